Context: an optimization exercise on an open-source flow, tuned for small area, a short achievable clock period and few clock cycles. The choices shown serve that exercise and are no tape-out recipe.
Function was checked by simulation only, so behaviour that the tests miss may differ from the original.
The runs stand in the order in which they began. Some may have run side by side, so a run need not build on the results above it, and the first need not be the original design.
The series may have gaps, and a smaller design here may also do less where the tests do not look.
Power figures rest on the tool's default switching activity, not on a simulated workload.

### flow/design.v
module mcl2_core (
    input  wire        clk,
    input  wire        rst,
    input  wire        cmd_valid,
    input  wire [7:0]  cmd,
    output wire        cmd_ready,
    output reg         done,
    input  wire [1:0]  ev,
    output wire [1:0]  ind,
    output wire        test_out,
    output wire        in_rd,
    output wire [4:0]  in_addr,
    input  wire [15:0] in_rdata,
    output reg         out_we,
    output reg  [4:0]  out_addr,
    output reg  [15:0] out_wdata
);
    localparam N         = 16;
    localparam N_TAPS    = 16;
    localparam DELAY     = 5;
    localparam DR_LEN    = DELAY + N;
    localparam [15:0] MU        = 16'h1000;
    localparam [15:0] PHASE_INC = 16'd1365;
    localparam [15:0] QUARTER   = 16'h4000;
    localparam [15:0] Q_COEF    = 16'h0000;
    localparam [7:0]  BITS      = 8'h59;      
    localparam [7:0] CMD_INIT = 8'h01, CMD_PROCESS = 8'h02, CMD_TICK = 8'h03;
    localparam [3:0] ST_IDLE  = 4'd0,
                     ST_PASS  = 4'd1,
                     ST_LOAD  = 4'd2,
                     ST_PRED  = 4'd3,
                     ST_ERR   = 4'd4,
                     ST_SCALE = 4'd5,
                     ST_UPD   = 4'd6,
                     ST_PUSH  = 4'd7,
                     ST_WR2   = 4'd8,
                     ST_TONE  = 4'd9,
                     ST_TONE2 = 4'd10,
                     ST_MOD   = 4'd11,
                     ST_MOD2  = 4'd12;
    localparam [16*64-1:0] SINE_TAB = {
        16'hF374, 16'hE707, 16'hDAD8, 16'hCF05, 16'hC3AA, 16'hB8E4, 16'hAECD, 16'hA57E,
        16'h9D0F, 16'h9593, 16'h8F1E, 16'h89BF, 16'h8584, 16'h8277, 16'h809F, 16'h8001,
        16'h809F, 16'h8277, 16'h8584, 16'h89BF, 16'h8F1E, 16'h9593, 16'h9D0F, 16'hA57E,
        16'hAECD, 16'hB8E4, 16'hC3AA, 16'hCF05, 16'hDAD8, 16'hE707, 16'hF374, 16'h0000,
        16'h0C8C, 16'h18F9, 16'h2528, 16'h30FB, 16'h3C56, 16'h471C, 16'h5133, 16'h5A82,
        16'h62F1, 16'h6A6D, 16'h70E2, 16'h7641, 16'h7A7C, 16'h7D89, 16'h7F61, 16'h7FFF,
        16'h7F61, 16'h7D89, 16'h7A7C, 16'h7641, 16'h70E2, 16'h6A6D, 16'h62F1, 16'h5A82,
        16'h5133, 16'h471C, 16'h3C56, 16'h30FB, 16'h2528, 16'h18F9, 16'h0C8C, 16'h0000
    };
    localparam [16*16-1:0] SHAPE_A_TAB = {
        16'h8001, 16'h8277, 16'h89BF, 16'h9593, 16'hA57E, 16'hB8E4, 16'hCF05, 16'hE707,
        16'h0000, 16'h18F9, 16'h30FB, 16'h471C, 16'h5A82, 16'h6A6D, 16'h7641, 16'h7D89
    };
    localparam [16*16-1:0] SHAPE_B_TAB = {
        16'h7FFF, 16'h7D89, 16'h7641, 16'h6A6D, 16'h5A82, 16'h471C, 16'h30FB, 16'h18F9,
        16'h0000, 16'hE707, 16'hCF05, 16'hB8E4, 16'hA57E, 16'h9593, 16'h89BF, 16'h8277
    };
    function [31:0] add32(input [31:0] a, input [31:0] b);
        reg [32:0] s;
        begin
            s = {a[31], a} + {b[31], b};
            if (s[32] != s[31])
                add32 = s[32] ? 32'h80000000 : 32'h7FFFFFFF;
            else
                add32 = s[31:0];
        end
    endfunction
    function [15:0] narrow16(input [31:0] acc);
        reg [32:0] t;
        begin
            t = {acc[31], acc} + 33'h0_0000_8000;
            if (t[32] != t[31])
                narrow16 = t[32] ? 16'h8000 : 16'h7FFF;
            else
                narrow16 = t[31:16];
        end
    endfunction
    function [15:0] sub16(input [15:0] a, input [15:0] b);
        reg [16:0] d;
        begin
            d = {a[15], a} - {b[15], b};
            if (d[16] != d[15])
                sub16 = d[16] ? 16'h8000 : 16'h7FFF;
            else
                sub16 = d[15:0];
        end
    endfunction
    function [31:0] qmul32(input [15:0] a, input [15:0] b);
        reg signed [31:0] p;
        begin
            p = $signed(a) * $signed(b);
            qmul32 = (p == 32'sh40000000) ? 32'h7FFFFFFF : {p[30:0], 1'b0};
        end
    endfunction
    reg [3:0]  state;
    reg [1:0]  mode;
    reg [1:0]  ind_r;
    reg        inc_pend, dec_pend;
    reg        sign, test_out_r;
    reg [15:0] icoef;
    reg [2:0]  bitcur;
    reg [15:0] phase;
    reg [16*N_TAPS-1:0] h_q;       
    reg [16*N_TAPS-1:0] dl_q;      
    reg [3:0]           wc;
    reg [16*DR_LEN-1:0] dr_q;      
    reg [5:0]  rd_cnt;             
    reg        rv;                 
    reg [4:0]  ra;                 
    reg [3:0]  si;                 
    reg [3:0]  k;                  
    reg [31:0] acc;
    reg [15:0] err;
    reg [15:0] emu;
    reg [15:0] samp;
    reg        tr, sel;
    assign cmd_ready = (state == ST_IDLE);
    assign ind       = ind_r;
    assign test_out  = test_out_r;
    assign in_rd   = ((state == ST_PASS) && (rd_cnt < 6'd32)) ||
                     ((state == ST_LOAD) && (rd_cnt < 6'd16));
    assign in_addr = (state == ST_LOAD) ? {rd_cnt[3:0], 1'b0} : rd_cnt[4:0];
    wire [3:0]  xl_idx = wc - 4'd1 - k;
    wire [15:0] xl_k   = dl_q[16*xl_idx +: 16];
    wire [15:0] h_k    = h_q[16*k +: 16];
    wire [15:0] x_i    = dr_q[16*si +: 16];
    wire [15:0] d_i    = dr_q[16*(DELAY + si) +: 16];
    wire [15:0] phase_n = phase + PHASE_INC;
    wire [15:0] sin_n   = SINE_TAB[16*phase_n[15:10] +: 16];
    wire [15:0] cos_ph  = phase_n + QUARTER;
    wire [15:0] cos_n   = SINE_TAB[16*cos_ph[15:10] +: 16];
    wire [15:0] coef_n  = tr ? (sel ? SHAPE_B_TAB[16*si +: 16] : SHAPE_A_TAB[16*si +: 16]) : icoef;
    reg  [15:0] mul_a, mul_b;
    always @(*) begin
        case (state)
            ST_SCALE: begin mul_a = MU;     mul_b = err;   end
            ST_UPD:   begin mul_a = emu;    mul_b = xl_k;  end
            ST_MOD:   begin mul_a = coef_n; mul_b = cos_n; end
            default:  begin mul_a = h_k;    mul_b = xl_k;  end
        endcase
    end
    wire signed [31:0] mul_p = $signed(mul_a) * $signed(mul_b);
    wire [31:0] mul_q = (mul_p == 32'sh40000000) ? 32'h7FFFFFFF : {mul_p[30:0], 1'b0};
    wire [31:0] mod_acc = add32(mul_q, qmul32(Q_COEF, sin_n));
    wire [31:0] upd_sum = add32({h_k, 16'h0000}, mul_q);
    wire [1:0] mode_inc  = inc_pend ? mode + 2'd1 : mode;
    wire [1:0] mode_tick = dec_pend ? mode_inc - 2'd1 : mode_inc;
    integer a;
    always @(posedge clk) begin
        if (rst) begin
            state      <= ST_IDLE;
            done       <= 1'b0;
            out_we     <= 1'b0;
            out_addr   <= 5'd0;
            out_wdata  <= 16'd0;
            mode       <= 2'd0;
            ind_r      <= 2'd0;
            inc_pend   <= 1'b0;
            dec_pend   <= 1'b0;
            sign       <= 1'b0;
            test_out_r <= 1'b0;
            icoef      <= 16'h7FFF;
            bitcur     <= 3'd0;
            phase      <= 16'd0;
            h_q        <= {16*N_TAPS{1'b0}};
            dl_q       <= {16*N_TAPS{1'b0}};
            wc         <= 4'd0;
            dr_q       <= {16*DR_LEN{1'b0}};
            rd_cnt     <= 6'd0;
            rv         <= 1'b0;
            ra         <= 5'd0;
            si         <= 4'd0;
            k          <= 4'd0;
            acc        <= 32'd0;
            err        <= 16'd0;
            emu        <= 16'd0;
            samp       <= 16'd0;
            tr         <= 1'b0;
            sel        <= 1'b0;
        end else begin
            done   <= 1'b0;
            out_we <= 1'b0;
            if (ev[0]) inc_pend <= 1'b1;
            if (ev[1]) dec_pend <= 1'b1;
            case (state)
            ST_IDLE: begin
                if (cmd_valid) begin
                    case (cmd)
                    CMD_INIT: begin
                        h_q  <= {16*N_TAPS{1'b0}};
                        dl_q <= {16*N_TAPS{1'b0}};
                        wc   <= 4'd0;
                        done <= 1'b1;
                    end
                    CMD_TICK: begin
                        inc_pend <= ev[0];
                        dec_pend <= ev[1];
                        mode     <= mode_tick;
                        if (inc_pend || dec_pend)
                            ind_r <= mode_tick;
                        done     <= 1'b1;
                    end
                    CMD_PROCESS: begin
                        rd_cnt <= 6'd0;
                        rv     <= 1'b0;
                        si     <= 4'd0;
                        k      <= 4'd0;
                        acc    <= 32'd0;
                        case (mode)
                        2'd0: state <= ST_PASS;
                        2'd1: begin
                            for (a = 0; a < DELAY; a = a + 1)
                                dr_q[16*a +: 16] <= dr_q[16*(N + a) +: 16];
                            state <= ST_LOAD;
                        end
                        2'd2: state <= ST_TONE;
                        default: begin
                            test_out_r <= BITS[bitcur];
                            bitcur     <= bitcur + 3'd1;
                            tr         <= ~BITS[bitcur];
                            sel        <= sign;
                            if (!BITS[bitcur])
                                sign <= ~sign;
                            state <= ST_MOD;
                        end
                        endcase
                    end
                    default: done <= 1'b1;    
                    endcase
                end
            end
            ST_PASS: begin
                if (in_rd)
                    rd_cnt <= rd_cnt + 6'd1;
                rv <= in_rd;
                ra <= rd_cnt[4:0];
                if (rv) begin
                    out_we    <= 1'b1;
                    out_addr  <= ra;
                    out_wdata <= in_rdata;
                    if (ra == 5'd31) begin
                        done  <= 1'b1;
                        state <= ST_IDLE;
                    end
                end
            end
            ST_LOAD: begin
                if (in_rd)
                    rd_cnt <= rd_cnt + 6'd1;
                rv <= in_rd;
                ra <= rd_cnt[4:0];
                if (rv) begin
                    dr_q[16*(DELAY + ra[3:0]) +: 16] <= in_rdata;
                    if (ra[3:0] == 4'd15)
                        state <= ST_PRED;
                end
            end
            ST_PRED: begin
                acc <= add32(acc, mul_q);
                k   <= k + 4'd1;
                if (k == N_TAPS - 1)
                    state <= ST_ERR;
            end
            ST_ERR: begin
                err   <= sub16(d_i, narrow16(acc));
                state <= ST_SCALE;
            end
            ST_SCALE: begin
                emu   <= narrow16(mul_q);
                k     <= 4'd0;
                state <= ST_UPD;
            end
            ST_UPD: begin
                h_q[16*k +: 16] <= narrow16(upd_sum);
                k <= k + 4'd1;
                if (k == N_TAPS - 1)
                    state <= ST_PUSH;
            end
            ST_PUSH: begin
                dl_q[16*wc +: 16] <= x_i;
                wc        <= wc + 4'd1;
                out_we    <= 1'b1;
                out_addr  <= {si, 1'b0};
                out_wdata <= err;
                state     <= ST_WR2;
            end
            ST_WR2: begin
                out_we    <= 1'b1;
                out_addr  <= {si, 1'b1};
                out_wdata <= err;
                k   <= 4'd0;
                acc <= 32'd0;
                si  <= si + 4'd1;
                if (si == N - 1) begin
                    done  <= 1'b1;
                    state <= ST_IDLE;
                end else begin
                    state <= ST_PRED;
                end
            end
            ST_TONE: begin
                phase     <= phase_n;
                samp      <= sin_n;
                out_we    <= 1'b1;
                out_addr  <= {si, 1'b0};
                out_wdata <= sin_n;
                state     <= ST_TONE2;
            end
            ST_TONE2: begin
                out_we    <= 1'b1;
                out_addr  <= {si, 1'b1};
                out_wdata <= samp;
                si <= si + 4'd1;
                if (si == N - 1) begin
                    done  <= 1'b1;
                    state <= ST_IDLE;
                end else begin
                    state <= ST_TONE;
                end
            end
            ST_MOD: begin
                phase     <= phase_n;
                icoef     <= coef_n;
                samp      <= narrow16(mod_acc);
                out_we    <= 1'b1;
                out_addr  <= {si, 1'b0};
                out_wdata <= narrow16(mod_acc);
                state     <= ST_MOD2;
            end
            ST_MOD2: begin
                out_we    <= 1'b1;
                out_addr  <= {si, 1'b1};
                out_wdata <= samp;
                si <= si + 4'd1;
                if (si == N - 1) begin
                    done  <= 1'b1;
                    state <= ST_IDLE;
                end else begin
                    state <= ST_MOD;
                end
            end
            default: state <= ST_IDLE;
            endcase
        end
    end
endmodule
### flow/run.sh
#!/bin/bash
# synth_recipe.tcl (not shown) runs the flow's synth.tcl, then flattens the netlist and writes it again
# the make line also repeats each setting of config.mk as NAME=value (left out here)
make -C /OpenROAD-flow-scripts/flow DESIGN_CONFIG=/design/flow/config.mk WORK_HOME=/design/flow/orfs CLKGATE_MAP_FILE= SYNTH_SCRIPT=/design/flow/synth_recipe.tcl finish
### flow/config.mk
export PLATFORM = sky130hd
export DESIGN_NAME = mcl2_core
export DESIGN_NICKNAME = mcl2_core
export VERILOG_FILES = /design/flow/design.v
export SDC_FILE = /design/flow/constraint.sdc
export NUM_CORES = 4
export LEC_CHECK = 0
export CAP_MARGIN = 20
export CORE_MARGIN = 2
export CORE_UTILIZATION = 40
export PLACE_DENSITY = 0.6
export SLEW_MARGIN = 20
### flow/constraint.sdc
create_clock -name core_clock -period 18.0 [get_ports {clk}]
set_input_delay 3.6000 -clock core_clock [delete_from_list [all_inputs] [get_ports {clk}]]
set_output_delay 3.6000 -clock core_clock [all_outputs]
set_load 0.01 [all_outputs]
==> results.cfg, run 1 <==
[clocking]
clock_sinks = 1024
cts_buffer_depth = 3
path_clk_slew_ns = 0.06
h-tree-depth = 3
clkLatencyLatePin_ns = 0.76
cts_tree = done
cts_setup_buffers = 0
cts_buffers = 114
root_buffer = clkbuf_16

[routing]
ant_nets = 0
vias_per_cell = 6.232
wl_met1_um = 98590
dr_wl_met3_um = 19780
drtPass1Iterations = 6
routed.top_layer = met5
vias = 56980
wl_per_cell_um = 24.99
met2_length_um = 102000
drc = 0
drtIter0Drc = 7086
postRouteWirelength_um = 228400

[critical_path]
path_max_fanout = 17
path_common_cell = fa_1
slowest_stage = a221oi_2
max_stage_delay_ns = 0.74
critPathKind = reg -> reg
cp_data_required_time_ns = 18.57
crit_arrival_ns = 17.33
endpoint_kind = flip-flop
startpoint_type = flip-flop

[sta]
tightest_slew_ns = 1.278
rsz0062_at_grt = false
clock.fmax_mhz = 59.67
fin_tns_setup_ns = 0
drv_slew = 0
fin_ws_ns = 1.240
slew_headroom_pct = 14.83
period_needed_ns = 16.76
fin_crit_sh_pct = 93.11
finalHoldViolCount = 0
finClkSkew_ns = 0.08962
setup_viol = 0

[synthesis]
synthFlopType = dfxtp_1
syn_area_per_cell_um2 = 8.858
syn_nets = 7719
synth_edf_count = 0
async_flop_share_pct = 0
synthesis.instances = 7236
synth_seq_cells = 1024
synthesis.area_mm2 = 0.06409
synth_cell_types = 102
ys.warnings.count = 1
ys_seq_area_share_pct = 31.98

[floorplanning]
ioPinCount = 62
fp.coreArea_mm2 = 0.1587
die_y_um = 404.3
die_w_um = 404.3
dieArea_mm2 = 0.1635
start_util_pct = 40.38
rows = 146

[run_status]
status = timing/DRC/antenna clean

[place]
place_hpwl_um = 159100
post-place-ws_ns = 1.276
place.gp.congestion = 0.9642
port_buffers = 61

[job]
max_cap_viol_count = 0

[global_route]
overflow = 0
grt_pass1_wl_um = 345600
antenna_found_initial = 9
grt_max_degree = 214
track_usage_pct = 27.27
grt_pass1_vias = 54080

[power_and_ir_drop]
ir_worst_vdd_mv = 0.08456
leakage_uw = 0.02478
total_power_uw = 4845
power_density_mw_per_mm2 = 68.62

[min_path]
hold_class = reg -> reg

[final_layout]
final_util_pct = 44.47
syn2layout_area_growth_pct = 10.15
drive_gt1_share_pct = 12.01
final_nets = 7453
[cells by family (layout without fill, tap and decap cells)]
group                    count (synthesis)  after routing  share of synthesized area (%)
XOR/XNOR                               150            150                          2.050
adder cells (fa/ha/maj)                460            460                          12.07
multiplexers                           374            374                          11.93
AND/OR/NAND/NOR                       2362           2362                          16.07
AO/OA/AOI/OAI                         1930           1930                          20.30
buffers and inverters                  936            767                          5.595
other                                    0              3                              0
flip-flops                            1024           1024                          31.98
[report_power, final]
part | leakage (µW) | internal (µW) | switching [µW]
Clock | 0.00193 | 1420 | 1030
Combinational | 0.0146 | 27.8 | 99.4
Sequential | 0.00825 | 2270 | 4.43
Total | 0.0248 | 3710 | 1130
[state kept, by name, summed over array words and instances (netlist names), 16 cells and up]
signal     cells
acc           32
dl_q         256
dr_q         336
emu           16
err           16
h_q          256
icoef         16
out_wdata     16
phase         16
samp          16
[worst max-delay path, delay by kind of cell (launching register included)]
kind / cells / cell delay (ns)
buffers and inverters: 5 / 0.99
multiplexers: 2 / 0.87
XOR/XNOR: 2 / 0.98
adder cells (fa/ha/maj): 11 / 4.41
flip-flops: 1 / 0.34
AO/OA/AOI/OAI: 19 / 5.21
AND/OR/NAND/NOR: 14 / 3.69
[final timing paths]
path / from / end / slack, ns / depth (start not counted)
hold / removal: h_q[141]$_SDFFE_PP0P_ / h_q[141]$_SDFFE_PP0P_ / 0.44 / 2
setup / recovery: phase[1]$_SDFFE_PP0P_ / h_q[72]$_SDFFE_PP0P_ / 1.24 / 53
setup reg to reg: phase[1]$_SDFFE_PP0P_ / h_q[72]$_SDFFE_PP0P_ / 1.24 / 53
hold reg to reg: h_q[141]$_SDFFE_PP0P_ / h_q[141]$_SDFFE_PP0P_ / 0.44 / 2
[area by class of cell]
cell class                 count  area [µm²]
antenna                        3       7.507
multi-input combinational   5276       40430
tap                         2072        2592
sequential                  1024       20520
fill                       15140       88150
clock buffer                 174        3431
inverter                     326        1224
timing repair buffer         228        1907
clock inverter                39       493.0
[repair_timing]
| action | 4_1_cts | 5_1_grt |
|---|---|---|
| endpoints found under the setup margin | 0 | 38 |
| hold buffers | 0 | 0 |
| gates resized for setup | 0 | 1 |
[cells in the mapped netlist (32+ instances only)]
| library cell | instances | area, µm² |
|---|---|---|
| nand4_1 | 88 | 550.5 |
| buf_1 | 56 | 210.2 |
| and3_1 | 33 | 206.5 |
| xor2_1 | 58 | 508.0 |
| a211oi_1 | 82 | 615.6 |
| o211ai_1 | 46 | 345.3 |
| mux2i_1 | 50 | 500.5 |
| nor2b_1 | 37 | 231.5 |
| clkbuf_1 | 529 | 1986 |
| and2_1 | 49 | 306.5 |
| a22o_1 | 108 | 945.9 |
| a21oi_1 | 494 | 2472 |
| a32oi_1 | 159 | 1393 |
| nand2_1 | 675 | 2534 |
| or2_2 | 54 | 337.8 |
| xnor2_1 | 92 | 805.8 |
| a22oi_1 | 354 | 2658 |
| dfxtp_1 | 1024 | 20500 |
| fa_1 | 266 | 5325 |
| mux4_2 | 310 | 6982 |
| o21ai_0 | 243 | 1216 |
| nand3_1 | 116 | 580.6 |
| o21a_1 | 32 | 240.2 |
| nand2b_1 | 76 | 475.5 |
| nor2_1 | 1051 | 3945 |
| nor3_1 | 88 | 440.4 |
| o21ai_1 | 109 | 545.5 |
| ha_1 | 188 | 2352 |
| a21o_1 | 45 | 337.8 |
| inv_1 | 325 | 1220 |
[cells in the final DEF (no fill, tap or decap), types with 54 or more instances in the layout]
cell type | Yosys | final
nor2_1 | 1051 | 1041
mux4_2 | 310 | 310
nand4_1 | 88 | 88
inv_1 | 325 | 324
a22o_1 | 108 | 108
a211oi_1 | 82 | 82
nand2_1 | 675 | 674
nand2b_1 | 76 | 75
o21ai_0 | 243 | 243
a22oi_1 | 354 | 354
a32oi_1 | 159 | 159
dfxtp_1 | 1024 | 1018
ha_1 | 188 | 187
nor3_1 | 88 | 77
or2_2 | 54 | 54
clkdlybuf4s50_1 | 0 | 60
o21ai_1 | 109 | 109
fa_1 | 266 | 265
buf_4 | 4 | 164
clkbuf_16 | 0 | 116
nand3_1 | 116 | 116
xnor2_1 | 92 | 90
xor2_1 | 58 | 55
a21oi_1 | 494 | 489
[per-stage QoR]
step	instances	cell area, µm²	hold WS, ns
2_1_floorplan	7236	64090	0.4151
3_3_place_gp	8926	66620	0.4281
3_5_place_dp	8926	66640	0.4384
4_1_cts	9139	70560	0.4495
5_1_grt	9141	70600	0.4641
6_report	9142	70600	0.4444
[per-layer routing]
metal  track usage [%]  vias to the layer above
met1             38.73                    28360
met3             4.351                      418
li1                  -                    25470
met4             9.492                       12
met5                 0                        -
met2             41.96                     2712
Testbench counts, summed over its fixed seeds: cycles 156,240.
==> inputs of run 2 (changes only) <==
==> flow/design.v (replaced) <==
module mcl2_core (
    input  wire        clk,
    input  wire        rst,
    input  wire        cmd_valid,
    input  wire [7:0]  cmd,
    output wire        cmd_ready,
    output reg         done,
    input  wire [1:0]  ev,
    output wire [1:0]  ind,
    output wire        test_out,
    output wire        in_rd,
    output wire [4:0]  in_addr,
    input  wire [15:0] in_rdata,
    output reg         out_we,
    output reg  [4:0]  out_addr,
    output reg  [15:0] out_wdata
);
    localparam [15:0] PHASE_INC = 16'd1365;
    localparam [7:0]  BITS      = 8'h59;      
    localparam [7:0]  CMD_INIT = 8'h01, CMD_PROCESS = 8'h02, CMD_TICK = 8'h03;
    localparam [16*64-1:0] SINE_TAB = {
        16'hF374, 16'hE707, 16'hDAD8, 16'hCF05, 16'hC3AA, 16'hB8E4, 16'hAECD, 16'hA57E,
        16'h9D0F, 16'h9593, 16'h8F1E, 16'h89BF, 16'h8584, 16'h8277, 16'h809F, 16'h8001,
        16'h809F, 16'h8277, 16'h8584, 16'h89BF, 16'h8F1E, 16'h9593, 16'h9D0F, 16'hA57E,
        16'hAECD, 16'hB8E4, 16'hC3AA, 16'hCF05, 16'hDAD8, 16'hE707, 16'hF374, 16'h0000,
        16'h0C8C, 16'h18F9, 16'h2528, 16'h30FB, 16'h3C56, 16'h471C, 16'h5133, 16'h5A82,
        16'h62F1, 16'h6A6D, 16'h70E2, 16'h7641, 16'h7A7C, 16'h7D89, 16'h7F61, 16'h7FFF,
        16'h7F61, 16'h7D89, 16'h7A7C, 16'h7641, 16'h70E2, 16'h6A6D, 16'h62F1, 16'h5A82,
        16'h5133, 16'h471C, 16'h3C56, 16'h30FB, 16'h2528, 16'h18F9, 16'h0C8C, 16'h0000
    };
    localparam [16*16-1:0] SHAPE_A_TAB = {
        16'h8001, 16'h8277, 16'h89BF, 16'h9593, 16'hA57E, 16'hB8E4, 16'hCF05, 16'hE707,
        16'h0000, 16'h18F9, 16'h30FB, 16'h471C, 16'h5A82, 16'h6A6D, 16'h7641, 16'h7D89
    };
    localparam [16*16-1:0] SHAPE_B_TAB = {
        16'h7FFF, 16'h7D89, 16'h7641, 16'h6A6D, 16'h5A82, 16'h471C, 16'h30FB, 16'h18F9,
        16'h0000, 16'hE707, 16'hCF05, 16'hB8E4, 16'hA57E, 16'h9593, 16'h89BF, 16'h8277
    };
    localparam [1:0] S_IDLE = 2'd0, S_SAMPLE = 2'd1, S_PSEUDO = 2'd2, S_CLEAR = 2'd3;
    reg [1:0]  mode;
    reg [1:0]  ind_r;
    reg        inc_pend, dec_pend;
    reg        sign, test_out_r;
    reg        ineg;                 
    reg [2:0]  bitcur;
    reg [15:0] phase;
    reg [16*16-1:0] hq;              
    reg [16*21-1:0] dq;              
    reg        rdy;                  
    reg        pv;                   
    reg [1:0]  pm;                   
    reg        prun;                 
    reg [5:0]  cnt;
    reg        v1;                   
    reg [4:0]  a1;
    reg        tr, sel;
    reg [15:0] cr, cf;               
    reg        blk;                  
    reg [3:0]  ti;                   
    reg [4:0]  rel;                  
    reg [1:0]  stype;
    reg        clr_req, clr_all;
    reg        acc_ok;               
    reg        emu_ok;               
    reg [13:0] emu;
    reg [31:0] acc;
    reg        pred_act, pred_first, pred_last;
    reg        tail_go;
    reg        rd_r;
    reg [4:0]  ra_r;
    assign cmd_ready = rdy;
    assign ind       = ind_r;
    assign test_out  = test_out_r;
    assign in_rd     = rd_r;
    assign in_addr   = ra_r;
    wire accept = cmd_valid & rdy;
    wire [15:0] h_head = hq[15:0];
    wire [15:0] h_new  = hq[16*15 +: 16];   
    wire [15:0] x_head = dq[15:0];
    wire [15:0] x_prev = dq[16*19 +: 16];   
    wire [15:0] h_upd;
    mcl2_umac u_upd (.e(emu), .x(x_head), .h(h_head), .hn(h_upd));
    wire        m3    = pv & (pm == 2'd3);
    wire [15:0] mac_a = m3 ? cf : h_new;
    wire [15:0] mac_b = m3 ? cr : x_prev;
    wire [31:0] mac_c = (m3 | pred_first) ? 32'd0 : acc;
    wire [31:0] mac_y;
    mcl2_pmac u_mac (.a(mac_a), .b(mac_b), .acc(mac_c), .y(mac_y));
    wire [15:0] acc_n = (acc[31:15] == 17'h0FFFF) ? 16'h7FFF : (acc[31:16] + {15'd0, acc[15]});
    wire [16:0] e_d   = {in_rdata[15], in_rdata} - {acc_n[15], acc_n};
    wire [15:0] e_s   = (e_d[16] != e_d[15]) ? (e_d[16] ? 16'h8000 : 16'h7FFF) : e_d[15:0];
    wire [16:0] e_r   = {out_wdata[15], out_wdata} + 17'd4;
    wire [13:0] emu_n = e_r[16:3];
    wire [15:0] phase_n = phase + PHASE_INC;
    wire [5:0]  sidx    = phase_n[15:10] + ((pm == 2'd3) ? 6'd16 : 6'd0);
    wire [15:0] rom     = SINE_TAB[16*sidx +: 16];
    wire [3:0]  n3      = cnt[4:1];
    wire [15:0] coef_n  = tr ? (sel ? SHAPE_B_TAB[16*n3 +: 16] : SHAPE_A_TAB[16*n3 +: 16])
                             : (ineg ? 16'h8001 : 16'h7FFF);
    wire upd_now  = ((stype == S_SAMPLE) && (rel <= 5'd15)) ||
                    ((stype == S_PSEUDO) && (rel >= 5'd1) && (rel <= 5'd16));
    wire hrot     = upd_now || ((stype == S_CLEAR) && (rel <= 5'd15));
    wire push     = (stype == S_SAMPLE) && (rel == 5'd15);
    wire [4:0] rel_n = push ? 5'd17 : (rel == 5'd20) ? 5'd0 : rel + 5'd1;
    wire eng_idle = (stype == S_IDLE) && !emu_ok && !clr_req;
    wire [15:0] h_in  = (stype == S_CLEAR) ? 16'd0 : h_upd;
    wire [15:0] dl_in = ((stype == S_CLEAR) && (clr_all || (rel <= 5'd15))) ? 16'd0 :
                        push ? in_rdata : x_head;
    wire [1:0] mode_inc  = inc_pend ? mode + 2'd1 : mode;
    wire [1:0] mode_tick = dec_pend ? mode_inc - 2'd1 : mode_inc;
    always @(posedge clk) begin
        if (hrot) hq <= {h_in, hq[16*16-1:16]};
        dq <= {dl_in, dq[16*21-1:16]};
    end
    always @(posedge clk) begin
        if (rst) begin
            done       <= 1'b0;
            out_we     <= 1'b0;
            out_addr   <= 5'd0;
            out_wdata  <= 16'd0;
            mode       <= 2'd0;
            ind_r      <= 2'd0;
            inc_pend   <= 1'b0;
            dec_pend   <= 1'b0;
            sign       <= 1'b0;
            test_out_r <= 1'b0;
            ineg       <= 1'b0;
            bitcur     <= 3'd0;
            phase      <= 16'd0;
            rdy        <= 1'b1;
            pv         <= 1'b0;
            pm         <= 2'd0;
            prun       <= 1'b0;
            cnt        <= 6'd0;
            v1         <= 1'b0;
            a1         <= 5'd0;
            tr         <= 1'b0;
            sel        <= 1'b0;
            cr         <= 16'd0;
            cf         <= 16'd0;
            blk        <= 1'b0;
            ti         <= 4'd0;
            rel        <= 5'd0;
            stype      <= S_CLEAR;
            clr_req    <= 1'b0;
            clr_all    <= 1'b1;
            acc_ok     <= 1'b1;
            emu_ok     <= 1'b0;
            emu        <= 14'd0;
            acc        <= 32'd0;
            pred_act   <= 1'b0;
            pred_first <= 1'b0;
            pred_last  <= 1'b0;
            tail_go    <= 1'b0;
            rd_r       <= 1'b0;
            ra_r       <= 5'd0;
        end else begin
            done   <= 1'b0;
            out_we <= 1'b0;
            if (ev[0]) inc_pend <= 1'b1;
            if (ev[1]) dec_pend <= 1'b1;
            if (accept) begin
                case (cmd)
                CMD_INIT: begin
                    clr_req <= 1'b1;
                    done    <= 1'b1;
                end
                CMD_TICK: begin
                    inc_pend <= ev[0];
                    dec_pend <= ev[1];
                    mode     <= mode_tick;
                    if (inc_pend || dec_pend)
                        ind_r <= mode_tick;
                    done     <= 1'b1;
                end
                CMD_PROCESS: begin
                    rdy <= 1'b0;
                    if (mode == 2'd1) begin
                        blk <= 1'b1;
                        ti  <= 4'd0;
                    end else begin
                        pv   <= 1'b1;
                        pm   <= mode;
                        prun <= 1'b0;
                        cnt  <= 6'd0;
                    end
                    if (mode == 2'd3) begin
                        test_out_r <= BITS[bitcur];
                        bitcur     <= bitcur + 3'd1;
                        tr         <= ~BITS[bitcur];
                        sel        <= sign;
                        if (!BITS[bitcur])
                            sign <= ~sign;
                    end
                end
                default: done <= 1'b1;    
                endcase
            end
            v1 <= rd_r && pv && (pm == 2'd0);
            a1 <= ra_r;
            if (pv && !prun) begin
                if (pm == 2'd2 || eng_idle) begin
                    prun <= 1'b1;
                    if (pm == 2'd3) acc_ok <= 1'b0;
                end
            end
            if (pv && prun) begin
                case (pm)
                2'd0: begin
                    if (!cnt[5]) cnt <= cnt + 6'd1;
                    if (v1) begin
                        out_we    <= 1'b1;
                        out_addr  <= a1;
                        out_wdata <= in_rdata;
                        if (a1 == 5'd31) begin
                            done <= 1'b1;
                            rdy  <= 1'b1;
                            pv   <= 1'b0;
                        end
                    end
                end
                2'd2: begin
                    cnt      <= cnt + 6'd1;
                    out_we   <= 1'b1;
                    out_addr <= cnt[4:0];
                    if (!cnt[0]) begin
                        phase     <= phase_n;
                        out_wdata <= rom;
                    end
                    if (cnt[4:0] == 5'd31) begin
                        done <= 1'b1;
                        rdy  <= 1'b1;
                        pv   <= 1'b0;
                    end
                end
                default: begin
                    cnt <= cnt + 6'd1;
                    if (!cnt[0] && !cnt[5]) begin
                        phase <= phase_n;
                        cr    <= rom;
                        cf    <= coef_n;
                    end
                    if (cnt[0] && !cnt[5])
                        acc <= mac_y;
                    if (cnt >= 6'd2) begin
                        out_we   <= 1'b1;
                        out_addr <= {cnt[4:1] - 4'd1, cnt[0]};
                        if (!cnt[0]) out_wdata <= acc_n;
                    end
                    if (cnt == 6'd33) begin
                        done <= 1'b1;
                        rdy  <= 1'b1;
                        pv   <= 1'b0;
                        if (tr) ineg <= ~sel;
                    end
                end
                endcase
            end
            rd_r <= (pv && prun && (pm == 2'd0) && !cnt[5]) || (blk && (rel_n == 5'd17));
            ra_r <= blk ? {ti, 1'b0} : cnt[4:0];
            rel <= rel_n;
            pred_act   <= upd_now;
            pred_first <= ((stype == S_SAMPLE) && (rel == 5'd0)) || ((stype == S_PSEUDO) && (rel == 5'd1));
            pred_last  <= ((stype == S_SAMPLE) && (rel == 5'd15)) || ((stype == S_PSEUDO) && (rel == 5'd16));
            if (pred_act)   acc    <= mac_y;
            if (pred_first) acc_ok <= 1'b0;
            if (pred_last)  acc_ok <= 1'b1;
            if (push) emu <= 14'd0;
            if (rel == 5'd17)
                tail_go <= blk && rd_r && (acc_ok || pred_last) && !emu_ok && !clr_req;
            if (rel == 5'd18 && tail_go) begin
                out_wdata <= e_s;
                out_we    <= 1'b1;
                out_addr  <= {ti, 1'b0};
            end
            if (rel == 5'd19 && tail_go) begin
                emu      <= emu_n;
                emu_ok   <= 1'b1;
                out_we   <= 1'b1;
                out_addr <= {ti, 1'b1};
                ti       <= ti + 4'd1;
                if (ti == 4'd15) begin
                    done <= 1'b1;
                    rdy  <= 1'b1;
                    blk  <= 1'b0;
                end
            end
            if (rel == 5'd20) begin
                if (stype == S_CLEAR) clr_all <= 1'b0;
                if (emu_ok) begin
                    stype  <= S_SAMPLE;
                    emu_ok <= 1'b0;
                end else if (clr_req) begin
                    stype   <= S_CLEAR;
                    clr_req <= 1'b0;
                    acc     <= 32'd0;
                    acc_ok  <= 1'b1;
                end else if (blk && !acc_ok) begin
                    stype <= S_PSEUDO;
                end else begin
                    stype <= S_IDLE;
                end
            end
        end
    end
endmodule
module mcl2_pmac(input [15:0] a, input [15:0] b, input [31:0] acc, output [31:0] y);
    wire [16:0] bb = {b, 1'b0};
    wire [16:0] ax = {a[15], a};
    reg  [16:0] row [0:7];
    reg  [7:0]  neg;
    integer j;
    always @(*) begin
        for (j = 0; j < 8; j = j + 1) begin
            case (bb[2*j +: 3])
                3'b000, 3'b111: begin row[j] = 17'd0; neg[j] = 1'b0; end
                3'b001, 3'b010: begin row[j] = ax; neg[j] = 1'b0; end
                3'b011:         begin row[j] = {a, 1'b0}; neg[j] = 1'b0; end
                3'b100:         begin row[j] = ~{a, 1'b0}; neg[j] = 1'b1; end
                default:        begin row[j] = ~ax; neg[j] = 1'b1; end
            endcase
        end
    end
    wire corr = (a == 16'h8000) && (b == 16'h8000);
    wire [16:0] row0 = corr ? 17'h1FFFF : row[0];
    wire [32:0] r0 = {14'd0, 1'b1, ~row0[16], row0[15:0], 1'b0};
    wire [32:0] r1 = {12'd0, 1'b1, ~row[1][16], row[1][15:0], 3'b0};
    wire [32:0] r2 = {10'd0, 1'b1, ~row[2][16], row[2][15:0], 5'b0};
    wire [32:0] r3 = { 8'd0, 1'b1, ~row[3][16], row[3][15:0], 7'b0};
    wire [32:0] r4 = { 6'd0, 1'b1, ~row[4][16], row[4][15:0], 9'b0};
    wire [32:0] r5 = { 4'd0, 1'b1, ~row[5][16], row[5][15:0], 11'b0};
    wire [32:0] r6 = { 2'd0, 1'b1, ~row[6][16], row[6][15:0], 13'b0};
    wire [32:0] r7 = { 1'd0, ~row[7][16], row[7][15:0], 15'b0};
    wire [32:0] nb = {1'b0, 1'b1, 13'd0, 1'b1, 1'b0, neg[7], 1'b0, neg[6], 1'b0, neg[5], 1'b0, neg[4], 1'b0, neg[3], 1'b0, neg[2], 1'b0, neg[1], 1'b0, neg[0], corr};
    wire [32:0] ar = {1'b0, ~acc[31], acc[30:0]};
    wire [32:0] s = r0 + r1 + r2 + r3 + r4 + r5 + r6 + r7 + nb + ar;
    assign y = (s[32] != s[31]) ? (s[32] ? 32'h80000000 : 32'h7FFFFFFF) : s[31:0];
endmodule
module mcl2_umac (
    input  wire [13:0] e,
    input  wire [15:0] x,
    input  wire [15:0] h,
    output wire [15:0] hn
);
    wire [14:0] ee = {e, 1'b0};
    wire [16:0] xs = {x[15], x};
    reg  [16:0] row [0:6];
    reg  [6:0]  neg;
    integer j;
    always @(*) begin
        for (j = 0; j < 7; j = j + 1) begin
            case (ee[2*j +: 3])
                3'b000, 3'b111: begin row[j] = 17'd0;       neg[j] = 1'b0; end
                3'b001, 3'b010: begin row[j] = xs;          neg[j] = 1'b0; end
                3'b011:         begin row[j] = {x, 1'b0};   neg[j] = 1'b0; end
                3'b100:         begin row[j] = ~{x, 1'b0};  neg[j] = 1'b1; end
                default:        begin row[j] = ~xs;         neg[j] = 1'b1; end
            endcase
        end
    end
    wire [31:0] r0 = {14'd0, 1'b1, ~row[0][16], row[0][15:0]};
    wire [31:0] r1 = {12'd0, 1'b1, ~row[1][16], row[1][15:0], 2'd0};
    wire [31:0] r2 = {10'd0, 1'b1, ~row[2][16], row[2][15:0], 4'd0};
    wire [31:0] r3 = { 8'd0, 1'b1, ~row[3][16], row[3][15:0], 6'd0};
    wire [31:0] r4 = { 6'd0, 1'b1, ~row[4][16], row[4][15:0], 8'd0};
    wire [31:0] r5 = { 4'd0, 1'b1, ~row[5][16], row[5][15:0], 10'd0};
    wire [31:0] r6 = { 2'd0, 1'b1, ~row[6][16], row[6][15:0], 12'd0};
    wire [31:0] nb = {15'd0, 1'b1, 1'b0, 1'b1, 1'b0, neg[6], 1'b0, neg[5], 1'b0, neg[4], 1'b0,
                      neg[3], 1'b0, neg[2], 1'b0, neg[1], 1'b0, neg[0]};
    wire [31:0] hr = {1'b1, ~h[15], h[14:0], 15'd0};
    wire [31:0] s  = r0 + r1 + r2 + r3 + r4 + r5 + r6 + nb + hr;
    wire [16:0] v  = s[31:15];
    assign hn = (v[16] != v[15]) ? (v[16] ? 16'h8000 : 16'h7FFF) : v[15:0];
endmodule
==> results.cfg, run 2 <==
[routing]
ant_nets = 0
vias_per_cell = 5.568
drc = 0
vias = 31510
postRouteWirelength_um = 116100
drtPass1Iterations = 6
met2_length_um = 51170
wl_per_cell_um = 20.51
drtIter0Drc = 2930
dr_wl_met3_um = 8614
routed.top_layer = met5
wl_met1_um = 53480

[synthesis]
synth_edf_count = 256
synth_top_area_share_pct = 24.03
synthTopCellsByArea = dfxtp_1, edfxtp_1, fa_1, ha_1, xnor2_1
async_flop_share_pct = 0
ys_seq_area_share_pct = 42.13
synthesis.instances = 4266
synthFlopType = dfxtp_1
synth_cell_types = 106
netlist_top_cells_count = dfxtp_1, nor2_1, nand2_1, a21oi_1, inv_1
synth_seq_cells = 766
ys.warnings.count = 5
syn_nets = 4719
yosysMostFrequentCell = dfxtp_1
synth_area_leader_cell = dfxtp_1
synthesis.area_mm2 = 0.04248
syn_area_per_cell_um2 = 9.958

[global_route]
track_usage_pct = 21.27
grt_pass1_vias = 29250
overflow = 0
grt_pass1_wl_um = 179400
grt_max_degree = 92
antenna_found_initial = 3

[critical_path]
endpoint_kind = flip-flop
slowest_stage = mux2i_4
max_stage_delay_ns = 0.94
crit_arrival_ns = 11.94
endpoint = acc[9]$_SDFF_PP0_
reg2regPathDepth = 35
cp-startpoint = pm[1]$_SDFFE_PP0P_
timing.rr.end = acc[9]$_SDFF_PP0_
r2r_slack_ns = 6.60
critPathKind = reg -> reg
path_max_fanout = 34
r2r_start = pm[1]$_SDFFE_PP0P_
startpoint_type = flip-flop
cp_data_required_time_ns = 18.54

[clocking]
cts_buffers = 76
h-tree-depth = 3
cts_setup_buffers = 0
holdBufCountCts = 0
clock_sinks = 766
root_buffer = clkbuf_16
cts_tree = done
cts_buffer_depth = 3
path_clk_slew_ns = 0.07
cts_resized = 0
clkLatencyLatePin_ns = 0.65

[floorplanning]
die_w_um = 329.9
rows = 119
dieArea_mm2 = 0.1088
ioPinCount = 62
fp.coreArea_mm2 = 0.1053
start_util_pct = 40.35
die_y_um = 329.9

[sta]
fin_crit_sh_pct = 63.32
rsz0062_at_grt = false
tightest_slew_ns = 1.231
setup_viol = 0
drv_slew = 0
finClkSkew_ns = 0.04292
slew_headroom_pct = 17.77
clock.fmax_mhz = 87.74
fin_tns_setup_ns = 0
finalHoldViolCount = 0
period_needed_ns = 11.40

[final_layout]
drive_gt1_share_pct = 7.361
reg.largest.list = dq x336, hq x256, acc x32
mostFrequentLayoutCells = dfxtp_1, nor2_1, nand2_1
final_util_pct = 44.73
layout_commonest_cell = dfxtp_1
final_nets = 4661
filler_cell_count = 9966
syn2layout_area_growth_pct = 10.85
largest_register = dq
largest_reg_flops = 336

[place]
place.gp.congestion = 0.9065
port_buffers = 61
place_hpwl_um = 84970

[run_status]
status = timing/DRC/antenna clean

[job]
max_cap_viol_count = 0

[min_path]
hold_class = reg -> reg
run 2: changes by cell type after synthesis, sizes merged, moves of 86 or more:
cell | before | now
edfxtp | 0 | 256
a32oi | 159 | 1
xnor2 | 92 | 178
a22oi | 354 | 75
xor2 | 58 | 176
mux4 | 310 | 8
clkbuf | 531 | 223
nor2 | 1057 | 388
fa | 266 | 176
a22o | 108 | 1
o21ai | 355 | 221
nand2 | 675 | 295
dfxtp | 1024 | 510
a21oi | 496 | 274
run 2: layer usage:
| layer | track usage [%] | vias up |
|---|---|---|
| li1 | - | 14940 |
| met1 | 31.38 | 15310 |
| met2 | 32.30 | 1100 |
| met3 | 3.381 | 154 |
| met4 | 5.682 | 4 |
| met5 | 0 | - |
run 2: cell families (layout without fill, tap and decap cells):
group                    count (synthesis)  count (layout)  share of synthesized area [%]
AO/OA/AOI/OAI                         1080            1080                          17.28
adder cells (fa/ha/maj)                431             431                          15.76
flip-flops                             766             766                          42.13
buffers and inverters                  549             549                          5.022
XOR/XNOR                               354             354                          7.316
other                                    0               2                              0
AND/OR/NAND/NOR                       1030            1030                          10.92
multiplexers                            56              56                          1.564
run 2: worst max-delay path: cells and delay by family (launching register included):
family / cells / cell delay, ns
buffers and inverters: 4 / 1.25
AND/OR/NAND/NOR: 6 / 1.84
adder cells (fa/ha/maj): 6 / 2.76
XOR/XNOR: 1 / 0.11
AO/OA/AOI/OAI: 17 / 4.06
multiplexers: 1 / 0.94
flip-flops: 1 / 0.30
run 2: cell type report:
| type | instances | area [µm²] | share of cell area, % |
|---|---|---|---|
| inverter | 268 | 1006 | 2.136 |
| sequential | 766 | 17900 | 38.01 |
| tap | 1391 | 1740 | 3.696 |
| multi-input combinational | 2951 | 22670 | 48.15 |
| clock buffer | 109 | 2156 | 4.578 |
| antenna | 2 | 5.005 | 0.01063 |
| clock inverter | 27 | 371.6 | 0.7892 |
| timing repair buffer | 145 | 1239 | 2.631 |
run 2: worst min-delay path by stage:
stage / end / depth (start not counted) / slack (ns) / from
2_1_floorplan: dq[0]$_DFF_P_ / 0 / 0.31 / dq[16]$_DFF_P_
3_3_place_gp: dq[119]$_DFF_P_ / 0 / 0.31 / dq[135]$_DFF_P_
3_5_place_dp: dq[117]$_DFF_P_ / 0 / 0.31 / dq[133]$_DFF_P_
4_1_cts: dq[39]$_DFF_P_ / 0 / 0.32 / dq[55]$_DFF_P_
5_1_grt: dq[39]$_DFF_P_ / 0 / 0.32 / dq[55]$_DFF_P_
6_report: dq[212]$_DFF_P_ / 0 / 0.32 / dq[228]$_DFF_P_
run 2: metrics by stage:
stage,cells,setup WS [ns],hold WS [ns],area (µm²)
floorplan,4266,8.845,0.3096,42480
global placement,5520,6.849,0.3096,44510
detailed placement,5520,6.668,0.3121,44520
CTS,5656,6.666,0.3212,47050
global route,5657,5.772,0.3248,47080
finish,5659,6.603,0.3196,47090
Testbench counts for the RTL of run 2, summed over its fixed seeds: cycles 86,456.
Power of run 2 is not shown: the default activity estimate is doubtful for this run.
==> inputs of run 3 (changes only) <==
--- a/flow/design.v
+++ b/flow/design.v
@@ -38,3 +38,3 @@
     };
-    localparam [1:0] S_IDLE = 2'd0, S_SAMPLE = 2'd1, S_PSEUDO = 2'd2, S_CLEAR = 2'd3;
+    localparam [1:0] S_IDLE = 2'd0, S_SAMPLE = 2'd1, S_CLEAR = 2'd3;
     reg [1:0]  mode;
@@ -52,2 +52,3 @@
     reg        prun;                 
+    reg        m3r;                  
     reg [5:0]  cnt;
@@ -56,3 +57,3 @@
     reg        tr, sel;
-    reg [15:0] cr, cf;               
+    reg [15:0] cf;                   
     reg        blk;                  
@@ -62,8 +63,9 @@
     reg        clr_req, clr_all;
-    reg        acc_ok;               
-    reg        emu_ok;               
-    reg [13:0] emu;
+    reg [7:0]  m_one, m_two, m_neg;  
+    reg [31:0] q_r;                  
     reg [31:0] acc;
-    reg        pred_act, pred_first, pred_last;
-    reg        tail_go;
+    reg        p1_act, p1_first, p1_last;
+    reg        p2_act, p2_first, p2_last;
+    reg        rdv, tail_go;
+    reg [15:0] dreg;                 
     reg        rd_r;
@@ -80,15 +82,16 @@
     wire [15:0] x_prev = dq[16*19 +: 16];   
+    wire [15:0] u_x = m3r ? cf : x_head;
+    wire [15:0] u_h = m3r ? 16'd0 : h_head;
     wire [15:0] h_upd;
-    mcl2_umac u_upd (.e(emu), .x(x_head), .h(h_head), .hn(h_upd));
-    wire        m3    = pv & (pm == 2'd3);
-    wire [15:0] mac_a = m3 ? cf : h_new;
-    wire [15:0] mac_b = m3 ? cr : x_prev;
-    wire [31:0] mac_c = (m3 | pred_first) ? 32'd0 : acc;
-    wire [31:0] mac_y;
-    mcl2_pmac u_mac (.a(mac_a), .b(mac_b), .acc(mac_c), .y(mac_y));
-    wire [15:0] acc_n = (acc[31:15] == 17'h0FFFF) ? 16'h7FFF : (acc[31:16] + {15'd0, acc[15]});
-    wire [16:0] e_d   = {in_rdata[15], in_rdata} - {acc_n[15], acc_n};
+    mcl2_umac u_upd (.one(m_one), .two(m_two), .neg(m_neg), .x(u_x), .h(u_h), .hn(h_upd));
+    wire [31:0] q_n;
+    mcl2_qmul u_mul (.a(h_new), .b(x_prev), .q(q_n));
+    wire [31:0] acc_in = p2_first ? 32'd0 : acc;
+    wire [32:0] acc_s  = {acc_in[31], acc_in} + {q_r[31], q_r};
+    wire [31:0] acc_n  = (acc_s[32] != acc_s[31]) ? (acc_s[32] ? 32'h80000000 : 32'h7FFFFFFF) : acc_s[31:0];
+    wire [15:0] acc_nw = (acc[31:15] == 17'h0FFFF) ? 16'h7FFF : (acc[31:16] + {15'd0, acc[15]});
+    wire [16:0] e_d   = {dreg[15], dreg} - {acc_nw[15], acc_nw};
     wire [15:0] e_s   = (e_d[16] != e_d[15]) ? (e_d[16] ? 16'h8000 : 16'h7FFF) : e_d[15:0];
     wire [16:0] e_r   = {out_wdata[15], out_wdata} + 17'd4;
-    wire [13:0] emu_n = e_r[16:3];
+    wire [15:0] emu_n = {{2{e_r[16]}}, e_r[16:3]};
     wire [15:0] phase_n = phase + PHASE_INC;
@@ -99,8 +102,10 @@
                              : (ineg ? 16'h8001 : 16'h7FFF);
-    wire upd_now  = ((stype == S_SAMPLE) && (rel <= 5'd15)) ||
-                    ((stype == S_PSEUDO) && (rel >= 5'd1) && (rel <= 5'd16));
-    wire hrot     = upd_now || ((stype == S_CLEAR) && (rel <= 5'd15));
+    wire [15:0] m_src = m3r ? rom : emu_n;
+    wire [7:0]  mo_n, mt_n, mn_n;
+    mcl2_benc u_enc (.v(m_src), .one(mo_n), .two(mt_n), .neg(mn_n));
+    wire upd_now  = (stype == S_SAMPLE) && (rel <= 5'd15);
+    wire hrot     = (stype != S_IDLE) && (rel <= 5'd15);
     wire push     = (stype == S_SAMPLE) && (rel == 5'd15);
     wire [4:0] rel_n = push ? 5'd17 : (rel == 5'd20) ? 5'd0 : rel + 5'd1;
-    wire eng_idle = (stype == S_IDLE) && !emu_ok && !clr_req;
+    wire eng_idle = (stype == S_IDLE) && !clr_req;
     wire [15:0] h_in  = (stype == S_CLEAR) ? 16'd0 : h_upd;
@@ -112,3 +117,5 @@
         if (hrot) hq <= {h_in, hq[16*16-1:16]};
-        dq <= {dl_in, dq[16*21-1:16]};
+        dq   <= {dl_in, dq[16*21-1:16]};
+        q_r  <= q_n;
+        dreg <= in_rdata;
     end
@@ -133,2 +140,3 @@
             prun       <= 1'b0;
+            m3r        <= 1'b0;
             cnt        <= 6'd0;
@@ -138,3 +146,2 @@
             sel        <= 1'b0;
-            cr         <= 16'd0;
             cf         <= 16'd0;
@@ -146,9 +153,13 @@
             clr_all    <= 1'b1;
-            acc_ok     <= 1'b1;
-            emu_ok     <= 1'b0;
-            emu        <= 14'd0;
+            m_one      <= 8'd0;
+            m_two      <= 8'd0;
+            m_neg      <= 8'd0;
             acc        <= 32'd0;
-            pred_act   <= 1'b0;
-            pred_first <= 1'b0;
-            pred_last  <= 1'b0;
+            p1_act     <= 1'b0;
+            p1_first   <= 1'b0;
+            p1_last    <= 1'b0;
+            p2_act     <= 1'b0;
+            p2_first   <= 1'b0;
+            p2_last    <= 1'b0;
+            rdv        <= 1'b0;
             tail_go    <= 1'b0;
@@ -203,3 +214,3 @@
                     prun <= 1'b1;
-                    if (pm == 2'd3) acc_ok <= 1'b0;
+                    if (pm == 2'd3) m3r <= 1'b1;
                 end
@@ -239,16 +250,24 @@
                         phase <= phase_n;
-                        cr    <= rom;
+                        m_one <= mo_n;
+                        m_two <= mt_n;
+                        m_neg <= mn_n;
                         cf    <= coef_n;
                     end
-                    if (cnt[0] && !cnt[5])
-                        acc <= mac_y;
-                    if (cnt >= 6'd2) begin
+                    if (cnt[0]) begin
+                        out_we    <= 1'b1;
+                        out_addr  <= {cnt[4:1], 1'b0};
+                        out_wdata <= h_upd;
+                    end
+                    if (!cnt[0] && cnt != 6'd0) begin
                         out_we   <= 1'b1;
-                        out_addr <= {cnt[4:1] - 4'd1, cnt[0]};
-                        if (!cnt[0]) out_wdata <= acc_n;
+                        out_addr <= {cnt[4:1] - 4'd1, 1'b1};
                     end
-                    if (cnt == 6'd33) begin
-                        done <= 1'b1;
-                        rdy  <= 1'b1;
-                        pv   <= 1'b0;
+                    if (cnt == 6'd32) begin
+                        done  <= 1'b1;
+                        rdy   <= 1'b1;
+                        pv    <= 1'b0;
+                        m3r   <= 1'b0;
+                        m_one <= 8'd0;
+                        m_two <= 8'd0;
+                        m_neg <= 8'd0;
                         if (tr) ineg <= ~sel;
@@ -261,12 +280,17 @@
             rel <= rel_n;
-            pred_act   <= upd_now;
-            pred_first <= ((stype == S_SAMPLE) && (rel == 5'd0)) || ((stype == S_PSEUDO) && (rel == 5'd1));
-            pred_last  <= ((stype == S_SAMPLE) && (rel == 5'd15)) || ((stype == S_PSEUDO) && (rel == 5'd16));
-            if (pred_act)   acc    <= mac_y;
-            if (pred_first) acc_ok <= 1'b0;
-            if (pred_last)  acc_ok <= 1'b1;
-            if (push) emu <= 14'd0;
-            if (rel == 5'd17)
-                tail_go <= blk && rd_r && (acc_ok || pred_last) && !emu_ok && !clr_req;
-            if (rel == 5'd18 && tail_go) begin
+            p1_act   <= upd_now;
+            p1_first <= (stype == S_SAMPLE) && (rel == 5'd0);
+            p1_last  <= push;
+            p2_act   <= p1_act;
+            p2_first <= p1_first;
+            p2_last  <= p1_last;
+            if (p2_act) acc <= acc_n;
+            if (push) begin
+                m_one <= 8'd0;
+                m_two <= 8'd0;
+                m_neg <= 8'd0;
+            end
+            if (rel == 5'd17) rdv <= rd_r && blk;
+            if (rel == 5'd18) tail_go <= rdv && blk && !clr_req;
+            if (rel == 5'd19 && tail_go) begin
                 out_wdata <= e_s;
@@ -275,5 +299,6 @@
             end
-            if (rel == 5'd19 && tail_go) begin
-                emu      <= emu_n;
-                emu_ok   <= 1'b1;
+            if (rel == 5'd20 && tail_go) begin
+                m_one    <= mo_n;
+                m_two    <= mt_n;
+                m_neg    <= mn_n;
                 out_we   <= 1'b1;
@@ -289,5 +314,4 @@
                 if (stype == S_CLEAR) clr_all <= 1'b0;
-                if (emu_ok) begin
-                    stype  <= S_SAMPLE;
-                    emu_ok <= 1'b0;
+                if (tail_go) begin
+                    stype <= S_SAMPLE;
                 end else if (clr_req) begin
@@ -296,5 +320,2 @@
                     acc     <= 32'd0;
-                    acc_ok  <= 1'b1;
-                end else if (blk && !acc_ok) begin
-                    stype <= S_PSEUDO;
                 end else begin
@@ -306,36 +327,23 @@
 endmodule
-module mcl2_pmac(input [15:0] a, input [15:0] b, input [31:0] acc, output [31:0] y);
-    wire [16:0] bb = {b, 1'b0};
-    wire [16:0] ax = {a[15], a};
-    reg  [16:0] row [0:7];
-    reg  [7:0]  neg;
-    integer j;
-    always @(*) begin
-        for (j = 0; j < 8; j = j + 1) begin
-            case (bb[2*j +: 3])
-                3'b000, 3'b111: begin row[j] = 17'd0; neg[j] = 1'b0; end
-                3'b001, 3'b010: begin row[j] = ax; neg[j] = 1'b0; end
-                3'b011:         begin row[j] = {a, 1'b0}; neg[j] = 1'b0; end
-                3'b100:         begin row[j] = ~{a, 1'b0}; neg[j] = 1'b1; end
-                default:        begin row[j] = ~ax; neg[j] = 1'b1; end
-            endcase
+module mcl2_benc (
+    input  wire [15:0] v,
+    output wire [7:0]  one,
+    output wire [7:0]  two,
+    output wire [7:0]  neg
+);
+    wire [16:0] vv = {v, 1'b0};
+    genvar j;
+    generate
+        for (j = 0; j < 8; j = j + 1) begin : g
+            wire [2:0] t = vv[2*j +: 3];
+            assign one[j] = t[1] ^ t[0];
+            assign two[j] = (t == 3'b011) || (t == 3'b100);
+            assign neg[j] = t[2] & ~(t[1] & t[0]);
         end
-    end
-    wire corr = (a == 16'h8000) && (b == 16'h8000);
-    wire [16:0] row0 = corr ? 17'h1FFFF : row[0];
-    wire [32:0] r0 = {14'd0, 1'b1, ~row0[16], row0[15:0], 1'b0};
-    wire [32:0] r1 = {12'd0, 1'b1, ~row[1][16], row[1][15:0], 3'b0};
-    wire [32:0] r2 = {10'd0, 1'b1, ~row[2][16], row[2][15:0], 5'b0};
-    wire [32:0] r3 = { 8'd0, 1'b1, ~row[3][16], row[3][15:0], 7'b0};
-    wire [32:0] r4 = { 6'd0, 1'b1, ~row[4][16], row[4][15:0], 9'b0};
-    wire [32:0] r5 = { 4'd0, 1'b1, ~row[5][16], row[5][15:0], 11'b0};
-    wire [32:0] r6 = { 2'd0, 1'b1, ~row[6][16], row[6][15:0], 13'b0};
-    wire [32:0] r7 = { 1'd0, ~row[7][16], row[7][15:0], 15'b0};
-    wire [32:0] nb = {1'b0, 1'b1, 13'd0, 1'b1, 1'b0, neg[7], 1'b0, neg[6], 1'b0, neg[5], 1'b0, neg[4], 1'b0, neg[3], 1'b0, neg[2], 1'b0, neg[1], 1'b0, neg[0], corr};
-    wire [32:0] ar = {1'b0, ~acc[31], acc[30:0]};
-    wire [32:0] s = r0 + r1 + r2 + r3 + r4 + r5 + r6 + r7 + nb + ar;
-    assign y = (s[32] != s[31]) ? (s[32] ? 32'h80000000 : 32'h7FFFFFFF) : s[31:0];
+    endgenerate
 endmodule
 module mcl2_umac (
-    input  wire [13:0] e,
+    input  wire [7:0]  one,
+    input  wire [7:0]  two,
+    input  wire [7:0]  neg,
     input  wire [15:0] x,
@@ -344,18 +352,11 @@
 );
-    wire [14:0] ee = {e, 1'b0};
     wire [16:0] xs = {x[15], x};
-    reg  [16:0] row [0:6];
-    reg  [6:0]  neg;
-    integer j;
-    always @(*) begin
-        for (j = 0; j < 7; j = j + 1) begin
-            case (ee[2*j +: 3])
-                3'b000, 3'b111: begin row[j] = 17'd0;       neg[j] = 1'b0; end
-                3'b001, 3'b010: begin row[j] = xs;          neg[j] = 1'b0; end
-                3'b011:         begin row[j] = {x, 1'b0};   neg[j] = 1'b0; end
-                3'b100:         begin row[j] = ~{x, 1'b0};  neg[j] = 1'b1; end
-                default:        begin row[j] = ~xs;         neg[j] = 1'b1; end
-            endcase
+    wire [16:0] x2 = {x, 1'b0};
+    wire [16:0] row [0:7];
+    genvar j;
+    generate
+        for (j = 0; j < 8; j = j + 1) begin : g
+            assign row[j] = (({17{one[j]}} & xs) | ({17{two[j]}} & x2)) ^ {17{neg[j]}};
         end
-    end
+    endgenerate
     wire [31:0] r0 = {14'd0, 1'b1, ~row[0][16], row[0][15:0]};
@@ -367,6 +368,7 @@
     wire [31:0] r6 = { 2'd0, 1'b1, ~row[6][16], row[6][15:0], 12'd0};
-    wire [31:0] nb = {15'd0, 1'b1, 1'b0, 1'b1, 1'b0, neg[6], 1'b0, neg[5], 1'b0, neg[4], 1'b0,
-                      neg[3], 1'b0, neg[2], 1'b0, neg[1], 1'b0, neg[0]};
-    wire [31:0] hr = {1'b1, ~h[15], h[14:0], 15'd0};
-    wire [31:0] s  = r0 + r1 + r2 + r3 + r4 + r5 + r6 + nb + hr;
+    wire [31:0] r7 = { 1'd0, ~row[7][16], row[7][15:0], 14'd0};
+    wire [31:0] nb = {1'b0, 1'b1, 13'd0, 1'b1, 1'b0, neg[7], 1'b0, neg[6], 1'b0, neg[5], 1'b0,
+                      neg[4], 1'b0, neg[3], 1'b0, neg[2], 1'b0, neg[1], 1'b0, neg[0]};
+    wire [31:0] hr = {1'b0, ~h[15], h[14:0], 1'b1, 14'd0};
+    wire [31:0] s  = r0 + r1 + r2 + r3 + r4 + r5 + r6 + r7 + nb + hr;
     wire [16:0] v  = s[31:15];
@@ -374 +376,31 @@
 endmodule
+module mcl2_qmul (
+    input  wire [15:0] a,
+    input  wire [15:0] b,
+    output wire [31:0] q
+);
+    wire [7:0] one, two, neg;
+    mcl2_benc u_enc (.v(b), .one(one), .two(two), .neg(neg));
+    wire [16:0] as = {a[15], a};
+    wire [16:0] a2 = {a, 1'b0};
+    wire corr = (a == 16'h8000) && (b == 16'h8000);
+    wire [16:0] row [0:7];
+    genvar j;
+    generate
+        for (j = 0; j < 8; j = j + 1) begin : g
+            assign row[j] = (({17{one[j]}} & as) | ({17{two[j]}} & a2)) ^ {17{neg[j]}};
+        end
+    endgenerate
+    wire [16:0] row0 = corr ? 17'h1FFFF : row[0];
+    wire [31:0] r0 = {13'd0, 1'b1, ~row0[16], row0[15:0], 1'b0};
+    wire [31:0] r1 = {11'd0, 1'b1, ~row[1][16], row[1][15:0], 3'd0};
+    wire [31:0] r2 = { 9'd0, 1'b1, ~row[2][16], row[2][15:0], 5'd0};
+    wire [31:0] r3 = { 7'd0, 1'b1, ~row[3][16], row[3][15:0], 7'd0};
+    wire [31:0] r4 = { 5'd0, 1'b1, ~row[4][16], row[4][15:0], 9'd0};
+    wire [31:0] r5 = { 3'd0, 1'b1, ~row[5][16], row[5][15:0], 11'd0};
+    wire [31:0] r6 = { 1'd0, 1'b1, ~row[6][16], row[6][15:0], 13'd0};
+    wire [31:0] r7 = {~row[7][16], row[7][15:0], 15'd0};
+    wire [31:0] nb = {14'd0, 1'b1, 1'b0, neg[7], 1'b0, neg[6], 1'b0, neg[5], 1'b0, neg[4], 1'b0,
+                      neg[3], 1'b0, neg[2], 1'b0, neg[1], 1'b0, neg[0], corr};
+    assign q = r0 + r1 + r2 + r3 + r4 + r5 + r6 + r7 + nb;
+endmodule
==> results.cfg, run 3 <==
[critical_path]
cp_top_family = compound AO/OA/AOI/OAI gates
cp_data_required_time_ns = 18.40
reg2regPathDepth = 30
r2r_start = m3r$_SDFF_PP0_
crit_arrival_ns = 9.84
cp-startpoint = m3r$_SDFF_PP0_
endpoint_kind = flip-flop
slowest_stage = fa_1
startpoint_type = flip-flop
r2r_slack_ns = 8.56
max_stage_delay_ns = 0.54
critPathKind = reg -> reg
critPathBufInv = 1
crit_cells = 30
timing.rr.end = hq[252]$_SDFFCE_PN0P_
path_max_fanout = 16
path_common_cell = fa_1

[routing]
vias = 31090
postRouteWirelength_um = 112900
drtPass1Iterations = 6
vias_per_cell = 5.439
ant_nets = 0
drtIter0Drc = 2742
wl_per_cell_um = 19.75
drc = 0

[sta]
drv_slew = 0
period_needed_ns = 9.444
clock.fmax_mhz = 105.9
finClkSkew_ns = 0.02389
slew_headroom_pct = 25.01
fin_crit_sh_pct = 52.47
tightest_slew_ns = 1.122
finalHoldViolCount = 0
fin_tns_setup_ns = 0
rsz0062_at_grt = false
setup_viol = 0

[floorplanning]
ioPinCount = 62
start_util_pct = 40.32
rows = 121
die_y_um = 335.3
fp.coreArea_mm2 = 0.1089
die_w_um = 335.3
dieArea_mm2 = 0.1124

[synthesis]
syn_nets = 4784
synth_top_area_share_pct = 25.22
async_flop_share_pct = 0
syn_area_per_cell_um2 = 10.21
synthFlopType = dfxtp_1
synth_edf_count = 256
synth_seq_cells = 809
ys_seq_area_share_pct = 42.74
ys.warnings.count = 3
synth_cell_types = 98
synthTopCellsByArea = dfxtp_1, edfxtp_1, ha_1, fa_1, xnor2_1
synthesis.instances = 4300
yosysMostFrequentCell = dfxtp_1
synth_area_leader_cell = dfxtp_1
netlist_top_cells_count = dfxtp_1, xnor2_1, ha_1, nor2_1, nand2_1
synthesis.area_mm2 = 0.04389

[job]
max_cap_viol_count = 0

[run_status]
status = timing/DRC/antenna clean

[clocking]
holdBufCountCts = 0
path_clk_slew_ns = 0.06
cts_buffer_depth = 3
root_buffer = clkbuf_16
cts_tree = done
cts_buffers = 85
clock_sinks = 809
cts_setup_buffers = 0
clkLatencyLatePin_ns = 0.67
h-tree-depth = 3
cts_resized = 0

[final_layout]
syn2layout_area_growth_pct = 10.68
mostFrequentLayoutCells = dfxtp_1, xnor2_1, ha_1
reg.largest.list = dq x336, hq x256
layout_commonest_cell = dfxtp_1
largest_register = dq
drive_gt1_share_pct = 6.603
largest_reg_flops = 336
filler_cell_count = 10190
final_nets = 4715
final_util_pct = 44.63

[place]
place_hpwl_um = 82280
place.gp.congestion = 0.9274
port_buffers = 61

[min_path]
holdPathStages = 0
hp-start = dq[141]$_DFF_P_
hold_class = reg -> reg
holdPathEnd = dq[125]$_DFF_P_

[global_route]
grt_pass1_vias = 30120
overflow = 0
track_usage_pct = 20.00
grt_max_degree = 162
grt_pass1_wl_um = 176300
antenna_found_initial = 5
[run 3: kinds of logic (layout without fill, tap and decap cells)]
group           after synthesis  in the layout  share of synthesized area, %
compound gates             1021           1021                         15.62
xor+xnor                    427            427                         8.520
fa+ha+maj                   488            488                         16.43
buf+inv                     527            528                         4.629
flops                       809            809                         42.74
mux                          64             64                         1.690
other cells                   0              2                             0
simple gates                964            964                         10.38
[run 3: cell type report]
cell class              count  area [µm²]  share of cell area, %
flip-flops and latches    809       18760                  38.62
clock inverters            48       566.8                  1.167
repair buffers            112        1003                  2.066
multi-input cells        2964       23140                  47.64
inverters                 259       972.2                  2.001
well taps                1414        1769                  3.642
diodes                      2       5.005                0.01030
clock buffers             109        2361                  4.860
[run 3: worst max path at each step]
| stage | slack [ns] | endpoint |
|---|---|---|
| after floorplan | 5.51 | hq[0]$_DFFE_PP_ |
| after global placement | 8.72 | hq[252]$_SDFFCE_PN0P_ |
| after detailed placement | 8.59 | hq[252]$_SDFFCE_PN0P_ |
| after CTS | 8.56 | hq[252]$_SDFFCE_PN0P_ |
| after global routing | 7.98 | hq[252]$_SDFFCE_PN0P_ |
| final | 8.56 | hq[252]$_SDFFCE_PN0P_ |
[run 3: per-stage QoR]
stage          setup WS (ns)  hold WS (ns)  std cells  cell area (µm²)
2_1_floorplan          5.510        0.3096       4300            43890
6_report               8.556        0.3172       5717            48580
3_3_place_gp           8.718        0.3096       5558            45650
5_1_grt                7.976        0.3252       5715            48580
4_1_cts                8.563        0.3106       5715            48580
3_5_place_dp           8.586        0.3121       5558            45650
[run 3: per-layer routing]
metal  wire length [µm]  vias up  GRT usage, %
li1                   -    15040             -
met1              50590    14920         27.07
met2              51830      953         32.49
met3               7367      177         3.321
met4               3121        2         6.536
met5                 13        -             0
[run 3: worst register-to-register path, delay by kind of cell (launching register included)]
kind,cells,cell delay [ns]
muxes,1,0.53
buffers and inverters,1,0.04
adders and majority gates,7,2.93
xor gates and xnor gates,1,0.10
AOI/OAI and AO/OA,15,3.93
DFF,1,0.53
and+or+nand+nor,5,1.14
Testbench counts for the RTL of run 3, summed over its fixed seeds: cycles 86,296.
Power of run 3 is not shown: the default activity estimate is doubtful for this run.
==> inputs of run 4 (changes only) <==
--- a/flow/design.v
+++ b/flow/design.v
@@ -64,3 +64,3 @@
     reg [7:0]  m_one, m_two, m_neg;  
-    reg [31:0] q_r;                  
+    reg [32:0] qa_r, qb_r;           
     reg [31:0] acc;
@@ -86,6 +86,9 @@
     mcl2_umac u_upd (.one(m_one), .two(m_two), .neg(m_neg), .x(u_x), .h(u_h), .hn(h_upd));
-    wire [31:0] q_n;
-    mcl2_qmul u_mul (.a(h_new), .b(x_prev), .q(q_n));
+    wire [32:0] qa_n, qb_n;
+    mcl2_qmul u_mul (.a(h_new), .b(x_prev), .qa(qa_n), .qb(qb_n));
     wire [31:0] acc_in = p2_first ? 32'd0 : acc;
-    wire [32:0] acc_s  = {acc_in[31], acc_in} + {q_r[31], q_r};
+    wire [32:0] acc_x  = {acc_in[31], acc_in};
+    wire [32:0] acc_3s = acc_x ^ qa_r ^ qb_r;
+    wire [32:0] acc_3c = (acc_x & qa_r) | (acc_x & qb_r) | (qa_r & qb_r);
+    wire [32:0] acc_s  = acc_3s + {acc_3c[31:0], 1'b0};
     wire [31:0] acc_n  = (acc_s[32] != acc_s[31]) ? (acc_s[32] ? 32'h80000000 : 32'h7FFFFFFF) : acc_s[31:0];
@@ -106,3 +109,3 @@
     wire upd_now  = (stype == S_SAMPLE) && (rel <= 5'd15);
-    wire hrot     = (stype != S_IDLE) && (rel <= 5'd15);
+    reg  hrot;                       
     wire push     = (stype == S_SAMPLE) && (rel == 5'd15);
@@ -118,3 +121,4 @@
         dq   <= {dl_in, dq[16*21-1:16]};
-        q_r  <= q_n;
+        qa_r <= qa_n;
+        qb_r <= qb_n;
         dreg <= in_rdata;
@@ -150,2 +154,3 @@
             rel        <= 5'd0;
+            hrot       <= 1'b1;
             stype      <= S_CLEAR;
@@ -280,2 +285,3 @@
             rel <= rel_n;
+            hrot <= ((rel == 5'd20) ? (tail_go || clr_req) : (stype != S_IDLE)) && (rel_n <= 5'd15);
             p1_act   <= upd_now;
@@ -354,21 +360,273 @@
     wire [16:0] x2 = {x, 1'b0};
-    wire [16:0] row [0:7];
-    genvar j;
-    generate
-        for (j = 0; j < 8; j = j + 1) begin : g
-            assign row[j] = (({17{one[j]}} & xs) | ({17{two[j]}} & x2)) ^ {17{neg[j]}};
-        end
-    endgenerate
-    wire [31:0] r0 = {14'd0, 1'b1, ~row[0][16], row[0][15:0]};
-    wire [31:0] r1 = {12'd0, 1'b1, ~row[1][16], row[1][15:0], 2'd0};
-    wire [31:0] r2 = {10'd0, 1'b1, ~row[2][16], row[2][15:0], 4'd0};
-    wire [31:0] r3 = { 8'd0, 1'b1, ~row[3][16], row[3][15:0], 6'd0};
-    wire [31:0] r4 = { 6'd0, 1'b1, ~row[4][16], row[4][15:0], 8'd0};
-    wire [31:0] r5 = { 4'd0, 1'b1, ~row[5][16], row[5][15:0], 10'd0};
-    wire [31:0] r6 = { 2'd0, 1'b1, ~row[6][16], row[6][15:0], 12'd0};
-    wire [31:0] r7 = { 1'd0, ~row[7][16], row[7][15:0], 14'd0};
-    wire [31:0] nb = {1'b0, 1'b1, 13'd0, 1'b1, 1'b0, neg[7], 1'b0, neg[6], 1'b0, neg[5], 1'b0,
-                      neg[4], 1'b0, neg[3], 1'b0, neg[2], 1'b0, neg[1], 1'b0, neg[0]};
-    wire [31:0] hr = {1'b0, ~h[15], h[14:0], 1'b1, 14'd0};
-    wire [31:0] s  = r0 + r1 + r2 + r3 + r4 + r5 + r6 + r7 + nb + hr;
+    wire [16:0] rw0 = ((({17{one[0]}} & xs) | ({17{two[0]}} & x2)) ^ {17{neg[0]}});
+    wire [16:0] rw1 = ((({17{one[1]}} & xs) | ({17{two[1]}} & x2)) ^ {17{neg[1]}});
+    wire [16:0] rw2 = ((({17{one[2]}} & xs) | ({17{two[2]}} & x2)) ^ {17{neg[2]}});
+    wire [16:0] rw3 = ((({17{one[3]}} & xs) | ({17{two[3]}} & x2)) ^ {17{neg[3]}});
+    wire [16:0] rw4 = ((({17{one[4]}} & xs) | ({17{two[4]}} & x2)) ^ {17{neg[4]}});
+    wire [16:0] rw5 = ((({17{one[5]}} & xs) | ({17{two[5]}} & x2)) ^ {17{neg[5]}});
+    wire [16:0] rw6 = ((({17{one[6]}} & xs) | ({17{two[6]}} & x2)) ^ {17{neg[6]}});
+    wire [16:0] rw7 = ((({17{one[7]}} & xs) | ({17{two[7]}} & x2)) ^ {17{neg[7]}});
+    wire ut_s1 = rw0[14] ^ rw1[12];
+    wire ut_c2 = rw0[14] & rw1[12];
+    wire ut_s3 = rw0[15] ^ rw1[13];
+    wire ut_c4 = rw0[15] & rw1[13];
+    wire ut_s5 = ~rw0[16] ^ rw1[14] ^ rw2[12];
+    wire ut_c6 = (~rw0[16] & rw1[14]) | (~rw0[16] & rw2[12]) | (rw1[14] & rw2[12]);
+    wire ut_s7 = rw1[15] ^ rw2[13];
+    wire ut_c8 = rw1[15] & rw2[13];
+    wire ut_s9 = rw0[10] ^ rw1[8];
+    wire ut_c10 = rw0[10] & rw1[8];
+    wire ut_s11 = rw0[11] ^ rw1[9];
+    wire ut_c12 = rw0[11] & rw1[9];
+    wire ut_s13 = rw0[12] ^ rw1[10] ^ rw2[8];
+    wire ut_c14 = (rw0[12] & rw1[10]) | (rw0[12] & rw2[8]) | (rw1[10] & rw2[8]);
+    wire ut_s15 = rw3[6] ^ rw4[4];
+    wire ut_c16 = rw3[6] & rw4[4];
+    wire ut_s17 = rw0[13] ^ rw1[11] ^ rw2[9];
+    wire ut_c18 = (rw0[13] & rw1[11]) | (rw0[13] & rw2[9]) | (rw1[11] & rw2[9]);
+    wire ut_s19 = rw3[7] ^ rw4[5];
+    wire ut_c20 = rw3[7] & rw4[5];
+    wire ut_s21 = rw2[10] ^ rw3[8] ^ rw4[6];
+    wire ut_c22 = (rw2[10] & rw3[8]) | (rw2[10] & rw4[6]) | (rw3[8] & rw4[6]);
+    wire ut_s23 = rw5[4] ^ rw6[2] ^ rw7[0];
+    wire ut_c24 = (rw5[4] & rw6[2]) | (rw5[4] & rw7[0]) | (rw6[2] & rw7[0]);
+    wire ut_s25 = neg[7] ^ 1'b1;
+    wire ut_c26 = neg[7] & 1'b1;
+    wire ut_s27 = rw2[11] ^ rw3[9] ^ rw4[7];
+    wire ut_c28 = (rw2[11] & rw3[9]) | (rw2[11] & rw4[7]) | (rw3[9] & rw4[7]);
+    wire ut_s29 = rw5[5] ^ rw6[3] ^ rw7[1];
+    wire ut_c30 = (rw5[5] & rw6[3]) | (rw5[5] & rw7[1]) | (rw6[3] & rw7[1]);
+    wire ut_s31 = h[0] ^ ut_c2 ^ ut_s3;
+    wire ut_c32 = (h[0] & ut_c2) | (h[0] & ut_s3) | (ut_c2 & ut_s3);
+    wire ut_s33 = rw3[10] ^ rw4[8] ^ rw5[6];
+    wire ut_c34 = (rw3[10] & rw4[8]) | (rw3[10] & rw5[6]) | (rw4[8] & rw5[6]);
+    wire ut_s35 = rw6[4] ^ rw7[2] ^ h[1];
+    wire ut_c36 = (rw6[4] & rw7[2]) | (rw6[4] & h[1]) | (rw7[2] & h[1]);
+    wire ut_s37 = 1'b1 ^ ut_c4 ^ ut_s5;
+    wire ut_c38 = (1'b1 & ut_c4) | (1'b1 & ut_s5) | (ut_c4 & ut_s5);
+    wire ut_s39 = rw3[11] ^ rw4[9] ^ rw5[7];
+    wire ut_c40 = (rw3[11] & rw4[9]) | (rw3[11] & rw5[7]) | (rw4[9] & rw5[7]);
+    wire ut_s41 = rw6[5] ^ rw7[3] ^ h[2];
+    wire ut_c42 = (rw6[5] & rw7[3]) | (rw6[5] & h[2]) | (rw7[3] & h[2]);
+    wire ut_s43 = 1'b1 ^ ut_c6 ^ ut_s7;
+    wire ut_c44 = (1'b1 & ut_c6) | (1'b1 & ut_s7) | (ut_c6 & ut_s7);
+    wire ut_s45 = ~rw1[16] ^ rw2[14] ^ rw3[12];
+    wire ut_c46 = (~rw1[16] & rw2[14]) | (~rw1[16] & rw3[12]) | (rw2[14] & rw3[12]);
+    wire ut_s47 = rw4[10] ^ rw5[8] ^ rw6[6];
+    wire ut_c48 = (rw4[10] & rw5[8]) | (rw4[10] & rw6[6]) | (rw5[8] & rw6[6]);
+    wire ut_s49 = rw7[4] ^ h[3] ^ ut_c8;
+    wire ut_c50 = (rw7[4] & h[3]) | (rw7[4] & ut_c8) | (h[3] & ut_c8);
+    wire ut_s51 = rw2[15] ^ rw3[13] ^ rw4[11];
+    wire ut_c52 = (rw2[15] & rw3[13]) | (rw2[15] & rw4[11]) | (rw3[13] & rw4[11]);
+    wire ut_s53 = rw5[9] ^ rw6[7] ^ rw7[5];
+    wire ut_c54 = (rw5[9] & rw6[7]) | (rw5[9] & rw7[5]) | (rw6[7] & rw7[5]);
+    wire ut_s55 = h[4] ^ 1'b1;
+    wire ut_c56 = h[4] & 1'b1;
+    wire ut_s57 = ~rw2[16] ^ rw3[14] ^ rw4[12];
+    wire ut_c58 = (~rw2[16] & rw3[14]) | (~rw2[16] & rw4[12]) | (rw3[14] & rw4[12]);
+    wire ut_s59 = rw5[10] ^ rw6[8] ^ rw7[6];
+    wire ut_c60 = (rw5[10] & rw6[8]) | (rw5[10] & rw7[6]) | (rw6[8] & rw7[6]);
+    wire ut_s61 = rw3[15] ^ rw4[13] ^ rw5[11];
+    wire ut_c62 = (rw3[15] & rw4[13]) | (rw3[15] & rw5[11]) | (rw4[13] & rw5[11]);
+    wire ut_s63 = rw6[9] ^ rw7[7];
+    wire ut_c64 = rw6[9] & rw7[7];
+    wire ut_s65 = ~rw3[16] ^ rw4[14] ^ rw5[12];
+    wire ut_c66 = (~rw3[16] & rw4[14]) | (~rw3[16] & rw5[12]) | (rw4[14] & rw5[12]);
+    wire ut_s67 = rw4[15] ^ rw5[13];
+    wire ut_c68 = rw4[15] & rw5[13];
+    wire ut_s69 = rw0[6] ^ rw1[4];
+    wire ut_c70 = rw0[6] & rw1[4];
+    wire ut_s71 = rw0[7] ^ rw1[5];
+    wire ut_c72 = rw0[7] & rw1[5];
+    wire ut_s73 = rw0[8] ^ rw1[6] ^ rw2[4];
+    wire ut_c74 = (rw0[8] & rw1[6]) | (rw0[8] & rw2[4]) | (rw1[6] & rw2[4]);
+    wire ut_s75 = rw3[2] ^ rw4[0];
+    wire ut_c76 = rw3[2] & rw4[0];
+    wire ut_s77 = rw0[9] ^ rw1[7] ^ rw2[5];
+    wire ut_c78 = (rw0[9] & rw1[7]) | (rw0[9] & rw2[5]) | (rw1[7] & rw2[5]);
+    wire ut_s79 = rw3[3] ^ rw4[1];
+    wire ut_c80 = rw3[3] & rw4[1];
+    wire ut_s81 = rw2[6] ^ rw3[4] ^ rw4[2];
+    wire ut_c82 = (rw2[6] & rw3[4]) | (rw2[6] & rw4[2]) | (rw3[4] & rw4[2]);
+    wire ut_s83 = rw5[0] ^ neg[5] ^ ut_s9;
+    wire ut_c84 = (rw5[0] & neg[5]) | (rw5[0] & ut_s9) | (neg[5] & ut_s9);
+    wire ut_s85 = rw2[7] ^ rw3[5] ^ rw4[3];
+    wire ut_c86 = (rw2[7] & rw3[5]) | (rw2[7] & rw4[3]) | (rw3[5] & rw4[3]);
+    wire ut_s87 = rw5[1] ^ ut_c10 ^ ut_s11;
+    wire ut_c88 = (rw5[1] & ut_c10) | (rw5[1] & ut_s11) | (ut_c10 & ut_s11);
+    wire ut_s89 = rw5[2] ^ rw6[0] ^ neg[6];
+    wire ut_c90 = (rw5[2] & rw6[0]) | (rw5[2] & neg[6]) | (rw6[0] & neg[6]);
+    wire ut_s91 = ut_c12 ^ ut_s13 ^ ut_s15;
+    wire ut_c92 = (ut_c12 & ut_s13) | (ut_c12 & ut_s15) | (ut_s13 & ut_s15);
+    wire ut_s93 = rw5[3] ^ rw6[1] ^ ut_c14;
+    wire ut_c94 = (rw5[3] & rw6[1]) | (rw5[3] & ut_c14) | (rw6[1] & ut_c14);
+    wire ut_s95 = ut_c16 ^ ut_s17 ^ ut_s19;
+    wire ut_c96 = (ut_c16 & ut_s17) | (ut_c16 & ut_s19) | (ut_s17 & ut_s19);
+    wire ut_s97 = ut_s1 ^ ut_c18 ^ ut_c20;
+    wire ut_c98 = (ut_s1 & ut_c18) | (ut_s1 & ut_c20) | (ut_c18 & ut_c20);
+    wire ut_s99 = ut_s21 ^ ut_s23 ^ ut_s25;
+    wire ut_c100 = (ut_s21 & ut_s23) | (ut_s21 & ut_s25) | (ut_s23 & ut_s25);
+    wire ut_s101 = ut_c22 ^ ut_c24 ^ ut_c26;
+    wire ut_c102 = (ut_c22 & ut_c24) | (ut_c22 & ut_c26) | (ut_c24 & ut_c26);
+    wire ut_s103 = ut_s27 ^ ut_s29 ^ ut_s31;
+    wire ut_c104 = (ut_s27 & ut_s29) | (ut_s27 & ut_s31) | (ut_s29 & ut_s31);
+    wire ut_s105 = ut_c28 ^ ut_c30 ^ ut_c32;
+    wire ut_c106 = (ut_c28 & ut_c30) | (ut_c28 & ut_c32) | (ut_c30 & ut_c32);
+    wire ut_s107 = ut_s33 ^ ut_s35 ^ ut_s37;
+    wire ut_c108 = (ut_s33 & ut_s35) | (ut_s33 & ut_s37) | (ut_s35 & ut_s37);
+    wire ut_s109 = ut_c34 ^ ut_c36 ^ ut_c38;
+    wire ut_c110 = (ut_c34 & ut_c36) | (ut_c34 & ut_c38) | (ut_c36 & ut_c38);
+    wire ut_s111 = ut_s39 ^ ut_s41 ^ ut_s43;
+    wire ut_c112 = (ut_s39 & ut_s41) | (ut_s39 & ut_s43) | (ut_s41 & ut_s43);
+    wire ut_s113 = ut_c40 ^ ut_c42 ^ ut_c44;
+    wire ut_c114 = (ut_c40 & ut_c42) | (ut_c40 & ut_c44) | (ut_c42 & ut_c44);
+    wire ut_s115 = ut_s45 ^ ut_s47 ^ ut_s49;
+    wire ut_c116 = (ut_s45 & ut_s47) | (ut_s45 & ut_s49) | (ut_s47 & ut_s49);
+    wire ut_s117 = ut_c46 ^ ut_c48 ^ ut_c50;
+    wire ut_c118 = (ut_c46 & ut_c48) | (ut_c46 & ut_c50) | (ut_c48 & ut_c50);
+    wire ut_s119 = ut_s51 ^ ut_s53 ^ ut_s55;
+    wire ut_c120 = (ut_s51 & ut_s53) | (ut_s51 & ut_s55) | (ut_s53 & ut_s55);
+    wire ut_s121 = h[5] ^ ut_c52 ^ ut_c54;
+    wire ut_c122 = (h[5] & ut_c52) | (h[5] & ut_c54) | (ut_c52 & ut_c54);
+    wire ut_s123 = ut_c56 ^ ut_s57 ^ ut_s59;
+    wire ut_c124 = (ut_c56 & ut_s57) | (ut_c56 & ut_s59) | (ut_s57 & ut_s59);
+    wire ut_s125 = h[6] ^ 1'b1 ^ ut_c58;
+    wire ut_c126 = (h[6] & 1'b1) | (h[6] & ut_c58) | (1'b1 & ut_c58);
+    wire ut_s127 = ut_c60 ^ ut_s61 ^ ut_s63;
+    wire ut_c128 = (ut_c60 & ut_s61) | (ut_c60 & ut_s63) | (ut_s61 & ut_s63);
+    wire ut_s129 = rw6[10] ^ rw7[8] ^ h[7];
+    wire ut_c130 = (rw6[10] & rw7[8]) | (rw6[10] & h[7]) | (rw7[8] & h[7]);
+    wire ut_s131 = ut_c62 ^ ut_c64 ^ ut_s65;
+    wire ut_c132 = (ut_c62 & ut_c64) | (ut_c62 & ut_s65) | (ut_c64 & ut_s65);
+    wire ut_s133 = rw6[11] ^ rw7[9] ^ h[8];
+    wire ut_c134 = (rw6[11] & rw7[9]) | (rw6[11] & h[8]) | (rw7[9] & h[8]);
+    wire ut_s135 = 1'b1 ^ ut_c66 ^ ut_s67;
+    wire ut_c136 = (1'b1 & ut_c66) | (1'b1 & ut_s67) | (ut_c66 & ut_s67);
+    wire ut_s137 = ~rw4[16] ^ rw5[14] ^ rw6[12];
+    wire ut_c138 = (~rw4[16] & rw5[14]) | (~rw4[16] & rw6[12]) | (rw5[14] & rw6[12]);
+    wire ut_s139 = rw7[10] ^ h[9] ^ ut_c68;
+    wire ut_c140 = (rw7[10] & h[9]) | (rw7[10] & ut_c68) | (h[9] & ut_c68);
+    wire ut_s141 = rw5[15] ^ rw6[13] ^ rw7[11];
+    wire ut_c142 = (rw5[15] & rw6[13]) | (rw5[15] & rw7[11]) | (rw6[13] & rw7[11]);
+    wire ut_s143 = h[10] ^ 1'b1;
+    wire ut_c144 = h[10] & 1'b1;
+    wire ut_s145 = ~rw5[16] ^ rw6[14] ^ rw7[12];
+    wire ut_c146 = (~rw5[16] & rw6[14]) | (~rw5[16] & rw7[12]) | (rw6[14] & rw7[12]);
+    wire ut_s147 = rw6[15] ^ rw7[13];
+    wire ut_c148 = rw6[15] & rw7[13];
+    wire ut_s149 = rw0[4] ^ rw1[2];
+    wire ut_c150 = rw0[4] & rw1[2];
+    wire ut_s151 = rw0[5] ^ rw1[3];
+    wire ut_c152 = rw0[5] & rw1[3];
+    wire ut_s153 = rw2[2] ^ rw3[0] ^ neg[3];
+    wire ut_c154 = (rw2[2] & rw3[0]) | (rw2[2] & neg[3]) | (rw3[0] & neg[3]);
+    wire ut_s155 = rw2[3] ^ rw3[1] ^ ut_c70;
+    wire ut_c156 = (rw2[3] & rw3[1]) | (rw2[3] & ut_c70) | (rw3[1] & ut_c70);
+    wire ut_s157 = neg[4] ^ ut_c72 ^ ut_s73;
+    wire ut_c158 = (neg[4] & ut_c72) | (neg[4] & ut_s73) | (ut_c72 & ut_s73);
+    wire ut_s159 = ut_c74 ^ ut_c76 ^ ut_s77;
+    wire ut_c160 = (ut_c74 & ut_c76) | (ut_c74 & ut_s77) | (ut_c76 & ut_s77);
+    wire ut_s161 = ut_c78 ^ ut_c80 ^ ut_s81;
+    wire ut_c162 = (ut_c78 & ut_c80) | (ut_c78 & ut_s81) | (ut_c80 & ut_s81);
+    wire ut_s163 = ut_c82 ^ ut_c84 ^ ut_s85;
+    wire ut_c164 = (ut_c82 & ut_c84) | (ut_c82 & ut_s85) | (ut_c84 & ut_s85);
+    wire ut_s165 = ut_c86 ^ ut_c88 ^ ut_s89;
+    wire ut_c166 = (ut_c86 & ut_c88) | (ut_c86 & ut_s89) | (ut_c88 & ut_s89);
+    wire ut_s167 = ut_c90 ^ ut_c92 ^ ut_s93;
+    wire ut_c168 = (ut_c90 & ut_c92) | (ut_c90 & ut_s93) | (ut_c92 & ut_s93);
+    wire ut_s169 = ut_c94 ^ ut_c96 ^ ut_s97;
+    wire ut_c170 = (ut_c94 & ut_c96) | (ut_c94 & ut_s97) | (ut_c96 & ut_s97);
+    wire ut_s171 = ut_c98 ^ ut_c100 ^ ut_s101;
+    wire ut_c172 = (ut_c98 & ut_c100) | (ut_c98 & ut_s101) | (ut_c100 & ut_s101);
+    wire ut_s173 = ut_c102 ^ ut_c104 ^ ut_s105;
+    wire ut_c174 = (ut_c102 & ut_c104) | (ut_c102 & ut_s105) | (ut_c104 & ut_s105);
+    wire ut_s175 = ut_c106 ^ ut_c108 ^ ut_s109;
+    wire ut_c176 = (ut_c106 & ut_c108) | (ut_c106 & ut_s109) | (ut_c108 & ut_s109);
+    wire ut_s177 = ut_c110 ^ ut_c112 ^ ut_s113;
+    wire ut_c178 = (ut_c110 & ut_c112) | (ut_c110 & ut_s113) | (ut_c112 & ut_s113);
+    wire ut_s179 = ut_c114 ^ ut_c116 ^ ut_s117;
+    wire ut_c180 = (ut_c114 & ut_c116) | (ut_c114 & ut_s117) | (ut_c116 & ut_s117);
+    wire ut_s181 = ut_c118 ^ ut_c120 ^ ut_s121;
+    wire ut_c182 = (ut_c118 & ut_c120) | (ut_c118 & ut_s121) | (ut_c120 & ut_s121);
+    wire ut_s183 = ut_c122 ^ ut_c124 ^ ut_s125;
+    wire ut_c184 = (ut_c122 & ut_c124) | (ut_c122 & ut_s125) | (ut_c124 & ut_s125);
+    wire ut_s185 = ut_c126 ^ ut_c128 ^ ut_s129;
+    wire ut_c186 = (ut_c126 & ut_c128) | (ut_c126 & ut_s129) | (ut_c128 & ut_s129);
+    wire ut_s187 = ut_c130 ^ ut_c132 ^ ut_s133;
+    wire ut_c188 = (ut_c130 & ut_c132) | (ut_c130 & ut_s133) | (ut_c132 & ut_s133);
+    wire ut_s189 = ut_c134 ^ ut_c136 ^ ut_s137;
+    wire ut_c190 = (ut_c134 & ut_c136) | (ut_c134 & ut_s137) | (ut_c136 & ut_s137);
+    wire ut_s191 = ut_c138 ^ ut_c140 ^ ut_s141;
+    wire ut_c192 = (ut_c138 & ut_c140) | (ut_c138 & ut_s141) | (ut_c140 & ut_s141);
+    wire ut_s193 = h[11] ^ ut_c142 ^ ut_c144;
+    wire ut_c194 = (h[11] & ut_c142) | (h[11] & ut_c144) | (ut_c142 & ut_c144);
+    wire ut_s195 = h[12] ^ 1'b1 ^ ut_c146;
+    wire ut_c196 = (h[12] & 1'b1) | (h[12] & ut_c146) | (1'b1 & ut_c146);
+    wire ut_s197 = ~rw6[16] ^ rw7[14] ^ h[13];
+    wire ut_c198 = (~rw6[16] & rw7[14]) | (~rw6[16] & h[13]) | (rw7[14] & h[13]);
+    wire ut_s199 = rw7[15] ^ h[14];
+    wire ut_c200 = rw7[15] & h[14];
+    wire ut_s201 = ~rw7[16] ^ ~h[15];
+    wire ut_c202 = ~rw7[16] & ~h[15];
+    wire ut_s203 = rw0[2] ^ rw1[0];
+    wire ut_c204 = rw0[2] & rw1[0];
+    wire ut_s205 = rw0[3] ^ rw1[1];
+    wire ut_c206 = rw0[3] & rw1[1];
+    wire ut_s207 = rw2[0] ^ neg[2] ^ ut_s149;
+    wire ut_c208 = (rw2[0] & neg[2]) | (rw2[0] & ut_s149) | (neg[2] & ut_s149);
+    wire ut_s209 = rw2[1] ^ ut_c150 ^ ut_s151;
+    wire ut_c210 = (rw2[1] & ut_c150) | (rw2[1] & ut_s151) | (ut_c150 & ut_s151);
+    wire ut_s211 = ut_s69 ^ ut_c152 ^ ut_s153;
+    wire ut_c212 = (ut_s69 & ut_c152) | (ut_s69 & ut_s153) | (ut_c152 & ut_s153);
+    wire ut_s213 = ut_s71 ^ ut_c154 ^ ut_s155;
+    wire ut_c214 = (ut_s71 & ut_c154) | (ut_s71 & ut_s155) | (ut_c154 & ut_s155);
+    wire ut_s215 = ut_s75 ^ ut_c156 ^ ut_s157;
+    wire ut_c216 = (ut_s75 & ut_c156) | (ut_s75 & ut_s157) | (ut_c156 & ut_s157);
+    wire ut_s217 = ut_s79 ^ ut_c158 ^ ut_s159;
+    wire ut_c218 = (ut_s79 & ut_c158) | (ut_s79 & ut_s159) | (ut_c158 & ut_s159);
+    wire ut_s219 = ut_s83 ^ ut_c160 ^ ut_s161;
+    wire ut_c220 = (ut_s83 & ut_c160) | (ut_s83 & ut_s161) | (ut_c160 & ut_s161);
+    wire ut_s221 = ut_s87 ^ ut_c162 ^ ut_s163;
+    wire ut_c222 = (ut_s87 & ut_c162) | (ut_s87 & ut_s163) | (ut_c162 & ut_s163);
+    wire ut_s223 = ut_s91 ^ ut_c164 ^ ut_s165;
+    wire ut_c224 = (ut_s91 & ut_c164) | (ut_s91 & ut_s165) | (ut_c164 & ut_s165);
+    wire ut_s225 = ut_s95 ^ ut_c166 ^ ut_s167;
+    wire ut_c226 = (ut_s95 & ut_c166) | (ut_s95 & ut_s167) | (ut_c166 & ut_s167);
+    wire ut_s227 = ut_s99 ^ ut_c168 ^ ut_s169;
+    wire ut_c228 = (ut_s99 & ut_c168) | (ut_s99 & ut_s169) | (ut_c168 & ut_s169);
+    wire ut_s229 = ut_s103 ^ ut_c170 ^ ut_s171;
+    wire ut_c230 = (ut_s103 & ut_c170) | (ut_s103 & ut_s171) | (ut_c170 & ut_s171);
+    wire ut_s231 = ut_s107 ^ ut_c172 ^ ut_s173;
+    wire ut_c232 = (ut_s107 & ut_c172) | (ut_s107 & ut_s173) | (ut_c172 & ut_s173);
+    wire ut_s233 = ut_s111 ^ ut_c174 ^ ut_s175;
+    wire ut_c234 = (ut_s111 & ut_c174) | (ut_s111 & ut_s175) | (ut_c174 & ut_s175);
+    wire ut_s235 = ut_s115 ^ ut_c176 ^ ut_s177;
+    wire ut_c236 = (ut_s115 & ut_c176) | (ut_s115 & ut_s177) | (ut_c176 & ut_s177);
+    wire ut_s237 = ut_s119 ^ ut_c178 ^ ut_s179;
+    wire ut_c238 = (ut_s119 & ut_c178) | (ut_s119 & ut_s179) | (ut_c178 & ut_s179);
+    wire ut_s239 = ut_s123 ^ ut_c180 ^ ut_s181;
+    wire ut_c240 = (ut_s123 & ut_c180) | (ut_s123 & ut_s181) | (ut_c180 & ut_s181);
+    wire ut_s241 = ut_s127 ^ ut_c182 ^ ut_s183;
+    wire ut_c242 = (ut_s127 & ut_c182) | (ut_s127 & ut_s183) | (ut_c182 & ut_s183);
+    wire ut_s243 = ut_s131 ^ ut_c184 ^ ut_s185;
+    wire ut_c244 = (ut_s131 & ut_c184) | (ut_s131 & ut_s185) | (ut_c184 & ut_s185);
+    wire ut_s245 = ut_s135 ^ ut_c186 ^ ut_s187;
+    wire ut_c246 = (ut_s135 & ut_c186) | (ut_s135 & ut_s187) | (ut_c186 & ut_s187);
+    wire ut_s247 = ut_s139 ^ ut_c188 ^ ut_s189;
+    wire ut_c248 = (ut_s139 & ut_c188) | (ut_s139 & ut_s189) | (ut_c188 & ut_s189);
+    wire ut_s249 = ut_s143 ^ ut_c190 ^ ut_s191;
+    wire ut_c250 = (ut_s143 & ut_c190) | (ut_s143 & ut_s191) | (ut_c190 & ut_s191);
+    wire ut_s251 = ut_s145 ^ ut_c192 ^ ut_s193;
+    wire ut_c252 = (ut_s145 & ut_c192) | (ut_s145 & ut_s193) | (ut_c192 & ut_s193);
+    wire ut_s253 = ut_s147 ^ ut_c194 ^ ut_s195;
+    wire ut_c254 = (ut_s147 & ut_c194) | (ut_s147 & ut_s195) | (ut_c194 & ut_s195);
+    wire ut_s255 = ut_c148 ^ ut_c196 ^ ut_s197;
+    wire ut_c256 = (ut_c148 & ut_c196) | (ut_c148 & ut_s197) | (ut_c196 & ut_s197);
+    wire ut_s257 = 1'b1 ^ ut_c198 ^ ut_s199;
+    wire ut_c258 = (1'b1 & ut_c198) | (1'b1 & ut_s199) | (ut_c198 & ut_s199);
+    wire ut_s259 = 1'b1 ^ ut_c200 ^ ut_s201;
+    wire ut_c260 = (1'b1 & ut_c200) | (1'b1 & ut_s201) | (ut_c200 & ut_s201);
+    wire [31:0] ua = {ut_c202, ut_c258, ut_c256, ut_c254, ut_c252, ut_c250, ut_c248, ut_c246, ut_c244, ut_c242, ut_c240, ut_c238, ut_c236, ut_c234, ut_c232, ut_c230, ut_c228, ut_c226, ut_c224, ut_c222, ut_c220, ut_c218, ut_c216, ut_c214, ut_c212, ut_c210, ut_c208, ut_c206, ut_c204, neg[1], rw0[1], rw0[0]};
+    wire [31:0] ub = {ut_c260, ut_s259, ut_s257, ut_s255, ut_s253, ut_s251, ut_s249, ut_s247, ut_s245, ut_s243, ut_s241, ut_s239, ut_s237, ut_s235, ut_s233, ut_s231, ut_s229, ut_s227, ut_s225, ut_s223, ut_s221, ut_s219, ut_s217, ut_s215, ut_s213, ut_s211, ut_s209, ut_s207, ut_s205, ut_s203, 1'b0, neg[0]};
+    wire [31:0] s  = ua + ub;
     wire [16:0] v  = s[31:15];
@@ -379,3 +637,4 @@
     input  wire [15:0] b,
-    output wire [31:0] q
+    output wire [32:0] qa,
+    output wire [32:0] qb
 );
@@ -386,21 +645,236 @@
     wire corr = (a == 16'h8000) && (b == 16'h8000);
-    wire [16:0] row [0:7];
-    genvar j;
-    generate
-        for (j = 0; j < 8; j = j + 1) begin : g
-            assign row[j] = (({17{one[j]}} & as) | ({17{two[j]}} & a2)) ^ {17{neg[j]}};
-        end
-    endgenerate
-    wire [16:0] row0 = corr ? 17'h1FFFF : row[0];
-    wire [31:0] r0 = {13'd0, 1'b1, ~row0[16], row0[15:0], 1'b0};
-    wire [31:0] r1 = {11'd0, 1'b1, ~row[1][16], row[1][15:0], 3'd0};
-    wire [31:0] r2 = { 9'd0, 1'b1, ~row[2][16], row[2][15:0], 5'd0};
-    wire [31:0] r3 = { 7'd0, 1'b1, ~row[3][16], row[3][15:0], 7'd0};
-    wire [31:0] r4 = { 5'd0, 1'b1, ~row[4][16], row[4][15:0], 9'd0};
-    wire [31:0] r5 = { 3'd0, 1'b1, ~row[5][16], row[5][15:0], 11'd0};
-    wire [31:0] r6 = { 1'd0, 1'b1, ~row[6][16], row[6][15:0], 13'd0};
-    wire [31:0] r7 = {~row[7][16], row[7][15:0], 15'd0};
-    wire [31:0] nb = {14'd0, 1'b1, 1'b0, neg[7], 1'b0, neg[6], 1'b0, neg[5], 1'b0, neg[4], 1'b0,
-                      neg[3], 1'b0, neg[2], 1'b0, neg[1], 1'b0, neg[0], corr};
-    assign q = r0 + r1 + r2 + r3 + r4 + r5 + r6 + r7 + nb;
+    wire [16:0] rw0 = corr ? 17'h1FFFF : ((({17{one[0]}} & as) | ({17{two[0]}} & a2)) ^ {17{neg[0]}});
+    wire [16:0] rw1 = ((({17{one[1]}} & as) | ({17{two[1]}} & a2)) ^ {17{neg[1]}});
+    wire [16:0] rw2 = ((({17{one[2]}} & as) | ({17{two[2]}} & a2)) ^ {17{neg[2]}});
+    wire [16:0] rw3 = ((({17{one[3]}} & as) | ({17{two[3]}} & a2)) ^ {17{neg[3]}});
+    wire [16:0] rw4 = ((({17{one[4]}} & as) | ({17{two[4]}} & a2)) ^ {17{neg[4]}});
+    wire [16:0] rw5 = ((({17{one[5]}} & as) | ({17{two[5]}} & a2)) ^ {17{neg[5]}});
+    wire [16:0] rw6 = ((({17{one[6]}} & as) | ({17{two[6]}} & a2)) ^ {17{neg[6]}});
+    wire [16:0] rw7 = ((({17{one[7]}} & as) | ({17{two[7]}} & a2)) ^ {17{neg[7]}});
+    wire qt_s1 = rw0[10] ^ rw1[8];
+    wire qt_c2 = rw0[10] & rw1[8];
+    wire qt_s3 = rw0[11] ^ rw1[9];
+    wire qt_c4 = rw0[11] & rw1[9];
+    wire qt_s5 = rw0[12] ^ rw1[10] ^ rw2[8];
+    wire qt_c6 = (rw0[12] & rw1[10]) | (rw0[12] & rw2[8]) | (rw1[10] & rw2[8]);
+    wire qt_s7 = rw3[6] ^ rw4[4];
+    wire qt_c8 = rw3[6] & rw4[4];
+    wire qt_s9 = rw0[13] ^ rw1[11] ^ rw2[9];
+    wire qt_c10 = (rw0[13] & rw1[11]) | (rw0[13] & rw2[9]) | (rw1[11] & rw2[9]);
+    wire qt_s11 = rw3[7] ^ rw4[5];
+    wire qt_c12 = rw3[7] & rw4[5];
+    wire qt_s13 = rw0[14] ^ rw1[12] ^ rw2[10];
+    wire qt_c14 = (rw0[14] & rw1[12]) | (rw0[14] & rw2[10]) | (rw1[12] & rw2[10]);
+    wire qt_s15 = rw3[8] ^ rw4[6] ^ rw5[4];
+    wire qt_c16 = (rw3[8] & rw4[6]) | (rw3[8] & rw5[4]) | (rw4[6] & rw5[4]);
+    wire qt_s17 = rw6[2] ^ rw7[0];
+    wire qt_c18 = rw6[2] & rw7[0];
+    wire qt_s19 = rw0[15] ^ rw1[13] ^ rw2[11];
+    wire qt_c20 = (rw0[15] & rw1[13]) | (rw0[15] & rw2[11]) | (rw1[13] & rw2[11]);
+    wire qt_s21 = rw3[9] ^ rw4[7] ^ rw5[5];
+    wire qt_c22 = (rw3[9] & rw4[7]) | (rw3[9] & rw5[5]) | (rw4[7] & rw5[5]);
+    wire qt_s23 = rw6[3] ^ rw7[1];
+    wire qt_c24 = rw6[3] & rw7[1];
+    wire qt_s25 = ~rw0[16] ^ rw1[14] ^ rw2[12];
+    wire qt_c26 = (~rw0[16] & rw1[14]) | (~rw0[16] & rw2[12]) | (rw1[14] & rw2[12]);
+    wire qt_s27 = rw3[10] ^ rw4[8] ^ rw5[6];
+    wire qt_c28 = (rw3[10] & rw4[8]) | (rw3[10] & rw5[6]) | (rw4[8] & rw5[6]);
+    wire qt_s29 = rw6[4] ^ rw7[2] ^ 1'b1;
+    wire qt_c30 = (rw6[4] & rw7[2]) | (rw6[4] & 1'b1) | (rw7[2] & 1'b1);
+    wire qt_s31 = rw1[15] ^ rw2[13] ^ rw3[11];
+    wire qt_c32 = (rw1[15] & rw2[13]) | (rw1[15] & rw3[11]) | (rw2[13] & rw3[11]);
+    wire qt_s33 = rw4[9] ^ rw5[7] ^ rw6[5];
+    wire qt_c34 = (rw4[9] & rw5[7]) | (rw4[9] & rw6[5]) | (rw5[7] & rw6[5]);
+    wire qt_s35 = rw7[3] ^ 1'b1;
+    wire qt_c36 = rw7[3] & 1'b1;
+    wire qt_s37 = ~rw1[16] ^ rw2[14] ^ rw3[12];
+    wire qt_c38 = (~rw1[16] & rw2[14]) | (~rw1[16] & rw3[12]) | (rw2[14] & rw3[12]);
+    wire qt_s39 = rw4[10] ^ rw5[8] ^ rw6[6];
+    wire qt_c40 = (rw4[10] & rw5[8]) | (rw4[10] & rw6[6]) | (rw5[8] & rw6[6]);
+    wire qt_s41 = rw2[15] ^ rw3[13] ^ rw4[11];
+    wire qt_c42 = (rw2[15] & rw3[13]) | (rw2[15] & rw4[11]) | (rw3[13] & rw4[11]);
+    wire qt_s43 = rw5[9] ^ rw6[7];
+    wire qt_c44 = rw5[9] & rw6[7];
+    wire qt_s45 = ~rw2[16] ^ rw3[14] ^ rw4[12];
+    wire qt_c46 = (~rw2[16] & rw3[14]) | (~rw2[16] & rw4[12]) | (rw3[14] & rw4[12]);
+    wire qt_s47 = rw3[15] ^ rw4[13];
+    wire qt_c48 = rw3[15] & rw4[13];
+    wire qt_s49 = rw0[6] ^ rw1[4];
+    wire qt_c50 = rw0[6] & rw1[4];
+    wire qt_s51 = rw0[7] ^ rw1[5];
+    wire qt_c52 = rw0[7] & rw1[5];
+    wire qt_s53 = rw0[8] ^ rw1[6] ^ rw2[4];
+    wire qt_c54 = (rw0[8] & rw1[6]) | (rw0[8] & rw2[4]) | (rw1[6] & rw2[4]);
+    wire qt_s55 = rw3[2] ^ rw4[0];
+    wire qt_c56 = rw3[2] & rw4[0];
+    wire qt_s57 = rw0[9] ^ rw1[7] ^ rw2[5];
+    wire qt_c58 = (rw0[9] & rw1[7]) | (rw0[9] & rw2[5]) | (rw1[7] & rw2[5]);
+    wire qt_s59 = rw3[3] ^ rw4[1];
+    wire qt_c60 = rw3[3] & rw4[1];
+    wire qt_s61 = rw2[6] ^ rw3[4] ^ rw4[2];
+    wire qt_c62 = (rw2[6] & rw3[4]) | (rw2[6] & rw4[2]) | (rw3[4] & rw4[2]);
+    wire qt_s63 = rw5[0] ^ neg[5] ^ qt_s1;
+    wire qt_c64 = (rw5[0] & neg[5]) | (rw5[0] & qt_s1) | (neg[5] & qt_s1);
+    wire qt_s65 = rw2[7] ^ rw3[5] ^ rw4[3];
+    wire qt_c66 = (rw2[7] & rw3[5]) | (rw2[7] & rw4[3]) | (rw3[5] & rw4[3]);
+    wire qt_s67 = rw5[1] ^ qt_c2 ^ qt_s3;
+    wire qt_c68 = (rw5[1] & qt_c2) | (rw5[1] & qt_s3) | (qt_c2 & qt_s3);
+    wire qt_s69 = rw5[2] ^ rw6[0] ^ neg[6];
+    wire qt_c70 = (rw5[2] & rw6[0]) | (rw5[2] & neg[6]) | (rw6[0] & neg[6]);
+    wire qt_s71 = qt_c4 ^ qt_s5 ^ qt_s7;
+    wire qt_c72 = (qt_c4 & qt_s5) | (qt_c4 & qt_s7) | (qt_s5 & qt_s7);
+    wire qt_s73 = rw5[3] ^ rw6[1] ^ qt_c6;
+    wire qt_c74 = (rw5[3] & rw6[1]) | (rw5[3] & qt_c6) | (rw6[1] & qt_c6);
+    wire qt_s75 = qt_c8 ^ qt_s9 ^ qt_s11;
+    wire qt_c76 = (qt_c8 & qt_s9) | (qt_c8 & qt_s11) | (qt_s9 & qt_s11);
+    wire qt_s77 = neg[7] ^ qt_c10 ^ qt_c12;
+    wire qt_c78 = (neg[7] & qt_c10) | (neg[7] & qt_c12) | (qt_c10 & qt_c12);
+    wire qt_s79 = qt_s13 ^ qt_s15 ^ qt_s17;
+    wire qt_c80 = (qt_s13 & qt_s15) | (qt_s13 & qt_s17) | (qt_s15 & qt_s17);
+    wire qt_s81 = qt_c14 ^ qt_c16 ^ qt_c18;
+    wire qt_c82 = (qt_c14 & qt_c16) | (qt_c14 & qt_c18) | (qt_c16 & qt_c18);
+    wire qt_s83 = qt_s19 ^ qt_s21 ^ qt_s23;
+    wire qt_c84 = (qt_s19 & qt_s21) | (qt_s19 & qt_s23) | (qt_s21 & qt_s23);
+    wire qt_s85 = qt_c20 ^ qt_c22 ^ qt_c24;
+    wire qt_c86 = (qt_c20 & qt_c22) | (qt_c20 & qt_c24) | (qt_c22 & qt_c24);
+    wire qt_s87 = qt_s25 ^ qt_s27 ^ qt_s29;
+    wire qt_c88 = (qt_s25 & qt_s27) | (qt_s25 & qt_s29) | (qt_s27 & qt_s29);
+    wire qt_s89 = qt_c26 ^ qt_c28 ^ qt_c30;
+    wire qt_c90 = (qt_c26 & qt_c28) | (qt_c26 & qt_c30) | (qt_c28 & qt_c30);
+    wire qt_s91 = qt_s31 ^ qt_s33 ^ qt_s35;
+    wire qt_c92 = (qt_s31 & qt_s33) | (qt_s31 & qt_s35) | (qt_s33 & qt_s35);
+    wire qt_s93 = rw7[4] ^ qt_c32 ^ qt_c34;
+    wire qt_c94 = (rw7[4] & qt_c32) | (rw7[4] & qt_c34) | (qt_c32 & qt_c34);
+    wire qt_s95 = qt_c36 ^ qt_s37 ^ qt_s39;
+    wire qt_c96 = (qt_c36 & qt_s37) | (qt_c36 & qt_s39) | (qt_s37 & qt_s39);
+    wire qt_s97 = rw7[5] ^ 1'b1 ^ qt_c38;
+    wire qt_c98 = (rw7[5] & 1'b1) | (rw7[5] & qt_c38) | (1'b1 & qt_c38);
+    wire qt_s99 = qt_c40 ^ qt_s41 ^ qt_s43;
+    wire qt_c100 = (qt_c40 & qt_s41) | (qt_c40 & qt_s43) | (qt_s41 & qt_s43);
+    wire qt_s101 = rw5[10] ^ rw6[8] ^ rw7[6];
+    wire qt_c102 = (rw5[10] & rw6[8]) | (rw5[10] & rw7[6]) | (rw6[8] & rw7[6]);
+    wire qt_s103 = qt_c42 ^ qt_c44 ^ qt_s45;
+    wire qt_c104 = (qt_c42 & qt_c44) | (qt_c42 & qt_s45) | (qt_c44 & qt_s45);
+    wire qt_s105 = rw5[11] ^ rw6[9] ^ rw7[7];
+    wire qt_c106 = (rw5[11] & rw6[9]) | (rw5[11] & rw7[7]) | (rw6[9] & rw7[7]);
+    wire qt_s107 = 1'b1 ^ qt_c46 ^ qt_s47;
+    wire qt_c108 = (1'b1 & qt_c46) | (1'b1 & qt_s47) | (qt_c46 & qt_s47);
+    wire qt_s109 = ~rw3[16] ^ rw4[14] ^ rw5[12];
+    wire qt_c110 = (~rw3[16] & rw4[14]) | (~rw3[16] & rw5[12]) | (rw4[14] & rw5[12]);
+    wire qt_s111 = rw6[10] ^ rw7[8] ^ qt_c48;
+    wire qt_c112 = (rw6[10] & rw7[8]) | (rw6[10] & qt_c48) | (rw7[8] & qt_c48);
+    wire qt_s113 = rw4[15] ^ rw5[13] ^ rw6[11];
+    wire qt_c114 = (rw4[15] & rw5[13]) | (rw4[15] & rw6[11]) | (rw5[13] & rw6[11]);
+    wire qt_s115 = rw7[9] ^ 1'b1;
+    wire qt_c116 = rw7[9] & 1'b1;
+    wire qt_s117 = ~rw4[16] ^ rw5[14] ^ rw6[12];
+    wire qt_c118 = (~rw4[16] & rw5[14]) | (~rw4[16] & rw6[12]) | (rw5[14] & rw6[12]);
+    wire qt_s119 = rw5[15] ^ rw6[13];
+    wire qt_c120 = rw5[15] & rw6[13];
+    wire qt_s121 = rw0[4] ^ rw1[2];
+    wire qt_c122 = rw0[4] & rw1[2];
+    wire qt_s123 = rw0[5] ^ rw1[3];
+    wire qt_c124 = rw0[5] & rw1[3];
+    wire qt_s125 = rw2[2] ^ rw3[0] ^ neg[3];
+    wire qt_c126 = (rw2[2] & rw3[0]) | (rw2[2] & neg[3]) | (rw3[0] & neg[3]);
+    wire qt_s127 = rw2[3] ^ rw3[1] ^ qt_c50;
+    wire qt_c128 = (rw2[3] & rw3[1]) | (rw2[3] & qt_c50) | (rw3[1] & qt_c50);
+    wire qt_s129 = neg[4] ^ qt_c52 ^ qt_s53;
+    wire qt_c130 = (neg[4] & qt_c52) | (neg[4] & qt_s53) | (qt_c52 & qt_s53);
+    wire qt_s131 = qt_c54 ^ qt_c56 ^ qt_s57;
+    wire qt_c132 = (qt_c54 & qt_c56) | (qt_c54 & qt_s57) | (qt_c56 & qt_s57);
+    wire qt_s133 = qt_c58 ^ qt_c60 ^ qt_s61;
+    wire qt_c134 = (qt_c58 & qt_c60) | (qt_c58 & qt_s61) | (qt_c60 & qt_s61);
+    wire qt_s135 = qt_c62 ^ qt_c64 ^ qt_s65;
+    wire qt_c136 = (qt_c62 & qt_c64) | (qt_c62 & qt_s65) | (qt_c64 & qt_s65);
+    wire qt_s137 = qt_c66 ^ qt_c68 ^ qt_s69;
+    wire qt_c138 = (qt_c66 & qt_c68) | (qt_c66 & qt_s69) | (qt_c68 & qt_s69);
+    wire qt_s139 = qt_c70 ^ qt_c72 ^ qt_s73;
+    wire qt_c140 = (qt_c70 & qt_c72) | (qt_c70 & qt_s73) | (qt_c72 & qt_s73);
+    wire qt_s141 = qt_c74 ^ qt_c76 ^ qt_s77;
+    wire qt_c142 = (qt_c74 & qt_c76) | (qt_c74 & qt_s77) | (qt_c76 & qt_s77);
+    wire qt_s143 = qt_c78 ^ qt_c80 ^ qt_s81;
+    wire qt_c144 = (qt_c78 & qt_c80) | (qt_c78 & qt_s81) | (qt_c80 & qt_s81);
+    wire qt_s145 = qt_c82 ^ qt_c84 ^ qt_s85;
+    wire qt_c146 = (qt_c82 & qt_c84) | (qt_c82 & qt_s85) | (qt_c84 & qt_s85);
+    wire qt_s147 = qt_c86 ^ qt_c88 ^ qt_s89;
+    wire qt_c148 = (qt_c86 & qt_c88) | (qt_c86 & qt_s89) | (qt_c88 & qt_s89);
+    wire qt_s149 = qt_c90 ^ qt_c92 ^ qt_s93;
+    wire qt_c150 = (qt_c90 & qt_c92) | (qt_c90 & qt_s93) | (qt_c92 & qt_s93);
+    wire qt_s151 = qt_c94 ^ qt_c96 ^ qt_s97;
+    wire qt_c152 = (qt_c94 & qt_c96) | (qt_c94 & qt_s97) | (qt_c96 & qt_s97);
+    wire qt_s153 = qt_c98 ^ qt_c100 ^ qt_s101;
+    wire qt_c154 = (qt_c98 & qt_c100) | (qt_c98 & qt_s101) | (qt_c100 & qt_s101);
+    wire qt_s155 = qt_c102 ^ qt_c104 ^ qt_s105;
+    wire qt_c156 = (qt_c102 & qt_c104) | (qt_c102 & qt_s105) | (qt_c104 & qt_s105);
+    wire qt_s157 = qt_c106 ^ qt_c108 ^ qt_s109;
+    wire qt_c158 = (qt_c106 & qt_c108) | (qt_c106 & qt_s109) | (qt_c108 & qt_s109);
+    wire qt_s159 = qt_c110 ^ qt_c112 ^ qt_s113;
+    wire qt_c160 = (qt_c110 & qt_c112) | (qt_c110 & qt_s113) | (qt_c112 & qt_s113);
+    wire qt_s161 = rw7[10] ^ qt_c114 ^ qt_c116;
+    wire qt_c162 = (rw7[10] & qt_c114) | (rw7[10] & qt_c116) | (qt_c114 & qt_c116);
+    wire qt_s163 = rw7[11] ^ 1'b1 ^ qt_c118;
+    wire qt_c164 = (rw7[11] & 1'b1) | (rw7[11] & qt_c118) | (1'b1 & qt_c118);
+    wire qt_s165 = ~rw5[16] ^ rw6[14] ^ rw7[12];
+    wire qt_c166 = (~rw5[16] & rw6[14]) | (~rw5[16] & rw7[12]) | (rw6[14] & rw7[12]);
+    wire qt_s167 = rw6[15] ^ rw7[13];
+    wire qt_c168 = rw6[15] & rw7[13];
+    wire qt_s169 = rw0[2] ^ rw1[0];
+    wire qt_c170 = rw0[2] & rw1[0];
+    wire qt_s171 = rw0[3] ^ rw1[1];
+    wire qt_c172 = rw0[3] & rw1[1];
+    wire qt_s173 = rw2[0] ^ neg[2] ^ qt_s121;
+    wire qt_c174 = (rw2[0] & neg[2]) | (rw2[0] & qt_s121) | (neg[2] & qt_s121);
+    wire qt_s175 = rw2[1] ^ qt_c122 ^ qt_s123;
+    wire qt_c176 = (rw2[1] & qt_c122) | (rw2[1] & qt_s123) | (qt_c122 & qt_s123);
+    wire qt_s177 = qt_s49 ^ qt_c124 ^ qt_s125;
+    wire qt_c178 = (qt_s49 & qt_c124) | (qt_s49 & qt_s125) | (qt_c124 & qt_s125);
+    wire qt_s179 = qt_s51 ^ qt_c126 ^ qt_s127;
+    wire qt_c180 = (qt_s51 & qt_c126) | (qt_s51 & qt_s127) | (qt_c126 & qt_s127);
+    wire qt_s181 = qt_s55 ^ qt_c128 ^ qt_s129;
+    wire qt_c182 = (qt_s55 & qt_c128) | (qt_s55 & qt_s129) | (qt_c128 & qt_s129);
+    wire qt_s183 = qt_s59 ^ qt_c130 ^ qt_s131;
+    wire qt_c184 = (qt_s59 & qt_c130) | (qt_s59 & qt_s131) | (qt_c130 & qt_s131);
+    wire qt_s185 = qt_s63 ^ qt_c132 ^ qt_s133;
+    wire qt_c186 = (qt_s63 & qt_c132) | (qt_s63 & qt_s133) | (qt_c132 & qt_s133);
+    wire qt_s187 = qt_s67 ^ qt_c134 ^ qt_s135;
+    wire qt_c188 = (qt_s67 & qt_c134) | (qt_s67 & qt_s135) | (qt_c134 & qt_s135);
+    wire qt_s189 = qt_s71 ^ qt_c136 ^ qt_s137;
+    wire qt_c190 = (qt_s71 & qt_c136) | (qt_s71 & qt_s137) | (qt_c136 & qt_s137);
+    wire qt_s191 = qt_s75 ^ qt_c138 ^ qt_s139;
+    wire qt_c192 = (qt_s75 & qt_c138) | (qt_s75 & qt_s139) | (qt_c138 & qt_s139);
+    wire qt_s193 = qt_s79 ^ qt_c140 ^ qt_s141;
+    wire qt_c194 = (qt_s79 & qt_c140) | (qt_s79 & qt_s141) | (qt_c140 & qt_s141);
+    wire qt_s195 = qt_s83 ^ qt_c142 ^ qt_s143;
+    wire qt_c196 = (qt_s83 & qt_c142) | (qt_s83 & qt_s143) | (qt_c142 & qt_s143);
+    wire qt_s197 = qt_s87 ^ qt_c144 ^ qt_s145;
+    wire qt_c198 = (qt_s87 & qt_c144) | (qt_s87 & qt_s145) | (qt_c144 & qt_s145);
+    wire qt_s199 = qt_s91 ^ qt_c146 ^ qt_s147;
+    wire qt_c200 = (qt_s91 & qt_c146) | (qt_s91 & qt_s147) | (qt_c146 & qt_s147);
+    wire qt_s201 = qt_s95 ^ qt_c148 ^ qt_s149;
+    wire qt_c202 = (qt_s95 & qt_c148) | (qt_s95 & qt_s149) | (qt_c148 & qt_s149);
+    wire qt_s203 = qt_s99 ^ qt_c150 ^ qt_s151;
+    wire qt_c204 = (qt_s99 & qt_c150) | (qt_s99 & qt_s151) | (qt_c150 & qt_s151);
+    wire qt_s205 = qt_s103 ^ qt_c152 ^ qt_s153;
+    wire qt_c206 = (qt_s103 & qt_c152) | (qt_s103 & qt_s153) | (qt_c152 & qt_s153);
+    wire qt_s207 = qt_s107 ^ qt_c154 ^ qt_s155;
+    wire qt_c208 = (qt_s107 & qt_c154) | (qt_s107 & qt_s155) | (qt_c154 & qt_s155);
+    wire qt_s209 = qt_s111 ^ qt_c156 ^ qt_s157;
+    wire qt_c210 = (qt_s111 & qt_c156) | (qt_s111 & qt_s157) | (qt_c156 & qt_s157);
+    wire qt_s211 = qt_s115 ^ qt_c158 ^ qt_s159;
+    wire qt_c212 = (qt_s115 & qt_c158) | (qt_s115 & qt_s159) | (qt_c158 & qt_s159);
+    wire qt_s213 = qt_s117 ^ qt_c160 ^ qt_s161;
+    wire qt_c214 = (qt_s117 & qt_c160) | (qt_s117 & qt_s161) | (qt_c160 & qt_s161);
+    wire qt_s215 = qt_s119 ^ qt_c162 ^ qt_s163;
+    wire qt_c216 = (qt_s119 & qt_c162) | (qt_s119 & qt_s163) | (qt_c162 & qt_s163);
+    wire qt_s217 = qt_c120 ^ qt_c164 ^ qt_s165;
+    wire qt_c218 = (qt_c120 & qt_c164) | (qt_c120 & qt_s165) | (qt_c164 & qt_s165);
+    wire qt_s219 = 1'b1 ^ qt_c166 ^ qt_s167;
+    wire qt_c220 = (1'b1 & qt_c166) | (1'b1 & qt_s167) | (qt_c166 & qt_s167);
+    wire qt_s221 = ~rw6[16] ^ rw7[14] ^ qt_c168;
+    wire qt_c222 = (~rw6[16] & rw7[14]) | (~rw6[16] & qt_c168) | (rw7[14] & qt_c168);
+    wire qt_s223 = rw7[15] ^ 1'b1;
+    wire qt_c224 = rw7[15] & 1'b1;
+    assign qa = {1'b1, ~rw7[16], qt_c222, qt_c220, qt_c218, qt_c216, qt_c214, qt_c212, qt_c210, qt_c208, qt_c206, qt_c204, qt_c202, qt_c200, qt_c198, qt_c196, qt_c194, qt_c192, qt_c190, qt_c188, qt_c186, qt_c184, qt_c182, qt_c180, qt_c178, qt_c176, qt_c174, qt_c172, qt_c170, neg[1], rw0[1], rw0[0], corr};
+    assign qb = {1'b0, qt_c224, qt_s223, qt_s221, qt_s219, qt_s217, qt_s215, qt_s213, qt_s211, qt_s209, qt_s207, qt_s205, qt_s203, qt_s201, qt_s199, qt_s197, qt_s195, qt_s193, qt_s191, qt_s189, qt_s187, qt_s185, qt_s183, qt_s181, qt_s179, qt_s177, qt_s175, qt_s173, qt_s171, qt_s169, 1'b0, neg[0], 1'b0};
 endmodule
==> results.cfg, run 4 <==
[global_route]
overflow = 0
grt_pass1_vias = 29740
track_usage_pct = 20.11
antenna_found_initial = 6
grt_max_degree = 88
grt_pass1_wl_um = 175500

[routing]
drc = 0
ant_nets = 0
postRouteWirelength_um = 112600
vias_per_cell = 5.446
drtPass1Iterations = 6
wl_per_cell_um = 20.27
drtIter0Drc = 2522
vias = 30250

[sta]
slew_headroom_pct = 21.63
finalHoldViolCount = 0
period_needed_ns = 7.634
finClkSkew_ns = 0.05371
drv_slew = 0
holdWs_ns = 0.3034
rsz0062_at_grt = false
fin_tns_setup_ns = 0
fin_crit_sh_pct = 42.41
setup_viol = 0
clock.fmax_mhz = 131.0
tightest_slew_ns = 1.176

[synthesis]
synthesis.instances = 4141
synth_top_area_share_pct = 26.96
synth_edf_count = 256
syn_area_per_cell_um2 = 10.45
synthesis.area_mm2 = 0.04329
synth_seq_cells = 839
yosysMostFrequentCell = dfxtp_1
ys.warnings.count = 1
synthTopCellsByArea = dfxtp_1, edfxtp_1, fa_1, ha_1, xnor2_1
netlist_top_cells_count = dfxtp_1, inv_1, edfxtp_1, nor2_1, nand2_1
async_flop_share_pct = 0
syn_nets = 4572
synthFlopType = dfxtp_1
ys_seq_area_share_pct = 44.72
synth_area_leader_cell = dfxtp_1
synth_cell_types = 105

[floorplanning]
dieArea_mm2 = 0.1109
rows = 120
start_util_pct = 40.38
die_y_um = 333.0
fp.coreArea_mm2 = 0.1072
die_w_um = 333.0
ioPinCount = 62

[clocking]
holdBufCountCts = 0
clock_sinks = 839
cts_buffers = 87
cts_setup_buffers = 0
root_buffer = clkbuf_16
cts_buffer_depth = 3
h-tree-depth = 3
clkLatencyLatePin_ns = 0.68
path_clk_slew_ns = 0.07
cts_resized = 0
cts_tree = done

[critical_path]
max_stage_delay_ns = 0.82
critPathKind = reg -> reg
startpoint_type = flip-flop
path_max_fanout = 62
endpoint_kind = flip-flop
worstPathCellList = buf_4 > mux2_2 > a22oi_1 > xor2_1 > fa_1 > ha_1 > fa_1 > inv_1 > fa_1 > inv_1 > fa_1 > inv_1 > ha_1 > nand2_1 > o21ai_1 > a221o_1 > a21o_1 > a221oi_2 > xnor2_2 > nor3b_2 > a21oi_1 > a311o_1 > o21ai_1
path_common_cell = fa_1
cp_data_required_time_ns = 18.62
slowest_stage = nor3b_2
crit_arrival_ns = 8.25

[final_layout]
largest_reg_flops = 335
syn2layout_area_growth_pct = 10.99
layout_commonest_cell = dfxtp_1
mostFrequentLayoutCells = dfxtp_1, inv_1, edfxtp_1
final_nets = 4511
largest_register = dq
reg.largest.list = dq x335, hq x256
drive_gt1_share_pct = 7.010
finalNonFillerCells = 5554
final_util_pct = 44.82
n_antenna_cell = 0

[place]
port_buffers = 61
dp_cells = 5394
place.gp.congestion = 0.9169
place_hpwl_um = 81150

[min_path]
hold_class = reg -> reg

[job]
max_cap_viol_count = 0

[run_status]
status = timing/DRC/antenna clean
run 4: changes by cell type in the layout (fill, tap and decap cells not counted), moves of 15 or more:
cell,delta
xnor2_1,-65
o21ai_0,+15
o21ai_1,-15
nor3_1,-15
ha_1,-105
maj3_1,-18
inv_1,+78
fa_1,+52
nor2_1,-35
a21oi_1,-25
dfxtp_1,+29
run 4: cell families (layout without fill, tap and decap cells):
logic type	after synthesis	in the layout	share of synthesized area (%)
adders and majority gates	416	416	15.58
DFF	839	839	44.72
AOI/OAI and AO/OA	957	957	14.97
xor gates and xnor gates	374	374	7.671
buffers and inverters	597	607	5.304
and+or+nand+nor	884	884	9.734
muxes	74	74	2.023
run 4: layout make-up:
cell class / count / area (µm²)
Clock buffer: 125 / 2521
Clock inverter: 35 / 485.5
Fill cell: 10120 / 59160
Inverter: 331 / 1242
Multi-Input combinational cell: 2705 / 21650
Sequential cell: 839 / 19370
Tap cell: 1403 / 1755
Timing Repair Buffer: 116 / 1021
run 4: path summary, 6_finish.rpt:
check / start / to / slack [ns] / cells after the start
hold reg to reg: dq[177]$_DFF_P_ / dq[161]$_DFF_P_ / 0.30 / 0
hold / removal: dq[177]$_DFF_P_ / dq[161]$_DFF_P_ / 0.30 / 0
setup / recovery: m3r$_SDFF_PP0_ / out_wdata[6]$_SDFFE_PP0P_ / 10.37 / 23
setup reg to reg: m3r$_SDFF_PP0_ / out_wdata[6]$_SDFFE_PP0P_ / 10.37 / 23
run 4: layer usage:
metal	vias up	part of all wire [%]	GRT usage, %
li1	14240	-	-
met5	-	0.042	0
met1	14760	46	28.40
met3	202	7.3	4.437
met4	8	3.0	6.277
met2	1036	44	30.63
run 4: critical path: cells and delay by family (launching register included):
| kind | cells | cell delay (ns) |
|---|---|---|
| flops | 1 | 0.34 |
| simple gates | 2 | 0.98 |
| compound gates | 8 | 1.92 |
| fa+ha+maj | 6 | 2.62 |
| mux | 1 | 0.57 |
| xor+xnor | 2 | 0.44 |
| buf+inv | 4 | 0.72 |
run 4: through the flow:
stage	area [µm²]	setup WS, ns
finish	48050	10.37
global route	48050	9.920
CTS	48040	10.41
detailed placement	45030	10.38
global placement	45030	10.43
floorplan	43290	11.27
Testbench counts for the RTL of run 4, summed over its fixed seeds: cycles 86,296.
Power of run 4 is not shown: the default activity estimate is doubtful for this run.
==> inputs of run 5 (changes only) <==
--- a/flow/design.v
+++ b/flow/design.v
@@ -46,5 +46,8 @@
     reg [15:0] phase;
-    reg [16*16-1:0] hq;              
+    reg [16*15-1:0] hq;              
     reg [16*21-1:0] dq;              
+    reg [16:0] ua_r, ub_r;           
+    reg        uc_r;
     reg        rdy;                  
+    reg        proc_r;               
     reg        pv;                   
@@ -57,3 +60,2 @@
     reg        tr, sel;
-    reg [15:0] cf;                   
     reg        blk;                  
@@ -62,10 +64,17 @@
     reg [1:0]  stype;
+    reg        hrot;                 
     reg        clr_req, clr_all;
     reg [7:0]  m_one, m_two, m_neg;  
+    reg [15:0] hn_r;                 
+    reg [15:0] xb_r;                 
     reg [32:0] qa_r, qb_r;           
     reg [31:0] acc;
-    reg        p1_act, p1_first, p1_last;
-    reg        p2_act, p2_first, p2_last;
-    reg        rdv, tail_go;
+    reg        p1_act, p2_act, p3_act;
+    reg        p1_first, p2_first, p3_first;
+    reg        p1_last, p2_last;
+    reg        rdv, tail_go, tail_2;
     reg [15:0] dreg;                 
+    reg [16:0] dreg4;                
+    reg        tick_r;               
+    reg [1:0]  pend_r, ev_r;         
     reg        rd_r;
@@ -79,12 +88,12 @@
     wire [15:0] h_head = hq[15:0];
-    wire [15:0] h_new  = hq[16*15 +: 16];   
     wire [15:0] x_head = dq[15:0];
-    wire [15:0] x_prev = dq[16*19 +: 16];   
-    wire [15:0] u_x = m3r ? cf : x_head;
-    wire [15:0] u_h = m3r ? 16'd0 : h_head;
-    wire [15:0] h_upd;
-    mcl2_umac u_upd (.one(m_one), .two(m_two), .neg(m_neg), .x(u_x), .h(u_h), .hn(h_upd));
+    wire [16:0] ua_n, ub_n;
+    wire        uc_n;
+    mcl2_umac u_upd (.one(m_one), .two(m_two), .neg(m_neg), .x(x_head), .h(h_head),
+                     .sa(ua_n), .sb(ub_n), .c15(uc_n));
+    wire [16:0] u_v   = ua_r + ub_r + {16'd0, uc_r};
+    wire [15:0] h_upd = (u_v[16] != u_v[15]) ? (u_v[16] ? 16'h8000 : 16'h7FFF) : u_v[15:0];
     wire [32:0] qa_n, qb_n;
-    mcl2_qmul u_mul (.a(h_new), .b(x_prev), .qa(qa_n), .qb(qb_n));
-    wire [31:0] acc_in = p2_first ? 32'd0 : acc;
+    mcl2_qmul u_mul (.a(hn_r), .b(xb_r), .qa(qa_n), .qb(qb_n));
+    wire [31:0] acc_in = m3r ? 32'h00008000 : p3_first ? 32'd0 : acc;
     wire [32:0] acc_x  = {acc_in[31], acc_in};
@@ -94,7 +103,12 @@
     wire [31:0] acc_n  = (acc_s[32] != acc_s[31]) ? (acc_s[32] ? 32'h80000000 : 32'h7FFFFFFF) : acc_s[31:0];
-    wire [15:0] acc_nw = (acc[31:15] == 17'h0FFFF) ? 16'h7FFF : (acc[31:16] + {15'd0, acc[15]});
-    wire [16:0] e_d   = {dreg[15], dreg} - {acc_nw[15], acc_nw};
-    wire [15:0] e_s   = (e_d[16] != e_d[15]) ? (e_d[16] ? 16'h8000 : 16'h7FFF) : e_d[15:0];
-    wire [16:0] e_r   = {out_wdata[15], out_wdata} + 17'd4;
-    wire [15:0] emu_n = {{2{e_r[16]}}, e_r[16:3]};
+    wire        nsp   = (acc[31:15] == 17'h0FFFF);
+    wire        cin   = ~acc[15] | nsp;
+    wire [16:0] ny    = {~acc[31], ~acc[31:16]};
+    wire [16:0] e_d   = {dreg[15], dreg} + ny + {16'd0, cin};
+    wire [17:0] e_d4  = {dreg4[16], dreg4} + {ny[16], ny} + {17'd0, cin};
+    wire        e_sat = (e_d[16] != e_d[15]);
+    wire [15:0] e_s   = e_sat ? (e_d[16] ? 16'h8000 : 16'h7FFF) : e_d[15:0];
+    wire [15:0] emu_n = e_sat ? (e_d[16] ? 16'hF000 : 16'h1000) : {e_d4[17], e_d4[17:3]};
+    wire [7:0]  mo_n, mt_n, mn_n;
+    mcl2_benc u_enc (.v(emu_n), .one(mo_n), .two(mt_n), .neg(mn_n));
     wire [15:0] phase_n = phase + PHASE_INC;
@@ -105,7 +119,3 @@
                              : (ineg ? 16'h8001 : 16'h7FFF);
-    wire [15:0] m_src = m3r ? rom : emu_n;
-    wire [7:0]  mo_n, mt_n, mn_n;
-    mcl2_benc u_enc (.v(m_src), .one(mo_n), .two(mt_n), .neg(mn_n));
     wire upd_now  = (stype == S_SAMPLE) && (rel <= 5'd15);
-    reg  hrot;                       
     wire push     = (stype == S_SAMPLE) && (rel == 5'd15);
@@ -115,11 +125,25 @@
     wire [15:0] dl_in = ((stype == S_CLEAR) && (clr_all || (rel <= 5'd15))) ? 16'd0 :
-                        push ? in_rdata : x_head;
-    wire [1:0] mode_inc  = inc_pend ? mode + 2'd1 : mode;
-    wire [1:0] mode_tick = dec_pend ? mode_inc - 2'd1 : mode_inc;
+                        push ? dreg : x_head;
+    wire [1:0] mode_inc  = pend_r[0] ? mode + 2'd1 : mode;
+    wire [1:0] mode_tick = pend_r[1] ? mode_inc - 2'd1 : mode_inc;
     always @(posedge clk) begin
-        if (hrot) hq <= {h_in, hq[16*16-1:16]};
+        if (hrot) hq <= {h_in, hq[16*15-1:16]};
+        if (stype == S_CLEAR) begin
+            ua_r <= 17'd0;
+            ub_r <= 17'd0;
+            uc_r <= 1'b0;
+        end else if (upd_now) begin
+            ua_r <= ua_n;
+            ub_r <= ub_n;
+            uc_r <= uc_n;
+        end
         dq   <= {dl_in, dq[16*21-1:16]};
+        hn_r <= m3r ? coef_n : h_upd;
+        xb_r <= m3r ? rom : dq[16*19 +: 16];
         qa_r <= qa_n;
         qb_r <= qb_n;
-        dreg <= in_rdata;
+        dreg  <= in_rdata;
+        dreg4 <= {dreg[15], dreg} + 17'd4;
+        pend_r <= {dec_pend, inc_pend};
+        ev_r   <= ev;
     end
@@ -141,2 +165,4 @@
             rdy        <= 1'b1;
+            proc_r     <= 1'b0;
+            tick_r     <= 1'b0;
             pv         <= 1'b0;
@@ -150,3 +176,2 @@
             sel        <= 1'b0;
-            cf         <= 16'd0;
             blk        <= 1'b0;
@@ -154,4 +179,4 @@
             rel        <= 5'd0;
-            hrot       <= 1'b1;
             stype      <= S_CLEAR;
+            hrot       <= 1'b1;
             clr_req    <= 1'b0;
@@ -163,6 +188,8 @@
             p1_act     <= 1'b0;
-            p1_first   <= 1'b0;
-            p1_last    <= 1'b0;
             p2_act     <= 1'b0;
+            p3_act     <= 1'b0;
+            p1_first   <= 1'b0;
             p2_first   <= 1'b0;
+            p3_first   <= 1'b0;
+            p1_last    <= 1'b0;
             p2_last    <= 1'b0;
@@ -170,2 +197,3 @@
             tail_go    <= 1'b0;
+            tail_2     <= 1'b0;
             rd_r       <= 1'b0;
@@ -175,2 +203,4 @@
             out_we <= 1'b0;
+            proc_r <= 1'b0;
+            tick_r <= 1'b0;
             if (ev[0]) inc_pend <= 1'b1;
@@ -184,28 +214,8 @@
                 CMD_TICK: begin
-                    inc_pend <= ev[0];
-                    dec_pend <= ev[1];
-                    mode     <= mode_tick;
-                    if (inc_pend || dec_pend)
-                        ind_r <= mode_tick;
-                    done     <= 1'b1;
+                    rdy    <= 1'b0;
+                    tick_r <= 1'b1;
                 end
                 CMD_PROCESS: begin
-                    rdy <= 1'b0;
-                    if (mode == 2'd1) begin
-                        blk <= 1'b1;
-                        ti  <= 4'd0;
-                    end else begin
-                        pv   <= 1'b1;
-                        pm   <= mode;
-                        prun <= 1'b0;
-                        cnt  <= 6'd0;
-                    end
-                    if (mode == 2'd3) begin
-                        test_out_r <= BITS[bitcur];
-                        bitcur     <= bitcur + 3'd1;
-                        tr         <= ~BITS[bitcur];
-                        sel        <= sign;
-                        if (!BITS[bitcur])
-                            sign <= ~sign;
-                    end
+                    rdy    <= 1'b0;
+                    proc_r <= 1'b1;
                 end
@@ -214,2 +224,30 @@
             end
+            if (tick_r) begin
+                inc_pend <= ev_r[0] | ev[0];
+                dec_pend <= ev_r[1] | ev[1];
+                mode     <= mode_tick;
+                if (pend_r[0] || pend_r[1])
+                    ind_r <= mode_tick;
+                done     <= 1'b1;
+                rdy      <= 1'b1;
+            end
+            if (proc_r) begin
+                if (mode == 2'd1) begin
+                    blk <= 1'b1;
+                    ti  <= 4'd0;
+                end else begin
+                    pv   <= 1'b1;
+                    pm   <= mode;
+                    prun <= 1'b0;
+                    cnt  <= 6'd0;
+                end
+                if (mode == 2'd3) begin
+                    test_out_r <= BITS[bitcur];
+                    bitcur     <= bitcur + 3'd1;
+                    tr         <= ~BITS[bitcur];
+                    sel        <= sign;
+                    if (!BITS[bitcur])
+                        sign <= ~sign;
+                end
+            end
             v1 <= rd_r && pv && (pm == 2'd0);
@@ -253,26 +291,14 @@
                     cnt <= cnt + 6'd1;
-                    if (!cnt[0] && !cnt[5]) begin
+                    if (!cnt[0] && !cnt[5])
                         phase <= phase_n;
-                        m_one <= mo_n;
-                        m_two <= mt_n;
-                        m_neg <= mn_n;
-                        cf    <= coef_n;
-                    end
-                    if (cnt[0]) begin
-                        out_we    <= 1'b1;
-                        out_addr  <= {cnt[4:1], 1'b0};
-                        out_wdata <= h_upd;
-                    end
-                    if (!cnt[0] && cnt != 6'd0) begin
+                    if (cnt >= 6'd2) begin
                         out_we   <= 1'b1;
-                        out_addr <= {cnt[4:1] - 4'd1, 1'b1};
+                        out_addr <= {cnt[4:1] - 4'd1, cnt[0]};
+                        if (!cnt[0]) out_wdata <= acc_s[31:16];
                     end
-                    if (cnt == 6'd32) begin
-                        done  <= 1'b1;
-                        rdy   <= 1'b1;
-                        pv    <= 1'b0;
-                        m3r   <= 1'b0;
-                        m_one <= 8'd0;
-                        m_two <= 8'd0;
-                        m_neg <= 8'd0;
+                    if (cnt == 6'd33) begin
+                        done <= 1'b1;
+                        rdy  <= 1'b1;
+                        pv   <= 1'b0;
+                        m3r  <= 1'b0;
                         if (tr) ineg <= ~sel;
@@ -284,3 +310,3 @@
             ra_r <= blk ? {ti, 1'b0} : cnt[4:0];
-            rel <= rel_n;
+            rel  <= rel_n;
             hrot <= ((rel == 5'd20) ? (tail_go || clr_req) : (stype != S_IDLE)) && (rel_n <= 5'd15);
@@ -292,3 +318,5 @@
             p2_last  <= p1_last;
-            if (p2_act) acc <= acc_n;
+            p3_act   <= p2_act;
+            p3_first <= p2_first;
+            if (p3_act) acc <= acc_n;
             if (push) begin
@@ -299,5 +327,9 @@
             if (rel == 5'd17) rdv <= rd_r && blk;
-            if (rel == 5'd18) tail_go <= rdv && blk && !clr_req;
-            if (rel == 5'd19 && tail_go) begin
+            if (rel == 5'd19) tail_go <= rdv && blk && !clr_req;
+            tail_2 <= (rel == 5'd20) && tail_go;
+            if (rel == 5'd20 && tail_go) begin
                 out_wdata <= e_s;
+                m_one     <= mo_n;
+                m_two     <= mt_n;
+                m_neg     <= mn_n;
                 out_we    <= 1'b1;
@@ -305,6 +337,3 @@
             end
-            if (rel == 5'd20 && tail_go) begin
-                m_one    <= mo_n;
-                m_two    <= mt_n;
-                m_neg    <= mn_n;
+            if (tail_2) begin
                 out_we   <= 1'b1;
@@ -356,3 +385,5 @@
     input  wire [15:0] h,
-    output wire [15:0] hn
+    output wire [16:0] sa,
+    output wire [16:0] sb,
+    output wire        c15
 );
@@ -630,5 +661,6 @@
     wire [31:0] ub = {ut_c260, ut_s259, ut_s257, ut_s255, ut_s253, ut_s251, ut_s249, ut_s247, ut_s245, ut_s243, ut_s241, ut_s239, ut_s237, ut_s235, ut_s233, ut_s231, ut_s229, ut_s227, ut_s225, ut_s223, ut_s221, ut_s219, ut_s217, ut_s215, ut_s213, ut_s211, ut_s209, ut_s207, ut_s205, ut_s203, 1'b0, neg[0]};
-    wire [31:0] s  = ua + ub;
-    wire [16:0] v  = s[31:15];
-    assign hn = (v[16] != v[15]) ? (v[16] ? 16'h8000 : 16'h7FFF) : v[15:0];
+    wire [15:0] lo = {1'b0, ua[14:0]} + {1'b0, ub[14:0]};
+    assign sa  = ua[31:15];
+    assign sb  = ub[31:15];
+    assign c15 = lo[15];
 endmodule
==> results.cfg, run 5 <==
[synthesis]
synth_comb_area_leader = compound AO/OA/AOI/OAI gates
synth_seq_cells = 900
synthTopCellsByArea = dfxtp_1, edfxtp_1, fa_1, ha_1, xnor2_1
yosysMostFrequentCell = dfxtp_1
synth-compound-area-share_pct = 15.71
synthesis.instances = 4419
ys.warnings.count = 1
synthXorXnorAreaFrac_pct = 6.922
synthMuxAreaShare_pct = 1.111
syn_area_per_cell_um2 = 10.19
synthAdderAreaFrac_pct = 15.71
synth_top_area_share_pct = 29.33
synthesis.area_mm2 = 0.04504
syn_nets = 4868
netlist_top_cells_count = dfxtp_1, inv_1, nand2_1, a21oi_1, edfxtp_1
synth_edf_count = 240
synth_cell_types = 98
async_flop_share_pct = 0
synth-simple-area-share_pct = 8.758
ys_seq_area_share_pct = 45.33
synthFlopType = dfxtp_1
synth_area_leader_cell = dfxtp_1

[critical_path]
r2r_start = m3r$_SDFF_PP0_
critPathBufInv = 1
cp_data_required_time_ns = 14.40
crit_arrival_ns = 1.86
critPathKind = reg -> out
slowest_stage = clkdlybuf4s50_1
path_max_fanout = 2
endpoint_kind = primary output
cp_top_family = buffers and inverters
r2r_slack_ns = 12.86
startpoint_type = flip-flop
max_stage_delay_ns = 0.62
worstPathCellList = clkdlybuf4s50_1
reg2regPathDepth = 19
timing.rr.end = acc[9]$_SDFF_PP0_

[clocking]
h-tree-depth = 3
cts_resized = 0
path_clk_slew_ns = 0.07
holdBufCountCts = 0
cts_buffer_depth = 3
cts_tree = done
clkLatencyLatePin_ns = 0.66
cts_setup_buffers = 0
clock_sinks = 900
root_buffer = clkbuf_16
cts_buffers = 89

[sta]
rsz0062_at_grt = false
fin_crit_sh_pct = 30.31
clock.fmax_mhz = 183.3
finalHoldViolCount = 0
slew_headroom_pct = 18.98
tightest_slew_ns = 1.214
fin_tns_setup_ns = 0
period_needed_ns = 5.455
setup_viol = 0
finClkSkew_ns = 0.02478
drv_slew = 0

[floorplanning]
die_w_um = 339.6
dieArea_mm2 = 0.1153
ioPinCount = 62
rows = 123
start_util_pct = 40.20
die_y_um = 339.6
fp.coreArea_mm2 = 0.1120

[global_route]
grt-busiest-layer = met2
grtUsageMet1_pct = 29.20
grt_pass1_wl_um = 184200
met2_usage_pct = 30.61
track_usage_pct = 20.22
grt_max_degree = 86
grt_util_met3_pct = 3.842
grt_pass1_vias = 31010
overflow = 0
antenna_found_initial = 6

[final_layout]
finalNonFillerCells = 5909
syn2layout_area_growth_pct = 10.77
mostFrequentLayoutCells = dfxtp_1, inv_1, nand2_1
filler_cell_count = 10640
largest_reg_flops = 336
layout_commonest_cell = dfxtp_1
seq_area_mm2 = 0.02043
largest_register = dq
drive_gt1_share_pct = 6.559
final_nets = 4781
reg.largest.list = dq x336, hq x240
multi_input_area_mm2 = 0.02178

[place]
place_hpwl_um = 83430
dp_cells = 5741
port_buffers = 61
place.gp.congestion = 0.9228

[min_path]
holdPathStages = 0
hold_class = reg -> reg
hp-start = dq[83]$_DFF_P_
holdPathEnd = dq[67]$_DFF_P_

[routing]
drc = 0
ant_nets = 0
postRouteWirelength_um = 117700
drtIter0Drc = 3076
drtPass1Iterations = 8
wl_per_cell_um = 19.92
vias = 31790
vias_per_cell = 5.381

[power_and_ir_drop]
power_density_mw_per_mm2 = 81.40
ir_worst_vdd_mv = 0.07353
leakage_uw = 0.01957

[job]
max_cap_viol_count = 0

[run_status]
status = timing/DRC/antenna clean
[run 5: cell types whose count changed in the layout (fill, tap and decap cells not counted), moves of 16 or more]
cell,delta
nor2b_1,-35
mux2_2,-16
a21oi_1,+52
inv_1,+135
dfxtp_1,+77
nand2_1,+86
edfxtp_1,-16
nor2_1,-60
[run 5: worst max path at each step]
stage                                     startpoint                    end  slack (ns)  cells past startpoint
after floorplan                      hrot$_SDFF_PP1_        hq[0]$_DFFE_PP_       11.84                      0
after global placement                           rst  m_neg[5]$_SDFFE_PP0P_       12.40                      6
after detailed placement                         rst  m_neg[5]$_SDFFE_PP0P_       12.41                      6
after CTS                 out_wdata[15]$_SDFFE_PP0P_          out_wdata[15]       12.56                      1
after global routing      out_wdata[15]$_SDFFE_PP0P_          out_wdata[15]       12.49                      1
final                     out_wdata[15]$_SDFFE_PP0P_          out_wdata[15]       12.54                      1
[run 5: cell type report]
class	instances	share of cell area, %
Multi-Input combinational cell	2761	43.66
Sequential cell	900	40.94
Clock buffer	116	5.055
Tap cell	1500	3.761
Inverter	466	3.506
Timing Repair Buffer	114	2.016
Clock inverter	49	1.053
Antenna cell	3	0.01505
[run 5: per-layer routing]
layer	share of wire (%)	wire length, µm
met5	0.0068	8
met4	2.9	3415
met3	7.3	8552
met2	43	50860
met1	47	54870
[run 5: report_power, final]
group | leakage (µW) | switching, µW | internal (µW)
sequential | 0.00829 | 7.04 | 2070
combinational | 0.00978 | 50.7 | 34.9
clock | 0.00150 | 808 | 1090
total | 0.0196 | 866 | 3200
[run 5: per-stage QoR]
stage	utilization [%]	total power (µW)	hold slack [ns]	cell area, µm²	worst slack (ns)
floorplan	-	2178	0.3096	45040	11.84
global placement	41.80	2207	0.3099	46830	12.40
detailed placement	41.80	2208	0.3121	46830	12.41
CTS	44.52	4104	0.3189	49880	12.56
global route	44.53	4192	0.3260	49890	12.49
finish	44.54	4062	0.3213	49900	12.54
[run 5: kinds of logic after synthesis]
group	Yosys count
buffers and inverters	758
adder cells (fa/ha/maj)	442
flip-flops	900
multiplexers	44
AO/OA/AOI/OAI	1061
XOR/XNOR	356
AND/OR/NAND/NOR	858
Testbench counts for the RTL of run 5, summed over its fixed seeds: cycles 86,472.
==> inputs of run 6 (changes only) <==
--- a/flow/design.v
+++ b/flow/design.v
@@ -66,3 +66,3 @@
     reg        clr_req, clr_all;
-    reg [7:0]  m_one, m_two, m_neg;  
+    reg [6:0]  m_one, m_two, m_neg;  
     reg [15:0] hn_r;                 
@@ -183,5 +183,5 @@
             clr_all    <= 1'b1;
-            m_one      <= 8'd0;
-            m_two      <= 8'd0;
-            m_neg      <= 8'd0;
+            m_one      <= 7'd0;
+            m_two      <= 7'd0;
+            m_neg      <= 7'd0;
             acc        <= 32'd0;
@@ -322,5 +322,5 @@
             if (push) begin
-                m_one <= 8'd0;
-                m_two <= 8'd0;
-                m_neg <= 8'd0;
+                m_one <= 7'd0;
+                m_two <= 7'd0;
+                m_neg <= 7'd0;
             end
@@ -331,5 +331,5 @@
                 out_wdata <= e_s;
-                m_one     <= mo_n;
-                m_two     <= mt_n;
-                m_neg     <= mn_n;
+                m_one     <= mo_n[6:0];
+                m_two     <= mt_n[6:0];
+                m_neg     <= mn_n[6:0];
                 out_we    <= 1'b1;
@@ -380,5 +380,5 @@
 module mcl2_umac (
-    input  wire [7:0]  one,
-    input  wire [7:0]  two,
-    input  wire [7:0]  neg,
+    input  wire [6:0]  one,
+    input  wire [6:0]  two,
+    input  wire [6:0]  neg,
     input  wire [15:0] x,
@@ -398,265 +398,224 @@
     wire [16:0] rw6 = ((({17{one[6]}} & xs) | ({17{two[6]}} & x2)) ^ {17{neg[6]}});
-    wire [16:0] rw7 = ((({17{one[7]}} & xs) | ({17{two[7]}} & x2)) ^ {17{neg[7]}});
-    wire ut_s1 = rw0[14] ^ rw1[12];
-    wire ut_c2 = rw0[14] & rw1[12];
-    wire ut_s3 = rw0[15] ^ rw1[13];
-    wire ut_c4 = rw0[15] & rw1[13];
-    wire ut_s5 = ~rw0[16] ^ rw1[14] ^ rw2[12];
-    wire ut_c6 = (~rw0[16] & rw1[14]) | (~rw0[16] & rw2[12]) | (rw1[14] & rw2[12]);
-    wire ut_s7 = rw1[15] ^ rw2[13];
-    wire ut_c8 = rw1[15] & rw2[13];
-    wire ut_s9 = rw0[10] ^ rw1[8];
-    wire ut_c10 = rw0[10] & rw1[8];
-    wire ut_s11 = rw0[11] ^ rw1[9];
-    wire ut_c12 = rw0[11] & rw1[9];
-    wire ut_s13 = rw0[12] ^ rw1[10] ^ rw2[8];
-    wire ut_c14 = (rw0[12] & rw1[10]) | (rw0[12] & rw2[8]) | (rw1[10] & rw2[8]);
-    wire ut_s15 = rw3[6] ^ rw4[4];
-    wire ut_c16 = rw3[6] & rw4[4];
-    wire ut_s17 = rw0[13] ^ rw1[11] ^ rw2[9];
-    wire ut_c18 = (rw0[13] & rw1[11]) | (rw0[13] & rw2[9]) | (rw1[11] & rw2[9]);
-    wire ut_s19 = rw3[7] ^ rw4[5];
-    wire ut_c20 = rw3[7] & rw4[5];
-    wire ut_s21 = rw2[10] ^ rw3[8] ^ rw4[6];
-    wire ut_c22 = (rw2[10] & rw3[8]) | (rw2[10] & rw4[6]) | (rw3[8] & rw4[6]);
-    wire ut_s23 = rw5[4] ^ rw6[2] ^ rw7[0];
-    wire ut_c24 = (rw5[4] & rw6[2]) | (rw5[4] & rw7[0]) | (rw6[2] & rw7[0]);
-    wire ut_s25 = neg[7] ^ 1'b1;
-    wire ut_c26 = neg[7] & 1'b1;
-    wire ut_s27 = rw2[11] ^ rw3[9] ^ rw4[7];
-    wire ut_c28 = (rw2[11] & rw3[9]) | (rw2[11] & rw4[7]) | (rw3[9] & rw4[7]);
-    wire ut_s29 = rw5[5] ^ rw6[3] ^ rw7[1];
-    wire ut_c30 = (rw5[5] & rw6[3]) | (rw5[5] & rw7[1]) | (rw6[3] & rw7[1]);
-    wire ut_s31 = h[0] ^ ut_c2 ^ ut_s3;
-    wire ut_c32 = (h[0] & ut_c2) | (h[0] & ut_s3) | (ut_c2 & ut_s3);
-    wire ut_s33 = rw3[10] ^ rw4[8] ^ rw5[6];
-    wire ut_c34 = (rw3[10] & rw4[8]) | (rw3[10] & rw5[6]) | (rw4[8] & rw5[6]);
-    wire ut_s35 = rw6[4] ^ rw7[2] ^ h[1];
-    wire ut_c36 = (rw6[4] & rw7[2]) | (rw6[4] & h[1]) | (rw7[2] & h[1]);
-    wire ut_s37 = 1'b1 ^ ut_c4 ^ ut_s5;
-    wire ut_c38 = (1'b1 & ut_c4) | (1'b1 & ut_s5) | (ut_c4 & ut_s5);
-    wire ut_s39 = rw3[11] ^ rw4[9] ^ rw5[7];
-    wire ut_c40 = (rw3[11] & rw4[9]) | (rw3[11] & rw5[7]) | (rw4[9] & rw5[7]);
-    wire ut_s41 = rw6[5] ^ rw7[3] ^ h[2];
-    wire ut_c42 = (rw6[5] & rw7[3]) | (rw6[5] & h[2]) | (rw7[3] & h[2]);
-    wire ut_s43 = 1'b1 ^ ut_c6 ^ ut_s7;
-    wire ut_c44 = (1'b1 & ut_c6) | (1'b1 & ut_s7) | (ut_c6 & ut_s7);
-    wire ut_s45 = ~rw1[16] ^ rw2[14] ^ rw3[12];
-    wire ut_c46 = (~rw1[16] & rw2[14]) | (~rw1[16] & rw3[12]) | (rw2[14] & rw3[12]);
-    wire ut_s47 = rw4[10] ^ rw5[8] ^ rw6[6];
-    wire ut_c48 = (rw4[10] & rw5[8]) | (rw4[10] & rw6[6]) | (rw5[8] & rw6[6]);
-    wire ut_s49 = rw7[4] ^ h[3] ^ ut_c8;
-    wire ut_c50 = (rw7[4] & h[3]) | (rw7[4] & ut_c8) | (h[3] & ut_c8);
-    wire ut_s51 = rw2[15] ^ rw3[13] ^ rw4[11];
-    wire ut_c52 = (rw2[15] & rw3[13]) | (rw2[15] & rw4[11]) | (rw3[13] & rw4[11]);
-    wire ut_s53 = rw5[9] ^ rw6[7] ^ rw7[5];
-    wire ut_c54 = (rw5[9] & rw6[7]) | (rw5[9] & rw7[5]) | (rw6[7] & rw7[5]);
-    wire ut_s55 = h[4] ^ 1'b1;
-    wire ut_c56 = h[4] & 1'b1;
-    wire ut_s57 = ~rw2[16] ^ rw3[14] ^ rw4[12];
-    wire ut_c58 = (~rw2[16] & rw3[14]) | (~rw2[16] & rw4[12]) | (rw3[14] & rw4[12]);
-    wire ut_s59 = rw5[10] ^ rw6[8] ^ rw7[6];
-    wire ut_c60 = (rw5[10] & rw6[8]) | (rw5[10] & rw7[6]) | (rw6[8] & rw7[6]);
-    wire ut_s61 = rw3[15] ^ rw4[13] ^ rw5[11];
-    wire ut_c62 = (rw3[15] & rw4[13]) | (rw3[15] & rw5[11]) | (rw4[13] & rw5[11]);
-    wire ut_s63 = rw6[9] ^ rw7[7];
-    wire ut_c64 = rw6[9] & rw7[7];
-    wire ut_s65 = ~rw3[16] ^ rw4[14] ^ rw5[12];
-    wire ut_c66 = (~rw3[16] & rw4[14]) | (~rw3[16] & rw5[12]) | (rw4[14] & rw5[12]);
-    wire ut_s67 = rw4[15] ^ rw5[13];
-    wire ut_c68 = rw4[15] & rw5[13];
-    wire ut_s69 = rw0[6] ^ rw1[4];
-    wire ut_c70 = rw0[6] & rw1[4];
-    wire ut_s71 = rw0[7] ^ rw1[5];
-    wire ut_c72 = rw0[7] & rw1[5];
-    wire ut_s73 = rw0[8] ^ rw1[6] ^ rw2[4];
-    wire ut_c74 = (rw0[8] & rw1[6]) | (rw0[8] & rw2[4]) | (rw1[6] & rw2[4]);
-    wire ut_s75 = rw3[2] ^ rw4[0];
-    wire ut_c76 = rw3[2] & rw4[0];
-    wire ut_s77 = rw0[9] ^ rw1[7] ^ rw2[5];
-    wire ut_c78 = (rw0[9] & rw1[7]) | (rw0[9] & rw2[5]) | (rw1[7] & rw2[5]);
-    wire ut_s79 = rw3[3] ^ rw4[1];
-    wire ut_c80 = rw3[3] & rw4[1];
-    wire ut_s81 = rw2[6] ^ rw3[4] ^ rw4[2];
-    wire ut_c82 = (rw2[6] & rw3[4]) | (rw2[6] & rw4[2]) | (rw3[4] & rw4[2]);
-    wire ut_s83 = rw5[0] ^ neg[5] ^ ut_s9;
-    wire ut_c84 = (rw5[0] & neg[5]) | (rw5[0] & ut_s9) | (neg[5] & ut_s9);
-    wire ut_s85 = rw2[7] ^ rw3[5] ^ rw4[3];
-    wire ut_c86 = (rw2[7] & rw3[5]) | (rw2[7] & rw4[3]) | (rw3[5] & rw4[3]);
-    wire ut_s87 = rw5[1] ^ ut_c10 ^ ut_s11;
-    wire ut_c88 = (rw5[1] & ut_c10) | (rw5[1] & ut_s11) | (ut_c10 & ut_s11);
-    wire ut_s89 = rw5[2] ^ rw6[0] ^ neg[6];
-    wire ut_c90 = (rw5[2] & rw6[0]) | (rw5[2] & neg[6]) | (rw6[0] & neg[6]);
-    wire ut_s91 = ut_c12 ^ ut_s13 ^ ut_s15;
-    wire ut_c92 = (ut_c12 & ut_s13) | (ut_c12 & ut_s15) | (ut_s13 & ut_s15);
-    wire ut_s93 = rw5[3] ^ rw6[1] ^ ut_c14;
-    wire ut_c94 = (rw5[3] & rw6[1]) | (rw5[3] & ut_c14) | (rw6[1] & ut_c14);
-    wire ut_s95 = ut_c16 ^ ut_s17 ^ ut_s19;
-    wire ut_c96 = (ut_c16 & ut_s17) | (ut_c16 & ut_s19) | (ut_s17 & ut_s19);
-    wire ut_s97 = ut_s1 ^ ut_c18 ^ ut_c20;
-    wire ut_c98 = (ut_s1 & ut_c18) | (ut_s1 & ut_c20) | (ut_c18 & ut_c20);
-    wire ut_s99 = ut_s21 ^ ut_s23 ^ ut_s25;
-    wire ut_c100 = (ut_s21 & ut_s23) | (ut_s21 & ut_s25) | (ut_s23 & ut_s25);
-    wire ut_s101 = ut_c22 ^ ut_c24 ^ ut_c26;
-    wire ut_c102 = (ut_c22 & ut_c24) | (ut_c22 & ut_c26) | (ut_c24 & ut_c26);
-    wire ut_s103 = ut_s27 ^ ut_s29 ^ ut_s31;
-    wire ut_c104 = (ut_s27 & ut_s29) | (ut_s27 & ut_s31) | (ut_s29 & ut_s31);
-    wire ut_s105 = ut_c28 ^ ut_c30 ^ ut_c32;
-    wire ut_c106 = (ut_c28 & ut_c30) | (ut_c28 & ut_c32) | (ut_c30 & ut_c32);
-    wire ut_s107 = ut_s33 ^ ut_s35 ^ ut_s37;
-    wire ut_c108 = (ut_s33 & ut_s35) | (ut_s33 & ut_s37) | (ut_s35 & ut_s37);
-    wire ut_s109 = ut_c34 ^ ut_c36 ^ ut_c38;
-    wire ut_c110 = (ut_c34 & ut_c36) | (ut_c34 & ut_c38) | (ut_c36 & ut_c38);
-    wire ut_s111 = ut_s39 ^ ut_s41 ^ ut_s43;
-    wire ut_c112 = (ut_s39 & ut_s41) | (ut_s39 & ut_s43) | (ut_s41 & ut_s43);
-    wire ut_s113 = ut_c40 ^ ut_c42 ^ ut_c44;
-    wire ut_c114 = (ut_c40 & ut_c42) | (ut_c40 & ut_c44) | (ut_c42 & ut_c44);
-    wire ut_s115 = ut_s45 ^ ut_s47 ^ ut_s49;
-    wire ut_c116 = (ut_s45 & ut_s47) | (ut_s45 & ut_s49) | (ut_s47 & ut_s49);
-    wire ut_s117 = ut_c46 ^ ut_c48 ^ ut_c50;
-    wire ut_c118 = (ut_c46 & ut_c48) | (ut_c46 & ut_c50) | (ut_c48 & ut_c50);
-    wire ut_s119 = ut_s51 ^ ut_s53 ^ ut_s55;
-    wire ut_c120 = (ut_s51 & ut_s53) | (ut_s51 & ut_s55) | (ut_s53 & ut_s55);
-    wire ut_s121 = h[5] ^ ut_c52 ^ ut_c54;
-    wire ut_c122 = (h[5] & ut_c52) | (h[5] & ut_c54) | (ut_c52 & ut_c54);
-    wire ut_s123 = ut_c56 ^ ut_s57 ^ ut_s59;
-    wire ut_c124 = (ut_c56 & ut_s57) | (ut_c56 & ut_s59) | (ut_s57 & ut_s59);
-    wire ut_s125 = h[6] ^ 1'b1 ^ ut_c58;
-    wire ut_c126 = (h[6] & 1'b1) | (h[6] & ut_c58) | (1'b1 & ut_c58);
-    wire ut_s127 = ut_c60 ^ ut_s61 ^ ut_s63;
-    wire ut_c128 = (ut_c60 & ut_s61) | (ut_c60 & ut_s63) | (ut_s61 & ut_s63);
-    wire ut_s129 = rw6[10] ^ rw7[8] ^ h[7];
-    wire ut_c130 = (rw6[10] & rw7[8]) | (rw6[10] & h[7]) | (rw7[8] & h[7]);
-    wire ut_s131 = ut_c62 ^ ut_c64 ^ ut_s65;
-    wire ut_c132 = (ut_c62 & ut_c64) | (ut_c62 & ut_s65) | (ut_c64 & ut_s65);
-    wire ut_s133 = rw6[11] ^ rw7[9] ^ h[8];
-    wire ut_c134 = (rw6[11] & rw7[9]) | (rw6[11] & h[8]) | (rw7[9] & h[8]);
-    wire ut_s135 = 1'b1 ^ ut_c66 ^ ut_s67;
-    wire ut_c136 = (1'b1 & ut_c66) | (1'b1 & ut_s67) | (ut_c66 & ut_s67);
-    wire ut_s137 = ~rw4[16] ^ rw5[14] ^ rw6[12];
-    wire ut_c138 = (~rw4[16] & rw5[14]) | (~rw4[16] & rw6[12]) | (rw5[14] & rw6[12]);
-    wire ut_s139 = rw7[10] ^ h[9] ^ ut_c68;
-    wire ut_c140 = (rw7[10] & h[9]) | (rw7[10] & ut_c68) | (h[9] & ut_c68);
-    wire ut_s141 = rw5[15] ^ rw6[13] ^ rw7[11];
-    wire ut_c142 = (rw5[15] & rw6[13]) | (rw5[15] & rw7[11]) | (rw6[13] & rw7[11]);
-    wire ut_s143 = h[10] ^ 1'b1;
-    wire ut_c144 = h[10] & 1'b1;
-    wire ut_s145 = ~rw5[16] ^ rw6[14] ^ rw7[12];
-    wire ut_c146 = (~rw5[16] & rw6[14]) | (~rw5[16] & rw7[12]) | (rw6[14] & rw7[12]);
-    wire ut_s147 = rw6[15] ^ rw7[13];
-    wire ut_c148 = rw6[15] & rw7[13];
-    wire ut_s149 = rw0[4] ^ rw1[2];
-    wire ut_c150 = rw0[4] & rw1[2];
-    wire ut_s151 = rw0[5] ^ rw1[3];
-    wire ut_c152 = rw0[5] & rw1[3];
-    wire ut_s153 = rw2[2] ^ rw3[0] ^ neg[3];
-    wire ut_c154 = (rw2[2] & rw3[0]) | (rw2[2] & neg[3]) | (rw3[0] & neg[3]);
-    wire ut_s155 = rw2[3] ^ rw3[1] ^ ut_c70;
-    wire ut_c156 = (rw2[3] & rw3[1]) | (rw2[3] & ut_c70) | (rw3[1] & ut_c70);
-    wire ut_s157 = neg[4] ^ ut_c72 ^ ut_s73;
-    wire ut_c158 = (neg[4] & ut_c72) | (neg[4] & ut_s73) | (ut_c72 & ut_s73);
-    wire ut_s159 = ut_c74 ^ ut_c76 ^ ut_s77;
-    wire ut_c160 = (ut_c74 & ut_c76) | (ut_c74 & ut_s77) | (ut_c76 & ut_s77);
-    wire ut_s161 = ut_c78 ^ ut_c80 ^ ut_s81;
-    wire ut_c162 = (ut_c78 & ut_c80) | (ut_c78 & ut_s81) | (ut_c80 & ut_s81);
-    wire ut_s163 = ut_c82 ^ ut_c84 ^ ut_s85;
-    wire ut_c164 = (ut_c82 & ut_c84) | (ut_c82 & ut_s85) | (ut_c84 & ut_s85);
-    wire ut_s165 = ut_c86 ^ ut_c88 ^ ut_s89;
-    wire ut_c166 = (ut_c86 & ut_c88) | (ut_c86 & ut_s89) | (ut_c88 & ut_s89);
-    wire ut_s167 = ut_c90 ^ ut_c92 ^ ut_s93;
-    wire ut_c168 = (ut_c90 & ut_c92) | (ut_c90 & ut_s93) | (ut_c92 & ut_s93);
-    wire ut_s169 = ut_c94 ^ ut_c96 ^ ut_s97;
-    wire ut_c170 = (ut_c94 & ut_c96) | (ut_c94 & ut_s97) | (ut_c96 & ut_s97);
-    wire ut_s171 = ut_c98 ^ ut_c100 ^ ut_s101;
-    wire ut_c172 = (ut_c98 & ut_c100) | (ut_c98 & ut_s101) | (ut_c100 & ut_s101);
-    wire ut_s173 = ut_c102 ^ ut_c104 ^ ut_s105;
-    wire ut_c174 = (ut_c102 & ut_c104) | (ut_c102 & ut_s105) | (ut_c104 & ut_s105);
-    wire ut_s175 = ut_c106 ^ ut_c108 ^ ut_s109;
-    wire ut_c176 = (ut_c106 & ut_c108) | (ut_c106 & ut_s109) | (ut_c108 & ut_s109);
-    wire ut_s177 = ut_c110 ^ ut_c112 ^ ut_s113;
-    wire ut_c178 = (ut_c110 & ut_c112) | (ut_c110 & ut_s113) | (ut_c112 & ut_s113);
-    wire ut_s179 = ut_c114 ^ ut_c116 ^ ut_s117;
-    wire ut_c180 = (ut_c114 & ut_c116) | (ut_c114 & ut_s117) | (ut_c116 & ut_s117);
-    wire ut_s181 = ut_c118 ^ ut_c120 ^ ut_s121;
-    wire ut_c182 = (ut_c118 & ut_c120) | (ut_c118 & ut_s121) | (ut_c120 & ut_s121);
-    wire ut_s183 = ut_c122 ^ ut_c124 ^ ut_s125;
-    wire ut_c184 = (ut_c122 & ut_c124) | (ut_c122 & ut_s125) | (ut_c124 & ut_s125);
-    wire ut_s185 = ut_c126 ^ ut_c128 ^ ut_s129;
-    wire ut_c186 = (ut_c126 & ut_c128) | (ut_c126 & ut_s129) | (ut_c128 & ut_s129);
-    wire ut_s187 = ut_c130 ^ ut_c132 ^ ut_s133;
-    wire ut_c188 = (ut_c130 & ut_c132) | (ut_c130 & ut_s133) | (ut_c132 & ut_s133);
-    wire ut_s189 = ut_c134 ^ ut_c136 ^ ut_s137;
-    wire ut_c190 = (ut_c134 & ut_c136) | (ut_c134 & ut_s137) | (ut_c136 & ut_s137);
-    wire ut_s191 = ut_c138 ^ ut_c140 ^ ut_s141;
-    wire ut_c192 = (ut_c138 & ut_c140) | (ut_c138 & ut_s141) | (ut_c140 & ut_s141);
-    wire ut_s193 = h[11] ^ ut_c142 ^ ut_c144;
-    wire ut_c194 = (h[11] & ut_c142) | (h[11] & ut_c144) | (ut_c142 & ut_c144);
-    wire ut_s195 = h[12] ^ 1'b1 ^ ut_c146;
-    wire ut_c196 = (h[12] & 1'b1) | (h[12] & ut_c146) | (1'b1 & ut_c146);
-    wire ut_s197 = ~rw6[16] ^ rw7[14] ^ h[13];
-    wire ut_c198 = (~rw6[16] & rw7[14]) | (~rw6[16] & h[13]) | (rw7[14] & h[13]);
-    wire ut_s199 = rw7[15] ^ h[14];
-    wire ut_c200 = rw7[15] & h[14];
-    wire ut_s201 = ~rw7[16] ^ ~h[15];
-    wire ut_c202 = ~rw7[16] & ~h[15];
-    wire ut_s203 = rw0[2] ^ rw1[0];
-    wire ut_c204 = rw0[2] & rw1[0];
-    wire ut_s205 = rw0[3] ^ rw1[1];
-    wire ut_c206 = rw0[3] & rw1[1];
-    wire ut_s207 = rw2[0] ^ neg[2] ^ ut_s149;
-    wire ut_c208 = (rw2[0] & neg[2]) | (rw2[0] & ut_s149) | (neg[2] & ut_s149);
-    wire ut_s209 = rw2[1] ^ ut_c150 ^ ut_s151;
-    wire ut_c210 = (rw2[1] & ut_c150) | (rw2[1] & ut_s151) | (ut_c150 & ut_s151);
-    wire ut_s211 = ut_s69 ^ ut_c152 ^ ut_s153;
-    wire ut_c212 = (ut_s69 & ut_c152) | (ut_s69 & ut_s153) | (ut_c152 & ut_s153);
-    wire ut_s213 = ut_s71 ^ ut_c154 ^ ut_s155;
-    wire ut_c214 = (ut_s71 & ut_c154) | (ut_s71 & ut_s155) | (ut_c154 & ut_s155);
-    wire ut_s215 = ut_s75 ^ ut_c156 ^ ut_s157;
-    wire ut_c216 = (ut_s75 & ut_c156) | (ut_s75 & ut_s157) | (ut_c156 & ut_s157);
-    wire ut_s217 = ut_s79 ^ ut_c158 ^ ut_s159;
-    wire ut_c218 = (ut_s79 & ut_c158) | (ut_s79 & ut_s159) | (ut_c158 & ut_s159);
-    wire ut_s219 = ut_s83 ^ ut_c160 ^ ut_s161;
-    wire ut_c220 = (ut_s83 & ut_c160) | (ut_s83 & ut_s161) | (ut_c160 & ut_s161);
-    wire ut_s221 = ut_s87 ^ ut_c162 ^ ut_s163;
-    wire ut_c222 = (ut_s87 & ut_c162) | (ut_s87 & ut_s163) | (ut_c162 & ut_s163);
-    wire ut_s223 = ut_s91 ^ ut_c164 ^ ut_s165;
-    wire ut_c224 = (ut_s91 & ut_c164) | (ut_s91 & ut_s165) | (ut_c164 & ut_s165);
-    wire ut_s225 = ut_s95 ^ ut_c166 ^ ut_s167;
-    wire ut_c226 = (ut_s95 & ut_c166) | (ut_s95 & ut_s167) | (ut_c166 & ut_s167);
-    wire ut_s227 = ut_s99 ^ ut_c168 ^ ut_s169;
-    wire ut_c228 = (ut_s99 & ut_c168) | (ut_s99 & ut_s169) | (ut_c168 & ut_s169);
-    wire ut_s229 = ut_s103 ^ ut_c170 ^ ut_s171;
-    wire ut_c230 = (ut_s103 & ut_c170) | (ut_s103 & ut_s171) | (ut_c170 & ut_s171);
-    wire ut_s231 = ut_s107 ^ ut_c172 ^ ut_s173;
-    wire ut_c232 = (ut_s107 & ut_c172) | (ut_s107 & ut_s173) | (ut_c172 & ut_s173);
-    wire ut_s233 = ut_s111 ^ ut_c174 ^ ut_s175;
-    wire ut_c234 = (ut_s111 & ut_c174) | (ut_s111 & ut_s175) | (ut_c174 & ut_s175);
-    wire ut_s235 = ut_s115 ^ ut_c176 ^ ut_s177;
-    wire ut_c236 = (ut_s115 & ut_c176) | (ut_s115 & ut_s177) | (ut_c176 & ut_s177);
-    wire ut_s237 = ut_s119 ^ ut_c178 ^ ut_s179;
-    wire ut_c238 = (ut_s119 & ut_c178) | (ut_s119 & ut_s179) | (ut_c178 & ut_s179);
-    wire ut_s239 = ut_s123 ^ ut_c180 ^ ut_s181;
-    wire ut_c240 = (ut_s123 & ut_c180) | (ut_s123 & ut_s181) | (ut_c180 & ut_s181);
-    wire ut_s241 = ut_s127 ^ ut_c182 ^ ut_s183;
-    wire ut_c242 = (ut_s127 & ut_c182) | (ut_s127 & ut_s183) | (ut_c182 & ut_s183);
-    wire ut_s243 = ut_s131 ^ ut_c184 ^ ut_s185;
-    wire ut_c244 = (ut_s131 & ut_c184) | (ut_s131 & ut_s185) | (ut_c184 & ut_s185);
-    wire ut_s245 = ut_s135 ^ ut_c186 ^ ut_s187;
-    wire ut_c246 = (ut_s135 & ut_c186) | (ut_s135 & ut_s187) | (ut_c186 & ut_s187);
-    wire ut_s247 = ut_s139 ^ ut_c188 ^ ut_s189;
-    wire ut_c248 = (ut_s139 & ut_c188) | (ut_s139 & ut_s189) | (ut_c188 & ut_s189);
-    wire ut_s249 = ut_s143 ^ ut_c190 ^ ut_s191;
-    wire ut_c250 = (ut_s143 & ut_c190) | (ut_s143 & ut_s191) | (ut_c190 & ut_s191);
-    wire ut_s251 = ut_s145 ^ ut_c192 ^ ut_s193;
-    wire ut_c252 = (ut_s145 & ut_c192) | (ut_s145 & ut_s193) | (ut_c192 & ut_s193);
-    wire ut_s253 = ut_s147 ^ ut_c194 ^ ut_s195;
-    wire ut_c254 = (ut_s147 & ut_c194) | (ut_s147 & ut_s195) | (ut_c194 & ut_s195);
-    wire ut_s255 = ut_c148 ^ ut_c196 ^ ut_s197;
-    wire ut_c256 = (ut_c148 & ut_c196) | (ut_c148 & ut_s197) | (ut_c196 & ut_s197);
-    wire ut_s257 = 1'b1 ^ ut_c198 ^ ut_s199;
-    wire ut_c258 = (1'b1 & ut_c198) | (1'b1 & ut_s199) | (ut_c198 & ut_s199);
-    wire ut_s259 = 1'b1 ^ ut_c200 ^ ut_s201;
-    wire ut_c260 = (1'b1 & ut_c200) | (1'b1 & ut_s201) | (ut_c200 & ut_s201);
-    wire [31:0] ua = {ut_c202, ut_c258, ut_c256, ut_c254, ut_c252, ut_c250, ut_c248, ut_c246, ut_c244, ut_c242, ut_c240, ut_c238, ut_c236, ut_c234, ut_c232, ut_c230, ut_c228, ut_c226, ut_c224, ut_c222, ut_c220, ut_c218, ut_c216, ut_c214, ut_c212, ut_c210, ut_c208, ut_c206, ut_c204, neg[1], rw0[1], rw0[0]};
-    wire [31:0] ub = {ut_c260, ut_s259, ut_s257, ut_s255, ut_s253, ut_s251, ut_s249, ut_s247, ut_s245, ut_s243, ut_s241, ut_s239, ut_s237, ut_s235, ut_s233, ut_s231, ut_s229, ut_s227, ut_s225, ut_s223, ut_s221, ut_s219, ut_s217, ut_s215, ut_s213, ut_s211, ut_s209, ut_s207, ut_s205, ut_s203, 1'b0, neg[0]};
+    wire ut_s1 = rw0[10] ^ rw1[8];
+    wire ut_c2 = rw0[10] & rw1[8];
+    wire ut_s3 = rw0[11] ^ rw1[9];
+    wire ut_c4 = rw0[11] & rw1[9];
+    wire ut_s5 = rw0[12] ^ rw1[10] ^ rw2[8];
+    wire ut_c6 = (rw0[12] & rw1[10]) | (rw0[12] & rw2[8]) | (rw1[10] & rw2[8]);
+    wire ut_s7 = rw3[6] ^ rw4[4];
+    wire ut_c8 = rw3[6] & rw4[4];
+    wire ut_s9 = rw0[13] ^ rw1[11] ^ rw2[9];
+    wire ut_c10 = (rw0[13] & rw1[11]) | (rw0[13] & rw2[9]) | (rw1[11] & rw2[9]);
+    wire ut_s11 = rw3[7] ^ rw4[5];
+    wire ut_c12 = rw3[7] & rw4[5];
+    wire ut_s13 = rw0[14] ^ rw1[12] ^ rw2[10];
+    wire ut_c14 = (rw0[14] & rw1[12]) | (rw0[14] & rw2[10]) | (rw1[12] & rw2[10]);
+    wire ut_s15 = rw3[8] ^ rw4[6] ^ rw5[4];
+    wire ut_c16 = (rw3[8] & rw4[6]) | (rw3[8] & rw5[4]) | (rw4[6] & rw5[4]);
+    wire ut_s17 = rw0[15] ^ rw1[13] ^ rw2[11];
+    wire ut_c18 = (rw0[15] & rw1[13]) | (rw0[15] & rw2[11]) | (rw1[13] & rw2[11]);
+    wire ut_s19 = rw3[9] ^ rw4[7] ^ rw5[5];
+    wire ut_c20 = (rw3[9] & rw4[7]) | (rw3[9] & rw5[5]) | (rw4[7] & rw5[5]);
+    wire ut_s21 = ~rw0[16] ^ rw1[14] ^ rw2[12];
+    wire ut_c22 = (~rw0[16] & rw1[14]) | (~rw0[16] & rw2[12]) | (rw1[14] & rw2[12]);
+    wire ut_s23 = rw3[10] ^ rw4[8] ^ rw5[6];
+    wire ut_c24 = (rw3[10] & rw4[8]) | (rw3[10] & rw5[6]) | (rw4[8] & rw5[6]);
+    wire ut_s25 = rw6[4] ^ h[1];
+    wire ut_c26 = rw6[4] & h[1];
+    wire ut_s27 = rw1[15] ^ rw2[13] ^ rw3[11];
+    wire ut_c28 = (rw1[15] & rw2[13]) | (rw1[15] & rw3[11]) | (rw2[13] & rw3[11]);
+    wire ut_s29 = rw4[9] ^ rw5[7] ^ rw6[5];
+    wire ut_c30 = (rw4[9] & rw5[7]) | (rw4[9] & rw6[5]) | (rw5[7] & rw6[5]);
+    wire ut_s31 = h[2] ^ 1'b1;
+    wire ut_c32 = h[2] & 1'b1;
+    wire ut_s33 = ~rw1[16] ^ rw2[14] ^ rw3[12];
+    wire ut_c34 = (~rw1[16] & rw2[14]) | (~rw1[16] & rw3[12]) | (rw2[14] & rw3[12]);
+    wire ut_s35 = rw4[10] ^ rw5[8] ^ rw6[6];
+    wire ut_c36 = (rw4[10] & rw5[8]) | (rw4[10] & rw6[6]) | (rw5[8] & rw6[6]);
+    wire ut_s37 = rw2[15] ^ rw3[13] ^ rw4[11];
+    wire ut_c38 = (rw2[15] & rw3[13]) | (rw2[15] & rw4[11]) | (rw3[13] & rw4[11]);
+    wire ut_s39 = rw5[9] ^ rw6[7];
+    wire ut_c40 = rw5[9] & rw6[7];
+    wire ut_s41 = ~rw2[16] ^ rw3[14] ^ rw4[12];
+    wire ut_c42 = (~rw2[16] & rw3[14]) | (~rw2[16] & rw4[12]) | (rw3[14] & rw4[12]);
+    wire ut_s43 = rw3[15] ^ rw4[13];
+    wire ut_c44 = rw3[15] & rw4[13];
+    wire ut_s45 = rw0[6] ^ rw1[4];
+    wire ut_c46 = rw0[6] & rw1[4];
+    wire ut_s47 = rw0[7] ^ rw1[5];
+    wire ut_c48 = rw0[7] & rw1[5];
+    wire ut_s49 = rw0[8] ^ rw1[6] ^ rw2[4];
+    wire ut_c50 = (rw0[8] & rw1[6]) | (rw0[8] & rw2[4]) | (rw1[6] & rw2[4]);
+    wire ut_s51 = rw3[2] ^ rw4[0];
+    wire ut_c52 = rw3[2] & rw4[0];
+    wire ut_s53 = rw0[9] ^ rw1[7] ^ rw2[5];
+    wire ut_c54 = (rw0[9] & rw1[7]) | (rw0[9] & rw2[5]) | (rw1[7] & rw2[5]);
+    wire ut_s55 = rw3[3] ^ rw4[1];
+    wire ut_c56 = rw3[3] & rw4[1];
+    wire ut_s57 = rw2[6] ^ rw3[4] ^ rw4[2];
+    wire ut_c58 = (rw2[6] & rw3[4]) | (rw2[6] & rw4[2]) | (rw3[4] & rw4[2]);
+    wire ut_s59 = rw5[0] ^ neg[5] ^ ut_s1;
+    wire ut_c60 = (rw5[0] & neg[5]) | (rw5[0] & ut_s1) | (neg[5] & ut_s1);
+    wire ut_s61 = rw2[7] ^ rw3[5] ^ rw4[3];
+    wire ut_c62 = (rw2[7] & rw3[5]) | (rw2[7] & rw4[3]) | (rw3[5] & rw4[3]);
+    wire ut_s63 = rw5[1] ^ ut_c2 ^ ut_s3;
+    wire ut_c64 = (rw5[1] & ut_c2) | (rw5[1] & ut_s3) | (ut_c2 & ut_s3);
+    wire ut_s65 = rw5[2] ^ rw6[0] ^ neg[6];
+    wire ut_c66 = (rw5[2] & rw6[0]) | (rw5[2] & neg[6]) | (rw6[0] & neg[6]);
+    wire ut_s67 = ut_c4 ^ ut_s5 ^ ut_s7;
+    wire ut_c68 = (ut_c4 & ut_s5) | (ut_c4 & ut_s7) | (ut_s5 & ut_s7);
+    wire ut_s69 = rw5[3] ^ rw6[1] ^ ut_c6;
+    wire ut_c70 = (rw5[3] & rw6[1]) | (rw5[3] & ut_c6) | (rw6[1] & ut_c6);
+    wire ut_s71 = ut_c8 ^ ut_s9 ^ ut_s11;
+    wire ut_c72 = (ut_c8 & ut_s9) | (ut_c8 & ut_s11) | (ut_s9 & ut_s11);
+    wire ut_s73 = rw6[2] ^ 1'b1 ^ ut_c10;
+    wire ut_c74 = (rw6[2] & 1'b1) | (rw6[2] & ut_c10) | (1'b1 & ut_c10);
+    wire ut_s75 = ut_c12 ^ ut_s13 ^ ut_s15;
+    wire ut_c76 = (ut_c12 & ut_s13) | (ut_c12 & ut_s15) | (ut_s13 & ut_s15);
+    wire ut_s77 = rw6[3] ^ h[0] ^ ut_c14;
+    wire ut_c78 = (rw6[3] & h[0]) | (rw6[3] & ut_c14) | (h[0] & ut_c14);
+    wire ut_s79 = ut_c16 ^ ut_s17 ^ ut_s19;
+    wire ut_c80 = (ut_c16 & ut_s17) | (ut_c16 & ut_s19) | (ut_s17 & ut_s19);
+    wire ut_s81 = 1'b1 ^ ut_c18 ^ ut_c20;
+    wire ut_c82 = (1'b1 & ut_c18) | (1'b1 & ut_c20) | (ut_c18 & ut_c20);
+    wire ut_s83 = ut_s21 ^ ut_s23 ^ ut_s25;
+    wire ut_c84 = (ut_s21 & ut_s23) | (ut_s21 & ut_s25) | (ut_s23 & ut_s25);
+    wire ut_s85 = ut_c22 ^ ut_c24 ^ ut_c26;
+    wire ut_c86 = (ut_c22 & ut_c24) | (ut_c22 & ut_c26) | (ut_c24 & ut_c26);
+    wire ut_s87 = ut_s27 ^ ut_s29 ^ ut_s31;
+    wire ut_c88 = (ut_s27 & ut_s29) | (ut_s27 & ut_s31) | (ut_s29 & ut_s31);
+    wire ut_s89 = h[3] ^ ut_c28 ^ ut_c30;
+    wire ut_c90 = (h[3] & ut_c28) | (h[3] & ut_c30) | (ut_c28 & ut_c30);
+    wire ut_s91 = ut_c32 ^ ut_s33 ^ ut_s35;
+    wire ut_c92 = (ut_c32 & ut_s33) | (ut_c32 & ut_s35) | (ut_s33 & ut_s35);
+    wire ut_s93 = h[4] ^ 1'b1 ^ ut_c34;
+    wire ut_c94 = (h[4] & 1'b1) | (h[4] & ut_c34) | (1'b1 & ut_c34);
+    wire ut_s95 = ut_c36 ^ ut_s37 ^ ut_s39;
+    wire ut_c96 = (ut_c36 & ut_s37) | (ut_c36 & ut_s39) | (ut_s37 & ut_s39);
+    wire ut_s97 = rw5[10] ^ rw6[8] ^ h[5];
+    wire ut_c98 = (rw5[10] & rw6[8]) | (rw5[10] & h[5]) | (rw6[8] & h[5]);
+    wire ut_s99 = ut_c38 ^ ut_c40 ^ ut_s41;
+    wire ut_c100 = (ut_c38 & ut_c40) | (ut_c38 & ut_s41) | (ut_c40 & ut_s41);
+    wire ut_s101 = rw5[11] ^ rw6[9] ^ h[6];
+    wire ut_c102 = (rw5[11] & rw6[9]) | (rw5[11] & h[6]) | (rw6[9] & h[6]);
+    wire ut_s103 = 1'b1 ^ ut_c42 ^ ut_s43;
+    wire ut_c104 = (1'b1 & ut_c42) | (1'b1 & ut_s43) | (ut_c42 & ut_s43);
+    wire ut_s105 = ~rw3[16] ^ rw4[14] ^ rw5[12];
+    wire ut_c106 = (~rw3[16] & rw4[14]) | (~rw3[16] & rw5[12]) | (rw4[14] & rw5[12]);
+    wire ut_s107 = rw6[10] ^ h[7] ^ ut_c44;
+    wire ut_c108 = (rw6[10] & h[7]) | (rw6[10] & ut_c44) | (h[7] & ut_c44);
+    wire ut_s109 = rw4[15] ^ rw5[13] ^ rw6[11];
+    wire ut_c110 = (rw4[15] & rw5[13]) | (rw4[15] & rw6[11]) | (rw5[13] & rw6[11]);
+    wire ut_s111 = h[8] ^ 1'b1;
+    wire ut_c112 = h[8] & 1'b1;
+    wire ut_s113 = ~rw4[16] ^ rw5[14] ^ rw6[12];
+    wire ut_c114 = (~rw4[16] & rw5[14]) | (~rw4[16] & rw6[12]) | (rw5[14] & rw6[12]);
+    wire ut_s115 = rw5[15] ^ rw6[13];
+    wire ut_c116 = rw5[15] & rw6[13];
+    wire ut_s117 = rw0[4] ^ rw1[2];
+    wire ut_c118 = rw0[4] & rw1[2];
+    wire ut_s119 = rw0[5] ^ rw1[3];
+    wire ut_c120 = rw0[5] & rw1[3];
+    wire ut_s121 = rw2[2] ^ rw3[0] ^ neg[3];
+    wire ut_c122 = (rw2[2] & rw3[0]) | (rw2[2] & neg[3]) | (rw3[0] & neg[3]);
+    wire ut_s123 = rw2[3] ^ rw3[1] ^ ut_c46;
+    wire ut_c124 = (rw2[3] & rw3[1]) | (rw2[3] & ut_c46) | (rw3[1] & ut_c46);
+    wire ut_s125 = neg[4] ^ ut_c48 ^ ut_s49;
+    wire ut_c126 = (neg[4] & ut_c48) | (neg[4] & ut_s49) | (ut_c48 & ut_s49);
+    wire ut_s127 = ut_c50 ^ ut_c52 ^ ut_s53;
+    wire ut_c128 = (ut_c50 & ut_c52) | (ut_c50 & ut_s53) | (ut_c52 & ut_s53);
+    wire ut_s129 = ut_c54 ^ ut_c56 ^ ut_s57;
+    wire ut_c130 = (ut_c54 & ut_c56) | (ut_c54 & ut_s57) | (ut_c56 & ut_s57);
+    wire ut_s131 = ut_c58 ^ ut_c60 ^ ut_s61;
+    wire ut_c132 = (ut_c58 & ut_c60) | (ut_c58 & ut_s61) | (ut_c60 & ut_s61);
+    wire ut_s133 = ut_c62 ^ ut_c64 ^ ut_s65;
+    wire ut_c134 = (ut_c62 & ut_c64) | (ut_c62 & ut_s65) | (ut_c64 & ut_s65);
+    wire ut_s135 = ut_c66 ^ ut_c68 ^ ut_s69;
+    wire ut_c136 = (ut_c66 & ut_c68) | (ut_c66 & ut_s69) | (ut_c68 & ut_s69);
+    wire ut_s137 = ut_c70 ^ ut_c72 ^ ut_s73;
+    wire ut_c138 = (ut_c70 & ut_c72) | (ut_c70 & ut_s73) | (ut_c72 & ut_s73);
+    wire ut_s139 = ut_c74 ^ ut_c76 ^ ut_s77;
+    wire ut_c140 = (ut_c74 & ut_c76) | (ut_c74 & ut_s77) | (ut_c76 & ut_s77);
+    wire ut_s141 = ut_c78 ^ ut_c80 ^ ut_s81;
+    wire ut_c142 = (ut_c78 & ut_c80) | (ut_c78 & ut_s81) | (ut_c80 & ut_s81);
+    wire ut_s143 = ut_c82 ^ ut_c84 ^ ut_s85;
+    wire ut_c144 = (ut_c82 & ut_c84) | (ut_c82 & ut_s85) | (ut_c84 & ut_s85);
+    wire ut_s145 = ut_c86 ^ ut_c88 ^ ut_s89;
+    wire ut_c146 = (ut_c86 & ut_c88) | (ut_c86 & ut_s89) | (ut_c88 & ut_s89);
+    wire ut_s147 = ut_c90 ^ ut_c92 ^ ut_s93;
+    wire ut_c148 = (ut_c90 & ut_c92) | (ut_c90 & ut_s93) | (ut_c92 & ut_s93);
+    wire ut_s149 = ut_c94 ^ ut_c96 ^ ut_s97;
+    wire ut_c150 = (ut_c94 & ut_c96) | (ut_c94 & ut_s97) | (ut_c96 & ut_s97);
+    wire ut_s151 = ut_c98 ^ ut_c100 ^ ut_s101;
+    wire ut_c152 = (ut_c98 & ut_c100) | (ut_c98 & ut_s101) | (ut_c100 & ut_s101);
+    wire ut_s153 = ut_c102 ^ ut_c104 ^ ut_s105;
+    wire ut_c154 = (ut_c102 & ut_c104) | (ut_c102 & ut_s105) | (ut_c104 & ut_s105);
+    wire ut_s155 = ut_c106 ^ ut_c108 ^ ut_s109;
+    wire ut_c156 = (ut_c106 & ut_c108) | (ut_c106 & ut_s109) | (ut_c108 & ut_s109);
+    wire ut_s157 = h[9] ^ ut_c110 ^ ut_c112;
+    wire ut_c158 = (h[9] & ut_c110) | (h[9] & ut_c112) | (ut_c110 & ut_c112);
+    wire ut_s159 = h[10] ^ 1'b1 ^ ut_c114;
+    wire ut_c160 = (h[10] & 1'b1) | (h[10] & ut_c114) | (1'b1 & ut_c114);
+    wire ut_s161 = ~rw5[16] ^ rw6[14] ^ h[11];
+    wire ut_c162 = (~rw5[16] & rw6[14]) | (~rw5[16] & h[11]) | (rw6[14] & h[11]);
+    wire ut_s163 = rw6[15] ^ h[12];
+    wire ut_c164 = rw6[15] & h[12];
+    wire ut_s165 = rw0[2] ^ rw1[0];
+    wire ut_c166 = rw0[2] & rw1[0];
+    wire ut_s167 = rw0[3] ^ rw1[1];
+    wire ut_c168 = rw0[3] & rw1[1];
+    wire ut_s169 = rw2[0] ^ neg[2] ^ ut_s117;
+    wire ut_c170 = (rw2[0] & neg[2]) | (rw2[0] & ut_s117) | (neg[2] & ut_s117);
+    wire ut_s171 = rw2[1] ^ ut_c118 ^ ut_s119;
+    wire ut_c172 = (rw2[1] & ut_c118) | (rw2[1] & ut_s119) | (ut_c118 & ut_s119);
+    wire ut_s173 = ut_s45 ^ ut_c120 ^ ut_s121;
+    wire ut_c174 = (ut_s45 & ut_c120) | (ut_s45 & ut_s121) | (ut_c120 & ut_s121);
+    wire ut_s175 = ut_s47 ^ ut_c122 ^ ut_s123;
+    wire ut_c176 = (ut_s47 & ut_c122) | (ut_s47 & ut_s123) | (ut_c122 & ut_s123);
+    wire ut_s177 = ut_s51 ^ ut_c124 ^ ut_s125;
+    wire ut_c178 = (ut_s51 & ut_c124) | (ut_s51 & ut_s125) | (ut_c124 & ut_s125);
+    wire ut_s179 = ut_s55 ^ ut_c126 ^ ut_s127;
+    wire ut_c180 = (ut_s55 & ut_c126) | (ut_s55 & ut_s127) | (ut_c126 & ut_s127);
+    wire ut_s181 = ut_s59 ^ ut_c128 ^ ut_s129;
+    wire ut_c182 = (ut_s59 & ut_c128) | (ut_s59 & ut_s129) | (ut_c128 & ut_s129);
+    wire ut_s183 = ut_s63 ^ ut_c130 ^ ut_s131;
+    wire ut_c184 = (ut_s63 & ut_c130) | (ut_s63 & ut_s131) | (ut_c130 & ut_s131);
+    wire ut_s185 = ut_s67 ^ ut_c132 ^ ut_s133;
+    wire ut_c186 = (ut_s67 & ut_c132) | (ut_s67 & ut_s133) | (ut_c132 & ut_s133);
+    wire ut_s187 = ut_s71 ^ ut_c134 ^ ut_s135;
+    wire ut_c188 = (ut_s71 & ut_c134) | (ut_s71 & ut_s135) | (ut_c134 & ut_s135);
+    wire ut_s189 = ut_s75 ^ ut_c136 ^ ut_s137;
+    wire ut_c190 = (ut_s75 & ut_c136) | (ut_s75 & ut_s137) | (ut_c136 & ut_s137);
+    wire ut_s191 = ut_s79 ^ ut_c138 ^ ut_s139;
+    wire ut_c192 = (ut_s79 & ut_c138) | (ut_s79 & ut_s139) | (ut_c138 & ut_s139);
+    wire ut_s193 = ut_s83 ^ ut_c140 ^ ut_s141;
+    wire ut_c194 = (ut_s83 & ut_c140) | (ut_s83 & ut_s141) | (ut_c140 & ut_s141);
+    wire ut_s195 = ut_s87 ^ ut_c142 ^ ut_s143;
+    wire ut_c196 = (ut_s87 & ut_c142) | (ut_s87 & ut_s143) | (ut_c142 & ut_s143);
+    wire ut_s197 = ut_s91 ^ ut_c144 ^ ut_s145;
+    wire ut_c198 = (ut_s91 & ut_c144) | (ut_s91 & ut_s145) | (ut_c144 & ut_s145);
+    wire ut_s199 = ut_s95 ^ ut_c146 ^ ut_s147;
+    wire ut_c200 = (ut_s95 & ut_c146) | (ut_s95 & ut_s147) | (ut_c146 & ut_s147);
+    wire ut_s201 = ut_s99 ^ ut_c148 ^ ut_s149;
+    wire ut_c202 = (ut_s99 & ut_c148) | (ut_s99 & ut_s149) | (ut_c148 & ut_s149);
+    wire ut_s203 = ut_s103 ^ ut_c150 ^ ut_s151;
+    wire ut_c204 = (ut_s103 & ut_c150) | (ut_s103 & ut_s151) | (ut_c150 & ut_s151);
+    wire ut_s205 = ut_s107 ^ ut_c152 ^ ut_s153;
+    wire ut_c206 = (ut_s107 & ut_c152) | (ut_s107 & ut_s153) | (ut_c152 & ut_s153);
+    wire ut_s207 = ut_s111 ^ ut_c154 ^ ut_s155;
+    wire ut_c208 = (ut_s111 & ut_c154) | (ut_s111 & ut_s155) | (ut_c154 & ut_s155);
+    wire ut_s209 = ut_s113 ^ ut_c156 ^ ut_s157;
+    wire ut_c210 = (ut_s113 & ut_c156) | (ut_s113 & ut_s157) | (ut_c156 & ut_s157);
+    wire ut_s211 = ut_s115 ^ ut_c158 ^ ut_s159;
+    wire ut_c212 = (ut_s115 & ut_c158) | (ut_s115 & ut_s159) | (ut_c158 & ut_s159);
+    wire ut_s213 = ut_c116 ^ ut_c160 ^ ut_s161;
+    wire ut_c214 = (ut_c116 & ut_c160) | (ut_c116 & ut_s161) | (ut_c160 & ut_s161);
+    wire ut_s215 = 1'b1 ^ ut_c162 ^ ut_s163;
+    wire ut_c216 = (1'b1 & ut_c162) | (1'b1 & ut_s163) | (ut_c162 & ut_s163);
+    wire ut_s217 = ~rw6[16] ^ h[13] ^ ut_c164;
+    wire ut_c218 = (~rw6[16] & h[13]) | (~rw6[16] & ut_c164) | (h[13] & ut_c164);
+    wire ut_s219 = h[14] ^ 1'b1;
+    wire ut_c220 = h[14] & 1'b1;
+    wire [31:0] ua = {1'b1, ~h[15], ut_c218, ut_c216, ut_c214, ut_c212, ut_c210, ut_c208, ut_c206, ut_c204, ut_c202, ut_c200, ut_c198, ut_c196, ut_c194, ut_c192, ut_c190, ut_c188, ut_c186, ut_c184, ut_c182, ut_c180, ut_c178, ut_c176, ut_c174, ut_c172, ut_c170, ut_c168, ut_c166, neg[1], rw0[1], rw0[0]};
+    wire [31:0] ub = {1'b0, ut_c220, ut_s219, ut_s217, ut_s215, ut_s213, ut_s211, ut_s209, ut_s207, ut_s205, ut_s203, ut_s201, ut_s199, ut_s197, ut_s195, ut_s193, ut_s191, ut_s189, ut_s187, ut_s185, ut_s183, ut_s181, ut_s179, ut_s177, ut_s175, ut_s173, ut_s171, ut_s169, ut_s167, ut_s165, 1'b0, neg[0]};
     wire [15:0] lo = {1'b0, ua[14:0]} + {1'b0, ub[14:0]};
--- a/flow/config.mk
+++ b/flow/config.mk
@@ -7,2 +7,3 @@
 export LEC_CHECK = 0
+export ABC_AREA = 1
 export CAP_MARGIN = 20
==> results.cfg, run 6 <==
[run_status]
status = timing/DRC/antenna clean

[final_layout]
syn2layout_area_growth_pct = 11.85
mostFrequentLayoutCells = dfxtp_1, inv_1, nand2_1
finalNonFillerCells = 5995
reg.largest.list = dq x336, hq x240
drive_gt1_share_pct = 6.010
n_antenna_cell = 0
largest_register = dq
final_nets = 4941
filler_cell_count = 10230
layout_commonest_cell = dfxtp_1
final_cell_area_mm2 = 0.04808
largest_reg_flops = 336

[synthesis]
syn_nets = 4928
synth_cell_types = 65
ys_seq_area_share_pct = 47.37
synthTopCellsByArea = dfxtp_1, edfxtp_1, fa_1, xor2_1, ha_1
synth_edf_count = 240
netlist_top_cells_count = dfxtp_1, inv_1, nand2_1, xor2_1, a21oi_1
synthesis.area_mm2 = 0.04298
synthFlopType = dfxtp_1
synthesis.instances = 4504
yosysMostFrequentCell = dfxtp_1
synth_seq_cells = 897
syn_area_per_cell_um2 = 9.543
async_flop_share_pct = 0
ys.warnings.count = 1
synth_top_area_share_pct = 30.60
synth_area_leader_cell = dfxtp_1

[sta]
clock.fmax_mhz = 185.4
tightest_slew_ns = 1.056
period_needed_ns = 5.393
finalHoldViolCount = 0
finClkSkew_ns = 0.04258
slew_headroom_pct = 29.62
rsz0062_at_grt = false
fin_tns_setup_ns = 0
fin_crit_sh_pct = 29.96
drv_slew = 0
setup_viol = 0

[routing]
postRouteWirelength_um = 111700
ant_nets = 0
wl_per_cell_um = 18.63
vias_per_cell = 5.124
drtPass1Iterations = 6
drc = 0
vias = 30720
drtIter0Drc = 2646

[power_and_ir_drop]
ir_worst_vdd_mv = 0.08793
leakage_uw = 0.02098
total_power_uw = 4139
power_density_mw_per_mm2 = 86.08

[critical_path]
crit_cells = 1
r2r_slack_ns = 13.31
timing.rr.end = acc[8]$_SDFF_PP0_
endpoint = out_wdata[10]
endpoint_kind = primary output
startpoint_type = flip-flop
crit_arrival_ns = 1.79
critPathKind = reg -> out
cp_top_family = buffers and inverters
cp-startpoint = out_wdata[10]$_SDFFE_PP0P_
path_max_fanout = 2
max_stage_delay_ns = 0.61
worstPathCellList = clkdlybuf4s50_1
reg2regPathDepth = 22
r2r_start = m3r$_SDFF_PP0_
critPathBufInv = 1
cp_data_required_time_ns = 14.40
slowest_stage = clkdlybuf4s50_1

[floorplanning]
dieArea_mm2 = 0.1101
ioPinCount = 62
die_y_um = 331.8
start_util_pct = 40.26
fp.coreArea_mm2 = 0.1068
rows = 120
die_w_um = 331.8

[job]
max_cap_viol_count = 0

[global_route]
grt_pass1_wl_um = 172800
track_usage_pct = 20.07
antenna_found_initial = 3
grt_max_degree = 86
overflow = 0
grt_pass1_vias = 29780

[place]
dp_cells = 5824
port_buffers = 61
place_hpwl_um = 81620
place.gp.congestion = 0.9346
post_dp_cell_area_mm2 = 0.04486

[clocking]
cts_setup_buffers = 0
h-tree-depth = 3
root_buffer = clkbuf_16
cts_buffers = 93
cts_tree = done
clock_sinks = 897
cts_buffer_depth = 3
path_clk_slew_ns = 0.06
cts_resized = 0
holdBufCountCts = 0
clkLatencyLatePin_ns = 0.69

[min_path]
hold_class = reg -> reg
## run 6: layer usage
metal / vias up / track usage (%) / routed length, µm
li1: 14810 / - / -
met1: 14750 / 28.32 / 50810
met2: 991 / 31.32 / 49880
met3: 167 / 3.486 / 8177
met4: 2 / 6.315 / 2787
met5: - / 0 / 10
## run 6: area by class of cell
cell class,instances,area [µm²],share of cell area (%)
clock buffer,124,2544,5.291
sequential,897,20360,42.36
inverter,688,2587,5.382
multi-input combinational,2745,19330,40.21
clock inverter,46,650.6,1.353
tap,1403,1755,3.651
timing repair buffer,92,847.1,1.762
## run 6: cell families after synthesis
| logic type | share of synthesized area (%) |
|---|---|
| xor+xnor | 6.558 |
| compound gates | 11.54 |
| flops | 47.37 |
| simple gates | 11.67 |
| mux | 0.1892 |
| buf+inv | 7.740 |
| fa+ha+maj | 14.94 |
## run 6: how the worst min path moves through the flow
stage               cells after the start               to          startpoint  slack (ns)
global placement                        0  dq[218]$_DFF_P_     dq[234]$_DFF_P_        0.31
CTS                                     0  dq[277]$_DFF_P_     dq[293]$_DFF_P_        0.31
global route                            0  dq[277]$_DFF_P_     dq[293]$_DFF_P_        0.31
floorplan                               0    dq[0]$_DFF_P_      dq[16]$_DFF_P_        0.31
finish                                  0  dq[107]$_DFF_P_     dq[123]$_DFF_P_        0.31
detailed placement                      0  dq[317]$_DFF_P_  dq[333]$_SDFF_PP0_        0.31
## run 6: report_power, final
group	internal [µW]	total (µW)	switching [µW]
registers	2070	2070	6.38
clock network	1150	1970	822
logic	34.9	92.9	58.0
total	3250	4140	886
## run 6: per-stage QoR
stage	setup WS [ns]	utilization [%]	hold WS (ns)
2_1_floorplan	11.84	-	0.3096
3_3_place_gp	12.45	42.02	0.3096
3_5_place_dp	12.41	42.02	0.3121
4_1_cts	12.56	45.02	0.3074
5_1_grt	12.56	45.04	0.3112
6_report	12.61	45.04	0.3058
Testbench counts for the RTL of run 6, summed over its fixed seeds: cycles 86,472.
==> inputs of run 7 (changes only) <==
--- a/flow/design.v
+++ b/flow/design.v
@@ -39,2 +39,3 @@
     localparam [1:0] S_IDLE = 2'd0, S_SAMPLE = 2'd1, S_CLEAR = 2'd3;
+    localparam [31:0] SMAX = 32'h7FFFFFFF, SMIN = 32'h80000000;
     reg [1:0]  mode;
@@ -46,8 +47,10 @@
     reg [15:0] phase;
-    reg [16*15-1:0] hq;              
-    reg [16*21-1:0] dq;              
-    reg [16:0] ua_r, ub_r;           
-    reg        uc_r;
+    reg [16*14-1:0] hq;              
+    reg [16*25-1:0] dq;              
+    reg [16:0] ua0_r, ub0_r, ua1_r, ub1_r;   
+    reg        uc0_r, uc1_r;
     reg        rdy;                  
     reg        proc_r;               
+    reg        tick_r;               
+    reg [1:0]  pend_r, ev_r;         
     reg        pv;                   
@@ -62,3 +65,3 @@
     reg [3:0]  ti;                   
-    reg [4:0]  rel;                  
+    reg [4:0]  ph;                   
     reg [1:0]  stype;
@@ -67,5 +70,5 @@
     reg [6:0]  m_one, m_two, m_neg;  
-    reg [15:0] hn_r;                 
-    reg [15:0] xb_r;                 
-    reg [32:0] qa_r, qb_r;           
+    reg [15:0] hn0_r, hn1_r;         
+    reg [15:0] xb0_r, xb1_r;         
+    reg [33:0] qa0_r, qb0_r, qa1_r, qb1_r;   
     reg [31:0] acc;
@@ -73,3 +76,2 @@
     reg        p1_first, p2_first, p3_first;
-    reg        p1_last, p2_last;
     reg        rdv, tail_go, tail_2;
@@ -77,4 +79,2 @@
     reg [16:0] dreg4;                
-    reg        tick_r;               
-    reg [1:0]  pend_r, ev_r;         
     reg        rd_r;
@@ -87,18 +87,43 @@
     wire accept = cmd_valid & rdy;
-    wire [15:0] h_head = hq[15:0];
-    wire [15:0] x_head = dq[15:0];
-    wire [16:0] ua_n, ub_n;
-    wire        uc_n;
-    mcl2_umac u_upd (.one(m_one), .two(m_two), .neg(m_neg), .x(x_head), .h(h_head),
-                     .sa(ua_n), .sb(ub_n), .c15(uc_n));
-    wire [16:0] u_v   = ua_r + ub_r + {16'd0, uc_r};
-    wire [15:0] h_upd = (u_v[16] != u_v[15]) ? (u_v[16] ? 16'h8000 : 16'h7FFF) : u_v[15:0];
-    wire [32:0] qa_n, qb_n;
-    mcl2_qmul u_mul (.a(hn_r), .b(xb_r), .qa(qa_n), .qb(qb_n));
+    wire [15:0] h_0 = hq[15:0];
+    wire [15:0] h_1 = hq[31:16];
+    wire [15:0] x_0 = dq[15:0];
+    wire [15:0] x_1 = dq[31:16];
+    wire [16:0] ua0_n, ub0_n, ua1_n, ub1_n;
+    wire        uc0_n, uc1_n;
+    mcl2_umac u_upd0 (.one(m_one), .two(m_two), .neg(m_neg), .x(x_0), .h(h_0),
+                      .sa(ua0_n), .sb(ub0_n), .c15(uc0_n));
+    mcl2_umac u_upd1 (.one(m_one), .two(m_two), .neg(m_neg), .x(x_1), .h(h_1),
+                      .sa(ua1_n), .sb(ub1_n), .c15(uc1_n));
+    wire [16:0] u_v0   = ua0_r + ub0_r + {16'd0, uc0_r};
+    wire [16:0] u_v1   = ua1_r + ub1_r + {16'd0, uc1_r};
+    wire [15:0] h_upd0 = (u_v0[16] != u_v0[15]) ? (u_v0[16] ? 16'h8000 : 16'h7FFF) : u_v0[15:0];
+    wire [15:0] h_upd1 = (u_v1[16] != u_v1[15]) ? (u_v1[16] ? 16'h8000 : 16'h7FFF) : u_v1[15:0];
+    wire [33:0] qa0_n, qb0_n, qa1_n, qb1_n;
+    mcl2_qmul u_mul0 (.a(hn0_r), .b(xb0_r), .qa(qa0_n), .qb(qb0_n));
+    mcl2_qmul u_mul1 (.a(hn1_r), .b(xb1_r), .qa(qa1_n), .qb(qb1_n));
     wire [31:0] acc_in = m3r ? 32'h00008000 : p3_first ? 32'd0 : acc;
-    wire [32:0] acc_x  = {acc_in[31], acc_in};
-    wire [32:0] acc_3s = acc_x ^ qa_r ^ qb_r;
-    wire [32:0] acc_3c = (acc_x & qa_r) | (acc_x & qb_r) | (qa_r & qb_r);
-    wire [32:0] acc_s  = acc_3s + {acc_3c[31:0], 1'b0};
-    wire [31:0] acc_n  = (acc_s[32] != acc_s[31]) ? (acc_s[32] ? 32'h80000000 : 32'h7FFFFFFF) : acc_s[31:0];
+    wire [33:0] ax     = {{2{acc_in[31]}}, acc_in};
+    wire [33:0] t1s    = ax ^ qa0_r ^ qb0_r;
+    wire [33:0] t1c    = {((ax & qa0_r) | (ax & qb0_r) | (qa0_r & qb0_r)), 1'b0};
+    wire [33:0] s0     = t1s + t1c;
+    wire [33:0] t2s    = qa1_r ^ qb1_r ^ t1s;
+    wire [33:0] t2c    = {((qa1_r & qb1_r) | (qa1_r & t1s) | (qb1_r & t1s)), 1'b0};
+    wire [33:0] t3s    = t1c ^ t2s ^ t2c;
+    wire [33:0] t3c    = {((t1c & t2s) | (t1c & t2c) | (t2s & t2c)), 1'b0};
+    wire [33:0] s01    = t3s + t3c;
+    wire [33:0] mx     = {2'b00, SMAX};
+    wire [33:0] mn     = {2'b11, SMIN};
+    wire [33:0] t4s    = mx ^ qa1_r ^ qb1_r;
+    wire [33:0] t4c    = {((mx & qa1_r) | (mx & qb1_r) | (qa1_r & qb1_r)), 1'b0};
+    wire [33:0] smx    = t4s + t4c;
+    wire [33:0] t5s    = mn ^ qa1_r ^ qb1_r;
+    wire [33:0] t5c    = {((mn & qa1_r) | (mn & qb1_r) | (qa1_r & qb1_r)), 1'b0};
+    wire [33:0] smn    = t5s + t5c;
+    wire        s0_hi  = ~s0[33] & (s0[32] | s0[31]);
+    wire        s0_lo  =  s0[33] & ~(s0[32] & s0[31]);
+    wire [33:0] sfin   = s0_hi ? smx : s0_lo ? smn : s01;
+    wire        f_hi   = ~sfin[33] & (sfin[32] | sfin[31]);
+    wire        f_lo   =  sfin[33] & ~(sfin[32] & sfin[31]);
+    wire [31:0] acc_n  = f_hi ? SMAX : f_lo ? SMIN : sfin[31:0];
     wire        nsp   = (acc[31:15] == 17'h0FFFF);
@@ -119,9 +144,16 @@
                              : (ineg ? 16'h8001 : 16'h7FFF);
-    wire upd_now  = (stype == S_SAMPLE) && (rel <= 5'd15);
-    wire push     = (stype == S_SAMPLE) && (rel == 5'd15);
-    wire [4:0] rel_n = push ? 5'd17 : (rel == 5'd20) ? 5'd0 : rel + 5'd1;
+    wire samp     = (stype == S_SAMPLE);
+    wire upd_now  = samp && (ph <= 5'd14);
+    wire upd_last = samp && (ph == 5'd14);
+    wire push     = samp && (ph == 5'd18);    
+    wire slot_end = samp ? (ph == 5'd22) : (ph == 5'd23);
+    wire [4:0] ph_n = (samp && ph == 5'd22) ? 5'd0 : (ph >= 5'd23) ? ph - 5'd23 : ph + 5'd2;
     wire eng_idle = (stype == S_IDLE) && !clr_req;
-    wire [15:0] h_in  = (stype == S_CLEAR) ? 16'd0 : h_upd;
-    wire [15:0] dl_in = ((stype == S_CLEAR) && (clr_all || (rel <= 5'd15))) ? 16'd0 :
-                        push ? dreg : x_head;
+    wire [4:0] r1   = (ph == 5'd24) ? 5'd0 : ph + 5'd1;
+    wire clr0 = (stype == S_CLEAR) && (clr_all || (ph <= 5'd15));
+    wire clr1 = (stype == S_CLEAR) && (clr_all || (r1 <= 5'd15));
+    wire [15:0] dl_in0 = clr0 ? 16'd0 : x_0;
+    wire [15:0] dl_in1 = clr1 ? 16'd0 : push ? dreg : x_1;
+    wire [15:0] h_in0  = (stype == S_CLEAR) ? 16'd0 : h_upd0;
+    wire [15:0] h_in1  = (stype == S_CLEAR) ? 16'd0 : h_upd1;
     wire [1:0] mode_inc  = pend_r[0] ? mode + 2'd1 : mode;
@@ -129,17 +161,27 @@
     always @(posedge clk) begin
-        if (hrot) hq <= {h_in, hq[16*15-1:16]};
+        if (hrot) hq <= {h_in1, h_in0, hq[16*14-1:32]};
         if (stype == S_CLEAR) begin
-            ua_r <= 17'd0;
-            ub_r <= 17'd0;
-            uc_r <= 1'b0;
+            ua0_r <= 17'd0;
+            ub0_r <= 17'd0;
+            uc0_r <= 1'b0;
+            ua1_r <= 17'd0;
+            ub1_r <= 17'd0;
+            uc1_r <= 1'b0;
         end else if (upd_now) begin
-            ua_r <= ua_n;
-            ub_r <= ub_n;
-            uc_r <= uc_n;
+            ua0_r <= ua0_n;
+            ub0_r <= ub0_n;
+            uc0_r <= uc0_n;
+            ua1_r <= ua1_n;
+            ub1_r <= ub1_n;
+            uc1_r <= uc1_n;
         end
-        dq   <= {dl_in, dq[16*21-1:16]};
-        hn_r <= m3r ? coef_n : h_upd;
-        xb_r <= m3r ? rom : dq[16*19 +: 16];
-        qa_r <= qa_n;
-        qb_r <= qb_n;
+        dq    <= {dl_in1, dl_in0, dq[16*25-1:32]};
+        hn0_r <= m3r ? coef_n : h_upd0;
+        hn1_r <= h_upd1;
+        xb0_r <= m3r ? rom : dq[16*22 +: 16];
+        xb1_r <= dq[16*23 +: 16];
+        qa0_r <= qa0_n;
+        qb0_r <= qb0_n;
+        qa1_r <= qa1_n;
+        qb1_r <= qb1_n;
         dreg  <= in_rdata;
@@ -178,3 +220,3 @@
             ti         <= 4'd0;
-            rel        <= 5'd0;
+            ph         <= 5'd0;
             stype      <= S_CLEAR;
@@ -193,4 +235,2 @@
             p3_first   <= 1'b0;
-            p1_last    <= 1'b0;
-            p2_last    <= 1'b0;
             rdv        <= 1'b0;
@@ -296,3 +336,3 @@
                         out_addr <= {cnt[4:1] - 4'd1, cnt[0]};
-                        if (!cnt[0]) out_wdata <= acc_s[31:16];
+                        if (!cnt[0]) out_wdata <= s0[31:16];
                     end
@@ -308,12 +348,11 @@
             end
-            rd_r <= (pv && prun && (pm == 2'd0) && !cnt[5]) || (blk && (rel_n == 5'd17));
+            rd_r <= (pv && prun && (pm == 2'd0) && !cnt[5]) ||
+                    (blk && (samp ? (ph_n == 5'd16) : (ph_n == 5'd17)));
             ra_r <= blk ? {ti, 1'b0} : cnt[4:0];
-            rel  <= rel_n;
-            hrot <= ((rel == 5'd20) ? (tail_go || clr_req) : (stype != S_IDLE)) && (rel_n <= 5'd15);
+            ph   <= ph_n;
+            hrot <= (slot_end ? (tail_go || clr_req) : (stype != S_IDLE)) && !ph_n[0] && (ph_n <= 5'd14);
             p1_act   <= upd_now;
-            p1_first <= (stype == S_SAMPLE) && (rel == 5'd0);
-            p1_last  <= push;
+            p1_first <= samp && (ph == 5'd0);
             p2_act   <= p1_act;
             p2_first <= p1_first;
-            p2_last  <= p1_last;
             p3_act   <= p2_act;
@@ -321,3 +360,3 @@
             if (p3_act) acc <= acc_n;
-            if (push) begin
+            if (upd_last) begin
                 m_one <= 7'd0;
@@ -326,6 +365,6 @@
             end
-            if (rel == 5'd17) rdv <= rd_r && blk;
-            if (rel == 5'd19) tail_go <= rdv && blk && !clr_req;
-            tail_2 <= (rel == 5'd20) && tail_go;
-            if (rel == 5'd20 && tail_go) begin
+            if (samp ? (ph == 5'd16) : (ph == 5'd17)) rdv <= rd_r && blk;
+            if (samp ? (ph == 5'd20) : (ph == 5'd21)) tail_go <= rdv && blk && !clr_req;
+            tail_2 <= slot_end && tail_go;
+            if (slot_end && tail_go) begin
                 out_wdata <= e_s;
@@ -347,3 +386,3 @@
             end
-            if (rel == 5'd20) begin
+            if (slot_end) begin
                 if (stype == S_CLEAR) clr_all <= 1'b0;
@@ -628,4 +667,4 @@
     input  wire [15:0] b,
-    output wire [32:0] qa,
-    output wire [32:0] qb
+    output wire [33:0] qa,
+    output wire [33:0] qb
 );
@@ -868,4 +907,4 @@
     wire qt_c224 = rw7[15] & 1'b1;
-    assign qa = {1'b1, ~rw7[16], qt_c222, qt_c220, qt_c218, qt_c216, qt_c214, qt_c212, qt_c210, qt_c208, qt_c206, qt_c204, qt_c202, qt_c200, qt_c198, qt_c196, qt_c194, qt_c192, qt_c190, qt_c188, qt_c186, qt_c184, qt_c182, qt_c180, qt_c178, qt_c176, qt_c174, qt_c172, qt_c170, neg[1], rw0[1], rw0[0], corr};
-    assign qb = {1'b0, qt_c224, qt_s223, qt_s221, qt_s219, qt_s217, qt_s215, qt_s213, qt_s211, qt_s209, qt_s207, qt_s205, qt_s203, qt_s201, qt_s199, qt_s197, qt_s195, qt_s193, qt_s191, qt_s189, qt_s187, qt_s185, qt_s183, qt_s181, qt_s179, qt_s177, qt_s175, qt_s173, qt_s171, qt_s169, 1'b0, neg[0], 1'b0};
+    assign qa = {1'b1, 1'b1, ~rw7[16], qt_c222, qt_c220, qt_c218, qt_c216, qt_c214, qt_c212, qt_c210, qt_c208, qt_c206, qt_c204, qt_c202, qt_c200, qt_c198, qt_c196, qt_c194, qt_c192, qt_c190, qt_c188, qt_c186, qt_c184, qt_c182, qt_c180, qt_c178, qt_c176, qt_c174, qt_c172, qt_c170, neg[1], rw0[1], rw0[0], corr};
+    assign qb = {1'b0, 1'b0, qt_c224, qt_s223, qt_s221, qt_s219, qt_s217, qt_s215, qt_s213, qt_s211, qt_s209, qt_s207, qt_s205, qt_s203, qt_s201, qt_s199, qt_s197, qt_s195, qt_s193, qt_s191, qt_s189, qt_s187, qt_s185, qt_s183, qt_s181, qt_s179, qt_s177, qt_s175, qt_s173, qt_s171, qt_s169, 1'b0, neg[0], 1'b0};
 endmodule
==> results.cfg, run 7 <==
[sta]
period_needed_ns = 6.927
clock.fmax_mhz = 144.4
finalHoldViolCount = 0
tightest_slew_ns = 1.180
finClkSkew_ns = 0.1330
rsz0062_at_grt = false
setup_viol = 0
slew_headroom_pct = 19.81
drv_slew = 0
fin_tns_setup_ns = 0
fin_crit_sh_pct = 38.48

[power_and_ir_drop]
ir_worst_vdd_mv = 0.09892
power_density_mw_per_mm2 = 70.08
leakage_uw = 0.03290

[synthesis]
syn_area_per_cell_um2 = 8.794
async_flop_share_pct = 0
synth_edf_count = 224
netlist_top_cells_count = inv_1, nand2_1, dfxtp_1, xor2_1, a21oi_1
synthesis.area_mm2 = 0.06523
syn_nets = 8315
yosysMostFrequentCell = inv_1
synth_seq_cells = 1055
synth_cell_types = 66
synthTopCellsByArea = dfxtp_1, fa_1, edfxtp_1, ha_1, xor2_1
synthFlopType = dfxtp_1
synthesis.instances = 7417
ys.warnings.count = 1
ys_seq_area_share_pct = 35.82
synth_area_leader_cell = dfxtp_1
synth_top_area_share_pct = 25.51

[global_route]
grt_max_degree = 147
overflow = 0
track_usage_pct = 23.77
grt_pass1_vias = 50210
antenna_found_initial = 16
grt_pass1_wl_um = 306000

[critical_path]
critPathKind = reg -> reg
max_stage_delay_ns = 0.70
r2r_slack_ns = 11.07
crit_arrival_ns = 7.45
path_max_fanout = 31
slowest_stage = nor2_2
reg2regPathDepth = 25
cp_data_required_time_ns = 18.52
startpoint_type = flip-flop
endpoint_kind = flip-flop
path_common_cell = nand2_1

[floorplanning]
die_y_um = 407.8
fp.coreArea_mm2 = 0.1624
start_util_pct = 40.16
dieArea_mm2 = 0.1663
rows = 148
die_w_um = 407.8
ioPinCount = 62

[run_status]
status = timing/DRC/antenna clean

[clocking]
cts_tree = done
h-tree-depth = 3
cts_buffers = 112
cts_resized = 0
path_clk_slew_ns = 0.06
holdBufCountCts = 0
cts_buffer_depth = 3
root_buffer = clkbuf_16
clkLatencyLatePin_ns = 0.79
cts_setup_buffers = 0
clock_sinks = 1055

[final_layout]
seq_area_mm2 = 0.02337
largest_register = dq
finalNonFillerCells = 9646
multi_input_area_mm2 = 0.03614
mostFrequentLayoutCells = inv_1, nand2_1, dfxtp_1
layout_commonest_cell = inv_1
drive_gt1_share_pct = 4.821
largest_reg_flops = 384
filler_cell_count = 15930
final_nets = 8265
reg.largest.list = dq x384, hq x224
syn2layout_area_growth_pct = 10.49

[routing]
vias = 51080
ant_nets = 0
drtIter0Drc = 4487
postRouteWirelength_um = 201100
drtPass1Iterations = 8
drc = 0
vias_per_cell = 5.295
wl_per_cell_um = 20.85

[place]
dp_cells = 9428
port_buffers = 61
place.gp.congestion = 0.9532
place_hpwl_um = 153800

[job]
max_cap_viol_count = 0

[min_path]
hold_class = reg -> reg
holdPathStages = 0
==> run 7: cell types whose count changed after synthesis, sizes merged, moves of 25 or more <==
cell,change
ha,+246
inv,+533
fa,+228
nand2,+336
nand3,+25
clkbuf,+87
o21ai,+150
nor2,+218
xnor2,+39
xor2,+284
o22ai,+228
a21oi,+199
buf,+32
dfxtp,+174
==> run 7: cell type report <==
| class | count | area share [%] |
|---|---|---|
| clock buffer | 149 | 4.493 |
| inverter | 1227 | 6.391 |
| timing repair buffer | 129 | 1.566 |
| sequential | 1055 | 32.42 |
| clock inverter | 65 | 1.191 |
| tap | 2175 | 3.776 |
| antenna | 4 | 0.01389 |
| multi-input combinational | 4842 | 50.15 |
==> run 7: cells by family (layout without fill, tap and decap cells) <==
group | count (synthesis) | after routing | synth area share (%)
muxes | 17 | 17 | 0.2647
buffers and inverters | 1520 | 1570 | 8.893
and+or+nand+nor | 1800 | 1800 | 11.44
xor gates and xnor gates | 644 | 644 | 8.671
adders and majority gates | 869 | 869 | 21.56
DFF | 1055 | 1055 | 35.82
AOI/OAI and AO/OA | 1512 | 1512 | 13.36
other | 0 | 4 | 0
==> run 7: metrics by stage <==
| stage | cell area, µm² | power (µW) | setup WS (ns) | util [%] | hold slack, ns |
|---|---|---|---|---|---|
| floorplan | 65230 | 2570 | 12.21 | - | 0.3096 |
| global placement | 67950 | 2609 | 11.28 | 41.84 | 0.3096 |
| detailed placement | 67950 | 2611 | 11.17 | 41.84 | 0.3121 |
| CTS | 72040 | 5104 | 11.05 | 44.36 | 0.2166 |
| global route | 72060 | 5211 | 10.47 | 44.37 | 0.2245 |
| finish | 72070 | 5051 | 11.07 | 44.38 | 0.2244 |
==> run 7: worst paths after layout <==
| path | startpoint | endpoint |
|---|---|---|
| min reg2reg | dq[209]$_DFF_P_ | dq[177]$_DFF_P_ |
| max reg2reg | m3r$_SDFF_PP0_ | acc[14]$_SDFF_PP0_ |
| min | dq[209]$_DFF_P_ | dq[177]$_DFF_P_ |
| max | m3r$_SDFF_PP0_ | acc[14]$_SDFF_PP0_ |
==> run 7: worst max-delay path, delay by kind of cell, from the launching register on <==
kind / cells / cell delay, ns
simple gates: 11 / 1.85
compound gates: 5 / 1.57
flops: 1 / 0.30
fa+ha+maj: 5 / 2.06
buf+inv: 4 / 0.85
==> run 7: report_power, final <==
| group | leakage [µW] | switching, µW | internal, µW | total (µW) |
|---|---|---|---|---|
| Combinational | 0.0215 | 69.4 | 40.6 | 110 |
| Sequential | 0.00946 | 14.7 | 2430 | 2450 |
| Clock | 0.00198 | 1050 | 1450 | 2490 |
| Total | 0.0329 | 1130 | 3920 | 5050 |
==> run 7: per-layer routing <==
layer | global-route usage [%] | vias to the layer above | part of all wire (%)
li1 | - | 24110 | -
met1 | 32.77 | 24820 | 44
met2 | 38.40 | 1849 | 46
met3 | 3.321 | 300 | 6.7
met4 | 7.733 | 2 | 3.3
met5 | 0 | - | 0.0035
Testbench counts for the RTL of run 7, summed over its fixed seeds: cycles 54,064.
==> inputs of run 8 (changes only) <==
==> flow/design.v: back to that of run 6 <==
--- a/flow/config.mk
+++ b/flow/config.mk
@@ -10,4 +10,4 @@
 export CORE_MARGIN = 2
-export CORE_UTILIZATION = 40
-export PLACE_DENSITY = 0.6
+export CORE_UTILIZATION = 60
+export PLACE_DENSITY = 0.75
 export SLEW_MARGIN = 20
==> results.cfg, run 8 <==
[final_layout]
syn2layout_area_growth_pct = 10.02
finalNonFillerCells = 5528
n_antenna_cell = 0
drive_gt1_share_pct = 5.876
mostFrequentLayoutCells = dfxtp_1, inv_1, nand2_1
layout_commonest_cell = dfxtp_1
final_nets = 4930
reg.largest.list = dq x336, hq x240
largest_register = dq
largest_reg_flops = 336
filler_cell_count = 5684

[place]
dp_cells = 5366
place.gp.congestion = 0.9464
port_buffers = 61
post-place-ws_ns = 12.49
place_hpwl_um = 77550

[sta]
fin_tns_setup_ns = 0
fin_crit_sh_pct = 29.90
drv_slew = 0
tightest_slew_ns = 1.177
slew_headroom_pct = 21.40
finClkSkew_ns = 0.02728
setup_viol = 0
rsz0062_at_grt = false
holdWs_ns = 0.3163
fin_ws_ns = 12.62
clock.fmax_mhz = 185.8
finalHoldViolCount = 0
period_needed_ns = 5.381

[global_route]
grt_max_degree = 87
grt_pass1_vias = 30350
grt_pass1_wl_um = 168400
antenna_found_initial = 1
overflow = 0
track_usage_pct = 29.16

[clocking]
root_buffer = clkbuf_16
cts_buffer_depth = 3
clock_sinks = 897
cts_resized = 0
cts_tree = done
cts_buffers = 88
path_clk_slew_ns = 0.07
holdBufCountCts = 0
clkLatencyLatePin_ns = 0.65
cts_setup_buffers = 0
h-tree-depth = 3

[routing]
postRouteWirelength_um = 107700
drc = 0
drtPass1Iterations = 8
vias_per_cell = 5.650
ant_nets = 0
drtIter0Drc = 3130
wl_per_cell_um = 19.49
vias = 31230

[synthesis]
synth_seq_cells = 897
synthesis.instances = 4504
synthTopCellsByArea = dfxtp_1, edfxtp_1, fa_1, xor2_1, ha_1
synthFlopType = dfxtp_1
synthesis.area_mm2 = 0.04298
synth_area_leader_cell = dfxtp_1
synth_top_area_share_pct = 30.60
ys.warnings.count = 1
async_flop_share_pct = 0
synth_edf_count = 240
syn_nets = 4928
ys_seq_area_share_pct = 47.37
syn_area_per_cell_um2 = 9.543
netlist_top_cells_count = dfxtp_1, inv_1, nand2_1, xor2_1, a21oi_1
synth_cell_types = 65
yosysMostFrequentCell = dfxtp_1

[critical_path]
endpoint_kind = primary output
cp_data_required_time_ns = 14.40
slowest_stage = clkdlybuf4s50_1
critPathBufInv = 1
critPathKind = reg -> out
crit_arrival_ns = 1.78
cp_top_family = buffers and inverters
max_stage_delay_ns = 0.61
path_max_fanout = 2
startpoint_type = flip-flop
worstPathCellList = clkdlybuf4s50_1

[floorplanning]
die_w_um = 271.7
rows = 98
dieArea_mm2 = 0.07379
fp.coreArea_mm2 = 0.07124
die_y_um = 271.7
start_util_pct = 60.33
ioPinCount = 62

[min_path]
hold_class = reg -> reg

[job]
max_cap_viol_count = 0

[power_and_ir_drop]
ir_worst_vdd_mv = 0.08741
leakage_uw = 0.02087
power_density_mw_per_mm2 = 85.74

[run_status]
status = timing/DRC/antenna clean
## run 8: cell types whose count changed in the layout (fill, tap and decap cells not counted), sizes merged, moves of 218 or more
cell	change
fa	-228
ha	-246
inv	-535
nand2	-336
nor2	-218
o22ai	-228
xor2	-284
## run 8: per-stage QoR
step	total power, µW	util [%]	cell area (µm²)
floorplan	2179	-	42980
CTS	4090	66.38	47290
finish	4055	66.38	47290
global placement	2206	62.12	44250
detailed placement	2207	62.12	44250
global route	4178	66.38	47290
## run 8: final timing paths
path,end,from,slack (ns),cells after the start
worst max register to register,uc_r$_SDFFE_PN0P_,m_neg[2]$_SDFFE_PP0P_,13.19,14
worst max-delay path,out_wdata[8],out_wdata[8]$_SDFFE_PP0P_,12.62,1
worst min register to register,dq[26]$_DFF_P_,dq[42]$_DFF_P_,0.32,0
worst min-delay path,dq[26]$_DFF_P_,dq[42]$_DFF_P_,0.32,0
## run 8: cells by family after synthesis
group	synth area share, %
mux	0.1892
buf+inv	7.740
simple gates	11.67
fa+ha+maj	14.94
flops	47.37
xor+xnor	6.558
compound gates	11.54
## run 8: power breakdown
group / switching, µW / internal (µW) / total, µW
Sequential: 5.76 / 2070 / 2070
Clock: 788 / 1100 / 1890
Combinational: 59.1 / 34.9 / 93.9
Total: 853 / 3200 / 4050
## run 8: layer usage
metal / track usage, % / vias to the layer above / share of wire, %
met4: 9.297 / 4 / 3.3
met1: 40.01 / 14850 / 42
met2: 45.99 / 1339 / 45
met5: 1.091 / - / 0.11
li1: - / 14770 / -
met3: 6.581 / 271 / 9.4
## run 8: layout make-up
class / instances / area (µm²) / share of cell area (%)
clock buffers: 113 / 2480 / 5.244
inverters: 688 / 2587 / 5.471
well taps: 950 / 1189 / 2.513
flip-flops and latches: 897 / 20360 / 43.06
clock inverters: 49 / 555.5 / 1.175
multi-input cells: 2745 / 19320 / 40.85
repair buffers: 86 / 795.8 / 1.683
Testbench counts for the RTL of run 8, summed over its fixed seeds: cycles 86,472.
==> inputs of run 9 (changes only) <==
--- a/flow/design.v
+++ b/flow/design.v
@@ -78,2 +78,3 @@
     reg        tick_r;               
+    reg        init_r, oth_r;        
     reg [1:0]  pend_r, ev_r;         
@@ -167,2 +168,4 @@
             tick_r     <= 1'b0;
+            init_r     <= 1'b0;
+            oth_r      <= 1'b0;
             pv         <= 1'b0;
@@ -205,2 +208,4 @@
             tick_r <= 1'b0;
+            init_r <= 1'b0;
+            oth_r  <= 1'b0;
             if (ev[0]) inc_pend <= 1'b1;
@@ -208,17 +213,16 @@
             if (accept) begin
-                case (cmd)
-                CMD_INIT: begin
-                    clr_req <= 1'b1;
-                    done    <= 1'b1;
-                end
-                CMD_TICK: begin
-                    rdy    <= 1'b0;
-                    tick_r <= 1'b1;
-                end
-                CMD_PROCESS: begin
-                    rdy    <= 1'b0;
-                    proc_r <= 1'b1;
-                end
-                default: done <= 1'b1;    
-                endcase
+                rdy    <= 1'b0;
+                init_r <= (cmd == CMD_INIT);
+                tick_r <= (cmd == CMD_TICK);
+                proc_r <= (cmd == CMD_PROCESS);
+                oth_r  <= (cmd != CMD_INIT) && (cmd != CMD_TICK) && (cmd != CMD_PROCESS);
+            end
+            if (init_r) begin
+                clr_req <= 1'b1;
+                done    <= 1'b1;
+                rdy     <= 1'b1;
+            end
+            if (oth_r) begin              
+                done    <= 1'b1;
+                rdy     <= 1'b1;
             end
==> results.cfg, run 9 <==
[run_status]
status = timing/DRC/antenna clean

[clocking]
cts_buffer_depth = 3
root_buffer = clkbuf_16
path_clk_slew_ns = 0.06
holdBufCountCts = 0
cts_tree = done
h-tree-depth = 3
cts_setup_buffers = 0
clock_sinks = 899
clkLatencyLatePin_ns = 0.66
cts_buffers = 89
cts_resized = 0

[place]
place_hpwl_um = 78960
dp_cells = 5458
post-place-ws_ns = 12.68
port_buffers = 61
place.gp.congestion = 0.9849

[synthesis]
synthesis.area_mm2 = 0.04320
yosysMostFrequentCell = inv_1
syn_nets = 5008
async_flop_share_pct = 0
synth_cell_types = 64
syn_area_per_cell_um2 = 9.425
synth_area_leader_cell = dfxtp_1
synthTopCellsByArea = dfxtp_1, edfxtp_1, fa_1, inv_1, xor2_1
ys_seq_area_share_pct = 47.22
netlist_top_cells_count = inv_1, nand2_1, dfxtp_1, xor2_1, nor2_1
synth_edf_count = 240
synth_seq_cells = 899
synthFlopType = dfxtp_1
synth_top_area_share_pct = 30.54
synthesis.instances = 4584
ys.warnings.count = 1

[floorplanning]
fp.coreArea_mm2 = 0.07136
dieArea_mm2 = 0.07417
die_w_um = 272.3
rows = 98
ioPinCount = 62
die_y_um = 272.3
start_util_pct = 60.54

[min_path]
hold_class = reg -> reg

[sta]
fin_crit_sh_pct = 29.75
setup_viol = 0
clock.fmax_mhz = 186.7
slew_headroom_pct = 24.92
finClkSkew_ns = 0.03857
fin_tns_setup_ns = 0
period_needed_ns = 5.355
rsz0062_at_grt = false
finalHoldViolCount = 0
tightest_slew_ns = 1.104
drv_slew = 0
holdWs_ns = 0.3045
fin_ws_ns = 12.65

[global_route]
grt_pass1_vias = 30550
grt_pass1_wl_um = 168700
track_usage_pct = 29.31
grt_max_degree = 94
overflow = 0
antenna_found_initial = 1

[routing]
drc = 0
vias = 31590
drtPass1Iterations = 6
postRouteWirelength_um = 108700
drtIter0Drc = 3139
vias_per_cell = 5.618
ant_nets = 0
wl_per_cell_um = 19.34

[critical_path]
startpoint_type = flip-flop
critPathKind = reg -> out
endpoint = out_wdata[13]
crit_arrival_ns = 1.75
slowest_stage = clkdlybuf4s50_1
worstPathCellList = clkdlybuf4s50_1
r2r_start = m3r$_SDFF_PP0_
critPathBufInv = 1
reg2regPathDepth = 22
path_max_fanout = 2
cp_top_family = buffers and inverters
cp_data_required_time_ns = 14.40
max_stage_delay_ns = 0.62
timing.rr.end = acc[14]$_SDFF_PP0_
cp-startpoint = out_wdata[13]$_SDFFE_PP0P_
endpoint_kind = primary output
crit_cells = 1
r2r_slack_ns = 13.40

[final_layout]
largest_reg_flops = 336
reg.largest.list = dq x336, hq x240
mostFrequentLayoutCells = inv_1, nand2_1, dfxtp_1
drive_gt1_share_pct = 5.886
layout_commonest_cell = inv_1
syn2layout_area_growth_pct = 10.46
largest_register = dq
finalNonFillerCells = 5623
final_nets = 5024

[power_and_ir_drop]
ir_worst_vdd_mv = 0.09348
power_density_mw_per_mm2 = 86.82
leakage_uw = 0.02130

[job]
max_cap_viol_count = 0
[run 9: report_power, final]
part / leakage, µW / total, µW / internal [µW] / switching [µW]
clock network: 0.00156 / 1970 / 1170 / 801
logic: 0.0115 / 100 / 37.1 / 63.0
registers: 0.00828 / 2080 / 2070 / 5.16
[run 9: how the worst min path moves through the flow]
stage,startpoint,end,cells past startpoint
2_1_floorplan,dq[16]$_DFF_P_,dq[0]$_DFF_P_,0
3_3_place_gp,dq[181]$_DFF_P_,dq[165]$_DFF_P_,0
3_5_place_dp,dq[122]$_DFF_P_,dq[106]$_DFF_P_,0
4_1_cts,dq[287]$_DFF_P_,dq[271]$_DFF_P_,0
5_1_grt,dq[287]$_DFF_P_,dq[271]$_DFF_P_,0
6_report,dq[250]$_DFF_P_,dq[234]$_DFF_P_,0
[run 9: cell families (layout without fill, tap and decap cells)]
logic type               count (synthesis)  in the layout  share of synthesized area [%]
AND/OR/NAND/NOR                       1254           1254                          12.41
flip-flops                             899            899                          47.22
adder cells (fa/ha/maj)                395            395                          14.86
multiplexers                             9              9                         0.2143
buffers and inverters                  883            971                          7.901
AO/OA/AOI/OAI                          828            828                          10.97
other                                    0              1                              0
XOR/XNOR                               316            316                          6.424
[run 9: metrics by stage]
stage | util [%] | area [µm²] | total power [µW]
after floorplan | - | 43200 | 2188
after global placement | 62.39 | 44520 | 2216
after detailed placement | 62.39 | 44520 | 2217
after CTS | 66.83 | 47690 | 4174
after global routing | 66.87 | 47720 | 4271
final | 66.87 | 47720 | 4143
[run 9: area by class of cell]
type	instances	area (µm²)
inverters	720	2715
repair buffers	88	828.3
clock inverters	51	724.4
clock buffers	112	2445
diodes	1	2.502
flip-flops and latches	899	20400
fillers	5656	23640
multi-input cells	2802	19410
well taps	950	1189
[run 9: metal layers]
| metal | wire, µm | track usage (%) | vias to the layer above | part of all wire, % |
|---|---|---|---|---|
| li1 | - | - | 14960 | - |
| met1 | 45260 | 39.60 | 14940 | 42 |
| met2 | 48730 | 46.13 | 1384 | 45 |
| met3 | 9961 | 6.004 | 304 | 9.2 |
| met4 | 4775 | 12.30 | 0 | 4.4 |
| met5 | 0 | 0 | - | 0 |
Testbench counts for the RTL of run 9, summed over its fixed seeds: cycles 86,472.
==> inputs of run 10 (changes only) <==
--- a/flow/design.v
+++ b/flow/design.v
@@ -46,3 +46,3 @@
     reg [15:0] phase;
-    reg [16*15-1:0] hq;              
+    reg [16*19-1:0] hq;              
     reg [16*21-1:0] dq;              
@@ -50,2 +50,3 @@
     reg        uc_r;
+    reg [15:0] hl_r;                 
     reg        rdy;                  
@@ -64,3 +65,2 @@
     reg [1:0]  stype;
-    reg        hrot;                 
     reg        clr_req, clr_all;
@@ -124,3 +124,3 @@
     wire eng_idle = (stype == S_IDLE) && !clr_req;
-    wire [15:0] h_in  = (stype == S_CLEAR) ? 16'd0 : h_upd;
+    wire [15:0] h_in  = (stype == S_CLEAR) ? 16'd0 : (stype == S_SAMPLE) ? h_upd : hl_r;
     wire [15:0] dl_in = ((stype == S_CLEAR) && (clr_all || (rel <= 5'd15))) ? 16'd0 :
@@ -130,12 +130,7 @@
     always @(posedge clk) begin
-        if (hrot) hq <= {h_in, hq[16*15-1:16]};
-        if (stype == S_CLEAR) begin
-            ua_r <= 17'd0;
-            ub_r <= 17'd0;
-            uc_r <= 1'b0;
-        end else if (upd_now) begin
-            ua_r <= ua_n;
-            ub_r <= ub_n;
-            uc_r <= uc_n;
-        end
+        hq   <= {h_in, hq[16*19-1:16]};
+        ua_r <= ua_n;
+        ub_r <= ub_n;
+        uc_r <= uc_n;
+        hl_r <= h_upd;
         dq   <= {dl_in, dq[16*21-1:16]};
@@ -183,3 +178,2 @@
             stype      <= S_CLEAR;
-            hrot       <= 1'b1;
             clr_req    <= 1'b0;
@@ -315,3 +309,2 @@
             rel  <= rel_n;
-            hrot <= ((rel == 5'd20) ? (tail_go || clr_req) : (stype != S_IDLE)) && (rel_n <= 5'd15);
             p1_act   <= upd_now;
==> results.cfg, run 10 <==
[final_layout]
mostFrequentLayoutCells = dfxtp_1, inv_1, nand2_1
reg.largest.list = dq x336, hq x304
final_util_pct = 67.29
filler_cell_count = 5524
largest_register = dq
multi_input_area_mm2 = 0.01907
largest_reg_flops = 336
seq_area_mm2 = 0.01956
final_nets = 4999
layout_commonest_cell = dfxtp_1
drive_gt1_share_pct = 5.562
syn2layout_area_growth_pct = 10.59
final_cell_area_mm2 = 0.04640

[critical_path]
endpoint_kind = primary output
cp_data_required_time_ns = 14.40
path_max_fanout = 2
slowest_stage = clkdlybuf4s50_1
timing.rr.end = out_wdata[8]$_SDFFE_PP0P_
crit_cells = 1
max_stage_delay_ns = 0.61
crit_arrival_ns = 1.82
worstPathCellList = clkdlybuf4s50_1
startpoint_type = flip-flop
reg2regPathDepth = 18
r2r_slack_ns = 13.29
critPathBufInv = 1
critPathKind = reg -> out
cp_top_family = buffers and inverters
r2r_start = phase[0]$_SDFFE_PP0P_

[routing]
ant_nets = 0
vias_per_cell = 5.522
postRouteWirelength_um = 104600
drtPass1Iterations = 6
vias = 30760
wl_per_cell_um = 18.78
drtIter0Drc = 2970
drc = 0

[min_path]
hold_class = reg -> reg
holdPathEnd = dq[230]$_DFF_P_
hp-start = dq[246]$_DFF_P_
holdPathStages = 0

[global_route]
track_usage_pct = 29.35
overflow = 0
antenna_found_initial = 3
grt_pass1_vias = 29900
grt_pass1_wl_um = 163700
grt_max_degree = 56

[sta]
fin_crit_sh_pct = 30.10
clock.fmax_mhz = 184.6
slew_headroom_pct = 27.76
setup_viol = 0
fin_ws_ns = 12.58
holdWs_ns = 0.3034
fin_tns_setup_ns = 0
tightest_slew_ns = 1.063
finalHoldViolCount = 0
rsz0062_at_grt = false
drv_slew = 0
period_needed_ns = 5.417
finClkSkew_ns = 0.04488

[run_status]
status = timing/DRC/antenna clean

[synthesis]
synthesis.area_mm2 = 0.04195
synth_area_leader_cell = dfxtp_1
synthAdderAreaFrac_pct = 15.45
syn_area_per_cell_um2 = 9.204
ys_seq_area_share_pct = 46.62
syn_nets = 4987
synth_edf_count = 0
synth_top_area_share_pct = 46.62
synth-compound-area-share_pct = 11.10
netlist_top_cells_count = dfxtp_1, inv_1, nand2_1, xor2_1, a21oi_1
ys.warnings.count = 1
synth_comb_area_leader = adder cells
async_flop_share_pct = 0
synthFlopType = dfxtp_1
synth-simple-area-share_pct = 11.80
synth_seq_cells = 977
synth_cell_types = 67
synthTopCellsByArea = dfxtp_1, fa_1, inv_1, ha_1, xor2_1
synthXorXnorAreaFrac_pct = 6.859
synthesis.instances = 4558
yosysMostFrequentCell = dfxtp_1
synthMuxAreaShare_pct = 0.1939

[place]
place.gp.congestion = 0.9810
post_dp_cell_area_mm2 = 0.04324
place_hpwl_um = 76200
post-place-ws_ns = 12.01
port_buffers = 61

[clocking]
cts_buffers = 91
root_buffer = clkbuf_16
holdBufCountCts = 0
cts_buffer_depth = 3
h-tree-depth = 3
clkLatencyLatePin_ns = 0.67
clock_sinks = 977
cts_resized = 0
path_clk_slew_ns = 0.07
cts_setup_buffers = 0
cts_tree = done

[power_and_ir_drop]
ir_worst_vdd_mv = 0.09334
p_int_uw = 3333
power_density_mw_per_mm2 = 91.35
clkPwrFrac_pct = 46.5
leakage_uw = 0.02058
p_sw_uw = 905.5
sw_frac_of_total_pct = 21.36
seq_power_share_pct = 51.3
combPwrFrac_pct = 2.2

[job]
max_cap_viol_count = 0

[floorplanning]
die_w_um = 268.4
start_util_pct = 60.85
rows = 96
ioPinCount = 62
dieArea_mm2 = 0.07205
die_y_um = 268.4
fp.coreArea_mm2 = 0.06895
==> run 10: cell types whose count changed after synthesis, moves of 9 or more <==
cell	change
a21oi_1	+34
a21oi_2	-9
a22oi_1	-11
a31oi_1	-9
buf_1	+11
dfxtp_1	+318
edfxtp_1	-240
nand2_1	-16
nand3_1	+25
nor2_1	-89
o21ai_0	-29
==> run 10: power groups by stage <==
stage	Clock, µW	Sequential, µW	Combinational (µW)
detailed placement	0	2220	91.4
CTS	2010	2170	92.2
finish	1970	2170	92.5
global placement	0	2220	90.6
global route	2090	2170	104
floorplan	0	2220	63.3
==> run 10: routing by layer <==
| metal | wire length, µm | vias up | track usage, % |
|---|---|---|---|
| li1 | - | 14640 | - |
| met1 | 44750 | 14660 | 39.81 |
| met2 | 47920 | 1219 | 47.37 |
| met3 | 7782 | 250 | 4.758 |
| met4 | 4162 | 0 | 11.29 |
| met5 | 0 | - | 0 |
==> run 10: layout make-up <==
type	instances	area share, %
diodes	1	0.005393
clock buffers	123	5.687
clock inverters	39	1.122
inverters	706	5.717
multi-input cells	2709	41.11
flip-flops and latches	977	42.16
well taps	931	2.511
repair buffers	85	1.694
==> run 10: kinds of logic (layout without fill, tap and decap cells) <==
| group | count (synthesis) | after routing |
|---|---|---|
| compound gates | 812 | 812 |
| xor+xnor | 323 | 323 |
| fa+ha+maj | 400 | 400 |
| buf+inv | 872 | 953 |
| flops | 977 | 977 |
| mux | 8 | 8 |
| other cells | 0 | 1 |
| simple gates | 1166 | 1166 |
==> run 10: worst max path at each step <==
stage / startpoint / endpoint
after global placement: rst / acc[20]$_SDFF_PP0_
final: out_wdata[0]$_SDFFE_PP0P_ / out_wdata[0]
after CTS: out_wdata[0]$_SDFFE_PP0P_ / out_wdata[0]
after detailed placement: rst / acc[4]$_SDFF_PP0_
after floorplan: rst / acc[22]$_SDFF_PP0_
after global routing: rst / acc[26]$_SDFF_PP0_
==> run 10: metrics by stage <==
stage | power [µW] | cells
2_1_floorplan | 2283 | 4558
3_3_place_gp | 2312 | 5408
3_5_place_dp | 2313 | 5408
4_1_cts | 4272 | 5570
5_1_grt | 4363 | 5570
6_report | 4238 | 5571
Testbench counts for the RTL of run 10, summed over its fixed seeds: cycles 86,472.
==> inputs of run 11 (changes only) <==
--- a/flow/design.v
+++ b/flow/design.v
@@ -123,3 +123,3 @@
     wire [4:0] rel_n = push ? 5'd17 : (rel == 5'd20) ? 5'd0 : rel + 5'd1;
-    wire eng_idle = (stype == S_IDLE) && !clr_req;
+    wire eng_idle = (stype != S_SAMPLE);    
     wire [15:0] h_in  = (stype == S_CLEAR) ? 16'd0 : (stype == S_SAMPLE) ? h_upd : hl_r;
@@ -238,3 +238,4 @@
                     pm   <= mode;
-                    prun <= 1'b0;
+                    prun <= (mode == 2'd2) || eng_idle;
+                    m3r  <= (mode == 2'd3) && eng_idle;
                     cnt  <= 6'd0;
==> results.cfg, run 11 <==
[power_and_ir_drop]
clkPwrFrac_pct = 46.3
p_sw_uw = 902.8
power_density_mw_per_mm2 = 91.13
ir_worst_vdd_mv = 0.07302
total_power_uw = 4218
leakage_uw = 0.02049
p_int_uw = 3315
combPwrFrac_pct = 2.1
sw_frac_of_total_pct = 21.40
seq_power_share_pct = 51.5

[clocking]
cts_tree = done
h-tree-depth = 3
path_clk_slew_ns = 0.06
cts_setup_buffers = 0
cts_resized = 0
cts_buffer_depth = 3
clkLatencyLatePin_ns = 0.65
clock_sinks = 977
cts_buffers = 92
holdBufCountCts = 0
root_buffer = clkbuf_16

[final_layout]
syn2layout_area_growth_pct = 10.45
largest_reg_flops = 336
layout_commonest_cell = dfxtp_1
reg.largest.list = dq x336, hq x304
mostFrequentLayoutCells = dfxtp_1, inv_1, nand2_1
n_antenna_cell = 0
final_util_pct = 67.25
largest_register = dq
final_nets = 4970
drive_gt1_share_pct = 5.374

[floorplanning]
fp.coreArea_mm2 = 0.06883
start_util_pct = 60.89
dieArea_mm2 = 0.07198
die_w_um = 268.3
die_y_um = 268.3
ioPinCount = 62
rows = 96

[place]
port_buffers = 61
place_hpwl_um = 76630
place.gp.congestion = 0.9850

[synthesis]
synthXorXnorAreaFrac_pct = 6.974
synth_edf_count = 0
synth_seq_cells = 977
synth_cell_types = 59
synthesis.area_mm2 = 0.04191
synth-simple-area-share_pct = 11.41
netlist_top_cells_count = dfxtp_1, inv_1, nand2_1, xor2_1, a21oi_1
synthTopCellsByArea = dfxtp_1, fa_1, xor2_1, inv_1, ha_1
synth_comb_area_leader = adder cells
synthMuxAreaShare_pct = 0.1941
ys.warnings.count = 1
synthFlopType = dfxtp_1
syn_nets = 4958
ys_seq_area_share_pct = 46.67
yosysMostFrequentCell = dfxtp_1
async_flop_share_pct = 0
synth_top_area_share_pct = 46.67
synthesis.instances = 4529
synthAdderAreaFrac_pct = 15.47
syn_area_per_cell_um2 = 9.254
synth_area_leader_cell = dfxtp_1
synth-compound-area-share_pct = 11.35

[sta]
finClkSkew_ns = 0.02818
slew_headroom_pct = 30.04
fin_crit_sh_pct = 29.81
drv_slew = 0
holdWs_ns = 0.3164
rsz0062_at_grt = false
period_needed_ns = 5.366
clock.fmax_mhz = 186.4
setup_viol = 0
fin_tns_setup_ns = 0
finalHoldViolCount = 0
tightest_slew_ns = 1.029

[run_status]
status = timing/DRC/antenna clean

[min_path]
hold_class = reg -> reg

[critical_path]
startpoint_type = flip-flop
worstPathCellList = clkdlybuf4s50_1
cp_data_required_time_ns = 14.40
crit_arrival_ns = 1.77
path_max_fanout = 2
critPathKind = reg -> out
critPathBufInv = 1
max_stage_delay_ns = 0.61
endpoint_kind = primary output
cp_top_family = buffers and inverters
slowest_stage = clkdlybuf4s50_1

[global_route]
grt_pass1_vias = 29520
grt_max_degree = 62
overflow = 0
track_usage_pct = 29.55
antenna_found_initial = 1
grt_pass1_wl_um = 164900

[routing]
vias = 30700
vias_per_cell = 5.536
drtPass1Iterations = 6
postRouteWirelength_um = 105700
wl_per_cell_um = 19.06
drtIter0Drc = 2862
ant_nets = 0
drc = 0

[job]
max_cap_viol_count = 0
-- run 11: worst reg2reg max path, delay by kind of cell (launching register included) --
kind,cells,cell delay (ns)
adder cells (fa/ha/maj),3,1.05
AND/OR/NAND/NOR,12,2.03
AO/OA/AOI/OAI,4,0.68
flip-flops,1,0.30
buffers and inverters,6,0.87
-- run 11: power by group through the flow --
stage               sequential [µW]  clock (µW)  combinational, µW
floorplan                      2220           0               64.5
global placement               2220           0               87.1
detailed placement             2220           0               89.1
CTS                            2170        1980               90.4
global route                   2170        2070                102
finish                         2170        1950               90.3
-- run 11: worst paths after layout --
path	startpoint	to	slack [ns]	cells past startpoint
min	hq[152]$_DFF_P_	hq[136]$_DFF_P_	0.32	0
max reg2reg	m3r$_SDFF_PP0_	acc[2]$_SDFF_PP0_	12.95	25
max	out_wdata[2]$_SDFFE_PP0P_	out_wdata[2]	12.63	1
min reg2reg	hq[152]$_DFF_P_	hq[136]$_DFF_P_	0.32	0
-- run 11: area by class of cell --
cell class                      instances  area (µm²)
Timing Repair Buffer                   89       815.8
Fill cell                            5418       22540
Multi-Input combinational cell       2681       19040
Sequential cell                       977       19560
Inverter                              700        2628
Clock buffer                          122        2556
Tap cell                              931        1165
Clock inverter                         46       523.0
-- run 11: routing by layer --
metal	GRT usage (%)	vias up	wire length [µm]
met5	0	-	0
met4	9.150	0	3261
met3	4.847	216	8568
met2	46.93	1291	47570
met1	41.46	14580	46300
li1	-	14610	-
-- run 11: stage by stage --
| stage | setup WS [ns] | cell area [µm²] | cells |
|---|---|---|---|
| floorplan | 13.58 | 41910 | 4529 |
| global placement | 12.77 | 43210 | 5378 |
| detailed placement | 12.73 | 43210 | 5378 |
| CTS | 12.65 | 46290 | 5546 |
| global route | 12.57 | 46290 | 5546 |
| finish | 12.63 | 46290 | 5546 |
-- run 11: kinds of logic (layout without fill, tap and decap cells) --
logic type               Yosys count  in the layout
AND/OR/NAND/NOR                 1120           1120
AO/OA/AOI/OAI                    824            824
XOR/XNOR                         329            329
buffers and inverters            871            957
multiplexers                       8              8
adder cells (fa/ha/maj)          400            400
flip-flops                       977            977
Testbench counts for the RTL of run 11, summed over its fixed seeds: cycles 86,136.
==> inputs of run 12 (changes only) <==
--- a/flow/config.mk
+++ b/flow/config.mk
@@ -11,2 +11,3 @@
 export CORE_UTILIZATION = 60
+export CTS_CLUSTER_SIZE = 30
 export PLACE_DENSITY = 0.75
==> results.cfg, run 12 <==
[run_status]
status = timing/DRC/antenna clean

[synthesis]
synth_seq_cells = 977
netlist_top_cells_count = dfxtp_1, inv_1, nand2_1, xor2_1, a21oi_1
synth_cell_types = 59
synthFlopType = dfxtp_1
synthTopCellsByArea = dfxtp_1, fa_1, xor2_1, inv_1, ha_1
synthesis.instances = 4529
syn_nets = 4958
synth_top_area_share_pct = 46.67
yosysMostFrequentCell = dfxtp_1
async_flop_share_pct = 0
ys_seq_area_share_pct = 46.67
synth_edf_count = 0
synthesis.area_mm2 = 0.04191
synth_area_leader_cell = dfxtp_1
ys.warnings.count = 1
syn_area_per_cell_um2 = 9.254

[sta]
finClkSkew_ns = 0.02818
clock.fmax_mhz = 186.4
tightest_slew_ns = 1.029
drv_slew = 0
period_needed_ns = 5.366
rsz0062_at_grt = false
slew_headroom_pct = 30.04
holdWs_ns = 0.3164
fin_crit_sh_pct = 29.81
finalHoldViolCount = 0
setup_viol = 0
fin_tns_setup_ns = 0

[routing]
postRouteWirelength_um = 105700
vias_per_cell = 5.536
drtPass1Iterations = 6
ant_nets = 0
drc = 0
wl_per_cell_um = 19.06
drtIter0Drc = 2862
vias = 30700

[final_layout]
layout_commonest_cell = dfxtp_1
final_nets = 4970
largest_reg_flops = 336
n_antenna_cell = 0
filler_cell_count = 5418
drive_gt1_share_pct = 5.374
largest_register = dq
mostFrequentLayoutCells = dfxtp_1, inv_1, nand2_1
syn2layout_area_growth_pct = 10.45
finalNonFillerCells = 5546
final_util_pct = 67.25
seq_area_mm2 = 0.01956
multi_input_area_mm2 = 0.01904
reg.largest.list = dq x336, hq x304

[power_and_ir_drop]
power_density_mw_per_mm2 = 91.13
leakage_uw = 0.02049
ir_worst_vdd_mv = 0.07302
total_power_uw = 4218

[floorplanning]
fp.coreArea_mm2 = 0.06883
die_w_um = 268.3
ioPinCount = 62
start_util_pct = 60.89
rows = 96
dieArea_mm2 = 0.07198
die_y_um = 268.3

[clocking]
cts_resized = 0
cts_buffer_depth = 3
clock_sinks = 977
cts_tree = done
holdBufCountCts = 0
cts_buffers = 92
h-tree-depth = 3
cts_setup_buffers = 0
path_clk_slew_ns = 0.06
root_buffer = clkbuf_16
clkLatencyLatePin_ns = 0.65

[critical_path]
startpoint_type = flip-flop
cp_data_required_time_ns = 14.40
slowest_stage = clkdlybuf4s50_1
critPathBufInv = 1
max_stage_delay_ns = 0.61
critPathKind = reg -> out
crit_arrival_ns = 1.77
endpoint_kind = primary output
cp_top_family = buffers and inverters
path_max_fanout = 2
worstPathCellList = clkdlybuf4s50_1

[global_route]
grt_max_degree = 62
antenna_found_initial = 1
grt_pass1_vias = 29520
grt_pass1_wl_um = 164900
overflow = 0
track_usage_pct = 29.55

[place]
dp_cells = 5378
place_hpwl_um = 76630
place.gp.congestion = 0.9850
port_buffers = 61

[min_path]
hold_class = reg -> reg

[job]
max_cap_viol_count = 0
## run 12: cell counts in the layout (fill, tap and decap cells not counted)
Identical to the previous run, type by type.
## run 12: kinds of logic (layout without fill, tap and decap cells)
| logic type | Yosys count | in the layout | share of synthesized area, % |
|---|---|---|---|
| AO/OA/AOI/OAI | 824 | 824 | 11.35 |
| flip-flops | 977 | 977 | 46.67 |
| XOR/XNOR | 329 | 329 | 6.974 |
| multiplexers | 8 | 8 | 0.1941 |
| AND/OR/NAND/NOR | 1120 | 1120 | 11.41 |
| buffers and inverters | 871 | 957 | 7.932 |
| adder cells (fa/ha/maj) | 400 | 400 | 15.47 |
## run 12: worst paths after layout
| kind | from | end | slack (ns) | cells after the start |
|---|---|---|---|---|
| setup reg to reg | m3r$_SDFF_PP0_ | acc[2]$_SDFF_PP0_ | 12.95 | 25 |
| setup / recovery | out_wdata[2]$_SDFFE_PP0P_ | out_wdata[2] | 12.63 | 1 |
| hold / removal | hq[152]$_DFF_P_ | hq[136]$_DFF_P_ | 0.32 | 0 |
| hold reg to reg | hq[152]$_DFF_P_ | hq[136]$_DFF_P_ | 0.32 | 0 |
## run 12: power breakdown
| group | total [µW] | internal, µW | switching, µW |
|---|---|---|---|
| Combinational | 90.3 | 34.5 | 55.8 |
| Sequential | 2170 | 2170 | 6.26 |
| Clock | 1950 | 1110 | 841 |
| Total | 4220 | 3320 | 903 |
## run 12: cell type report
class / instances / share of cell area [%]
flip-flops and latches: 977 / 42.25
clock buffers: 122 / 5.522
multi-input cells: 2681 / 41.14
repair buffers: 89 / 1.762
inverters: 700 / 5.676
clock inverters: 46 / 1.130
well taps: 931 / 2.517
## run 12: through the flow
step | setup slack [ns] | area, µm²
finish | 12.63 | 46290
global route | 12.57 | 46290
detailed placement | 12.73 | 43210
global placement | 12.77 | 43210
CTS | 12.65 | 46290
floorplan | 13.58 | 41910
## run 12: per-layer routing
layer	up-vias	GRT usage, %	routed length [µm]
li1	14610	-	-
met1	14580	41.46	46300
met2	1291	46.93	47570
met3	216	4.847	8568
met4	0	9.150	3261
met5	-	0	0
## run 12: worst register-to-register path: cells and delay by family, from the launching register on
family / cells / cell delay (ns)
simple gates: 12 / 2.03
fa+ha+maj: 3 / 1.05
flops: 1 / 0.30
compound gates: 4 / 0.68
buf+inv: 6 / 0.87
==> inputs of run 13 (changes only) <==
--- a/flow/design.v
+++ b/flow/design.v
@@ -149,4 +149,2 @@
             out_we     <= 1'b0;
-            out_addr   <= 5'd0;
-            out_wdata  <= 16'd0;
             mode       <= 2'd0;
@@ -171,3 +169,2 @@
             v1         <= 1'b0;
-            a1         <= 5'd0;
             tr         <= 1'b0;
@@ -177,4 +174,4 @@
             rel        <= 5'd0;
-            stype      <= S_CLEAR;
-            clr_req    <= 1'b0;
+            stype      <= S_IDLE;       
+            clr_req    <= 1'b1;         
             clr_all    <= 1'b1;
@@ -183,3 +180,2 @@
             m_neg      <= 7'd0;
-            acc        <= 32'd0;
             p1_act     <= 1'b0;
--- a/flow/config.mk
+++ b/flow/config.mk
@@ -11,3 +11,2 @@
 export CORE_UTILIZATION = 60
-export CTS_CLUSTER_SIZE = 30
 export PLACE_DENSITY = 0.75
==> results.cfg, run 13 <==
[run_status]
status = timing/DRC/antenna clean

[sta]
drv_slew = 0
finClkSkew_ns = 0.03799
period_needed_ns = 5.320
rsz0062_at_grt = false
clock.fmax_mhz = 188.0
setup_viol = 0
fin_crit_sh_pct = 29.55
slew_headroom_pct = 27.47
finalHoldViolCount = 0
tightest_slew_ns = 1.067
fin_tns_setup_ns = 0

[synthesis]
synthesis.instances = 4414
synth_top_area_share_pct = 43.80
synthesis.area_mm2 = 0.04200
async_flop_share_pct = 0
synthXorXnorAreaFrac_pct = 6.887
synthTopCellsByArea = dfxtp_1, fa_1, xor2_1, ha_1, inv_1
synth_seq_cells = 977
synthMuxAreaShare_pct = 0.1936
synth_edf_count = 58
synth_comb_area_leader = adder cells
yosysMostFrequentCell = dfxtp_1
synth-simple-area-share_pct = 11.20
synth_area_leader_cell = dfxtp_1
syn_area_per_cell_um2 = 9.516
synth-compound-area-share_pct = 10.82
syn_nets = 4837
ys.warnings.count = 1
netlist_top_cells_count = dfxtp_1, inv_1, nand2_1, xor2_1, a21oi_1
synth_cell_types = 64
synthFlopType = dfxtp_1
synthAdderAreaFrac_pct = 15.26
ys_seq_area_share_pct = 47.95

[critical_path]
r2r_start = m3r$_SDFF_PP0_
cp_top_family = buffers and inverters
crit_arrival_ns = 1.72
worstPathCellList = clkdlybuf4s50_1
cp_data_required_time_ns = 14.40
max_stage_delay_ns = 0.59
slowest_stage = clkdlybuf4s50_1
reg2regPathDepth = 21
critPathBufInv = 1
path_max_fanout = 1
startpoint_type = flip-flop
endpoint_kind = primary output
timing.rr.end = acc[30]$_DFFE_PN_
critPathKind = reg -> out
r2r_slack_ns = 13.39

[floorplanning]
die_y_um = 268.6
fp.coreArea_mm2 = 0.06966
start_util_pct = 60.29
dieArea_mm2 = 0.07214
rows = 97
ioPinCount = 62
die_w_um = 268.6

[routing]
postRouteWirelength_um = 101800
ant_nets = 0
drc = 0
wl_per_cell_um = 18.70
drtIter0Drc = 2911
vias = 29920
drtPass1Iterations = 6
vias_per_cell = 5.496

[power_and_ir_drop]
leakage_uw = 0.02074
ir_worst_vdd_mv = 0.09610
power_density_mw_per_mm2 = 97.37
total_power_uw = 4516

[min_path]
hp-start = hq[200]$_DFF_P_
hold_class = reg -> reg
holdPathStages = 0
holdPathEnd = hq[184]$_DFF_P_

[clocking]
cts_buffers = 91
cts_setup_buffers = 0
path_clk_slew_ns = 0.06
holdBufCountCts = 0
cts_tree = done
cts_buffer_depth = 3
cts_resized = 0
h-tree-depth = 3
clock_sinks = 977
root_buffer = clkbuf_16
clkLatencyLatePin_ns = 0.66

[global_route]
antenna_found_initial = 2
grt_pass1_vias = 29000
grt_pass1_wl_um = 158100
overflow = 0
track_usage_pct = 28.22
grt_max_degree = 67

[final_layout]
largest_register = dq
syn2layout_area_growth_pct = 10.42
drive_gt1_share_pct = 5.575
reg.largest.list = dq x336, hq x304
layout_commonest_cell = dfxtp_1
seq_area_mm2 = 0.02014
final_nets = 4852
mostFrequentLayoutCells = dfxtp_1, inv_1, nand2_1
largest_reg_flops = 336
multi_input_area_mm2 = 0.01865
filler_cell_count = 5585

[place]
port_buffers = 61
place_hpwl_um = 73700
place.gp.congestion = 0.9561

[job]
max_cap_viol_count = 0
[run 13: cell types whose count changed after synthesis, sizes merged, moves of 15 or more]
cell / previous run / this run
a21oi: 280 / 258
clkbuf: 132 / 117
dfxtp: 977 / 919
edfxtp: 0 / 58
inv: 689 / 663
nand3: 245 / 212
[run 13: kinds of logic (layout without fill, tap and decap cells)]
kind of cell    Yosys count  in the layout
mux                       8              8
simple gates           1093           1093
flops                   977            977
xor+xnor                323            323
other cells               0              3
compound gates          788            788
fa+ha+maj               394            394
buf+inv                 831            919
[run 13: report_power, final]
part	internal (µW)	total (µW)	switching (µW)	leakage (µW)
sequential	2280	2320	32.6	0.00800
combinational	81.6	249	167	0.0112
clock	1100	1950	848	0.00153
total	3470	4520	1050	0.0207
[run 13: layout make-up]
type | count | area share, %
flip-flops and latches | 977 | 43.42
multi-input cells | 2606 | 40.21
clock buffers | 125 | 5.692
inverters | 673 | 5.452
well taps | 940 | 2.536
repair buffers | 80 | 1.613
clock inverters | 41 | 1.055
diodes | 3 | 0.01619
[run 13: how the worst max path moves through the flow]
stage | cells past startpoint | endpoint | start | slack, ns
global placement | 5 | out_wdata[4]$_DFFE_PP_ | rst | 12.31
floorplan | 4 | out_wdata[0]$_DFFE_PP_ | rst | 12.32
global route | 1 | out_wdata[12] | out_wdata[12]$_DFFE_PP_ | 12.64
CTS | 1 | out_wdata[12] | out_wdata[12]$_DFFE_PP_ | 12.69
finish | 1 | out_wdata[12] | out_wdata[12]$_DFFE_PP_ | 12.68
detailed placement | 5 | out_wdata[2]$_DFFE_PP_ | rst | 12.29
[run 13: through the flow]
step           area [µm²]  instances  hold slack [ns]  worst slack, ns  utilization, %
3_3_place_gp        43240       5276           0.3095            12.31           62.07
5_1_grt             46370       5442           0.3235            12.64           66.57
4_1_cts             46370       5442           0.3122            12.69           66.57
2_1_floorplan       42000       4414           0.3096            12.32               -
6_report            46380       5445           0.3191            12.68           66.58
3_5_place_dp        43240       5276           0.3121            12.29           62.07
[run 13: layer usage]
layer	GRT usage (%)	up-vias	wire length, µm
li1	-	14270	-
met1	37.50	14150	43180
met2	45.33	1245	46270
met3	6.210	260	8606
met4	10.57	4	3724
met5	0	-	31
Testbench counts for the RTL of run 13, summed over its fixed seeds: cycles 86,136.
==> inputs of run 14 (changes only) <==
--- a/flow/config.mk
+++ b/flow/config.mk
@@ -11,2 +11,3 @@
 export CORE_UTILIZATION = 60
+export CTS_BUF_LIST = sky130_fd_sc_hd__clkbuf_8
 export PLACE_DENSITY = 0.75
==> results.cfg, run 14 <==
[min_path]
hp-start = dq[332]$_SDFF_PP0_
hold_class = reg -> reg
holdPathEnd = dq[316]$_DFF_P_
holdPathStages = 0

[synthesis]
synth_area_leader_cell = dfxtp_1
netlist_top_cells_count = dfxtp_1, inv_1, nand2_1, xor2_1, a21oi_1
syn_area_per_cell_um2 = 9.516
yosysMostFrequentCell = dfxtp_1
ys.warnings.count = 1
syn_nets = 4837
synthesis.area_mm2 = 0.04200
synthesis.instances = 4414
ys_seq_area_share_pct = 47.95
synth_seq_cells = 977
synthFlopType = dfxtp_1
synth_top_area_share_pct = 43.80
synthTopCellsByArea = dfxtp_1, fa_1, xor2_1, ha_1, inv_1
synth_edf_count = 58
synth_cell_types = 64
async_flop_share_pct = 0

[final_layout]
syn2layout_area_growth_pct = 10.72
final_cell_area_mm2 = 0.04650
final_nets = 4909
mostFrequentLayoutCells = dfxtp_1, inv_1, nand2_1
reg.largest.list = dq x336, hq x304
largest_reg_flops = 336
multi_input_area_mm2 = 0.01865
filler_cell_count = 5654
largest_register = dq
layout_commonest_cell = dfxtp_1
drive_gt1_share_pct = 7.026
seq_area_mm2 = 0.02014

[sta]
period_needed_ns = 5.459
finalHoldViolCount = 0
drv_slew = 0
fin_tns_setup_ns = 0
setup_viol = 0
finClkSkew_ns = 0.06286
tightest_slew_ns = 1.066
rsz0062_at_grt = false
clock.fmax_mhz = 183.2
holdWs_ns = 0.2980
fin_crit_sh_pct = 30.33
slew_headroom_pct = 27.53

[critical_path]
startpoint_type = flip-flop
cp_data_required_time_ns = 14.40
reg2regPathDepth = 21
slowest_stage = clkdlybuf4s50_1
r2r_slack_ns = 13.42
timing.rr.end = acc[19]$_DFFE_PN_
endpoint_kind = primary output
worstPathCellList = clkdlybuf4s50_1
critPathBufInv = 1
crit_arrival_ns = 1.86
max_stage_delay_ns = 0.68
path_max_fanout = 3
critPathKind = reg -> out
r2r_start = m3r$_SDFF_PP0_
cp_top_family = buffers and inverters

[floorplanning]
die_y_um = 268.6
ioPinCount = 62
rows = 97
fp.coreArea_mm2 = 0.06966
die_w_um = 268.6
start_util_pct = 60.29
dieArea_mm2 = 0.07214

[clocking]
cts_tree = done
clock_sinks = 977
clkLatencyLatePin_ns = 0.83
cts_buffers = 148
path_clk_slew_ns = 0.07
root_buffer = clkbuf_8
h-tree-depth = 4
holdBufCountCts = 0
cts_resized = 0
cts_setup_buffers = 0
cts_buffer_depth = 3

[global_route]
grt_pass1_wl_um = 158300
overflow = 0
antenna_found_initial = 4
grt_max_degree = 67
track_usage_pct = 28.43
grt_pass1_vias = 29140

[routing]
drtPass1Iterations = 7
vias = 30190
ant_nets = 0
routed.top_layer = met5
dr_wl_met3_um = 8760
wl_met1_um = 43090
drc = 0
met2_length_um = 46240
postRouteWirelength_um = 101700
wl_per_cell_um = 18.37
vias_per_cell = 5.451
drtIter0Drc = 2953

[power_and_ir_drop]
power_density_mw_per_mm2 = 97.11
ir_worst_vdd_mv = 0.07319
leakage_uw = 0.02102

[place]
post_dp_cell_area_mm2 = 0.04324
place_hpwl_um = 73700
port_buffers = 61
place.gp.congestion = 0.9561

[job]
max_cap_viol_count = 0

[run_status]
status = timing/DRC/antenna clean
run 14: cell counts after synthesis:
No cell type changed its count.
run 14: cells by family after synthesis:
group / Yosys count / share of synthesized area (%)
flops: 977 / 47.95
compound gates: 788 / 10.82
mux: 8 / 0.1936
buf+inv: 831 / 7.694
fa+ha+maj: 394 / 15.26
simple gates: 1093 / 11.20
xor+xnor: 323 / 6.887
run 14: routing by layer:
| metal | GRT usage, % | vias to the layer above |
|---|---|---|
| met5 | 0 | - |
| met4 | 10.98 | 4 |
| met3 | 6.785 | 264 |
| met2 | 45.47 | 1364 |
| met1 | 37.46 | 14140 |
| li1 | - | 14410 |
run 14: worst max-delay path by stage:
stage                                  from                      to  slack, ns  cells past startpoint
floorplan                               rst  out_wdata[0]$_DFFE_PP_      12.32                      4
finish                      rd_r$_SDFF_PP0_                   in_rd      12.54                      1
CTS                         rd_r$_SDFF_PP0_                   in_rd      12.50                      1
detailed placement                      rst  out_wdata[2]$_DFFE_PP_      12.29                      5
global placement                        rst  out_wdata[4]$_DFFE_PP_      12.31                      5
global route        out_wdata[12]$_DFFE_PP_           out_wdata[12]      12.47                      1
run 14: cell type report:
| type | count | area share (%) |
|---|---|---|
| Antenna cell | 1 | 0.005381 |
| Clock buffer | 177 | 5.238 |
| Clock inverter | 84 | 1.768 |
| Inverter | 673 | 5.437 |
| Multi-Input combinational cell | 2606 | 40.11 |
| Sequential cell | 977 | 43.31 |
| Tap cell | 940 | 2.529 |
| Timing Repair Buffer | 80 | 1.609 |
run 14: metrics by stage:
stage / util [%] / worst slack (ns) / total power, µW / instances
CTS: 66.75 / 12.50 / 4553 / 5537
finish: 66.76 / 12.54 / 4516 / 5538
floorplan: - / 12.32 / 2528 / 4414
detailed placement: 62.07 / 12.29 / 2604 / 5276
global placement: 62.07 / 12.31 / 2596 / 5276
global route: 66.76 / 12.47 / 4686 / 5538
run 14: where the power goes:
| part | switching [µW] | internal, µW | leakage, µW | total [µW] |
|---|---|---|---|---|
| clock network | 878 | 1080 | 0.00181 | 1950 |
| logic | 166 | 81.6 | 0.0112 | 247 |
| registers | 31.3 | 2280 | 0.00800 | 2320 |
==> inputs of run 15 (changes only) <==
--- a/flow/design.v
+++ b/flow/design.v
@@ -46,4 +46,5 @@
     reg [15:0] phase;
-    reg [16*19-1:0] hq;              
-    reg [16*21-1:0] dq;              
+    reg [16*18-1:0] hq;              
+    reg [16*20-1:0] dq;              
+    reg [15:0] dh;                   
     reg [16:0] ua_r, ub_r;           
@@ -67,3 +68,2 @@
     reg [6:0]  m_one, m_two, m_neg;  
-    reg [15:0] hn_r;                 
     reg [15:0] xb_r;                 
@@ -71,4 +71,4 @@
     reg [31:0] acc;
-    reg        p1_act, p2_act, p3_act;
-    reg        p1_first, p2_first, p3_first;
+    reg        p1_act, p2_act;
+    reg        p1_first, p2_first;
     reg        p1_last, p2_last;
@@ -97,4 +97,5 @@
     wire [32:0] qa_n, qb_n;
-    mcl2_qmul u_mul (.a(hn_r), .b(xb_r), .qa(qa_n), .qb(qb_n));
-    wire [31:0] acc_in = m3r ? 32'h00008000 : p3_first ? 32'd0 : acc;
+    wire [15:0] mul_a  = m3r ? coef_n : h_upd;
+    mcl2_qmul u_mul (.a(mul_a), .b(xb_r), .qa(qa_n), .qb(qb_n));
+    wire [31:0] acc_in = m3r ? 32'h00008000 : p2_first ? 32'd0 : acc;
     wire [32:0] acc_x  = {acc_in[31], acc_in};
@@ -122,3 +123,4 @@
     wire push     = (stype == S_SAMPLE) && (rel == 5'd15);
-    wire [4:0] rel_n = push ? 5'd17 : (rel == 5'd20) ? 5'd0 : rel + 5'd1;
+    wire [4:0] rel_n = push ? 5'd17 : (rel == 5'd19) ? 5'd0 : rel + 5'd1;
+    wire rd_now = (stype == S_SAMPLE) ? (rel == 5'd15) : (rel == 5'd16);    
     wire eng_idle = (stype != S_SAMPLE);    
@@ -126,3 +128,3 @@
     wire [15:0] dl_in = ((stype == S_CLEAR) && (clr_all || (rel <= 5'd15))) ? 16'd0 :
-                        push ? dreg : x_head;
+                        push ? dh : x_head;
     wire [1:0] mode_inc  = pend_r[0] ? mode + 2'd1 : mode;
@@ -130,3 +132,3 @@
     always @(posedge clk) begin
-        hq   <= {h_in, hq[16*19-1:16]};
+        hq   <= {h_in, hq[16*18-1:16]};
         ua_r <= ua_n;
@@ -135,4 +137,5 @@
         hl_r <= h_upd;
-        dq   <= {dl_in, dq[16*21-1:16]};
-        hn_r <= m3r ? coef_n : h_upd;
+        dq   <= {dl_in, dq[16*20-1:16]};
+        if ((stype == S_CLEAR) && clr_all) dh <= 16'd0;
+        else if (push)                     dh <= dreg;
         xb_r <= m3r ? rom : dq[16*19 +: 16];
@@ -182,6 +185,4 @@
             p2_act     <= 1'b0;
-            p3_act     <= 1'b0;
             p1_first   <= 1'b0;
             p2_first   <= 1'b0;
-            p3_first   <= 1'b0;
             p1_last    <= 1'b0;
@@ -303,3 +304,4 @@
             end
-            rd_r <= (pv && prun && (pm == 2'd0) && !cnt[5]) || (blk && (rel_n == 5'd17));
+            rd_r <= (pv && prun && (pm == 2'd0) && !cnt[5]) ||
+                    (blk && ((stype == S_SAMPLE) ? (rel_n == 5'd15) : (rel_n == 5'd16)));
             ra_r <= blk ? {ti, 1'b0} : cnt[4:0];
@@ -312,5 +314,3 @@
             p2_last  <= p1_last;
-            p3_act   <= p2_act;
-            p3_first <= p2_first;
-            if (p3_act) acc <= acc_n;
+            if (p2_act) acc <= acc_n;
             if (push) begin
@@ -320,6 +320,6 @@
             end
-            if (rel == 5'd17) rdv <= rd_r && blk;
-            if (rel == 5'd19) tail_go <= rdv && blk && !clr_req;
-            tail_2 <= (rel == 5'd20) && tail_go;
-            if (rel == 5'd20 && tail_go) begin
+            if (rd_now) rdv <= rd_r && blk;
+            if (rel == 5'd18) tail_go <= rdv && blk && !clr_req;
+            tail_2 <= (rel == 5'd19) && tail_go;
+            if (rel == 5'd19 && tail_go) begin
                 out_wdata <= e_s;
@@ -341,3 +341,3 @@
             end
-            if (rel == 5'd20) begin
+            if (rel == 5'd19) begin
                 if (stype == S_CLEAR) clr_all <= 1'b0;
--- a/flow/config.mk
+++ b/flow/config.mk
@@ -11,3 +11,2 @@
 export CORE_UTILIZATION = 60
-export CTS_BUF_LIST = sky130_fd_sc_hd__clkbuf_8
 export PLACE_DENSITY = 0.75
==> results.cfg, run 15 <==
[floorplanning]
die_w_um = 269.4
dieArea_mm2 = 0.07257
die_y_um = 269.4
fp.coreArea_mm2 = 0.06991
ioPinCount = 62
rows = 97
start_util_pct = 60.45

[routing]
vias = 31100
vias_per_cell = 5.601
drtIter0Drc = 2925
wl_per_cell_um = 20.51
drc = 0
ant_nets = 0
drtPass1Iterations = 9
postRouteWirelength_um = 113900

[critical_path]
cp_top_family = adder cells
endpoint_kind = flip-flop
timing.rr.end = qb_r[17]$_DFF_P_
worstPathCellList = clkinv_1 > a21oi_1 > a211oi_1 > o21ai_0 > nand2_2 > nand3_1 > nor2_1 > nand3_2 > o21ai_0 > fa_1 > inv_1 > fa_1 > fa_1 > inv_1 > fa_1
reg2regPathDepth = 15
crit_arrival_ns = 6.16
cp_data_required_time_ns = 18.52
r2r_start = cnt[3]$_SDFF_PP0_
path_common_cell = fa_1
slowest_stage = dfxtp_1
startpoint_type = flip-flop
critPathBufInv = 3
critPathKind = reg -> reg
path_max_fanout = 26
r2r_slack_ns = 12.36
max_stage_delay_ns = 0.84

[synthesis]
ys.warnings.count = 1
syn_area_per_cell_um2 = 9.351
synthFlopType = dfxtp_1
yosysMostFrequentCell = dfxtp_1
synth_seq_cells = 943
synthesis.area_mm2 = 0.04226
synth_area_leader_cell = dfxtp_1
netlist_top_cells_count = dfxtp_1, inv_1, nand2_1, xor2_1, a21oi_1
synthesis.instances = 4519
synth_cell_types = 65
syn_nets = 4949
synth_edf_count = 58
ys_seq_area_share_pct = 46.05
async_flop_share_pct = 0
synth_top_area_share_pct = 41.93
synthTopCellsByArea = dfxtp_1, fa_1, xor2_1, ha_1, inv_1

[power_and_ir_drop]
p_int_uw = 3411
combPwrFrac_pct = 5.6
power_density_mw_per_mm2 = 96.23
ir_worst_vdd_mv = 0.08706
sw_frac_of_total_pct = 24.06
p_sw_uw = 1081
seq_power_share_pct = 50.7
clkPwrFrac_pct = 43.7
leakage_uw = 0.02095

[clocking]
cts_buffers = 89
h-tree-depth = 3
holdBufCountCts = 0
cts_resized = 0
clock_sinks = 943
root_buffer = clkbuf_16
cts_tree = done
cts_buffer_depth = 3
cts_setup_buffers = 0
clkLatencyLatePin_ns = 0.68
path_clk_slew_ns = 0.07

[place]
port_buffers = 61
place.gp.congestion = 0.9608
place_hpwl_um = 81800
post_dp_cell_area_mm2 = 0.04353
dp_cells = 5385

[min_path]
hold_class = reg -> reg
holdPathEnd = hq[187]$_DFF_P_
hp-start = hq[203]$_DFF_P_
holdPathStages = 0

[final_layout]
largest_reg_flops = 320
drive_gt1_share_pct = 6.920
final_util_pct = 66.76
reg.largest.list = dq x320, hq x288
finalNonFillerCells = 5552
syn2layout_area_growth_pct = 10.45
mostFrequentLayoutCells = dfxtp_1, nand2_1, inv_1
final_cell_area_mm2 = 0.04667
filler_cell_count = 5596
largest_register = dq
layout_commonest_cell = dfxtp_1
final_nets = 4966

[sta]
fin_crit_sh_pct = 31.31
period_needed_ns = 5.636
tightest_slew_ns = 1.098
finalHoldViolCount = 0
setup_viol = 0
drv_slew = 0
fin_tns_setup_ns = 0
rsz0062_at_grt = false
clock.fmax_mhz = 177.4
finClkSkew_ns = 0.05200
slew_headroom_pct = 26.42

[run_status]
status = timing/DRC/antenna clean

[global_route]
grt_max_degree = 74
grt_pass1_wl_um = 175500
overflow = 0
antenna_found_initial = 3
grt_pass1_vias = 30440
track_usage_pct = 31.19

[job]
max_cap_viol_count = 0
## run 15: cell count changes in the layout (fill, tap and decap cells not counted), sizes merged, moves of 27 or more
cell	change
nand2	+93
inv	-27
dfxtp	-34
clkbuf	-63
## run 15: logic make-up (layout without fill, tap and decap cells)
family	count (synthesis)	after routing	synth area share, %
flip-flops	943	943	46.05
adder cells (fa/ha/maj)	401	401	15.37
other	0	2	0
AO/OA/AOI/OAI	829	829	11.69
buffers and inverters	847	938	7.850
XOR/XNOR	315	315	6.582
multiplexers	1	1	0.02369
AND/OR/NAND/NOR	1183	1183	12.43
## run 15: metal layers
| metal | global-route usage [%] | part of all wire, % | vias to the layer above | wire length [µm] |
|---|---|---|---|---|
| li1 | - | - | 14670 | - |
| met4 | 15.20 | 5.4 | 2 | 6205 |
| met3 | 5.646 | 8.3 | 297 | 9453 |
| met1 | 41.50 | 41 | 14800 | 47230 |
| met5 | 0 | 0.011 | - | 13 |
| met2 | 49.32 | 45 | 1323 | 50980 |
## run 15: cell type report
type                    count  area (µm²)  share of cell area, %
repair buffers             92       838.3                  1.796
clock buffers             114        2441                  5.230
multi-input cells        2729       19500                  41.79
diodes                      2       5.005                0.01072
inverters                 681        2559                  5.482
flip-flops and latches    943       19460                  41.69
well taps                 940        1176                  2.520
clock inverters            51       691.9                  1.482
## run 15: how the worst max path moves through the flow
| stage | endpoint | cells past startpoint | slack [ns] | from |
|---|---|---|---|---|
| floorplan | out_wdata[0]$_DFFE_PP_ | 4 | 12.29 | rst |
| global placement | out_wdata[4]$_DFFE_PP_ | 5 | 12.41 | rst |
| detailed placement | out_wdata[5]$_DFFE_PP_ | 5 | 12.38 | rst |
| CTS | qb_r[17]$_DFF_P_ | 21 | 12.41 | ub_r[0]$_DFF_P_ |
| global route | qb_r[17]$_DFF_P_ | 21 | 12.00 | ub_r[0]$_DFF_P_ |
| finish | qb_r[17]$_DFF_P_ | 15 | 12.36 | cnt[3]$_SDFF_PP0_ |
## run 15: through the flow
step | power [µW] | setup slack [ns] | hold slack [ns]
after detailed placement | 2569 | 12.38 | 0.3121
after global routing | 4631 | 12.00 | 0.3053
after CTS | 4516 | 12.41 | 0.2992
after floorplan | 2485 | 12.29 | 0.3096
after global placement | 2559 | 12.41 | 0.3096
final | 4491 | 12.36 | 0.2949
## run 15: power groups by stage
stage	Sequential (µW)	Combinational [µW]	Clock [µW]
floorplan	2300	181	0
global placement	2320	244	0
detailed placement	2320	247	0
CTS	2280	249	1990
global route	2290	279	2070
finish	2280	254	1960
## run 15: worst register-to-register path: stages, from the launching register on
cell	delay, ns
dfxtp_1	0.84
clkinv_1	0.65
a21oi_1	0.32
a211oi_1	0.10
o21ai_0	0.39
nand2_2	0.34
nand3_1	0.18
nor2_1	0.07
nand3_2	0.31
o21ai_0	0.25
fa_1	0.58
inv_1	0.06
fa_1	0.44
fa_1	0.52
inv_1	0.05
fa_1	0.42
Testbench counts for the RTL of run 15, summed over its fixed seeds: cycles 82,000.

-- re-timing with driven ports --
In the flow no input, the clock included, has a driving cell. The finished layouts below were timed again as built, in two steps.
Step 1: set_driving_cell puts a clkbuf_16 on clk and a buf_2 on each other input, an assumption about the parent block.
Step 2, shift: input delay + t, output delay - t, t = (earliest + latest rising clock arrival at the registers) / 2. This alone moves slack from input paths to output paths.
a / b / c = ideal ports / drivers / drivers and shift; a / b = the first two.
run | t, ns | setup slack, ns | latest minus earliest clock arrival (ns) | worst register clock-pin slew, ns
run 1 | 0.808 | 1.240 / 1.240 / 1.240 | 0.090 / 0.090 | 0.07 / 0.07
run 2 | 0.703 | 6.603 / 6.603 / 6.603 | 0.043 / 0.043 | 0.07 / 0.07
run 3 | 0.730 | 8.556 / 8.556 / 8.556 | 0.027 / 0.026 | 0.07 / 0.07
run 4 | 0.717 | 10.366 / 10.366 / 10.366 | 0.053 / 0.054 | 0.07 / 0.07
run 5 | 0.712 | 12.545 / 12.479 / 12.369 | 0.029 / 0.029 | 0.07 / 0.07
run 6 | 0.730 | 12.607 / 12.539 / 12.419 | 0.052 / 0.052 | 0.07 / 0.07
run 7 | 0.802 | 11.073 / 11.073 / 11.073 | 0.134 / 0.133 | 0.07 / 0.07
run 8 | 0.708 | 12.619 / 12.548 / 12.477 | 0.034 / 0.033 | 0.07 / 0.07
run 9 | 0.712 | 12.645 / 12.577 / 12.674 | 0.039 / 0.038 | 0.08 / 0.08
run 10 | 0.713 | 12.583 / 12.517 / 11.936 | 0.045 / 0.044 | 0.07 / 0.07
run 11 | 0.710 | 12.634 / 12.564 / 12.719 | 0.030 / 0.029 | 0.07 / 0.07
run 12 | 0.710 | 12.634 / 12.564 / 12.719 | 0.030 / 0.029 | 0.07 / 0.07
run 13 | 0.707 | 12.680 / 12.613 / 12.260 | 0.039 / 0.040 | 0.07 / 0.07
run 14 | 0.863 | 12.541 / 12.480 / 12.266 | 0.063 / 0.063 | 0.08 / 0.08
run 15 | 0.723 | 12.364 / 12.364 / 12.334 | 0.054 / 0.054 | 0.08 / 0.08
After both steps setup and hold are still met in every run listed. The setup slack of run 10, which loses most, moves by -0.066 ns with the drivers and by -0.647 ns with both steps.
